This design comes from an exercise in tuning for a short achievable clock period and few clock cycles on the open sky130 flow, not from production work.
RTL that was checked went through simulation tests only; none was proved equivalent to the original.
The runs stand in the order in which they began. Some may have run side by side, so a run need not build on the results above it, and the first need not be the original design.
The series may have gaps, and a smaller design here may also do less where the tests do not look.
No functional check of the RTL was part of runs 1 to 5 and 7 to 9.

--- design.v ---
module mips_divider (
    input  wire        clk,
    input  wire        rst,
    input  wire        start,       
    input  wire        is_signed,
    input  wire [31:0] dividend,
    input  wire [31:0] divisor,
    output reg         busy,
    output reg         done,        
    output wire [31:0] quotient,
    output wire [31:0] remainder
);
    reg [32:0] rem;
    reg [31:0] quo;
    reg [31:0] dvsr;
    reg [4:0]  count;
    reg        neg_q;
    reg        neg_r;
    wire [31:0] abs_a = (is_signed && dividend[31]) ? -dividend : dividend;
    wire [31:0] abs_b = (is_signed && divisor[31])  ? -divisor  : divisor;
    wire [32:0] rem_shift = {rem[31:0], quo[31]};
    wire [32:0] diff      = rem_shift - {1'b0, dvsr};
    assign quotient  = neg_q ? -quo : quo;
    assign remainder = neg_r ? -rem[31:0] : rem[31:0];
    always @(posedge clk) begin
        if (rst) begin
            busy  <= 1'b0;
            done  <= 1'b0;
            count <= 5'd0;
        end else begin
            done <= 1'b0;
            if (start && !busy) begin
                busy  <= 1'b1;
                count <= 5'd0;
                rem   <= 33'd0;
                quo   <= abs_a;
                dvsr  <= abs_b;
                neg_q <= is_signed && (dividend[31] ^ divisor[31]);
                neg_r <= is_signed && dividend[31];
            end else if (busy) begin
                if (!diff[32]) begin
                    rem <= diff;
                    quo <= {quo[30:0], 1'b1};
                end else begin
                    rem <= rem_shift;
                    quo <= {quo[30:0], 1'b0};
                end
                count <= count + 5'd1;
                if (count == 5'd31) begin
                    busy <= 1'b0;
                    done <= 1'b1;
                end
            end
        end
    end
endmodule
module mips_core (
    input  wire        clk,
    input  wire        rst,            
    input  wire [31:0] text_base,      
    output wire [31:0] imem_addr,
    input  wire [31:0] imem_rdata,
    output wire [31:0] dmem_addr,
    output wire        dmem_re,
    output wire        dmem_we,
    output wire [3:0]  dmem_wstrb,
    output wire [31:0] dmem_wdata,
    input  wire [31:0] dmem_rdata,
    output wire        retire_valid,
    output wire [31:0] retire_pc,
    output wire        retire_we,      
    output wire [4:0]  retire_rd,
    output wire [31:0] retire_wdata,
    output reg         halted,
    output reg  [3:0]  halt_cause,
    output reg  [31:0] halt_pc
);
  localparam [5:0] SLOT_HI = 6'd32;
  localparam [5:0] SLOT_LO = 6'd33;
  localparam [5:0] OP_SLL     = 6'd0;
  localparam [5:0] OP_SRL     = 6'd1;
  localparam [5:0] OP_SRA     = 6'd2;
  localparam [5:0] OP_SLLV    = 6'd3;
  localparam [5:0] OP_SRLV    = 6'd4;
  localparam [5:0] OP_SRAV    = 6'd5;
  localparam [5:0] OP_JR      = 6'd6;
  localparam [5:0] OP_JALR    = 6'd7;
  localparam [5:0] OP_SYSCALL = 6'd8;
  localparam [5:0] OP_BREAK   = 6'd9;
  localparam [5:0] OP_MFHI    = 6'd10;
  localparam [5:0] OP_MTHI    = 6'd11;
  localparam [5:0] OP_MFLO    = 6'd12;
  localparam [5:0] OP_MTLO    = 6'd13;
  localparam [5:0] OP_MULT    = 6'd14;
  localparam [5:0] OP_MULTU   = 6'd15;
  localparam [5:0] OP_DIV     = 6'd16;
  localparam [5:0] OP_DIVU    = 6'd17;
  localparam [5:0] OP_ADD     = 6'd18;
  localparam [5:0] OP_ADDU    = 6'd19;
  localparam [5:0] OP_SUB     = 6'd20;
  localparam [5:0] OP_SUBU    = 6'd21;
  localparam [5:0] OP_AND     = 6'd22;
  localparam [5:0] OP_OR      = 6'd23;
  localparam [5:0] OP_XOR     = 6'd24;
  localparam [5:0] OP_NOR     = 6'd25;
  localparam [5:0] OP_SLT     = 6'd26;
  localparam [5:0] OP_SLTU    = 6'd27;
  localparam [5:0] OP_BEQ     = 6'd28;
  localparam [5:0] OP_BNE     = 6'd29;
  localparam [5:0] OP_BLEZ    = 6'd30;
  localparam [5:0] OP_BGTZ    = 6'd31;
  localparam [5:0] OP_ADDI    = 6'd32;
  localparam [5:0] OP_ADDIU   = 6'd33;
  localparam [5:0] OP_SLTI    = 6'd34;
  localparam [5:0] OP_SLTIU   = 6'd35;
  localparam [5:0] OP_ANDI    = 6'd36;
  localparam [5:0] OP_ORI     = 6'd37;
  localparam [5:0] OP_XORI    = 6'd38;
  localparam [5:0] OP_LUI     = 6'd39;
  localparam [5:0] OP_TRAP    = 6'd40;
  localparam [5:0] OP_LB      = 6'd41;
  localparam [5:0] OP_LH      = 6'd42;
  localparam [5:0] OP_LW      = 6'd43;
  localparam [5:0] OP_LBU     = 6'd44;
  localparam [5:0] OP_LHU     = 6'd45;
  localparam [5:0] OP_SB      = 6'd46;
  localparam [5:0] OP_SH      = 6'd47;
  localparam [5:0] OP_SW      = 6'd48;
  localparam [5:0] OP_J       = 6'd49;
  localparam [5:0] OP_JAL     = 6'd50;
  localparam [5:0] OP_ILLEGAL = 6'd63;
  localparam [3:0] CAUSE_NONE         = 4'd0;
  localparam [3:0] CAUSE_ILLEGAL      = 4'd1;
  localparam [3:0] CAUSE_OVERFLOW     = 4'd2;
  localparam [3:0] CAUSE_DIV_ZERO     = 4'd3;
  localparam [3:0] CAUSE_DIV_OVERFLOW = 4'd4;
  localparam [3:0] CAUSE_MISALIGN_MEM = 4'd5;
  localparam [3:0] CAUSE_MISALIGN_JMP = 4'd6;
  localparam [3:0] CAUSE_SYSCALL      = 4'd7;
  localparam [3:0] CAUSE_BREAK        = 4'd8;
  localparam [3:0] CAUSE_TRAP         = 4'd9;
  reg [31:0] pc;             
  reg        pc_valid;       
  reg        stop;           
  reg        fd_valid;
  reg [31:0] fd_instr;
  reg [31:0] fd_pc;
  reg        de_valid;
  reg [5:0]  de_op;
  reg [31:0] de_pc;
  reg [31:0] de_v1;
  reg [31:0] de_v2;
  reg [25:0] de_field;       
  reg [5:0]  de_dst;
  reg [5:0]  de_dst2;
  reg        de_jump;
  reg        em_valid;
  reg [5:0]  em_op;
  reg [31:0] em_pc;
  reg [31:0] em_result;
  reg [31:0] em_result2;
  reg [31:0] em_addr;
  reg [31:0] em_sdata;
  reg [31:0] em_new_pc;
  reg [5:0]  em_dst;
  reg [5:0]  em_dst2;
  reg        em_jump;
  reg [3:0]  em_cause;
  reg        mw_valid;
  reg [31:0] mw_pc;
  reg [31:0] mw_result;
  reg [31:0] mw_result2;
  reg [31:0] mw_new_pc;
  reg [5:0]  mw_dst;
  reg [5:0]  mw_dst2;
  reg        mw_jump;
  reg [3:0]  mw_cause;
  reg [31:0] gpr [0:31];
  reg [31:0] hi;
  reg [31:0] lo;
  wire w_retire = mw_valid && (mw_cause == CAUSE_NONE);
  wire w_fault  = mw_valid && (mw_cause != CAUSE_NONE);
  wire w_jump   = w_retire && mw_jump;
  assign retire_valid = w_retire;
  assign retire_pc    = mw_pc;
  assign retire_we    = w_retire && (mw_dst != 6'd0) && (mw_dst < 6'd32);
  assign retire_rd    = mw_dst[4:0];
  assign retire_wdata = mw_result;
  integer i;
  always @(posedge clk) begin
    if (rst) begin
      for (i = 0; i < 32; i = i + 1)
        gpr[i] <= 32'd0;
      hi <= 32'd0;
      lo <= 32'd0;
    end else if (w_retire) begin
      if ((mw_dst != 6'd0) && (mw_dst < 6'd32))
        gpr[mw_dst[4:0]] <= mw_result;
      if (mw_dst == SLOT_HI)
        hi <= mw_result;
      if (mw_dst == SLOT_LO)
        lo <= mw_result;
      if (mw_dst2 == SLOT_HI)
        hi <= mw_result2;
    end
  end
  always @(posedge clk) begin
    if (rst) begin
      halted     <= 1'b0;
      halt_cause <= CAUSE_NONE;
      halt_pc    <= 32'd0;
    end else if (w_fault) begin
      halted     <= 1'b1;
      halt_cause <= mw_cause;
      halt_pc    <= mw_pc;
    end
  end
  wire [5:0]  d_opc   = fd_instr[31:26];
  wire [5:0]  d_funct = fd_instr[5:0];
  wire [5:0]  d_rs    = {1'b0, fd_instr[25:21]};
  wire [5:0]  d_rt    = {1'b0, fd_instr[20:16]};
  wire [5:0]  d_rd    = {1'b0, fd_instr[15:11]};
  reg  [5:0]  d_op;
  reg  [5:0]  d_src1;
  reg  [5:0]  d_src2;
  reg  [5:0]  d_dst;
  reg  [5:0]  d_dst2;
  always @* begin
    d_op   = OP_ILLEGAL;
    d_src1 = 6'd0;
    d_src2 = 6'd0;
    d_dst  = 6'd0;
    d_dst2 = 6'd0;
    case (d_opc)
      6'h00: begin
        case (d_funct)
          6'h00: begin d_op = OP_SLL;  d_src1 = d_rt; d_dst = d_rd; end
          6'h02: begin d_op = OP_SRL;  d_src1 = d_rt; d_dst = d_rd; end
          6'h03: begin d_op = OP_SRA;  d_src1 = d_rt; d_dst = d_rd; end
          6'h04: begin d_op = OP_SLLV; d_src1 = d_rt; d_src2 = d_rs; d_dst = d_rd; end
          6'h06: begin d_op = OP_SRLV; d_src1 = d_rt; d_src2 = d_rs; d_dst = d_rd; end
          6'h07: begin d_op = OP_SRAV; d_src1 = d_rt; d_src2 = d_rs; d_dst = d_rd; end
          6'h08: begin d_op = OP_JR;   d_src1 = d_rs; end
          6'h09: begin d_op = OP_JALR; d_src1 = d_rs; d_dst = d_rd; end
          6'h0C: begin d_op = OP_SYSCALL; end
          6'h0D: begin d_op = OP_BREAK; end
          6'h10: begin d_op = OP_MFHI; d_src1 = SLOT_HI; d_dst = d_rd; end
          6'h11: begin d_op = OP_MTHI; d_src1 = d_rs; d_dst = SLOT_HI; end
          6'h12: begin d_op = OP_MFLO; d_src1 = SLOT_LO; d_dst = d_rd; end
          6'h13: begin d_op = OP_MTLO; d_src1 = d_rs; d_dst = SLOT_LO; end
          6'h18: begin d_op = OP_MULT;  d_src1 = d_rs; d_src2 = d_rt; d_dst = SLOT_LO; d_dst2 = SLOT_HI; end
          6'h19: begin d_op = OP_MULTU; d_src1 = d_rs; d_src2 = d_rt; d_dst = SLOT_LO; d_dst2 = SLOT_HI; end
          6'h1A: begin d_op = OP_DIV;   d_src1 = d_rs; d_src2 = d_rt; d_dst = SLOT_LO; d_dst2 = SLOT_HI; end
          6'h1B: begin d_op = OP_DIVU;  d_src1 = d_rs; d_src2 = d_rt; d_dst = SLOT_LO; d_dst2 = SLOT_HI; end
          6'h20: begin d_op = OP_ADD;  d_src1 = d_rs; d_src2 = d_rt; d_dst = d_rd; end
          6'h21: begin d_op = OP_ADDU; d_src1 = d_rs; d_src2 = d_rt; d_dst = d_rd; end
          6'h22: begin d_op = OP_SUB;  d_src1 = d_rs; d_src2 = d_rt; d_dst = d_rd; end
          6'h23: begin d_op = OP_SUBU; d_src1 = d_rs; d_src2 = d_rt; d_dst = d_rd; end
          6'h24: begin d_op = OP_AND;  d_src1 = d_rs; d_src2 = d_rt; d_dst = d_rd; end
          6'h25: begin d_op = OP_OR;   d_src1 = d_rs; d_src2 = d_rt; d_dst = d_rd; end
          6'h26: begin d_op = OP_XOR;  d_src1 = d_rs; d_src2 = d_rt; d_dst = d_rd; end
          6'h27: begin d_op = OP_NOR;  d_src1 = d_rs; d_src2 = d_rt; d_dst = d_rd; end
          6'h2A: begin d_op = OP_SLT;  d_src1 = d_rs; d_src2 = d_rt; d_dst = d_rd; end
          6'h2B: begin d_op = OP_SLTU; d_src1 = d_rs; d_src2 = d_rt; d_dst = d_rd; end
          default: d_op = OP_ILLEGAL;
        endcase
      end
      6'h02: begin d_op = OP_J; end
      6'h03: begin d_op = OP_JAL;   d_dst = 6'd31; end
      6'h04: begin d_op = OP_BEQ;   d_src1 = d_rs; d_src2 = d_rt; end
      6'h05: begin d_op = OP_BNE;   d_src1 = d_rs; d_src2 = d_rt; end
      6'h06: begin d_op = OP_BLEZ;  d_src1 = d_rs; end
      6'h07: begin d_op = OP_BGTZ;  d_src1 = d_rs; end
      6'h08: begin d_op = OP_ADDI;  d_src1 = d_rs; d_dst = d_rt; end
      6'h09: begin d_op = OP_ADDIU; d_src1 = d_rs; d_dst = d_rt; end
      6'h0A: begin d_op = OP_SLTI;  d_src1 = d_rs; d_dst = d_rt; end
      6'h0B: begin d_op = OP_SLTIU; d_src1 = d_rs; d_dst = d_rt; end
      6'h0C: begin d_op = OP_ANDI;  d_src1 = d_rs; d_dst = d_rt; end
      6'h0D: begin d_op = OP_ORI;   d_src1 = d_rs; d_dst = d_rt; end
      6'h0E: begin d_op = OP_XORI;  d_src1 = d_rs; d_dst = d_rt; end
      6'h0F: begin d_op = OP_LUI;   d_dst = d_rt; end
      6'h1A: begin d_op = OP_TRAP; end
      6'h20: begin d_op = OP_LB;    d_src1 = d_rs; d_dst = d_rt; end
      6'h21: begin d_op = OP_LH;    d_src1 = d_rs; d_dst = d_rt; end
      6'h23: begin d_op = OP_LW;    d_src1 = d_rs; d_dst = d_rt; end
      6'h24: begin d_op = OP_LBU;   d_src1 = d_rs; d_dst = d_rt; end
      6'h25: begin d_op = OP_LHU;   d_src1 = d_rs; d_dst = d_rt; end
      6'h28: begin d_op = OP_SB;    d_src1 = d_rs; d_src2 = d_rt; end
      6'h29: begin d_op = OP_SH;    d_src1 = d_rs; d_src2 = d_rt; end
      6'h2B: begin d_op = OP_SW;    d_src1 = d_rs; d_src2 = d_rt; end
      default: d_op = OP_ILLEGAL;
    endcase
  end
  wire d_is_jump = (d_op == OP_BEQ) || (d_op == OP_BNE) || (d_op == OP_BLEZ) ||
                   (d_op == OP_BGTZ) || (d_op == OP_J) || (d_op == OP_JAL) ||
                   (d_op == OP_JR) || (d_op == OP_JALR);
  wire d_pend_src1 = (d_src1 != 6'd0) &&
      ((de_valid && ((de_dst == d_src1) || (de_dst2 == d_src1))) ||
       (em_valid && ((em_dst == d_src1) || (em_dst2 == d_src1))));
  wire d_pend_src2 = (d_src2 != 6'd0) &&
      ((de_valid && ((de_dst == d_src2) || (de_dst2 == d_src2))) ||
       (em_valid && ((em_dst == d_src2) || (em_dst2 == d_src2))));
  wire d_pend_dst  = (d_dst != 6'd0) &&
      ((de_valid && ((de_dst == d_dst) || (de_dst2 == d_dst))) ||
       (em_valid && ((em_dst == d_dst) || (em_dst2 == d_dst))));
  wire d_pend_dst2 = (d_dst2 != 6'd0) &&
      ((de_valid && ((de_dst == d_dst2) || (de_dst2 == d_dst2))) ||
       (em_valid && ((em_dst == d_dst2) || (em_dst2 == d_dst2))));
  wire d_hazard = d_pend_src1 || d_pend_src2 || d_pend_dst || d_pend_dst2;
  wire e_stall;
  wire d_issue = fd_valid && !stop && !d_hazard && !e_stall;
  reg [31:0] d_v1;
  reg [31:0] d_v2;
  always @* begin
    if (d_src1 == 6'd0)                              d_v1 = 32'd0;
    else if (w_retire && (mw_dst == d_src1))         d_v1 = mw_result;
    else if (w_retire && (mw_dst2 == d_src1))        d_v1 = mw_result2;
    else if (d_src1 == SLOT_HI)                      d_v1 = hi;
    else if (d_src1 == SLOT_LO)                      d_v1 = lo;
    else                                             d_v1 = gpr[d_src1[4:0]];
    if (d_src2 == 6'd0)                              d_v2 = 32'd0;
    else if (w_retire && (mw_dst == d_src2))         d_v2 = mw_result;
    else if (w_retire && (mw_dst2 == d_src2))        d_v2 = mw_result2;
    else if (d_src2 == SLOT_HI)                      d_v2 = hi;
    else if (d_src2 == SLOT_LO)                      d_v2 = lo;
    else                                             d_v2 = gpr[d_src2[4:0]];
  end
  wire [31:0] pc_w     = w_jump ? mw_new_pc : pc;
  wire        pcv_w    = w_jump ? 1'b1 : pc_valid;
  wire [31:0] pc_next  = (d_issue && !d_is_jump) ? pc_w + 32'd4 : pc_w;
  wire        pcv_next = (d_issue && d_is_jump) ? 1'b0 : pcv_w;
  wire        d_hold   = fd_valid && !d_issue;
  wire        f_fetch  = !d_hold && pcv_next && !stop;
  assign imem_addr = pc_next;
  wire        e_valid = de_valid && !stop;
  wire [4:0]  e_shamt = de_field[10:6];
  wire [31:0] e_simm  = {{16{de_field[15]}}, de_field[15:0]};
  wire [31:0] e_zimm  = {16'd0, de_field[15:0]};
  wire [31:0] e_pc4   = de_pc + 32'd4;
  wire [31:0] e_btgt  = e_pc4 + {e_simm[29:0], 2'b00};
  wire [31:0] e_jtgt  = {e_pc4[31:28], de_field[25:0], 2'b00};
  wire [31:0] e_addr  = de_v1 + e_simm;
  wire        e_mul_signed = (de_op == OP_MULT);
  wire signed [32:0] e_mul_a = {e_mul_signed & de_v1[31], de_v1};
  wire signed [32:0] e_mul_b = {e_mul_signed & de_v2[31], de_v2};
  wire signed [65:0] e_prod  = e_mul_a * e_mul_b;
  wire        e_is_div  = (de_op == OP_DIV) || (de_op == OP_DIVU);
  wire        e_div_zero = (de_v2 == 32'd0);
  wire        e_div_ovf  = (de_op == OP_DIV) && (de_v1 == 32'h80000000) && (de_v2 == 32'hFFFFFFFF);
  wire        e_div_ok   = e_valid && e_is_div && !e_div_zero && !e_div_ovf;
  wire        div_busy;
  wire        div_done;
  wire [31:0] div_q;
  wire [31:0] div_r;
  mips_divider u_div (
      .clk       (clk),
      .rst       (rst),
      .start     (e_div_ok && !div_busy && !div_done),
      .is_signed (de_op == OP_DIV),
      .dividend  (de_v1),
      .divisor   (de_v2),
      .busy      (div_busy),
      .done      (div_done),
      .quotient  (div_q),
      .remainder (div_r)
  );
  assign e_stall = e_div_ok && !div_done;
  wire [31:0] e_add = de_v1 + de_v2;
  wire [31:0] e_sub = de_v1 - de_v2;
  wire [31:0] e_addi = de_v1 + e_simm;
  reg [31:0] e_result;
  reg [31:0] e_result2;
  reg [31:0] e_new_pc;
  reg [3:0]  e_cause;
  always @* begin
    e_result  = 32'd0;
    e_result2 = 32'd0;
    e_new_pc  = e_pc4;
    e_cause   = CAUSE_NONE;
    case (de_op)
      OP_SLL:   e_result = de_v1 << e_shamt;
      OP_SRL:   e_result = de_v1 >> e_shamt;
      OP_SRA:   e_result = $signed(de_v1) >>> e_shamt;
      OP_SLLV:  e_result = de_v1 << de_v2[4:0];
      OP_SRLV:  e_result = de_v1 >> de_v2[4:0];
      OP_SRAV:  e_result = $signed(de_v1) >>> de_v2[4:0];
      OP_JR: begin
        e_new_pc = de_v1;
        if (de_v1[1:0] != 2'b00) e_cause = CAUSE_MISALIGN_JMP;
      end
      OP_JALR: begin
        e_new_pc = de_v1;
        e_result = e_pc4;
        if (de_v1[1:0] != 2'b00) e_cause = CAUSE_MISALIGN_JMP;
      end
      OP_SYSCALL: e_cause = CAUSE_SYSCALL;
      OP_BREAK:   e_cause = CAUSE_BREAK;
      OP_TRAP:    e_cause = CAUSE_TRAP;
      OP_ILLEGAL: e_cause = CAUSE_ILLEGAL;
      OP_MFHI, OP_MFLO, OP_MTHI, OP_MTLO: e_result = de_v1;
      OP_MULT, OP_MULTU: begin
        e_result  = e_prod[31:0];
        e_result2 = e_prod[63:32];
      end
      OP_DIV, OP_DIVU: begin
        if (e_div_zero)     e_cause = CAUSE_DIV_ZERO;
        else if (e_div_ovf) e_cause = CAUSE_DIV_OVERFLOW;
        e_result  = div_q;
        e_result2 = div_r;
      end
      OP_ADD: begin
        e_result = e_add;
        if ((de_v1[31] == de_v2[31]) && (e_add[31] != de_v1[31])) e_cause = CAUSE_OVERFLOW;
      end
      OP_ADDU:  e_result = e_add;
      OP_SUB: begin
        e_result = e_sub;
        if ((de_v1[31] != de_v2[31]) && (e_sub[31] != de_v1[31])) e_cause = CAUSE_OVERFLOW;
      end
      OP_SUBU:  e_result = e_sub;
      OP_AND:   e_result = de_v1 & de_v2;
      OP_OR:    e_result = de_v1 | de_v2;
      OP_XOR:   e_result = de_v1 ^ de_v2;
      OP_NOR:   e_result = ~(de_v1 | de_v2);
      OP_SLT:   e_result = {31'd0, $signed(de_v1) < $signed(de_v2)};
      OP_SLTU:  e_result = {31'd0, de_v1 < de_v2};
      OP_BEQ:   e_new_pc = (de_v1 == de_v2) ? e_btgt : e_pc4;
      OP_BNE:   e_new_pc = (de_v1 != de_v2) ? e_btgt : e_pc4;
      OP_BLEZ:  e_new_pc = ($signed(de_v1) <= 0) ? e_btgt : e_pc4;
      OP_BGTZ:  e_new_pc = ($signed(de_v1) > 0) ? e_btgt : e_pc4;
      OP_ADDI: begin
        e_result = e_addi;
        if ((de_v1[31] == e_simm[31]) && (e_addi[31] != de_v1[31])) e_cause = CAUSE_OVERFLOW;
      end
      OP_ADDIU: e_result = e_addi;
      OP_SLTI:  e_result = {31'd0, $signed(de_v1) < $signed(e_simm)};
      OP_SLTIU: e_result = {31'd0, de_v1 < e_simm};
      OP_ANDI:  e_result = de_v1 & e_zimm;
      OP_ORI:   e_result = de_v1 | e_zimm;
      OP_XORI:  e_result = de_v1 ^ e_zimm;
      OP_LUI:   e_result = {de_field[15:0], 16'd0};
      OP_LH, OP_LHU, OP_SH: begin
        if (e_addr[0] != 1'b0) e_cause = CAUSE_MISALIGN_MEM;
      end
      OP_LW, OP_SW: begin
        if (e_addr[1:0] != 2'b00) e_cause = CAUSE_MISALIGN_MEM;
      end
      OP_J:     e_new_pc = e_jtgt;
      OP_JAL: begin
        e_new_pc = e_jtgt;
        e_result = e_pc4;
      end
      default: ;
    endcase
  end
  wire e_fault = e_valid && !e_stall && (e_cause != CAUSE_NONE);
  wire m_act   = em_valid && (em_cause == CAUSE_NONE);
  wire m_store = m_act && ((em_op == OP_SB) || (em_op == OP_SH) || (em_op == OP_SW));
  wire m_load  = m_act && ((em_op == OP_LB) || (em_op == OP_LBU) || (em_op == OP_LH) ||
                           (em_op == OP_LHU) || (em_op == OP_LW));
  reg [3:0]  m_wstrb;
  reg [31:0] m_wdata;
  always @* begin
    case (em_op)
      OP_SB: begin
        m_wstrb = 4'b0001 << em_addr[1:0];
        m_wdata = {4{em_sdata[7:0]}};
      end
      OP_SH: begin
        m_wstrb = em_addr[1] ? 4'b1100 : 4'b0011;
        m_wdata = {2{em_sdata[15:0]}};
      end
      default: begin
        m_wstrb = 4'b1111;
        m_wdata = em_sdata;
      end
    endcase
  end
  assign dmem_addr  = em_addr;
  assign dmem_re    = m_load;
  assign dmem_we    = m_store;
  assign dmem_wstrb = m_wstrb;
  assign dmem_wdata = m_wdata;
  wire [31:0] m_shifted = dmem_rdata >> {em_addr[1:0], 3'b000};
  wire [7:0]  m_byte    = m_shifted[7:0];
  wire [15:0] m_half = em_addr[1] ? dmem_rdata[31:16] : dmem_rdata[15:0];
  reg [31:0] m_result;
  always @* begin
    case (em_op)
      OP_LB:   m_result = {{24{m_byte[7]}}, m_byte};
      OP_LBU:  m_result = {24'd0, m_byte};
      OP_LH:   m_result = {{16{m_half[15]}}, m_half};
      OP_LHU:  m_result = {16'd0, m_half};
      OP_LW:   m_result = dmem_rdata;
      default: m_result = em_result;
    endcase
  end
  always @(posedge clk) begin
    if (rst) begin
      pc       <= text_base;
      pc_valid <= 1'b1;
      stop     <= 1'b0;
      fd_valid <= 1'b0;
      de_valid <= 1'b0;
      em_valid <= 1'b0;
      mw_valid <= 1'b0;
    end else begin
      pc       <= pc_next;
      pc_valid <= pcv_next;
      if (e_fault)
        stop <= 1'b1;
      if (!d_hold) begin
        fd_valid <= f_fetch;
        fd_instr <= imem_rdata;
        fd_pc    <= pc_next;
      end
      if (!e_stall) begin
        de_valid <= d_issue;
        de_op    <= d_op;
        de_pc    <= fd_pc;
        de_v1    <= d_v1;
        de_v2    <= d_v2;
        de_field <= fd_instr[25:0];
        de_dst   <= d_dst;
        de_dst2  <= d_dst2;
        de_jump  <= d_is_jump;
      end
      em_valid   <= e_valid && !e_stall;
      em_op      <= de_op;
      em_pc      <= de_pc;
      em_result  <= e_result;
      em_result2 <= e_result2;
      em_addr    <= e_addr;
      em_sdata   <= de_v2;
      em_new_pc  <= e_new_pc;
      em_dst     <= de_dst;
      em_dst2    <= de_dst2;
      em_jump    <= de_jump;
      em_cause   <= e_cause;
      mw_valid   <= em_valid;
      mw_pc      <= em_pc;
      mw_result  <= m_act ? m_result : em_result;
      mw_result2 <= em_result2;
      mw_new_pc  <= em_new_pc;
      mw_dst     <= em_dst;
      mw_dst2    <= em_dst2;
      mw_jump    <= em_jump;
      mw_cause   <= em_cause;
    end
  end
endmodule
--- run.sh ---
#!/bin/bash
# synth_recipe.tcl (not shown) runs the flow's synth.tcl, then flattens the netlist and writes it again
# the make line also repeats each setting of config.mk as NAME=value (left out here)
make -C /OpenROAD-flow-scripts/flow DESIGN_CONFIG=/design/flow/config.mk WORK_HOME=/design/flow/orfs CLKGATE_MAP_FILE= SYNTH_SCRIPT=/design/flow/synth_recipe.tcl finish
--- config.mk ---
export PLATFORM = sky130hd
export DESIGN_NAME = mips_core
export DESIGN_NICKNAME = mips_core
export VERILOG_FILES = /design/flow/design.v
export SDC_FILE = /design/flow/constraint.sdc
export NUM_CORES = 4
export LEC_CHECK = 0
export CAP_MARGIN = 20
export CELL_PAD_IN_SITES_DETAIL_PLACEMENT = 1
export CELL_PAD_IN_SITES_GLOBAL_PLACEMENT = 2
export CORE_MARGIN = 2
export CORE_UTILIZATION = 25
export PLACE_DENSITY = 0.45
export SLEW_MARGIN = 20
--- constraint.sdc ---
create_clock -name core_clock -period 12.5 [get_ports {clk}]
set_input_delay 2.5000 -clock core_clock [delete_from_list [all_inputs] [get_ports {clk}]]
set_output_delay 2.5000 -clock core_clock [all_outputs]
set_load 0.01 [all_outputs]
==> results of run 1 <==
-- cells in the final DEF (no fill, tap or decap), types with 99 or more instances in the layout --
master and n:
nand2_1 3263, edfxtp_1 1672, inv_1 1364, fa_1 1130, and2_1 975, nor2_1 879, nand3_1 705, a21oi_1 606
buf_4 572, ha_1 457, o21ai_0 377, clkdlybuf4s50_1 306, a311oi_1 302, mux2i_1 295, xnor2_1 272, clkbuf_16 271
and3_1 261, nor3_1 195, a211oi_1 171, a31oi_1 146, dfxtp_1 146, a221oi_1 104, a21o_1 101, o211ai_1 101
xor2_1 99
-- area by class of cell --
| type | count | area (µm²) | area share [%] |
|---|---|---|---|
| tap | 7782 | 9740 | 5.71 |
| sequential | 1818 | 53100 | 31.2 |
| clock inverter | 134 | 1600 | 0.939 |
| clock buffer | 349 | 7150 | 4.20 |
| timing repair buffer | 922 | 8220 | 4.82 |
| inverter | 1404 | 5280 | 3.10 |
| antenna | 64 | 160 | 0.0939 |
| multi-input combinational | 11600 | 85200 | 50.0 |
-- how the worst min path moves through the flow --
| stage | startpoint | end | depth (start not counted) |
|---|---|---|---|
| 2_1_floorplan | fd_instr[10] | de_field[10] | 0 |
| 6_report | fd_instr[7] | de_field[7] | 0 |
| 4_1_cts | fd_instr[8] | de_field[8] | 0 |
| 3_3_place_gp | fd_pc[4] | de_pc[4] | 0 |
| 5_1_grt | fd_instr[7] | de_field[7] | 0 |
| 3_5_place_dp | fd_pc[30] | de_pc[30] | 0 |
-- layer usage --
layer,part of all wire [%],GRT usage (%)
met1,44,41.8
met2,45,48.9
met3,6.0,3.94
met4,4.6,12.0
met5,0.014,0
-- stage by stage --
stage          setup WS, ns  hold WS, ns  cell area (µm²)
2_1_floorplan          3.06        0.400           147000
3_3_place_gp          0.771        0.401           161000
3_5_place_dp          0.834        0.405           162000
4_1_cts               0.844        0.347           170000
5_1_grt               0.292        0.381           170000
6_report              0.794        0.391           171000
-- logic make-up after synthesis --
kind of cell | after synthesis | share of synthesized area, %
AND/OR/NAND/NOR | 6753 | 21.0
buffers and inverters | 2679 | 6.91
AO/OA/AOI/OAI | 2513 | 11.6
flip-flops | 1818 | 36.1
adder cells (fa/ha/maj) | 1587 | 19.3
multiplexers | 383 | 2.93
XOR/XNOR | 376 | 2.24
other | 1 | 0.00255
-- critical path, delay by kind of cell, from the launching register on --
| family | cells | cell delay [ns] |
|---|---|---|
| xor gates and xnor gates | 1 | 0.17 |
| AOI/OAI and AO/OA | 9 | 2.08 |
| adders and majority gates | 9 | 4.84 |
| and+or+nand+nor | 4 | 2.49 |
| DFF | 1 | 0.59 |
| buffers and inverters | 7 | 1.23 |
==> flow_summary.ini, run 1 <==
[setup_path]
max_stage_delay_ns = 0.93
r2r-start = de_op[5]
rrSetupSlack_ns = 0.79
cp_slowest_cell = fa_1
worst-setup-path-type = flip-flop to flip-flop
start_kind = flip-flop
endpoint_kind = flip-flop
crit_path_frequent_cell = fa_1
crit_start = de_op[5]
required_ns = 13.20
timing.rr.end = em_result2[27]
path_max_fanout = 13
cp-endpoint = em_result2[27]
r2r_cells = 30
critPathArrivalTime_ns = 12.41

[clock_network]
htreeDepth = 5
worstSkewPairLatency_ns = 1.01
hold_buffers = 0
clock_sink_count = 1818
ctsResizeCount = 0
cts.path.max_buffers = 4
numCtsBuffers = 266
cts_tree = built
postCtsSetupBuffers = 0
path_clk_slew_ns = 0.06
cts_root_buf = clkbuf_16

[floorplan]
floorplan.die_area_um2 = 595000
die_w_um = 771
core_area_um2 = 586000
die_y_um = 771
initial_core_util_pct = 25.1
rows = 281
io_pins = 308

[timing]
max_freq_mhz = 85.4
tightest_slew_ns = 1.30
fin_setup_tns_ns = 0
rsz0062_at_grt = false
slew_viol_final = 0
finalCritPeriodShare_pct = 93.6
setup_violations = 0
final.setup_skew_ns = 0.104
finalCriticalPeriod_ns = 11.71
relSlewSlack_pct = 11.2
finalHoldViolCount = 0

[synth]
yosysWarnings = 2
synthCells = 16100
yosysSeqAreaShare_pct = 36.1
synthTopCellsByArea = edfxtp_1 (34%), fa_1 (15%), nand2_1 (8.3%), and2_1 (4.2%), ha_1 (3.9%)
synthTopCellsByCount = nand2_1 (3269), edfxtp_1 (1672), inv_1 (1383)
synth_area_leader_cell = edfxtp_1
syn-cell-area_um2 = 147000
async_flop_share_pct = 0
synth_seq_cells = 1818
synth-edff-count = 1672
ys_types = 107
synthFlopType = edfxtp_1
avgSynthCellArea_um2 = 9.14
synth_top_area_share_pct = 34.1
yosysMostFrequentCell = nand2_1

[placed_design]
dp_hpwl_um = 651000
gp_congestion = 0.962
dp.cells = 23600
port_buffers = 307

[cells_and_area]
n_fill_cell = 66400
largest_register_ffs = 1024
area_delta_synth_final_pct = 15.8
post-route-util_pct = 29.1
final_cells = 24100
fin_nets = 17700
regMostFlops = gpr
layout-drive-gt1-share_pct = 8.17

[global_route]
grt_pass1_vias = 135000
grt_use_total_pct = 30.5
antenna_found_initial = 158
grt_pass1_wl_um = 1250000
overflow = 0
grt_max_degree = 133

[detailed_routing]
antenna_left = 0
vias = 132000
wire_per_inst_um = 38.7
drc = 0
drtPass1Iterations = 6
wl_um = 932000
drtIter0Drc = 13900
vias_per_cell = 5.47

[flow_run]
cap_violations = 0

[hold_path]
hp-class = flip-flop to flip-flop

[outcome]
status = finished clean
Power of run 1 is not shown: the default activity estimate is doubtful for this run.
==> run 2: too many edits to list; what changed since run 1 <==
design.v: 551 -> 2283 lines; modules unchanged: 0
  mips_divider: edited, 56 -> 84 lines
  mips_core: edited, 495 -> 546 lines
  mips_mul_s1: new, 1517 lines, shown in part
  mips_mul_s2: new, 136 lines
==> module mips_divider as of run 2 <==
module mips_divider (
    input  wire        clk,
    input  wire        rst,
    input  wire        start,       
    input  wire        is_signed,
    input  wire [31:0] dividend,
    input  wire [31:0] divisor,
    output wire        busy,
    output wire        soon,        
    output wire        free_next,   
    output wire        done,        
    output wire [31:0] quotient,
    output wire [31:0] remainder
);
    localparam [1:0] S_IDLE = 2'd0;
    localparam [1:0] S_NORM = 2'd1;
    localparam [1:0] S_ITER = 2'd2;
    localparam [1:0] S_FIX  = 2'd3;
    reg [1:0]  state;
    reg [31:0] rem;
    reg [31:0] quo;
    reg [31:0] dvsr;
    reg [4:0]  count;
    reg        neg_q;
    reg        neg_r;
    wire [31:0] abs_a = (is_signed && dividend[31]) ? -dividend : dividend;
    wire [31:0] abs_b = (is_signed && divisor[31])  ? -divisor  : divisor;
    wire        z4 = (dvsr[31:16] == 16'd0);
    wire [31:0] n4 = z4 ? {dvsr[15:0], 16'd0} : dvsr;
    wire        z3 = (n4[31:24] == 8'd0);
    wire [31:0] n3 = z3 ? {n4[23:0], 8'd0} : n4;
    wire        z2 = (n3[31:28] == 4'd0);
    wire [31:0] n2 = z2 ? {n3[27:0], 4'd0} : n3;
    wire        z1 = (n2[31:30] == 2'd0);
    wire [31:0] n1 = z1 ? {n2[29:0], 2'd0} : n2;
    wire        z0 = ~n1[31];
    wire [31:0] n0 = z0 ? {n1[30:0], 1'd0} : n1;
    wire [4:0]  lz = {z4, z3, z2, z1, z0};
    wire [32:0] diff = {1'b0, rem} - {1'b0, dvsr};
    assign busy      = (state != S_IDLE);
    assign soon      = (state == S_FIX) || ((state == S_ITER) && (count == 5'd0));
    assign free_next = (state == S_IDLE) || (state == S_FIX);
    assign done      = (state == S_FIX);
    assign quotient  = neg_q ? -quo : quo;
    assign remainder = neg_r ? -rem : rem;
    always @(posedge clk) begin
        if (rst) begin
            state <= S_IDLE;
        end else begin
            case (state)
                S_IDLE: if (start) state <= S_NORM;
                S_NORM: state <= S_ITER;
                S_ITER: if (count == 5'd0) state <= S_FIX;
                default: state <= S_IDLE;
            endcase
        end
    end
    always @(posedge clk) begin
        case (state)
            S_IDLE: begin
                rem   <= abs_a;
                dvsr  <= abs_b;
                quo   <= 32'd0;
                neg_q <= is_signed && (dividend[31] ^ divisor[31]);
                neg_r <= is_signed && dividend[31];
            end
            S_NORM: begin
                dvsr  <= n0;
                count <= lz;
            end
            S_ITER: begin
                if (!diff[32]) begin
                    rem <= diff[31:0];
                    quo <= {quo[30:0], 1'b1};
                end else begin
                    quo <= {quo[30:0], 1'b0};
                end
                dvsr  <= dvsr >> 1;
                count <= count - 5'd1;
            end
            default: ;
        endcase
    end
endmodule
==> module mips_core as of run 2 <==
module mips_core (
    input  wire        clk,
    input  wire        rst,            
    input  wire [31:0] text_base,      
    output wire [31:0] imem_addr,
    input  wire [31:0] imem_rdata,
    output wire [31:0] dmem_addr,
    output wire        dmem_re,
    output wire        dmem_we,
    output wire [3:0]  dmem_wstrb,
    output wire [31:0] dmem_wdata,
    input  wire [31:0] dmem_rdata,
    output wire        retire_valid,
    output wire [31:0] retire_pc,
    output wire        retire_we,      
    output wire [4:0]  retire_rd,
    output wire [31:0] retire_wdata,
    output reg         halted,
    output reg  [3:0]  halt_cause,
    output reg  [31:0] halt_pc
);
  localparam [3:0] CAUSE_NONE         = 4'd0;
  localparam [3:0] CAUSE_ILLEGAL      = 4'd1;
  localparam [3:0] CAUSE_OVERFLOW     = 4'd2;
  localparam [3:0] CAUSE_DIV_ZERO     = 4'd3;
  localparam [3:0] CAUSE_DIV_OVERFLOW = 4'd4;
  localparam [3:0] CAUSE_MISALIGN_MEM = 4'd5;
  localparam [3:0] CAUSE_MISALIGN_JMP = 4'd6;
  localparam [3:0] CAUSE_SYSCALL      = 4'd7;
  localparam [3:0] CAUSE_BREAK        = 4'd8;
  localparam [3:0] CAUSE_TRAP         = 4'd9;
  localparam R_ADD  = 0;    
  localparam R_SLT  = 1;    
  localparam R_AND  = 2;
  localparam R_OR   = 3;
  localparam R_XOR  = 4;
  localparam R_NOR  = 5;
  localparam R_LUI  = 6;
  localparam R_SH   = 7;    
  localparam R_LINK = 8;    
  localparam NR     = 9;
  reg [31:0] pc_f;           
  reg [31:0] ras;            
  reg        stop;           
  reg        fd_valid;
  reg [31:0] fd_instr;
  reg [31:0] fd_pc;
  reg [31:0] fd_pc4;
  reg        fd_pt;          
  reg [31:0] fd_ptgt;        
  reg        de_valid;
  reg [31:0] de_pc;
  reg [31:0] de_pc4;
  reg [31:0] de_a;           
  reg [31:0] de_b;           
  reg [31:0] de_st;          
  reg        fa_m, fa_w;     
  reg        fb_m, fb_w;     
  reg        fs_m, fs_w;     
  reg [15:0] de_imm;
  reg [4:0]  de_shamt;
  reg [NR-1:0] de_rsel;
  reg        de_sub;         
  reg        de_sltu;        
  reg        de_ovf;         
  reg        de_shv;         
  reg        de_shr;         
  reg        de_sha;         
  reg [4:0]  de_rd;          
  reg        de_late;        
  reg        de_load;
  reg        de_store;
  reg [1:0]  de_size;        
  reg        de_lsign;       
  reg        de_br;          
  reg [1:0]  de_brk;         
  reg        de_jr;          
  reg        de_pt;
  reg [31:0] de_ptgt;
  reg [31:0] de_btgt;        
  reg        de_mul;
  reg        de_div;
  reg        de_mds;         
  reg        de_mthi, de_mtlo, de_mfhi, de_mflo;
  reg [3:0]  de_cause;       
  reg        em_valid;       
  reg        em_fault;
  reg [3:0]  em_cause;
  reg [31:0] em_pc;
  reg [31:0] em_result;
  reg [31:0] em_addr;
  reg [4:0]  em_rd;
  reg        em_load;
  reg [1:0]  em_size;
  reg        em_lsign;
  reg        em_mfhi, em_mflo;
  reg        em_re, em_we;
  reg [3:0]  em_wstrb;
  reg [31:0] em_wdata;
  reg        mw_valid;
  reg        mw_fault;
  reg [3:0]  mw_cause;
  reg [31:0] mw_pc;
  reg [4:0]  mw_rd;
  reg [31:0] mw_result;
  reg [31:0] gpr [1:31];
  reg [31:0] hi;
  reg [31:0] lo;
  assign retire_valid = mw_valid;
  assign retire_pc    = mw_pc;
  assign retire_we    = mw_valid && (mw_rd != 5'd0);
  assign retire_rd    = mw_rd;
  assign retire_wdata = mw_result;
  wire w_we = mw_valid && (mw_rd != 5'd0);
  integer i;
  always @(posedge clk) begin
    if (rst) begin
      for (i = 1; i < 32; i = i + 1)
        gpr[i] <= 32'd0;
    end else if (w_we) begin
      gpr[mw_rd] <= mw_result;
    end
  end
  always @(posedge clk) begin
    if (rst) begin
      halted     <= 1'b0;
      halt_cause <= CAUSE_NONE;
      halt_pc    <= 32'd0;
    end else if (mw_fault) begin
      halted     <= 1'b1;
      halt_cause <= mw_cause;
      halt_pc    <= mw_pc;
    end
  end
  wire [5:0]  d_opc   = fd_instr[31:26];
  wire [5:0]  d_funct = fd_instr[5:0];
  wire [4:0]  d_rs    = fd_instr[25:21];
  wire [4:0]  d_rt    = fd_instr[20:16];
  wire [4:0]  d_rdf   = fd_instr[15:11];
  reg         d_urs, d_urt;    
  reg         d_immb;          
  reg         d_zext;          
  reg [NR-1:0] d_rsel;
  reg         d_sub, d_sltu, d_ovf, d_shv, d_shr, d_sha;
  reg [4:0]   d_rd;
  reg         d_late, d_load, d_store, d_lsign;
  reg [1:0]   d_size;
  reg         d_br, d_jr;
  reg [1:0]   d_brk;
  reg         d_mul, d_div, d_mds, d_mthi, d_mtlo, d_mfhi, d_mflo;
  reg [3:0]   d_cause;
  always @* begin
    d_urs = 1'b0; d_urt = 1'b0; d_immb = 1'b0; d_zext = 1'b0;
    d_rsel = {NR{1'b0}};
    d_sub = 1'b0; d_sltu = 1'b0; d_ovf = 1'b0;
    d_shv = 1'b0; d_shr = 1'b0; d_sha = 1'b0;
    d_rd = 5'd0;
    d_late = 1'b0; d_load = 1'b0; d_store = 1'b0; d_lsign = 1'b0; d_size = 2'd2;
    d_br = 1'b0; d_brk = d_opc[1:0]; d_jr = 1'b0;
    d_mul = 1'b0; d_div = 1'b0; d_mds = 1'b0;
    d_mthi = 1'b0; d_mtlo = 1'b0; d_mfhi = 1'b0; d_mflo = 1'b0;
    d_cause = CAUSE_NONE;
    case (d_opc)
      6'h00: begin
        case (d_funct)
          6'h00, 6'h02, 6'h03: begin
            d_urt = 1'b1; d_rd = d_rdf; d_rsel[R_SH] = 1'b1;
            d_shr = d_funct[1]; d_sha = d_funct[0];
          end
          6'h04, 6'h06, 6'h07: begin
            d_urs = 1'b1; d_urt = 1'b1; d_rd = d_rdf; d_rsel[R_SH] = 1'b1;
            d_shv = 1'b1; d_shr = d_funct[1]; d_sha = d_funct[0];
          end
          6'h08: begin d_urs = 1'b1; d_jr = 1'b1; end
          6'h09: begin d_urs = 1'b1; d_jr = 1'b1; d_rd = d_rdf; d_rsel[R_LINK] = 1'b1; end
          6'h0C: d_cause = CAUSE_SYSCALL;
          6'h0D: d_cause = CAUSE_BREAK;
          6'h10: begin d_rd = d_rdf; d_late = 1'b1; d_mfhi = 1'b1; end
          6'h11: begin d_urs = 1'b1; d_mthi = 1'b1; end
          6'h12: begin d_rd = d_rdf; d_late = 1'b1; d_mflo = 1'b1; end
          6'h13: begin d_urs = 1'b1; d_mtlo = 1'b1; end
          6'h18, 6'h19: begin d_urs = 1'b1; d_urt = 1'b1; d_mul = 1'b1; d_mds = ~d_funct[0]; end
          6'h1A, 6'h1B: begin d_urs = 1'b1; d_urt = 1'b1; d_div = 1'b1; d_mds = ~d_funct[0]; end
          6'h20, 6'h21, 6'h22, 6'h23: begin
            d_urs = 1'b1; d_urt = 1'b1; d_rd = d_rdf; d_rsel[R_ADD] = 1'b1;
            d_sub = d_funct[1]; d_ovf = ~d_funct[0];
          end
          6'h24: begin d_urs = 1'b1; d_urt = 1'b1; d_rd = d_rdf; d_rsel[R_AND] = 1'b1; end
          6'h25: begin d_urs = 1'b1; d_urt = 1'b1; d_rd = d_rdf; d_rsel[R_OR]  = 1'b1; end
          6'h26: begin d_urs = 1'b1; d_urt = 1'b1; d_rd = d_rdf; d_rsel[R_XOR] = 1'b1; end
          6'h27: begin d_urs = 1'b1; d_urt = 1'b1; d_rd = d_rdf; d_rsel[R_NOR] = 1'b1; end
          6'h2A, 6'h2B: begin
            d_urs = 1'b1; d_urt = 1'b1; d_rd = d_rdf; d_rsel[R_SLT] = 1'b1;
            d_sub = 1'b1; d_sltu = d_funct[0];
          end
          default: d_cause = CAUSE_ILLEGAL;
        endcase
      end
      6'h02: ;
      6'h03: begin d_rd = 5'd31; d_rsel[R_LINK] = 1'b1; end
      6'h04, 6'h05: begin d_urs = 1'b1; d_urt = 1'b1; d_br = 1'b1; end
      6'h06, 6'h07: begin d_urs = 1'b1; d_br = 1'b1; end
      6'h08, 6'h09: begin
        d_urs = 1'b1; d_immb = 1'b1; d_rd = d_rt; d_rsel[R_ADD] = 1'b1; d_ovf = ~d_opc[0];
      end
      6'h0A, 6'h0B: begin
        d_urs = 1'b1; d_immb = 1'b1; d_rd = d_rt; d_rsel[R_SLT] = 1'b1;
        d_sub = 1'b1; d_sltu = d_opc[0];
      end
      6'h0C: begin d_urs = 1'b1; d_immb = 1'b1; d_zext = 1'b1; d_rd = d_rt; d_rsel[R_AND] = 1'b1; end
      6'h0D: begin d_urs = 1'b1; d_immb = 1'b1; d_zext = 1'b1; d_rd = d_rt; d_rsel[R_OR]  = 1'b1; end
      6'h0E: begin d_urs = 1'b1; d_immb = 1'b1; d_zext = 1'b1; d_rd = d_rt; d_rsel[R_XOR] = 1'b1; end
      6'h0F: begin d_rd = d_rt; d_rsel[R_LUI] = 1'b1; end
      6'h1A: d_cause = CAUSE_TRAP;
      6'h20, 6'h21, 6'h23, 6'h24, 6'h25: begin
        d_urs = 1'b1; d_rd = d_rt; d_late = 1'b1; d_load = 1'b1;
        d_size = d_opc[1:0] == 2'b11 ? 2'd2 : {1'b0, d_opc[0]};
        d_lsign = ~d_opc[2];
      end
      6'h28, 6'h29, 6'h2B: begin
        d_urs = 1'b1; d_urt = 1'b1; d_store = 1'b1;
        d_size = d_opc[1:0] == 2'b11 ? 2'd2 : {1'b0, d_opc[0]};
      end
      default: d_cause = CAUSE_ILLEGAL;
    endcase
  end
  wire d_rs_use = d_urs && (d_rs != 5'd0);
  wire d_rt_use = d_urt && (d_rt != 5'd0);
  wire e_lhaz = de_valid && de_late &&
                ((d_rs_use && (de_rd == d_rs)) || (d_rt_use && (de_rd == d_rt)));
  wire div_busy;
  wire div_soon;             
  wire div_free_next;        
  wire d_hilo = d_mthi || d_mtlo || d_mfhi || d_mflo || d_mul;
  wire e_div_pend = de_valid && de_div;
  wire d_mdhaz = ((d_hilo || d_div) && e_div_pend) ||
                 (d_hilo && div_busy && !div_soon) ||
                 (d_div && div_busy && !div_free_next) ||
                 ((d_mfhi || d_mflo) && de_valid && de_mul);
  wire redir;                
  wire d_stall = fd_valid && (e_lhaz || d_mdhaz);
  wire d_issue = fd_valid && !d_stall && !redir;
  wire m_wr = em_valid && (em_rd != 5'd0);
  wire e_wr = de_valid && (de_rd != 5'd0);
  wire n_fa_m = d_urs && e_wr && (de_rd == d_rs);
  wire n_fa_w = d_urs && !n_fa_m && m_wr && (em_rd == d_rs);
  wire n_fs_m = d_urt && e_wr && (de_rd == d_rt);
  wire n_fs_w = d_urt && !n_fs_m && m_wr && (em_rd == d_rt);
  wire [31:0] rf_rs = (d_rs == 5'd0) ? 32'd0 :
                      (w_we && (mw_rd == d_rs)) ? mw_result : gpr[d_rs];
  wire [31:0] rf_rt = (d_rt == 5'd0) ? 32'd0 :
                      (w_we && (mw_rd == d_rt)) ? mw_result : gpr[d_rt];
  wire [31:0] d_imm = d_zext ? {16'd0, fd_instr[15:0]} : {{16{fd_instr[15]}}, fd_instr[15:0]};
  wire [31:0] d_btgt = fd_pc4 + {{14{fd_instr[15]}}, fd_instr[15:0], 2'b00};
  wire        e_valid = de_valid && !stop;
  wire [31:0] ea = fa_m ? em_result : fa_w ? mw_result : de_a;
  wire [31:0] eb = fb_m ? em_result : fb_w ? mw_result : de_b;
  wire [31:0] es = fs_m ? em_result : fs_w ? mw_result : de_st;
  wire [31:0] e_simm = {{16{de_imm[15]}}, de_imm};
  wire [31:0] e_bx  = de_sub ? ~eb : eb;
  wire [32:0] e_sum = {1'b0, ea} + {1'b0, e_bx} + {32'd0, de_sub};
  wire        e_ovf = (ea[31] == e_bx[31]) && (e_sum[31] != ea[31]);
  wire        e_lt  = de_sltu ? ~e_sum[32] :
                      ((ea[31] != eb[31]) ? ea[31] : e_sum[31]);
  wire [4:0]  e_sha = de_shv ? ea[4:0] : de_shamt;
  reg  [31:0] e_shin;
  reg  [31:0] e_shrev;
  always @* begin
    for (i = 0; i < 32; i = i + 1)
      e_shin[i] = de_shr ? eb[i] : eb[31 - i];
  end
  wire        e_shfill = de_sha & eb[31];
  wire [31:0] e_shout = $signed({e_shfill, e_shin}) >>> e_sha;
  always @* begin
    for (i = 0; i < 32; i = i + 1)
      e_shrev[i] = de_shr ? e_shout[i] : e_shout[31 - i];
  end
  wire [31:0] e_result =
      ({32{de_rsel[R_ADD]}}  & e_sum[31:0]) |
      ({32{de_rsel[R_SLT]}}  & {31'd0, e_lt}) |
      ({32{de_rsel[R_AND]}}  & (ea & eb)) |
      ({32{de_rsel[R_OR]}}   & (ea | eb)) |
      ({32{de_rsel[R_XOR]}}  & (ea ^ eb)) |
      ({32{de_rsel[R_NOR]}}  & ~(ea | eb)) |
      ({32{de_rsel[R_LUI]}}  & {de_imm, 16'd0}) |
      ({32{de_rsel[R_SH]}}   & e_shrev) |
      ({32{de_rsel[R_LINK]}} & de_pc4);
  wire [31:0] e_addr = ea + e_simm;
  wire        e_mis  = (de_size == 2'd1 && e_addr[0]) ||
                       (de_size == 2'd2 && e_addr[1:0] != 2'b00);
  wire        e_eq    = (ea == es);
  wire        e_azero = (ea == 32'd0);
  reg         e_taken;
  always @* begin
    case (de_brk)
      2'd0: e_taken = e_eq;
      2'd1: e_taken = !e_eq;
      2'd2: e_taken = ea[31] || e_azero;
      default: e_taken = !ea[31] && !e_azero;
    endcase
  end
  wire e_dzero = (es == 32'd0);
  wire e_dovf  = de_mds && (ea == 32'h80000000) && (es == 32'hFFFFFFFF);
  reg [3:0] e_cause;
  always @* begin
    e_cause = de_cause;
    if (de_cause == CAUSE_NONE) begin
      if (de_ovf && e_ovf)                        e_cause = CAUSE_OVERFLOW;
      else if ((de_load || de_store) && e_mis)    e_cause = CAUSE_MISALIGN_MEM;
      else if (de_jr && ea[1:0] != 2'b00)         e_cause = CAUSE_MISALIGN_JMP;
      else if (de_div && e_dzero)                 e_cause = CAUSE_DIV_ZERO;
      else if (de_div && e_dovf)                  e_cause = CAUSE_DIV_OVERFLOW;
    end
  end
  wire e_fault = e_valid && (e_cause != CAUSE_NONE);
  wire e_ok    = e_valid && (e_cause == CAUSE_NONE);
  wire e_br_mis = de_br && (e_taken != de_pt);
  wire e_jr_mis = de_jr && (!de_pt || (ea != de_ptgt));
  assign redir  = e_ok && (e_br_mis || e_jr_mis);
  wire [31:0] redir_pc = de_jr ? ea : (e_taken ? de_btgt : de_pc4);
  reg [3:0]  e_wstrb;
  reg [31:0] e_wdata;
  always @* begin
    case (de_size)
      2'd0: begin e_wstrb = 4'b0001 << e_addr[1:0]; e_wdata = {4{es[7:0]}}; end
      2'd1: begin e_wstrb = e_addr[1] ? 4'b1100 : 4'b0011; e_wdata = {2{es[15:0]}}; end
      default: begin e_wstrb = 4'b1111; e_wdata = es; end
    endcase
  end
  wire [34:0] e_bb = {{2{de_mds & es[31]}}, es, 1'b0};
  reg  [16:0] e_sng, e_dbl, e_neg;
  always @* begin
    for (i = 0; i < 17; i = i + 1) begin
      e_sng[i] = e_bb[2*i+1] ^ e_bb[2*i];
      e_dbl[i] = (e_bb[2*i+2] & ~e_bb[2*i+1] & ~e_bb[2*i]) |
                 (~e_bb[2*i+2] & e_bb[2*i+1] & e_bb[2*i]);
      e_neg[i] = e_bb[2*i+2];
    end
  end
  reg         m1_mul, m1_mthi, m1_mtlo;
  reg [32:0]  m1_a;
  reg [16:0]  m1_sng, m1_dbl, m1_neg;
  reg [31:0]  m1_val;
  wire [191:0] m1_rows;
  reg         m2_mul;
  reg [191:0] m2_rows;
  wire [63:0] m2_prod;
  mips_mul_s1 u_mul1 (.a(m1_a), .sng(m1_sng), .dbl(m1_dbl), .neg(m1_neg), .rows(m1_rows));
  mips_mul_s2 u_mul2 (.rows(m2_rows), .p(m2_prod));
  wire        div_done;
  wire [31:0] div_q;
  wire [31:0] div_r;
  mips_divider u_div (
      .clk       (clk),
      .rst       (rst),
      .start     (e_ok && de_div),
      .is_signed (de_mds),
      .dividend  (ea),
      .divisor   (es),
      .busy      (div_busy),
      .soon      (div_soon),
      .free_next (div_free_next),
      .done      (div_done),
      .quotient  (div_q),
      .remainder (div_r)
  );
  always @(posedge clk) begin
    if (rst) begin
      m1_mul  <= 1'b0;
      m1_mthi <= 1'b0;
      m1_mtlo <= 1'b0;
      m2_mul  <= 1'b0;
      hi      <= 32'd0;
      lo      <= 32'd0;
    end else begin
      m1_mul  <= e_ok && de_mul;
      m1_mthi <= e_ok && de_mthi;
      m1_mtlo <= e_ok && de_mtlo;
      m2_mul  <= m1_mul;
      if (m1_mthi)
        hi <= m1_val;
      else if (m2_mul)
        hi <= m2_prod[63:32];
      else if (div_done)
        hi <= div_r;
      if (m1_mtlo)
        lo <= m1_val;
      else if (m2_mul)
        lo <= m2_prod[31:0];
      else if (div_done)
        lo <= div_q;
    end
  end
  always @(posedge clk) begin
    m1_a    <= {de_mds & ea[31], ea};
    m1_sng  <= e_sng;
    m1_dbl  <= e_dbl;
    m1_neg  <= e_neg;
    m1_val  <= ea;
    m2_rows <= m1_rows;
  end
  assign dmem_addr  = em_addr;
  assign dmem_re    = em_re;
  assign dmem_we    = em_we;
  assign dmem_wstrb = em_wstrb;
  assign dmem_wdata = em_wdata;
  wire [7:0]  m_byte = em_addr[1] ? (em_addr[0] ? dmem_rdata[31:24] : dmem_rdata[23:16])
                                  : (em_addr[0] ? dmem_rdata[15:8]  : dmem_rdata[7:0]);
  wire [15:0] m_half = em_addr[1] ? dmem_rdata[31:16] : dmem_rdata[15:0];
  reg  [31:0] m_result;
  always @* begin
    if (em_load) begin
      case (em_size)
        2'd0:    m_result = {{24{em_lsign & m_byte[7]}}, m_byte};
        2'd1:    m_result = {{16{em_lsign & m_half[15]}}, m_half};
        default: m_result = dmem_rdata;
      endcase
    end else if (em_mfhi) begin
      m_result = hi;
    end else if (em_mflo) begin
      m_result = lo;
    end else begin
      m_result = em_result;
    end
  end
  assign imem_addr = pc_f;
  wire [31:0] f_ir   = imem_rdata;
  wire [31:0] f_pc4  = pc_f + 32'd4;
  wire        f_j    = (f_ir[31:27] == 5'b00001);                   
  wire        f_jal  = (f_ir[31:26] == 6'h03) ||
                       ((f_ir[31:26] == 6'h00) && (f_ir[5:0] == 6'h09));
  wire        f_jr31 = (f_ir[31:26] == 6'h00) && (f_ir[5:0] == 6'h08) && (f_ir[25:21] == 5'd31);
  wire        f_br   = (f_ir[31:28] == 4'b0001);
  wire        f_brt  = f_br && ((f_ir[27:26] == 2'b01) || f_ir[15]);    
  wire [16:0] f_tlo   = {1'b0, f_pc4[17:2]} + {1'b0, f_ir[15:0]};
  wire [13:0] f_thi0  = f_pc4[31:18];
  wire [13:0] f_thip  = f_pc4[31:18] + 14'd1;
  wire [13:0] f_thim  = f_pc4[31:18] - 14'd1;
  wire [13:0] f_thi   = f_ir[15] ? (f_tlo[16] ? f_thi0 : f_thim)
                                 : (f_tlo[16] ? f_thip : f_thi0);
  wire [31:0] f_btgt  = {f_thi, f_tlo[15:0], 2'b00};
  wire [31:0] f_jtgt  = {f_pc4[31:28], f_ir[25:0], 2'b00};
  wire        f_pt    = f_j || f_jr31 || f_brt;
  wire [31:0] f_next  = f_j ? f_jtgt : f_jr31 ? ras : f_brt ? f_btgt : f_pc4;
  wire        f_acc   = !d_stall;      
  always @(posedge clk) begin
    if (rst) begin
      pc_f     <= text_base;
      ras      <= 32'd0;
      stop     <= 1'b0;
      fd_valid <= 1'b0;
      de_valid <= 1'b0;
      em_valid <= 1'b0;
      em_fault <= 1'b0;
      em_re    <= 1'b0;
      em_we    <= 1'b0;
      mw_valid <= 1'b0;
      mw_fault <= 1'b0;
    end else begin
      if (e_fault)
        stop <= 1'b1;
      if (redir)
        pc_f <= redir_pc;
      else if (f_acc)
        pc_f <= f_next;
      if (!redir && f_acc && f_jal)
        ras <= f_pc4;
      if (redir)
        fd_valid <= 1'b0;
      else if (f_acc)
        fd_valid <= 1'b1;
      de_valid <= d_issue;
      em_valid <= e_ok;
      em_fault <= e_fault;
      em_re    <= e_ok && de_load;
      em_we    <= e_ok && de_store;
      mw_valid <= em_valid;
      mw_fault <= em_fault;
    end
  end
  always @(posedge clk) begin
    if (f_acc) begin
      fd_instr <= f_ir;
      fd_pc    <= pc_f;
      fd_pc4   <= f_pc4;
      fd_pt    <= f_pt;
      fd_ptgt  <= ras;
    end
    de_pc    <= fd_pc;
    de_pc4   <= fd_pc4;
    de_a     <= rf_rs;
    de_b     <= d_immb ? d_imm : rf_rt;
    de_st    <= rf_rt;
    fa_m     <= n_fa_m;
    fa_w     <= n_fa_w;
    fb_m     <= n_fs_m && !d_immb;
    fb_w     <= n_fs_w && !d_immb;
    fs_m     <= n_fs_m;
    fs_w     <= n_fs_w;
    de_imm   <= fd_instr[15:0];
    de_shamt <= fd_instr[10:6];
    de_rsel  <= d_rsel;
    de_sub   <= d_sub;
    de_sltu  <= d_sltu;
    de_ovf   <= d_ovf;
    de_shv   <= d_shv;
    de_shr   <= d_shr;
    de_sha   <= d_sha;
    de_rd    <= d_rd;
    de_late  <= d_late;
    de_load  <= d_load;
    de_store <= d_store;
    de_size  <= d_size;
    de_lsign <= d_lsign;
    de_br    <= d_br;
    de_brk   <= d_brk;
    de_jr    <= d_jr;
    de_pt    <= fd_pt;
    de_ptgt  <= fd_ptgt;
    de_btgt  <= d_btgt;
    de_mul   <= d_mul;
    de_div   <= d_div;
    de_mds   <= d_mds;
    de_mthi  <= d_mthi;
    de_mtlo  <= d_mtlo;
    de_mfhi  <= d_mfhi;
    de_mflo  <= d_mflo;
    de_cause <= d_cause;
    em_cause <= e_cause;
    em_pc    <= de_pc;
    em_result <= e_result;
    em_addr  <= e_addr;
    em_rd    <= e_fault ? 5'd0 : de_rd;
    em_load  <= de_load;
    em_size  <= de_size;
    em_lsign <= de_lsign;
    em_mfhi  <= de_mfhi;
    em_mflo  <= de_mflo;
    em_wstrb <= e_wstrb;
    em_wdata <= e_wdata;
    mw_cause  <= em_cause;
    mw_pc     <= em_pc;
    mw_rd     <= em_rd;
    mw_result <= m_result;
  end
endmodule
==> module mips_mul_s1 as of run 2, first 33 of 1517 lines <==
module mips_mul_s1 (
    input  wire [32:0] a,
    input  wire [16:0] sng,
    input  wire [16:0] dbl,
    input  wire [16:0] neg,
    output wire [191:0] rows
);
  wire t0 = ((sng[0] & a[0]) ^ neg[0]);
  wire t1 = (((sng[0] & a[1]) | (dbl[0] & a[0])) ^ neg[0]);
  wire t2 = (((sng[0] & a[2]) | (dbl[0] & a[1])) ^ neg[0]);
  wire t3 = (((sng[0] & a[3]) | (dbl[0] & a[2])) ^ neg[0]);
  wire t4 = (((sng[0] & a[4]) | (dbl[0] & a[3])) ^ neg[0]);
  wire t5 = (((sng[0] & a[5]) | (dbl[0] & a[4])) ^ neg[0]);
  wire t6 = (((sng[0] & a[6]) | (dbl[0] & a[5])) ^ neg[0]);
  wire t7 = (((sng[0] & a[7]) | (dbl[0] & a[6])) ^ neg[0]);
  wire t8 = (((sng[0] & a[8]) | (dbl[0] & a[7])) ^ neg[0]);
  wire t9 = (((sng[0] & a[9]) | (dbl[0] & a[8])) ^ neg[0]);
  wire t10 = (((sng[0] & a[10]) | (dbl[0] & a[9])) ^ neg[0]);
  wire t11 = (((sng[0] & a[11]) | (dbl[0] & a[10])) ^ neg[0]);
  wire t12 = (((sng[0] & a[12]) | (dbl[0] & a[11])) ^ neg[0]);
  wire t13 = (((sng[0] & a[13]) | (dbl[0] & a[12])) ^ neg[0]);
  wire t14 = (((sng[0] & a[14]) | (dbl[0] & a[13])) ^ neg[0]);
  wire t15 = (((sng[0] & a[15]) | (dbl[0] & a[14])) ^ neg[0]);
  wire t16 = (((sng[0] & a[16]) | (dbl[0] & a[15])) ^ neg[0]);
  wire t17 = (((sng[0] & a[17]) | (dbl[0] & a[16])) ^ neg[0]);
  wire t18 = (((sng[0] & a[18]) | (dbl[0] & a[17])) ^ neg[0]);
  wire t19 = (((sng[0] & a[19]) | (dbl[0] & a[18])) ^ neg[0]);
  wire t20 = (((sng[0] & a[20]) | (dbl[0] & a[19])) ^ neg[0]);
  wire t21 = (((sng[0] & a[21]) | (dbl[0] & a[20])) ^ neg[0]);
  wire t22 = (((sng[0] & a[22]) | (dbl[0] & a[21])) ^ neg[0]);
  wire t23 = (((sng[0] & a[23]) | (dbl[0] & a[22])) ^ neg[0]);
  wire t24 = (((sng[0] & a[24]) | (dbl[0] & a[23])) ^ neg[0]);
  wire t25 = (((sng[0] & a[25]) | (dbl[0] & a[24])) ^ neg[0]);
==> module mips_mul_s2 as of run 2 <==
module mips_mul_s2 (
    input  wire [191:0] rows,
    output wire [63:0] p
);
  wire u0 = rows[0] ^ rows[64];
  wire u1 = rows[0] & rows[64];
  wire u2 = rows[1] ^ rows[65] ^ rows[129];
  wire u3 = (rows[1] & rows[65]) | (rows[1] & rows[129]) | (rows[65] & rows[129]);
  wire u4 = rows[2] ^ rows[66] ^ rows[130];
  wire u5 = (rows[2] & rows[66]) | (rows[2] & rows[130]) | (rows[66] & rows[130]);
  wire u6 = rows[3] ^ rows[67] ^ rows[131];
  wire u7 = (rows[3] & rows[67]) | (rows[3] & rows[131]) | (rows[67] & rows[131]);
  wire u8 = rows[4] ^ rows[68] ^ rows[132];
  wire u9 = (rows[4] & rows[68]) | (rows[4] & rows[132]) | (rows[68] & rows[132]);
  wire u10 = rows[5] ^ rows[69] ^ rows[133];
  wire u11 = (rows[5] & rows[69]) | (rows[5] & rows[133]) | (rows[69] & rows[133]);
  wire u12 = rows[6] ^ rows[70] ^ rows[134];
  wire u13 = (rows[6] & rows[70]) | (rows[6] & rows[134]) | (rows[70] & rows[134]);
  wire u14 = rows[7] ^ rows[71] ^ rows[135];
  wire u15 = (rows[7] & rows[71]) | (rows[7] & rows[135]) | (rows[71] & rows[135]);
  wire u16 = rows[8] ^ rows[72] ^ rows[136];
  wire u17 = (rows[8] & rows[72]) | (rows[8] & rows[136]) | (rows[72] & rows[136]);
  wire u18 = rows[9] ^ rows[73] ^ rows[137];
  wire u19 = (rows[9] & rows[73]) | (rows[9] & rows[137]) | (rows[73] & rows[137]);
  wire u20 = rows[10] ^ rows[74] ^ rows[138];
  wire u21 = (rows[10] & rows[74]) | (rows[10] & rows[138]) | (rows[74] & rows[138]);
  wire u22 = rows[11] ^ rows[75] ^ rows[139];
  wire u23 = (rows[11] & rows[75]) | (rows[11] & rows[139]) | (rows[75] & rows[139]);
  wire u24 = rows[12] ^ rows[76] ^ rows[140];
  wire u25 = (rows[12] & rows[76]) | (rows[12] & rows[140]) | (rows[76] & rows[140]);
  wire u26 = rows[13] ^ rows[77] ^ rows[141];
  wire u27 = (rows[13] & rows[77]) | (rows[13] & rows[141]) | (rows[77] & rows[141]);
  wire u28 = rows[14] ^ rows[78] ^ rows[142];
  wire u29 = (rows[14] & rows[78]) | (rows[14] & rows[142]) | (rows[78] & rows[142]);
  wire u30 = rows[15] ^ rows[79] ^ rows[143];
  wire u31 = (rows[15] & rows[79]) | (rows[15] & rows[143]) | (rows[79] & rows[143]);
  wire u32 = rows[16] ^ rows[80] ^ rows[144];
  wire u33 = (rows[16] & rows[80]) | (rows[16] & rows[144]) | (rows[80] & rows[144]);
  wire u34 = rows[17] ^ rows[81] ^ rows[145];
  wire u35 = (rows[17] & rows[81]) | (rows[17] & rows[145]) | (rows[81] & rows[145]);
  wire u36 = rows[18] ^ rows[82] ^ rows[146];
  wire u37 = (rows[18] & rows[82]) | (rows[18] & rows[146]) | (rows[82] & rows[146]);
  wire u38 = rows[19] ^ rows[83] ^ rows[147];
  wire u39 = (rows[19] & rows[83]) | (rows[19] & rows[147]) | (rows[83] & rows[147]);
  wire u40 = rows[20] ^ rows[84] ^ rows[148];
  wire u41 = (rows[20] & rows[84]) | (rows[20] & rows[148]) | (rows[84] & rows[148]);
  wire u42 = rows[21] ^ rows[85] ^ rows[149];
  wire u43 = (rows[21] & rows[85]) | (rows[21] & rows[149]) | (rows[85] & rows[149]);
  wire u44 = rows[22] ^ rows[86] ^ rows[150];
  wire u45 = (rows[22] & rows[86]) | (rows[22] & rows[150]) | (rows[86] & rows[150]);
  wire u46 = rows[23] ^ rows[87] ^ rows[151];
  wire u47 = (rows[23] & rows[87]) | (rows[23] & rows[151]) | (rows[87] & rows[151]);
  wire u48 = rows[24] ^ rows[88] ^ rows[152];
  wire u49 = (rows[24] & rows[88]) | (rows[24] & rows[152]) | (rows[88] & rows[152]);
  wire u50 = rows[25] ^ rows[89] ^ rows[153];
  wire u51 = (rows[25] & rows[89]) | (rows[25] & rows[153]) | (rows[89] & rows[153]);
  wire u52 = rows[26] ^ rows[90] ^ rows[154];
  wire u53 = (rows[26] & rows[90]) | (rows[26] & rows[154]) | (rows[90] & rows[154]);
  wire u54 = rows[27] ^ rows[91] ^ rows[155];
  wire u55 = (rows[27] & rows[91]) | (rows[27] & rows[155]) | (rows[91] & rows[155]);
  wire u56 = rows[28] ^ rows[92] ^ rows[156];
  wire u57 = (rows[28] & rows[92]) | (rows[28] & rows[156]) | (rows[92] & rows[156]);
  wire u58 = rows[29] ^ rows[93] ^ rows[157];
  wire u59 = (rows[29] & rows[93]) | (rows[29] & rows[157]) | (rows[93] & rows[157]);
  wire u60 = rows[30] ^ rows[94] ^ rows[158];
  wire u61 = (rows[30] & rows[94]) | (rows[30] & rows[158]) | (rows[94] & rows[158]);
  wire u62 = rows[31] ^ rows[95] ^ rows[159];
  wire u63 = (rows[31] & rows[95]) | (rows[31] & rows[159]) | (rows[95] & rows[159]);
  wire u64 = rows[32] ^ rows[96] ^ rows[160];
  wire u65 = (rows[32] & rows[96]) | (rows[32] & rows[160]) | (rows[96] & rows[160]);
  wire u66 = rows[33] ^ rows[97] ^ rows[161];
  wire u67 = (rows[33] & rows[97]) | (rows[33] & rows[161]) | (rows[97] & rows[161]);
  wire u68 = rows[34] ^ rows[98] ^ rows[162];
  wire u69 = (rows[34] & rows[98]) | (rows[34] & rows[162]) | (rows[98] & rows[162]);
  wire u70 = rows[35] ^ rows[99] ^ rows[163];
  wire u71 = (rows[35] & rows[99]) | (rows[35] & rows[163]) | (rows[99] & rows[163]);
  wire u72 = rows[36] ^ rows[100] ^ rows[164];
  wire u73 = (rows[36] & rows[100]) | (rows[36] & rows[164]) | (rows[100] & rows[164]);
  wire u74 = rows[37] ^ rows[101] ^ rows[165];
  wire u75 = (rows[37] & rows[101]) | (rows[37] & rows[165]) | (rows[101] & rows[165]);
  wire u76 = rows[38] ^ rows[102] ^ rows[166];
  wire u77 = (rows[38] & rows[102]) | (rows[38] & rows[166]) | (rows[102] & rows[166]);
  wire u78 = rows[39] ^ rows[103] ^ rows[167];
  wire u79 = (rows[39] & rows[103]) | (rows[39] & rows[167]) | (rows[103] & rows[167]);
  wire u80 = rows[40] ^ rows[104] ^ rows[168];
  wire u81 = (rows[40] & rows[104]) | (rows[40] & rows[168]) | (rows[104] & rows[168]);
  wire u82 = rows[41] ^ rows[105] ^ rows[169];
  wire u83 = (rows[41] & rows[105]) | (rows[41] & rows[169]) | (rows[105] & rows[169]);
  wire u84 = rows[42] ^ rows[106] ^ rows[170];
  wire u85 = (rows[42] & rows[106]) | (rows[42] & rows[170]) | (rows[106] & rows[170]);
  wire u86 = rows[43] ^ rows[107] ^ rows[171];
  wire u87 = (rows[43] & rows[107]) | (rows[43] & rows[171]) | (rows[107] & rows[171]);
  wire u88 = rows[44] ^ rows[108] ^ rows[172];
  wire u89 = (rows[44] & rows[108]) | (rows[44] & rows[172]) | (rows[108] & rows[172]);
  wire u90 = rows[45] ^ rows[109] ^ rows[173];
  wire u91 = (rows[45] & rows[109]) | (rows[45] & rows[173]) | (rows[109] & rows[173]);
  wire u92 = rows[46] ^ rows[110] ^ rows[174];
  wire u93 = (rows[46] & rows[110]) | (rows[46] & rows[174]) | (rows[110] & rows[174]);
  wire u94 = rows[47] ^ rows[111] ^ rows[175];
  wire u95 = (rows[47] & rows[111]) | (rows[47] & rows[175]) | (rows[111] & rows[175]);
  wire u96 = rows[48] ^ rows[112] ^ rows[176];
  wire u97 = (rows[48] & rows[112]) | (rows[48] & rows[176]) | (rows[112] & rows[176]);
  wire u98 = rows[49] ^ rows[113] ^ rows[177];
  wire u99 = (rows[49] & rows[113]) | (rows[49] & rows[177]) | (rows[113] & rows[177]);
  wire u100 = rows[50] ^ rows[114] ^ rows[178];
  wire u101 = (rows[50] & rows[114]) | (rows[50] & rows[178]) | (rows[114] & rows[178]);
  wire u102 = rows[51] ^ rows[115] ^ rows[179];
  wire u103 = (rows[51] & rows[115]) | (rows[51] & rows[179]) | (rows[115] & rows[179]);
  wire u104 = rows[52] ^ rows[116] ^ rows[180];
  wire u105 = (rows[52] & rows[116]) | (rows[52] & rows[180]) | (rows[116] & rows[180]);
  wire u106 = rows[53] ^ rows[117] ^ rows[181];
  wire u107 = (rows[53] & rows[117]) | (rows[53] & rows[181]) | (rows[117] & rows[181]);
  wire u108 = rows[54] ^ rows[118] ^ rows[182];
  wire u109 = (rows[54] & rows[118]) | (rows[54] & rows[182]) | (rows[118] & rows[182]);
  wire u110 = rows[55] ^ rows[119] ^ rows[183];
  wire u111 = (rows[55] & rows[119]) | (rows[55] & rows[183]) | (rows[119] & rows[183]);
  wire u112 = rows[56] ^ rows[120] ^ rows[184];
  wire u113 = (rows[56] & rows[120]) | (rows[56] & rows[184]) | (rows[120] & rows[184]);
  wire u114 = rows[57] ^ rows[121] ^ rows[185];
  wire u115 = (rows[57] & rows[121]) | (rows[57] & rows[185]) | (rows[121] & rows[185]);
  wire u116 = rows[58] ^ rows[122] ^ rows[186];
  wire u117 = (rows[58] & rows[122]) | (rows[58] & rows[186]) | (rows[122] & rows[186]);
  wire u118 = rows[59] ^ rows[123] ^ rows[187];
  wire u119 = (rows[59] & rows[123]) | (rows[59] & rows[187]) | (rows[123] & rows[187]);
  wire u120 = rows[60] ^ rows[124] ^ rows[188];
  wire u121 = (rows[60] & rows[124]) | (rows[60] & rows[188]) | (rows[124] & rows[188]);
  wire u122 = rows[61] ^ rows[125] ^ rows[189];
  wire u123 = (rows[61] & rows[125]) | (rows[61] & rows[189]) | (rows[125] & rows[189]);
  wire u124 = rows[62] ^ rows[126] ^ rows[190];
  wire u125 = (rows[62] & rows[126]) | (rows[62] & rows[190]) | (rows[126] & rows[190]);
  wire u126 = rows[63] ^ rows[127] ^ rows[191];
  wire u127 = (rows[63] & rows[127]) | (rows[63] & rows[191]) | (rows[127] & rows[191]);
  wire [63:0] x = {u125, u123, u121, u119, u117, u115, u113, u111, u109, u107, u105, u103, u101, u99, u97, u95, u93, u91, u89, u87, u85, u83, u81, u79, u77, u75, u73, u71, u69, u67, u65, u63, u61, u59, u57, u55, u53, u51, u49, u47, u45, u43, u41, u39, u37, u35, u33, u31, u29, u27, u25, u23, u21, u19, u17, u15, u13, u11, u9, u7, u5, u3, u1, u0};
  wire [63:0] y = {u126, u124, u122, u120, u118, u116, u114, u112, u110, u108, u106, u104, u102, u100, u98, u96, u94, u92, u90, u88, u86, u84, u82, u80, u78, u76, u74, u72, u70, u68, u66, u64, u62, u60, u58, u56, u54, u52, u50, u48, u46, u44, u42, u40, u38, u36, u34, u32, u30, u28, u26, u24, u22, u20, u18, u16, u14, u12, u10, u8, u6, u4, u2, rows[128]};
  assign p = x + y;
endmodule
==> flow_summary.ini, run 2 <==
[setup_path]
endpoint_kind = flip-flop
rrSetupSlack_ns = 5.51
critPathArrivalTime_ns = 7.39
r2r_cells = 15
path_max_fanout = 30
required_ns = 12.90
start_kind = flip-flop
r2r-start = fa_m
worst-setup-path-type = flip-flop to flip-flop
timing.rr.end = pc_f[4]

[floorplan]
rows = 272
die_y_um = 747
floorplan.die_area_um2 = 557000
core_area_um2 = 549000
initial_core_util_pct = 25.1
die_w_um = 747
io_pins = 308

[timing]
finalCriticalPeriod_ns = 6.99
tightest_slew_ns = 1.21
slew_viol_final = 0
setup_violations = 0
finalCritPeriodShare_pct = 55.9
final.setup_skew_ns = 0.0748
fin_ws_ns = 5.51
rsz0062_at_grt = false
relSlewSlack_pct = 19.2
fin_setup_tns_ns = 0
max_freq_mhz = 143
finalHoldViolCount = 0
fin_hold_ws_ns = 0.320

[synth]
synthTopCellsByArea = edfxtp_1 (28%), dfxtp_1 (13%), mux4_2 (11%), fa_1 (6.8%), and2_1 (4.8%)
synth_top_area_share_pct = 28.0
syn-cell-area_um2 = 138000
async_flop_share_pct = 0
synthCells = 12100
synth-edff-count = 1286
avgSynthCellArea_um2 = 11.4
yosysMostFrequentCell = edfxtp_1
synthTopCellsByCount = edfxtp_1 (1286), and2_1 (1056), dfxtp_1 (925)
yosysSeqAreaShare_pct = 41.4
yosysWarnings = 2
synth_area_leader_cell = edfxtp_1
synthFlopType = edfxtp_1
synth_seq_cells = 2211
ys_types = 104

[detailed_routing]
wl_um = 731000
wire_per_inst_um = 37.3
drc = 0
antenna_left = 0
vias = 105000
vias_per_cell = 5.33
drtIter0Drc = 10600
drtPass1Iterations = 6

[global_route]
overflow = 0
antenna_found_initial = 86
grt_max_degree = 108
grt_use_total_pct = 25.5
grt_pass1_vias = 109000
grt_pass1_wl_um = 985000

[placed_design]
port_buffers = 307
dp_hpwl_um = 513000
pre_cts_slack_ns = 5.19
gp_congestion = 0.895

[flow_run]
cap_violations = 0

[hold_path]
hp-class = flip-flop to flip-flop
min_from = de_pc[27]
hold_depth = 0
hold_end = em_pc[27]

[clock_network]
numCtsBuffers = 304
htreeDepth = 5
worstSkewPairLatency_ns = 1.00
clock_sink_count = 2211
cts.path.max_buffers = 4
path_clk_slew_ns = 0.06
cts_root_buf = clkbuf_16
ctsResizeCount = 0
hold_buffers = 0
cts_tree = built
postCtsSetupBuffers = 0

[cells_and_area]
mostFrequentLayoutCell = edfxtp_1
layout-drive-gt1-share_pct = 16.0
fin_nets = 13000
regMostFlops = gpr
area_delta_synth_final_pct = 16.1
final_cell_mix = edfxtp_1 (1286), and2_1 (1055), dfxtp_1 (816)
reg_top3 = gpr: 1024 flops, m2_rows: 186 flops
largest_register_ffs = 1024
n_fill_cell = 59700

[outcome]
status = finished clean
## run 2: worst max-delay path, stage by stage (launching register included)
cell and delay, ns:
dfxtp_1 0.29, buf_4 0.23, inv_2 0.81, mux2i_4 0.81, inv_1 0.30, ha_1 0.42, a2111oi_0 0.50, and2_1 0.23
a21bo_2 0.28, nor3b_1 0.20, or3_1 0.38, o311a_1 0.21, and2_1 0.43, and2_1 0.28, nor2_1 0.15, nand3_2 0.80
## run 2: layer usage
layer / vias up / wire length, µm / GRT usage, %
li1: 43700 / - / -
met1: 56200 / 318000 / 34.2
met2: 3695 / 349000 / 42.6
met3: 984 / 38300 / 3.16
met4: 20 / 25500 / 8.11
met5: - / 156 / 0
## run 2: cell type report
cell class | count | area, µm² | share of cell area (%)
Multi-Input combinational cell | 8217 | 75100 | 46.9
Clock buffer | 397 | 8340 | 5.21
Inverter | 605 | 2270 | 1.42
Clock inverter | 155 | 1630 | 1.02
Tap cell | 7261 | 9080 | 5.68
Antenna cell | 52 | 130 | 0.0813
Timing Repair Buffer | 704 | 6180 | 3.86
Sequential cell | 2211 | 57300 | 35.8
## run 2: kinds of logic after synthesis
logic type / Yosys count / share of synthesized area [%]
compound gates: 2292 / 11.3
xor+xnor: 1027 / 6.53
fa+ha+maj: 820 / 9.98
buf+inv: 1702 / 4.80
flops: 2211 / 41.4
mux: 1239 / 15.4
other cells: 1 / 0.00272
simple gates: 2807 / 10.5
## run 2: how the worst max path moves through the flow
stage	start	cells past startpoint	end	slack [ns]
finish	fa_m	15	pc_f[4]	5.51
global placement	imem_rdata[0]	15	pc_f[27]	5.19
floorplan	rst	3	gpr[28][0]	6.42
global route	fa_m	15	pc_f[4]	5.26
CTS	fa_m	15	pc_f[18]	5.60
detailed placement	imem_rdata[0]	14	pc_f[31]	5.19
## run 2: metrics by stage
stage / instances / instance area (µm²) / util (%)
6_report: 19600 / 160000 / 29.1
5_1_grt: 19600 / 160000 / 29.1
4_1_cts: 19600 / 160000 / 29.1
3_5_place_dp: 19000 / 150000 / 27.3
3_3_place_gp: 19000 / 150000 / 27.3
2_1_floorplan: 12100 / 138000 / -
Power of run 2 is not shown: the default activity estimate is doubtful for this run.
==> run 3: changes to the inputs <==
--- a/config.mk
+++ b/config.mk
@@ -11,4 +11,5 @@
 export CORE_MARGIN = 2
-export CORE_UTILIZATION = 25
-export PLACE_DENSITY = 0.45
+export CORE_UTILIZATION = 45
+export PLACE_DENSITY = 0.6
+export SETUP_SLACK_MARGIN = 5
 export SLEW_MARGIN = 20
==> flow_summary.ini, run 3 <==
[outcome]
status = finished clean

[synth]
yosysSeqAreaShare_pct = 41.4
synthCells = 12100
synth_seq_cells = 2211
synthTopCellsByCount = edfxtp_1 (1286), and2_1 (1056), dfxtp_1 (925)
yosysWarnings = 2
synthTopCellsByArea = edfxtp_1 (28%), dfxtp_1 (13%), mux4_2 (11%), fa_1 (6.8%), and2_1 (4.8%)
synthFlopType = edfxtp_1
yosysMostFrequentCell = edfxtp_1
ys_types = 104
avgSynthCellArea_um2 = 11.4
async_flop_share_pct = 0
synth_area_leader_cell = edfxtp_1
synth_top_area_share_pct = 28.0
synth-edff-count = 1286
syn-cell-area_um2 = 138000

[clock_network]
clock_sink_count = 2211
htreeDepth = 5
postCtsSetupBuffers = 0
cts_tree = built
cts_root_buf = clkbuf_16
ctsResizeCount = 0
numCtsBuffers = 271
hold_buffers = 0
path_clk_slew_ns = 0.06
worstSkewPairLatency_ns = 0.95
cts.path.max_buffers = 4

[cells_and_area]
fin_nets = 12900
regMostFlops = gpr
final_cell_mix = edfxtp_1 (1286), and2_1 (1054), dfxtp_1 (857)
seq_area_um2 = 57300
multi_input_area_um2 = 74800
area_delta_synth_final_pct = 12.1
largest_register_ffs = 1024
n_fill_cell = 31600
mostFrequentLayoutCell = edfxtp_1
reg_top3 = gpr: 1024 flops, m2_rows: 186 flops
layout-drive-gt1-share_pct = 15.2

[floorplan]
floorplan.die_area_um2 = 311000
die_y_um = 557
rows = 203
io_pins = 308
initial_core_util_pct = 45.2
die_w_um = 557
core_area_um2 = 305000

[timing]
setup_violations = 0
final.setup_skew_ns = 0.0741
finalCritPeriodShare_pct = 55.9
tightest_slew_ns = 1.26
fin_setup_tns_ns = 0
finalCriticalPeriod_ns = 6.99
finalHoldViolCount = 0
fin_hold_ws_ns = 0.316
max_freq_mhz = 143
relSlewSlack_pct = 15.8
slew_viol_final = 0
rsz0062_at_grt = false

[detailed_routing]
drtPass1Iterations = 9
vias = 107000
vias_per_cell = 6.54
drtIter0Drc = 12300
wire_per_inst_um = 38.6
wl_um = 631000
drc = 0
antenna_left = 0

[global_route]
grt_pass1_wl_um = 874000
grt_use_total_pct = 40.0
grt_pass1_vias = 110000
grt_max_degree = 97
antenna_found_initial = 51
overflow = 0

[setup_path]
required_ns = 12.83
worst-setup-path-type = flip-flop to flip-flop
path_max_fanout = 30
start_kind = flip-flop
endpoint_kind = flip-flop
critPathArrivalTime_ns = 7.32

[hold_path]
hp-class = flip-flop to flip-flop

[placed_design]
dp_hpwl_um = 430000
gp_congestion = 1.01
port_buffers = 307

[flow_run]
cap_violations = 0
[run 3: cell counts after synthesis]
Identical to the previous run, type by type.
[run 3: path summary, 6_finish.rpt]
kind	startpoint	to	slack, ns	depth (start not counted)
setup / recovery	fa_m	pc_f[4]	5.51	16
hold / removal	de_pc[5]	em_pc[5]	0.32	0
setup reg to reg	fa_m	pc_f[4]	5.51	16
hold reg to reg	de_pc[5]	em_pc[5]	0.32	0
[run 3: area by class of cell]
cell class / instances / area share [%]
multi-input combinational: 8217 / 48.4
sequential: 2211 / 37.1
clock buffer: 381 / 5.02
timing repair buffer: 686 / 3.86
tap: 4100 / 3.32
inverter: 605 / 1.47
clock inverter: 111 / 0.789
antenna: 21 / 0.0340
[run 3: metrics by stage]
step	setup WS, ns	std cells	area, µm²	util [%]
finish	5.51	16300	155000	50.6
global route	5.28	16300	154000	50.6
CTS	5.61	16300	154000	50.6
detailed placement	5.12	15800	145000	47.6
global placement	5.04	15800	145000	47.6
floorplan	6.42	12100	138000	-
[run 3: kinds of logic after synthesis]
group | after synthesis | synth area share, %
other cells | 1 | 0.00272
buf+inv | 1702 | 4.80
simple gates | 2807 | 10.5
flops | 2211 | 41.4
fa+ha+maj | 820 | 9.98
xor+xnor | 1027 | 6.53
compound gates | 2292 | 11.3
mux | 1239 | 15.4
[run 3: per-layer routing]
| metal | GRT usage [%] | wire (µm) |
|---|---|---|
| met2 | 62.4 | 286000 |
| met1 | 51.3 | 244000 |
| met3 | 8.31 | 55600 |
| met5 | 0 | 117 |
| met4 | 24.1 | 45100 |
[run 3: worst max-delay path, stage by stage (launching register included)]
cell	delay [ns]
dfxtp_1	0.30
buf_4	0.24
inv_2	0.78
mux2i_4	0.88
inv_1	0.34
ha_1	0.37
a2111oi_0	0.61
and2_1	0.23
a21bo_2	0.26
nor3b_1	0.19
or3_1	0.38
o311a_1	0.21
and2_1	0.18
buf_4	0.21
and2_1	0.19
nor2_1	0.15
nand3_2	0.80
Power of run 3 is not shown: the default activity estimate is doubtful for this run.
==> run 4: changes to the inputs <==
--- a/design.v
+++ b/design.v
@@ -14,11 +14,17 @@
 );
-    localparam [1:0] S_IDLE = 2'd0;
-    localparam [1:0] S_NORM = 2'd1;
-    localparam [1:0] S_ITER = 2'd2;
-    localparam [1:0] S_FIX  = 2'd3;
-    reg [1:0]  state;
+    localparam [2:0] S_IDLE  = 3'd0;
+    localparam [2:0] S_NORM  = 3'd1;
+    localparam [2:0] S_ALIGN = 3'd2;
+    localparam [2:0] S_ITER  = 3'd3;
+    localparam [2:0] S_FIX   = 3'd4;
+    reg [2:0]  state;
     reg [31:0] rem;
     reg [31:0] quo;
-    reg [31:0] dvsr;
-    reg [4:0]  count;
+    reg [31:0] dvsr;        
+    reg [33:0] dvsr3;       
+    reg [33:0] dv1;         
+    reg [33:0] dv3;         
+    reg [4:0]  za;
+    reg [4:0]  zd;
+    reg [3:0]  count;       
     reg        neg_q;
@@ -27,16 +33,25 @@
     wire [31:0] abs_b = (is_signed && divisor[31])  ? -divisor  : divisor;
-    wire        z4 = (dvsr[31:16] == 16'd0);
-    wire [31:0] n4 = z4 ? {dvsr[15:0], 16'd0} : dvsr;
-    wire        z3 = (n4[31:24] == 8'd0);
-    wire [31:0] n3 = z3 ? {n4[23:0], 8'd0} : n4;
-    wire        z2 = (n3[31:28] == 4'd0);
-    wire [31:0] n2 = z2 ? {n3[27:0], 4'd0} : n3;
-    wire        z1 = (n2[31:30] == 2'd0);
-    wire [31:0] n1 = z1 ? {n2[29:0], 2'd0} : n2;
-    wire        z0 = ~n1[31];
-    wire [31:0] n0 = z0 ? {n1[30:0], 1'd0} : n1;
-    wire [4:0]  lz = {z4, z3, z2, z1, z0};
-    wire [32:0] diff = {1'b0, rem} - {1'b0, dvsr};
+    function automatic [4:0] clz;
+        input [31:0] v;
+        reg [31:0] n4, n3, n2, n1;
+        reg z4, z3, z2, z1, z0;
+        begin
+            z4 = (v[31:16] == 16'd0);  n4 = z4 ? {v[15:0], 16'd0} : v;
+            z3 = (n4[31:24] == 8'd0);  n3 = z3 ? {n4[23:0], 8'd0} : n4;
+            z2 = (n3[31:28] == 4'd0);  n2 = z2 ? {n3[27:0], 4'd0} : n3;
+            z1 = (n2[31:30] == 2'd0);  n1 = z1 ? {n2[29:0], 2'd0} : n2;
+            z0 = ~n1[31];
+            clz = {z4, z3, z2, z1, z0};
+        end
+    endfunction
+    wire        a_small = (za > zd);               
+    wire [4:0]  a_s     = zd - za;
+    wire [4:0]  a_lsh   = a_small ? 5'd0 : {a_s[4:1], 1'b0};
+    wire [33:0] a_d     = {2'b00, dvsr} << a_lsh;
+    wire [33:0] a_d3    = dvsr3 << a_lsh;
+    wire [34:0] r1 = {3'b000, rem} - {1'b0, dv1};
+    wire [34:0] r2 = {3'b000, rem} - {dv1, 1'b0};
+    wire [34:0] r3 = {3'b000, rem} - {1'b0, dv3};
     assign busy      = (state != S_IDLE);
-    assign soon      = (state == S_FIX) || ((state == S_ITER) && (count == 5'd0));
+    assign soon      = (state == S_FIX) || ((state == S_ITER) && (count == 4'd0));
     assign free_next = (state == S_IDLE) || (state == S_FIX);
@@ -50,5 +65,6 @@
             case (state)
-                S_IDLE: if (start) state <= S_NORM;
-                S_NORM: state <= S_ITER;
-                S_ITER: if (count == 5'd0) state <= S_FIX;
+                S_IDLE:  if (start) state <= S_NORM;
+                S_NORM:  state <= S_ALIGN;
+                S_ALIGN: state <= S_ITER;
+                S_ITER:  if (count == 4'd0) state <= S_FIX;
                 default: state <= S_IDLE;
@@ -67,14 +83,27 @@
             S_NORM: begin
-                dvsr  <= n0;
-                count <= lz;
+                za    <= clz(rem);
+                zd    <= clz(dvsr);
+                dvsr3 <= {2'b00, dvsr} + {1'b0, dvsr, 1'b0};
+            end
+            S_ALIGN: begin
+                dv1   <= a_d;
+                dv3   <= a_d3;
+                count <= a_small ? 4'd0 : a_s[4:1];
             end
             S_ITER: begin
-                if (!diff[32]) begin
-                    rem <= diff[31:0];
-                    quo <= {quo[30:0], 1'b1};
+                if (!r3[34]) begin
+                    rem <= r3[31:0];
+                    quo <= {quo[29:0], 2'b11};
+                end else if (!r2[34]) begin
+                    rem <= r2[31:0];
+                    quo <= {quo[29:0], 2'b10};
+                end else if (!r1[34]) begin
+                    rem <= r1[31:0];
+                    quo <= {quo[29:0], 2'b01};
                 end else begin
-                    quo <= {quo[30:0], 1'b0};
+                    quo <= {quo[29:0], 2'b00};
                 end
-                dvsr  <= dvsr >> 1;
-                count <= count - 5'd1;
+                dv1   <= dv1 >> 2;
+                dv3   <= dv3 >> 2;
+                count <= count - 4'd1;
             end
@@ -321,4 +350,3 @@
                  (d_hilo && div_busy && !div_soon) ||
-                 (d_div && div_busy && !div_free_next) ||
-                 ((d_mfhi || d_mflo) && de_valid && de_mul);
+                 (d_div && div_busy && !div_free_next);
   wire redir;                
@@ -401,4 +429,4 @@
   wire e_br_mis = de_br && (e_taken != de_pt);
-  wire e_jr_mis = de_jr && (!de_pt || (ea != de_ptgt));
-  assign redir  = e_ok && (e_br_mis || e_jr_mis);
+  wire e_jr_mis = de_jr && (ea[1:0] == 2'b00) && (!de_pt || (ea != de_ptgt));
+  assign redir  = e_valid && (e_br_mis || e_jr_mis);
   wire [31:0] redir_pc = de_jr ? ea : (e_taken ? de_btgt : de_pc4);
@@ -502,5 +530,5 @@
     end else if (em_mfhi) begin
-      m_result = hi;
+      m_result = m2_mul ? m2_prod[63:32] : hi;
     end else if (em_mflo) begin
-      m_result = lo;
+      m_result = m2_mul ? m2_prod[31:0] : lo;
     end else begin
==> flow/run.sh (new file) <==
#!/bin/bash
# The standard layout (standard.sh, unchanged synthesis), with the
# timing repair steps asked to leave SETUP_MARGIN ns of setup slack so that
# they also work on paths far shorter than the clock period.
set -euo pipefail
cd "$(dirname "$0")/.."
SETUP_MARGIN=$(cat flow/setup_margin)
bash standard.sh SETUP_SLACK_MARGIN="$SETUP_MARGIN" finish > make_finish.log 2>&1
==> flow/setup_margin (new file) <==
8.5
==> standard.sh (new file) <==
#!/bin/bash
# synth_recipe.tcl (not shown) runs the flow's synth.tcl, then flattens the netlist and writes it again
# the make line also repeats each setting of config.mk as NAME=value (left out here)
make -C /OpenROAD-flow-scripts/flow DESIGN_CONFIG=/design/flow/config.mk WORK_HOME=/design/flow/orfs CLKGATE_MAP_FILE= SYNTH_SCRIPT=/design/flow/synth_recipe.tcl "${@:-finish}"
--- a/config.mk
+++ b/config.mk
@@ -11,5 +11,4 @@
 export CORE_MARGIN = 2
-export CORE_UTILIZATION = 45
+export CORE_UTILIZATION = 40
 export PLACE_DENSITY = 0.6
-export SETUP_SLACK_MARGIN = 5
 export SLEW_MARGIN = 20
removed: run.sh
==> flow_summary.ini, run 4 <==
[hold_path]
hp-class = flip-flop to flip-flop
min_from = fd_ptgt[10]

[setup_path]
worst-setup-path-type = input pin to flip-flop
cp_slowest_cell = fa_2
critical_path_buf_inv_count = 1
max_stage_delay_ns = 0.42
crit_start = imem_rdata[0]
path_max_fanout = 5
rrSetupSlack_ns = 7.66
start_kind = input pin
crit_family = compound AO/OA/AOI/OAI gates
crit_chain = buf_12 -> ha_4 -> fa_2 -> a211oi_4 -> o21ai_2 -> a2111oi_4 -> o21ai_2 -> a41o_4 -> or3_4 -> or3_4 -> a32o_1 -> or4_4 -> nand3_2
endpoint_kind = flip-flop
critPathArrivalTime_ns = 5.71
required_ns = 13.26
r2r-start = pc_f[2]

[timing]
relSlewSlack_pct = 6.99
rsz0062_at_grt = true
max_freq_mhz = 202
final.setup_skew_ns = 0.0886
finalHoldViolCount = 0
tightest_slew_ns = 1.37
slew_viol_final = 0
finalCritPeriodShare_pct = 39.6
setup_violations = 0
finalCriticalPeriod_ns = 4.95
fin_setup_tns_ns = 0

[floorplan]
die_w_um = 612
floorplan.die_area_um2 = 374000
die_y_um = 612
core_area_um2 = 368000
io_pins = 308
initial_core_util_pct = 40.1
rows = 223

[synth]
synth_seq_cells = 2323
synth_area_leader_cell = edfxtp_1
synthFlopType = edfxtp_1
avgSynthCellArea_um2 = 11.2
syn-cell-area_um2 = 148000
yosysWarnings = 2
synth_fa_ha_area_share_pct = 10.2
synth-edff-count = 1397
yosysMostFrequentCell = edfxtp_1
muxShareOfSynthArea_pct = 14.7
synth_top_area_share_pct = 28.4
async_flop_share_pct = 0
ys_types = 104
synthTopCellsByCount = edfxtp_1 (1397), and2_1 (1059), dfxtp_1 (926)
yosysSeqAreaShare_pct = 41.0
synthXorXnorAreaFrac_pct = 6.60
synth_compound_area_share_pct = 12.0
synthCells = 13200
synth_comb_area_leader = multiplexers
synth_simple_gate_area_share_pct = 10.8
synthTopCellsByArea = edfxtp_1 (28%), dfxtp_1 (13%), mux4_2 (10%), fa_1 (6.4%), and2_1 (4.5%)

[global_route]
grt_use_total_pct = 38.6
grt_max_degree = 121
grt_pass1_vias = 123000
grt_pass1_wl_um = 1010000
overflow = 0
antenna_found_initial = 62

[clock_network]
htreeDepth = 5
clock_sink_count = 2323
path_clk_slew_ns = 0.06
cts_tree = built
cts.path.max_buffers = 4
numCtsBuffers = 290
cts_root_buf = clkbuf_16
worstSkewPairLatency_ns = 0.97

[detailed_routing]
wire_per_inst_um = 39.2
drc = 0
antenna_left = 0
wl_um = 741000
drtIter0Drc = 13400
vias = 120000
drtPass1Iterations = 8
vias_per_cell = 6.36

[placed_design]
dp_hpwl_um = 482000
gp_congestion = 0.955
port_buffers = 307

[outcome]
status = finished clean

[cells_and_area]
final_cell_mix = edfxtp_1 (1397), and2_1 (1048), dfxtp_1 (793)
regMostFlops = gpr
fin_nets = 14800
layout-drive-gt1-share_pct = 24.2
reg_top3 = gpr: 1024 flops, m2_rows: 186 flops
largest_register_ffs = 1024
n_fill_cell = 38100
area_delta_synth_final_pct = 21.0
mostFrequentLayoutCell = edfxtp_1

[flow_run]
cap_violations = 0
-- run 4: cell count changes after synthesis, sizes merged, moves of 31 or more --
cell and change:
a211oi -65, a21o +81, a21oi +138, edfxtp +111, ha +103, inv +63, mux2 +31, mux2i +67
nand2 +119, nand2b +34, nor2b +32, o211ai +34, o21ai +83, xnor2 +86
-- run 4: cells by family after synthesis --
family          after synthesis
mux                        1323
other cells                   1
flops                      2323
buf+inv                    1795
fa+ha+maj                   927
xor+xnor                   1109
compound gates             2651
simple gates               3093
-- run 4: final timing paths --
check	end	depth (start not counted)
min reg2reg	de_ptgt[10]	0
max reg2reg	pc_f[29]	15
min	de_ptgt[10]	0
max	pc_f[29]	13
-- run 4: layout make-up --
| cell class | count | area, µm² | share of cell area [%] |
|---|---|---|---|
| Timing Repair Buffer | 1392 | 14800 | 8.26 |
| Antenna cell | 27 | 67.6 | 0.0378 |
| Clock buffer | 405 | 8260 | 4.62 |
| Inverter | 665 | 2600 | 1.45 |
| Tap cell | 4837 | 6050 | 3.39 |
| Sequential cell | 2323 | 60800 | 34.0 |
| Multi-Input combinational cell | 9138 | 85000 | 47.6 |
| Clock inverter | 116 | 1100 | 0.613 |
-- run 4: through the flow --
| stage | instance area (µm²) | hold WS, ns | util (%) | std cells | setup slack (ns) |
|---|---|---|---|---|---|
| after global placement | 157000 | 0.310 | 42.6 | 17700 | 5.50 |
| after global routing | 179000 | 0.330 | 48.5 | 18900 | 7.47 |
| after detailed placement | 157000 | 0.314 | 42.6 | 17700 | 5.59 |
| final | 179000 | 0.318 | 48.5 | 18900 | 7.55 |
| after floorplan | 149000 | 0.310 | - | 13300 | 6.94 |
| after CTS | 175000 | 0.310 | 47.6 | 18700 | 7.52 |
-- run 4: what timing repair did --
item                                     CTS  global route
hold buffers                               0             0
gates cloned                              47            17
pin swaps                                174           209
gates resized for setup                 1923           450
endpoints found under the setup margin  1555           498
setup buffers                            479           120
-- run 4: worst register-to-register path: cells and delay by family (launching register included) --
kind	cells	cell delay (ns)
AO/OA/AOI/OAI	5	1.07
flip-flops	1	0.51
adder cells (fa/ha/maj)	2	0.64
AND/OR/NAND/NOR	7	2.02
XOR/XNOR	1	0.46
-- run 4: layer usage --
layer	track usage [%]	up-vias	part of all wire (%)
met2	60.0	6183	45
met5	0	-	0.014
met3	7.33	1773	8.5
met1	49.6	63200	39
li1	-	49100	-
met4	24.5	16	7.7
Power of run 4 is not shown: the default activity estimate is doubtful for this run.
==> run 5: changes to the inputs <==
--- a/design.v
+++ b/design.v
@@ -198,2 +198,5 @@
   reg [3:0]  de_cause;       
+  reg        de_bad;         
+  reg        de_mem;         
+  reg [31:0] de_bx;          
   reg        em_valid;       
@@ -213,2 +216,3 @@
   reg        mw_valid;
+  reg        mw_we;          
   reg        mw_fault;
@@ -223,6 +227,6 @@
   assign retire_pc    = mw_pc;
-  assign retire_we    = mw_valid && (mw_rd != 5'd0);
+  assign retire_we    = mw_we;
   assign retire_rd    = mw_rd;
   assign retire_wdata = mw_result;
-  wire w_we = mw_valid && (mw_rd != 5'd0);
+  wire w_we = mw_we;
   integer i;
@@ -371,4 +375,8 @@
   wire [31:0] e_simm = {{16{de_imm[15]}}, de_imm};
-  wire [31:0] e_bx  = de_sub ? ~eb : eb;
-  wire [32:0] e_sum = {1'b0, ea} + {1'b0, e_bx} + {32'd0, de_sub};
+  wire [31:0] e_bx  = fb_m ? (em_result ^ {32{de_sub}}) :
+                      fb_w ? (mw_result ^ {32{de_sub}}) : de_bx;
+  wire [31:0] e_sum_lo;
+  wire        e_sum_c;
+  mips_ks_add #(.W(32)) u_alu_add (.a(ea), .b(e_bx), .cin(de_sub), .sum(e_sum_lo), .cout(e_sum_c));
+  wire [32:0] e_sum = {e_sum_c, e_sum_lo};
   wire        e_ovf = (ea[31] == e_bx[31]) && (e_sum[31] != ea[31]);
@@ -399,3 +407,4 @@
       ({32{de_rsel[R_LINK]}} & de_pc4);
-  wire [31:0] e_addr = ea + e_simm;
+  wire [31:0] e_addr;
+  mips_ks_add #(.W(32)) u_addr_add (.a(ea), .b(e_simm), .cin(1'b0), .sum(e_addr), .cout());
   wire        e_mis  = (de_size == 2'd1 && e_addr[0]) ||
@@ -415,2 +424,7 @@
   wire e_dovf  = de_mds && (ea == 32'h80000000) && (es == 32'hFFFFFFFF);
+  wire e_f_ovf  = de_ovf && e_ovf;
+  wire e_f_mis  = de_mem && e_mis;
+  wire e_f_jmis = de_jr && (ea[1:0] != 2'b00);
+  wire e_f_div  = de_div && (e_dzero || e_dovf);
+  wire e_any    = de_bad || e_f_ovf || e_f_mis || e_f_jmis || e_f_div;
   reg [3:0] e_cause;
@@ -426,4 +440,4 @@
   end
-  wire e_fault = e_valid && (e_cause != CAUSE_NONE);
-  wire e_ok    = e_valid && (e_cause == CAUSE_NONE);
+  wire e_fault = e_valid && e_any;
+  wire e_ok    = e_valid && !e_any;
   wire e_br_mis = de_br && (e_taken != de_pt);
@@ -467,3 +481,3 @@
       .rst       (rst),
-      .start     (e_ok && de_div),
+      .start     (e_valid && de_div && !e_dzero && !e_dovf),
       .is_signed (de_mds),
@@ -487,5 +501,5 @@
     end else begin
-      m1_mul  <= e_ok && de_mul;
-      m1_mthi <= e_ok && de_mthi;
-      m1_mtlo <= e_ok && de_mtlo;
+      m1_mul  <= e_valid && de_mul;       
+      m1_mthi <= e_valid && de_mthi;
+      m1_mtlo <= e_valid && de_mtlo;
       m2_mul  <= m1_mul;
@@ -546,9 +560,6 @@
   wire        f_brt  = f_br && ((f_ir[27:26] == 2'b01) || f_ir[15]);    
-  wire [16:0] f_tlo   = {1'b0, f_pc4[17:2]} + {1'b0, f_ir[15:0]};
-  wire [13:0] f_thi0  = f_pc4[31:18];
-  wire [13:0] f_thip  = f_pc4[31:18] + 14'd1;
-  wire [13:0] f_thim  = f_pc4[31:18] - 14'd1;
-  wire [13:0] f_thi   = f_ir[15] ? (f_tlo[16] ? f_thi0 : f_thim)
-                                 : (f_tlo[16] ? f_thip : f_thi0);
-  wire [31:0] f_btgt  = {f_thi, f_tlo[15:0], 2'b00};
+  wire [29:0] f_bsum;
+  mips_ks_add #(.W(30)) u_br_add (.a(pc_f[31:2]), .b({{14{f_ir[15]}}, f_ir[15:0]}), .cin(1'b1),
+                                  .sum(f_bsum), .cout());
+  wire [31:0] f_btgt  = {f_bsum, 2'b00};
   wire [31:0] f_jtgt  = {f_pc4[31:28], f_ir[25:0], 2'b00};
@@ -569,2 +580,3 @@
       mw_valid <= 1'b0;
+      mw_we    <= 1'b0;
       mw_fault <= 1'b0;
@@ -586,5 +598,6 @@
       em_fault <= e_fault;
-      em_re    <= e_ok && de_load;
-      em_we    <= e_ok && de_store;
+      em_re    <= e_valid && de_load && !e_mis;
+      em_we    <= e_valid && de_store && !e_mis;
       mw_valid <= em_valid;
+      mw_we    <= m_wr;
       mw_fault <= em_fault;
@@ -640,2 +653,5 @@
     de_cause <= d_cause;
+    de_bad   <= (d_cause != CAUSE_NONE);
+    de_mem   <= d_load || d_store;
+    de_bx    <= (d_immb ? d_imm : rf_rt) ^ {32{d_sub}};
     em_cause <= e_cause;
@@ -644,3 +660,3 @@
     em_addr  <= e_addr;
-    em_rd    <= e_fault ? 5'd0 : de_rd;
+    em_rd    <= de_rd;
     em_load  <= de_load;
@@ -658,2 +674,31 @@
 endmodule
+module mips_ks_add #(parameter W = 32) (
+    input  wire [W-1:0] a,
+    input  wire [W-1:0] b,
+    input  wire         cin,
+    output wire [W-1:0] sum,
+    output wire         cout
+);
+  localparam L = $clog2(W + 1);
+  wire [W:0] g [0:L];
+  wire [W:0] p [0:L];
+  assign g[0] = {a & b, cin};
+  assign p[0] = {a ^ b, 1'b0};
+  genvar l, k;
+  generate
+    for (l = 0; l < L; l = l + 1) begin : lvl
+      for (k = 0; k <= W; k = k + 1) begin : bitk
+        if (k >= (1 << l)) begin : comb
+          assign g[l+1][k] = g[l][k] | (p[l][k] & g[l][k - (1 << l)]);
+          assign p[l+1][k] = p[l][k] & p[l][k - (1 << l)];
+        end else begin : pass
+          assign g[l+1][k] = g[l][k];
+          assign p[l+1][k] = p[l][k];
+        end
+      end
+    end
+  endgenerate
+  assign sum  = (a ^ b) ^ g[L][W-1:0];
+  assign cout = g[L][W];
+endmodule
 module mips_mul_s1 (
==> flow_summary.ini, run 5 <==
[synth]
ys_types = 93
synth_simple_gate_area_share_pct = 10.6
synth_compound_area_share_pct = 12.6
muxShareOfSynthArea_pct = 14.7
syn-cell-area_um2 = 150000
async_flop_share_pct = 0
synthTopCellsByCount = edfxtp_1 (1397), and2_1 (1026), dfxtp_1 (961)
synth_comb_area_leader = multiplexers
avgSynthCellArea_um2 = 11.2
synth_top_area_share_pct = 28.0
yosysSeqAreaShare_pct = 40.8
synthFlopType = edfxtp_1
synth_area_leader_cell = edfxtp_1
synth-edff-count = 1397
synthCells = 13400
yosysWarnings = 4
yosysMostFrequentCell = edfxtp_1
synth_fa_ha_area_share_pct = 10.2
synthXorXnorAreaFrac_pct = 6.48
synth_seq_cells = 2358
synthTopCellsByArea = edfxtp_1 (28%), dfxtp_1 (13%), mux4_2 (10%), fa_1 (6.3%), and2_1 (4.3%)

[placed_design]
gp_congestion = 0.951
pre_cts_slack_ns = 5.61
dp_hpwl_um = 486000
port_buffers = 307

[detailed_routing]
drtIter0Drc = 14300
vias = 123000
wl_um = 756000
drtPass1Iterations = 7
antenna_left = 0
vias_per_cell = 6.40
drc = 0
wire_per_inst_um = 39.3

[timing]
final.setup_skew_ns = 0.0738
fin_ws_ns = 8.02
tightest_slew_ns = 1.19
finalCriticalPeriod_ns = 4.48
finalHoldViolCount = 0
setup_violations = 0
fin_hold_ws_ns = 0.317
finalCritPeriodShare_pct = 35.8
fin_setup_tns_ns = 0
rsz0062_at_grt = true
slew_viol_final = 0
relSlewSlack_pct = 19.7
max_freq_mhz = 223

[flow_run]
cap_violations = 0

[cells_and_area]
multi_input_area_um2 = 86400
largest_register_ffs = 1024
n_fill_cell = 38400
final_cell_mix = edfxtp_1 (1397), and2_1 (1020), dfxtp_1 (779)
fin_nets = 15000
mostFrequentLayoutCell = edfxtp_1
area_delta_synth_final_pct = 21.1
layout-drive-gt1-share_pct = 24.7
reg_top3 = gpr: 1024 flops, m2_rows: 186 flops
seq_area_um2 = 61600
regMostFlops = gpr

[hold_path]
hold_depth = 0
hold_end = em_pc[30]
hp-class = flip-flop to flip-flop
min_from = de_pc[30]

[clock_network]
numCtsBuffers = 291
worstSkewPairLatency_ns = 0.98
cts_tree = built
cts_root_buf = clkbuf_16
htreeDepth = 5
path_clk_slew_ns = 0.06
clock_sink_count = 2358
cts.path.max_buffers = 4

[global_route]
grt_pass1_vias = 126000
grt_pass1_wl_um = 1030000
overflow = 0
grt_max_degree = 120
antenna_found_initial = 66
grt_use_total_pct = 38.8

[setup_path]
worst-setup-path-type = flip-flop to flip-flop
start_kind = flip-flop
r2r_cells = 19
path_max_fanout = 7
r2r-start = fa_w
timing.rr.end = pc_f[21]
required_ns = 13.29
critPathArrivalTime_ns = 5.27
endpoint_kind = flip-flop
rrSetupSlack_ns = 8.02

[floorplan]
die_w_um = 616
initial_core_util_pct = 40.2
core_area_um2 = 372000
rows = 224
io_pins = 308
floorplan.die_area_um2 = 379000
die_y_um = 616

[outcome]
status = finished clean
==> run 5: changes by cell type after synthesis, sizes merged, moves of 48 or more <==
cell    before  now
o22ai       58  111
and3        38   88
clkbuf     902  960
o21a        72  120
==> run 5: worst max path at each step <==
stage	from	end	cells after the start
CTS	imem_rdata[2]	pc_f[28]	14
floorplan	imem_rdata[0]	pc_f[28]	13
detailed placement	fa_w	pc_f[29]	15
global placement	fa_w	pc_f[27]	15
finish	fa_w	pc_f[21]	19
global route	imem_rdata[0]	pc_f[28]	15
==> run 5: cells by family (layout without fill, tap and decap cells) <==
family,Yosys count,count (layout)
AOI/OAI and AO/OA,2818,2818
xor gates and xnor gates,1109,1109
adders and majority gates,938,938
buffers and inverters,1814,2602
DFF,2358,2358
muxes,1326,1326
other,0,51
and+or+nand+nor,3053,3061
==> run 5: worst max-delay path, cell delays in order, from the launching register on <==
cell	delay, ns
dfxtp_4	0.44
buf_12	0.13
mux2i_4	0.25
o21ai_4	0.15
inv_2	0.11
ha_4	0.16
o311ai_4	0.10
or3_4	0.43
or4_4	0.57
o32ai_4	0.28
or2_1	0.19
o21ai_4	0.12
buf_12	0.18
mux2_4	0.25
nand2_8	0.11
buf_16	0.16
buf_12	0.12
buf_8	0.12
a221o_1	0.25
a31oi_1	0.18
==> run 5: repair_timing <==
item                                    4_1_cts  5_1_grt
resized for setup                          1878      471
endpoints found under the setup margin     2218      599
hold buffers                                  0        0
cloned                                       56       12
pin swaps                                   172      201
setup buffers                               509      150
==> run 5: cell type report <==
class	count	area share, %
multi-input cells	9252	47.7
flip-flops and latches	2358	34.0
repair buffers	1410	8.10
clock buffers	390	4.53
well taps	4972	3.43
inverters	656	1.41
clock inverters	146	0.831
diodes	51	0.0704
==> run 5: metal layers <==
layer | vias up | global-route usage, % | wire length (µm)
met3 | 1933 | 7.95 | 64500
met4 | 34 | 25.8 | 60000
li1 | 50100 | - | -
met2 | 6757 | 60.9 | 342000
met1 | 64300 | 48.5 | 290000
met5 | - | 0.0631 | 242
==> run 5: through the flow <==
step	cells	utilization [%]	cell area, µm²
finish	19200	48.7	181000
CTS	19000	47.7	178000
detailed placement	17900	42.7	159000
global placement	17900	42.7	159000
global route	19200	48.7	181000
floorplan	13400	-	151000
Power of run 5 is not shown: the default activity estimate is doubtful for this run.
==> run 6: changes to the inputs <==
--- a/design.v
+++ b/design.v
@@ -198,5 +198,2 @@
   reg [3:0]  de_cause;       
-  reg        de_bad;         
-  reg        de_mem;         
-  reg [31:0] de_bx;          
   reg        em_valid;       
@@ -216,3 +213,2 @@
   reg        mw_valid;
-  reg        mw_we;          
   reg        mw_fault;
@@ -227,6 +223,6 @@
   assign retire_pc    = mw_pc;
-  assign retire_we    = mw_we;
+  assign retire_we    = mw_valid && (mw_rd != 5'd0);
   assign retire_rd    = mw_rd;
   assign retire_wdata = mw_result;
-  wire w_we = mw_we;
+  wire w_we = mw_valid && (mw_rd != 5'd0);
   integer i;
@@ -375,8 +371,4 @@
   wire [31:0] e_simm = {{16{de_imm[15]}}, de_imm};
-  wire [31:0] e_bx  = fb_m ? (em_result ^ {32{de_sub}}) :
-                      fb_w ? (mw_result ^ {32{de_sub}}) : de_bx;
-  wire [31:0] e_sum_lo;
-  wire        e_sum_c;
-  mips_ks_add #(.W(32)) u_alu_add (.a(ea), .b(e_bx), .cin(de_sub), .sum(e_sum_lo), .cout(e_sum_c));
-  wire [32:0] e_sum = {e_sum_c, e_sum_lo};
+  wire [31:0] e_bx  = de_sub ? ~eb : eb;
+  wire [32:0] e_sum = {1'b0, ea} + {1'b0, e_bx} + {32'd0, de_sub};
   wire        e_ovf = (ea[31] == e_bx[31]) && (e_sum[31] != ea[31]);
@@ -407,4 +399,3 @@
       ({32{de_rsel[R_LINK]}} & de_pc4);
-  wire [31:0] e_addr;
-  mips_ks_add #(.W(32)) u_addr_add (.a(ea), .b(e_simm), .cin(1'b0), .sum(e_addr), .cout());
+  wire [31:0] e_addr = ea + e_simm;
   wire        e_mis  = (de_size == 2'd1 && e_addr[0]) ||
@@ -424,7 +415,2 @@
   wire e_dovf  = de_mds && (ea == 32'h80000000) && (es == 32'hFFFFFFFF);
-  wire e_f_ovf  = de_ovf && e_ovf;
-  wire e_f_mis  = de_mem && e_mis;
-  wire e_f_jmis = de_jr && (ea[1:0] != 2'b00);
-  wire e_f_div  = de_div && (e_dzero || e_dovf);
-  wire e_any    = de_bad || e_f_ovf || e_f_mis || e_f_jmis || e_f_div;
   reg [3:0] e_cause;
@@ -440,4 +426,4 @@
   end
-  wire e_fault = e_valid && e_any;
-  wire e_ok    = e_valid && !e_any;
+  wire e_fault = e_valid && (e_cause != CAUSE_NONE);
+  wire e_ok    = e_valid && (e_cause == CAUSE_NONE);
   wire e_br_mis = de_br && (e_taken != de_pt);
@@ -481,3 +467,3 @@
       .rst       (rst),
-      .start     (e_valid && de_div && !e_dzero && !e_dovf),
+      .start     (e_ok && de_div),
       .is_signed (de_mds),
@@ -501,5 +487,5 @@
     end else begin
-      m1_mul  <= e_valid && de_mul;       
-      m1_mthi <= e_valid && de_mthi;
-      m1_mtlo <= e_valid && de_mtlo;
+      m1_mul  <= e_ok && de_mul;
+      m1_mthi <= e_ok && de_mthi;
+      m1_mtlo <= e_ok && de_mtlo;
       m2_mul  <= m1_mul;
@@ -560,6 +546,4 @@
   wire        f_brt  = f_br && ((f_ir[27:26] == 2'b01) || f_ir[15]);    
-  wire [29:0] f_bsum;
-  mips_ks_add #(.W(30)) u_br_add (.a(pc_f[31:2]), .b({{14{f_ir[15]}}, f_ir[15:0]}), .cin(1'b1),
-                                  .sum(f_bsum), .cout());
-  wire [31:0] f_btgt  = {f_bsum, 2'b00};
+  wire [30:0] f_bsum  = {pc_f[31:2], 1'b1} + {{14{f_ir[15]}}, f_ir[15:0], 1'b1};
+  wire [31:0] f_btgt  = {f_bsum[30:1], 2'b00};
   wire [31:0] f_jtgt  = {f_pc4[31:28], f_ir[25:0], 2'b00};
@@ -580,3 +564,2 @@
       mw_valid <= 1'b0;
-      mw_we    <= 1'b0;
       mw_fault <= 1'b0;
@@ -598,6 +581,5 @@
       em_fault <= e_fault;
-      em_re    <= e_valid && de_load && !e_mis;
-      em_we    <= e_valid && de_store && !e_mis;
+      em_re    <= e_ok && de_load;
+      em_we    <= e_ok && de_store;
       mw_valid <= em_valid;
-      mw_we    <= m_wr;
       mw_fault <= em_fault;
@@ -653,5 +635,2 @@
     de_cause <= d_cause;
-    de_bad   <= (d_cause != CAUSE_NONE);
-    de_mem   <= d_load || d_store;
-    de_bx    <= (d_immb ? d_imm : rf_rt) ^ {32{d_sub}};
     em_cause <= e_cause;
@@ -660,3 +639,3 @@
     em_addr  <= e_addr;
-    em_rd    <= de_rd;
+    em_rd    <= e_fault ? 5'd0 : de_rd;
     em_load  <= de_load;
@@ -674,31 +653,2 @@
 endmodule
-module mips_ks_add #(parameter W = 32) (
-    input  wire [W-1:0] a,
-    input  wire [W-1:0] b,
-    input  wire         cin,
-    output wire [W-1:0] sum,
-    output wire         cout
-);
-  localparam L = $clog2(W + 1);
-  wire [W:0] g [0:L];
-  wire [W:0] p [0:L];
-  assign g[0] = {a & b, cin};
-  assign p[0] = {a ^ b, 1'b0};
-  genvar l, k;
-  generate
-    for (l = 0; l < L; l = l + 1) begin : lvl
-      for (k = 0; k <= W; k = k + 1) begin : bitk
-        if (k >= (1 << l)) begin : comb
-          assign g[l+1][k] = g[l][k] | (p[l][k] & g[l][k - (1 << l)]);
-          assign p[l+1][k] = p[l][k] & p[l][k - (1 << l)];
-        end else begin : pass
-          assign g[l+1][k] = g[l][k];
-          assign p[l+1][k] = p[l][k];
-        end
-      end
-    end
-  endgenerate
-  assign sum  = (a ^ b) ^ g[L][W-1:0];
-  assign cout = g[L][W];
-endmodule
 module mips_mul_s1 (
==> flow_summary.ini, run 6 <==
[synth]
syn-cell-area_um2 = 148000
muxShareOfSynthArea_pct = 14.7
synthFlopType = edfxtp_1
yosysSeqAreaShare_pct = 41.0
synthCells = 13200
yosysMostFrequentCell = edfxtp_1
synth_simple_gate_area_share_pct = 10.6
async_flop_share_pct = 0
synthTopCellsByArea = edfxtp_1 (28%), dfxtp_1 (13%), mux4_2 (10%), fa_1 (6.4%), and2_1 (4.4%)
avgSynthCellArea_um2 = 11.2
synth-edff-count = 1397
synthXorXnorAreaFrac_pct = 6.56
synth_fa_ha_area_share_pct = 10.3
ys_types = 97
yosysWarnings = 2
synth_seq_cells = 2323
synth_area_leader_cell = edfxtp_1
synth_comb_area_leader = multiplexers
synth_compound_area_share_pct = 12.1
synth_top_area_share_pct = 28.4
synthTopCellsByCount = edfxtp_1 (1397), and2_1 (1033), dfxtp_1 (926)

[floorplan]
initial_core_util_pct = 40.1
io_pins = 308
die_y_um = 611
rows = 223
die_w_um = 611
floorplan.die_area_um2 = 374000
core_area_um2 = 368000

[timing]
finalCritPeriodShare_pct = 37.0
fin_setup_tns_ns = 0
fin_hold_ws_ns = 0.322
finalHoldViolCount = 0
slew_viol_final = 0
rsz0062_at_grt = true
tightest_slew_ns = 1.23
final.setup_skew_ns = 0.0695
relSlewSlack_pct = 17.9
setup_violations = 0
fin_ws_ns = 7.87
finalCriticalPeriod_ns = 4.63
max_freq_mhz = 216

[clock_network]
htreeDepth = 5
hold_buffers = 0
cts.path.max_buffers = 4
numCtsBuffers = 288
cts_root_buf = clkbuf_16
path_clk_slew_ns = 0.06
clock_sink_count = 2323
cts_tree = built
worstSkewPairLatency_ns = 0.96

[setup_path]
endpoint_kind = output pin
crit_chain = or3_4 -> o31ai_4 -> inv_2 -> buf_6
crit_family = simple AND/OR/NAND/NOR gates
critical_path_buf_inv_count = 2
required_ns = 10.00
path_max_fanout = 2
worst-setup-path-type = flip-flop to output pin
max_stage_delay_ns = 0.40
critPathArrivalTime_ns = 2.13
cp_slowest_cell = or3_4
start_kind = flip-flop

[cells_and_area]
reg_top3 = gpr: 1024 flops, m2_rows: 186 flops
area_delta_synth_final_pct = 21.4
final_cell_mix = edfxtp_1 (1397), and2_1 (1028), dfxtp_1 (764)
regMostFlops = gpr
layout-drive-gt1-share_pct = 24.9
multi_input_area_um2 = 85400
mostFrequentLayoutCell = edfxtp_1
seq_area_um2 = 60900
n_fill_cell = 38000
fin_nets = 14800
final_cells = 18900
largest_register_ffs = 1024

[placed_design]
pre_cts_slack_ns = 6.22
gp_congestion = 0.987
dp.cells = 17600
dp_hpwl_um = 480000
port_buffers = 307

[detailed_routing]
antenna_left = 0
drtPass1Iterations = 8
vias_per_cell = 6.39
vias = 120000
drtIter0Drc = 14200
wire_per_inst_um = 39.8
drc = 0
wl_um = 751000

[outcome]
status = finished clean

[global_route]
overflow = 0
grt_max_degree = 91
grt_pass1_wl_um = 1020000
antenna_found_initial = 81
grt_use_total_pct = 39.2
grt_pass1_vias = 123000

[hold_path]
hp-class = flip-flop to flip-flop

[flow_run]
cap_violations = 0
[run 6: cell count changes in the layout (fill, tap and decap cells not counted), sizes merged, moves of 22 or more]
cell    previous run  this run
conb               0        32
a22o              39         5
nand4             84        62
nand3            132       161
o21ai            443       419
mux2             192       166
diode             51        27
a21o             183       144
a211oi           151       189
dfxtp            961       926
o211ai            81       105
a21oi            618       560
nand2b            87        63
o22ai            111        70
[run 6: timing repair]
action	4_1_cts	5_1_grt
gates cloned	53	8
endpoints found under the setup margin	953	543
pin swaps	205	193
setup buffers	478	182
hold endpoints to repair	0	0
gates resized for setup	1960	500
[run 6: kinds of logic (layout without fill, tap and decap cells)]
kind of cell	count (synthesis)	in the layout
xor gates and xnor gates	1105	1105
buffers and inverters	1795	2590
and+or+nand+nor	3038	3044
DFF	2323	2323
other	1	59
AOI/OAI and AO/OA	2656	2656
adders and majority gates	938	938
muxes	1305	1306
[run 6: layout make-up]
cell class	count	area share, %
Inverter	667	1.45
Clock inverter	127	0.746
Timing Repair Buffer	1395	8.21
Clock buffer	401	4.52
Sequential cell	2323	34.0
Antenna cell	27	0.0377
Multi-Input combinational cell	9081	47.7
Tap cell	4837	3.38
[run 6: per-stage QoR]
| stage | cell area (µm²) | util (%) |
|---|---|---|
| 6_report | 179000 | 48.7 |
| 5_1_grt | 179000 | 48.7 |
| 4_1_cts | 175000 | 47.6 |
| 3_5_place_dp | 157000 | 42.6 |
| 3_3_place_gp | 157000 | 42.6 |
| 2_1_floorplan | 149000 | - |
[run 6: worst paths after layout]
path / depth (start not counted) / end / startpoint / slack, ns
setup / recovery: 4 / retire_we / mw_rd[4] / 7.87
hold / removal: 0 / mw_pc[23] / em_pc[23] / 0.32
setup reg to reg: 19 / u_div.state[0] / fa_w / 7.96
hold reg to reg: 0 / mw_pc[23] / em_pc[23] / 0.32
[run 6: layer usage]
metal	share of wire [%]	global-route usage [%]	vias up
met5	0.022	0.155	-
met4	8.0	25.6	26
met3	8.7	7.79	1836
met2	44	60.1	6378
met1	39	50.4	63200
li1	-	-	49000
Testbench counts for the RTL of run 6, summed over its fixed seeds: cycles 32,371.
Power of run 6 is not shown: the default activity estimate is doubtful for this run.
==> run 7: changes to the inputs <==
--- a/design.v
+++ b/design.v
@@ -155,2 +155,3 @@
   reg [31:0] pc_f;           
+  reg [31:0] imem_pc;        
   reg [31:0] ras;            
@@ -169,5 +170,5 @@
   reg [31:0] de_st;          
-  reg        fa_m, fa_w;     
-  reg        fb_m, fb_w;     
-  reg        fs_m, fs_w;     
+  reg        fa_m;           
+  reg        fb_m;           
+  reg        fs_m;           
   reg [15:0] de_imm;
@@ -198,2 +199,5 @@
   reg [3:0]  de_cause;       
+  reg        de_bad;         
+  reg        de_mem;         
+  reg [31:0] de_bx;          
   reg        em_valid;       
@@ -212,3 +216,7 @@
   reg [31:0] em_wdata;
+  reg [31:0] m_result;       
   reg        mw_valid;
+  reg        mw_we;          
+  reg [31:1] mw_wen;         
+  reg [31:0] mw_wdata;       
   reg        mw_fault;
@@ -223,6 +231,5 @@
   assign retire_pc    = mw_pc;
-  assign retire_we    = mw_valid && (mw_rd != 5'd0);
+  assign retire_we    = mw_we;
   assign retire_rd    = mw_rd;
-  assign retire_wdata = mw_result;
-  wire w_we = mw_valid && (mw_rd != 5'd0);
+  assign retire_wdata = mw_wdata;
   integer i;
@@ -232,4 +239,6 @@
         gpr[i] <= 32'd0;
-    end else if (w_we) begin
-      gpr[mw_rd] <= mw_result;
+    end else begin
+      for (i = 1; i < 32; i = i + 1)
+        if (mw_wen[i])
+          gpr[i] <= mw_result;
     end
@@ -357,9 +366,9 @@
   wire n_fa_m = d_urs && e_wr && (de_rd == d_rs);
-  wire n_fa_w = d_urs && !n_fa_m && m_wr && (em_rd == d_rs);
   wire n_fs_m = d_urt && e_wr && (de_rd == d_rt);
-  wire n_fs_w = d_urt && !n_fs_m && m_wr && (em_rd == d_rt);
-  wire [31:0] rf_rs = (d_rs == 5'd0) ? 32'd0 :
-                      (w_we && (mw_rd == d_rs)) ? mw_result : gpr[d_rs];
-  wire [31:0] rf_rt = (d_rt == 5'd0) ? 32'd0 :
-                      (w_we && (mw_rd == d_rt)) ? mw_result : gpr[d_rt];
+  wire m_rs = m_wr && (em_rd == d_rs);
+  wire m_rt = m_wr && (em_rd == d_rt);
+  wire [31:0] rf_rs = (d_rs == 5'd0) ? 32'd0 : m_rs ? m_result :
+                      mw_wen[d_rs] ? mw_result : gpr[d_rs];
+  wire [31:0] rf_rt = (d_rt == 5'd0) ? 32'd0 : m_rt ? m_result :
+                      mw_wen[d_rt] ? mw_result : gpr[d_rt];
   wire [31:0] d_imm = d_zext ? {16'd0, fd_instr[15:0]} : {{16{fd_instr[15]}}, fd_instr[15:0]};
@@ -367,8 +376,11 @@
   wire        e_valid = de_valid && !stop;
-  wire [31:0] ea = fa_m ? em_result : fa_w ? mw_result : de_a;
-  wire [31:0] eb = fb_m ? em_result : fb_w ? mw_result : de_b;
-  wire [31:0] es = fs_m ? em_result : fs_w ? mw_result : de_st;
+  wire [31:0] ea = fa_m ? em_result : de_a;
+  wire [31:0] eb = fb_m ? em_result : de_b;
+  wire [31:0] es = fs_m ? em_result : de_st;
   wire [31:0] e_simm = {{16{de_imm[15]}}, de_imm};
-  wire [31:0] e_bx  = de_sub ? ~eb : eb;
-  wire [32:0] e_sum = {1'b0, ea} + {1'b0, e_bx} + {32'd0, de_sub};
+  wire [31:0] e_bx  = fb_m ? (em_result ^ {32{de_sub}}) : de_bx;
+  wire [31:0] e_sum_lo;
+  wire        e_sum_c;
+  mips_ks_add #(.W(32)) u_alu_add (.a(ea), .b(e_bx), .cin(de_sub), .sum(e_sum_lo), .cout(e_sum_c));
+  wire [32:0] e_sum = {e_sum_c, e_sum_lo};
   wire        e_ovf = (ea[31] == e_bx[31]) && (e_sum[31] != ea[31]);
@@ -399,3 +411,4 @@
       ({32{de_rsel[R_LINK]}} & de_pc4);
-  wire [31:0] e_addr = ea + e_simm;
+  wire [31:0] e_addr;
+  mips_ks_add #(.W(32)) u_addr_add (.a(ea), .b(e_simm), .cin(1'b0), .sum(e_addr), .cout());
   wire        e_mis  = (de_size == 2'd1 && e_addr[0]) ||
@@ -415,2 +428,7 @@
   wire e_dovf  = de_mds && (ea == 32'h80000000) && (es == 32'hFFFFFFFF);
+  wire e_f_ovf  = de_ovf && e_ovf;
+  wire e_f_mis  = de_mem && e_mis;
+  wire e_f_jmis = de_jr && (ea[1:0] != 2'b00);
+  wire e_f_div  = de_div && (e_dzero || e_dovf);
+  wire e_any    = de_bad || e_f_ovf || e_f_mis || e_f_jmis || e_f_div;
   reg [3:0] e_cause;
@@ -426,4 +444,4 @@
   end
-  wire e_fault = e_valid && (e_cause != CAUSE_NONE);
-  wire e_ok    = e_valid && (e_cause == CAUSE_NONE);
+  wire e_fault = e_valid && e_any;
+  wire e_ok    = e_valid && !e_any;
   wire e_br_mis = de_br && (e_taken != de_pt);
@@ -467,3 +485,3 @@
       .rst       (rst),
-      .start     (e_ok && de_div),
+      .start     (e_valid && de_div),    
       .is_signed (de_mds),
@@ -487,5 +505,5 @@
     end else begin
-      m1_mul  <= e_ok && de_mul;
-      m1_mthi <= e_ok && de_mthi;
-      m1_mtlo <= e_ok && de_mtlo;
+      m1_mul  <= e_valid && de_mul;       
+      m1_mthi <= e_valid && de_mthi;
+      m1_mtlo <= e_valid && de_mtlo;
       m2_mul  <= m1_mul;
@@ -521,3 +539,2 @@
   wire [15:0] m_half = em_addr[1] ? dmem_rdata[31:16] : dmem_rdata[15:0];
-  reg  [31:0] m_result;
   always @* begin
@@ -537,3 +554,3 @@
   end
-  assign imem_addr = pc_f;
+  assign imem_addr = imem_pc;
   wire [31:0] f_ir   = imem_rdata;
@@ -546,4 +563,6 @@
   wire        f_brt  = f_br && ((f_ir[27:26] == 2'b01) || f_ir[15]);    
-  wire [30:0] f_bsum  = {pc_f[31:2], 1'b1} + {{14{f_ir[15]}}, f_ir[15:0], 1'b1};
-  wire [31:0] f_btgt  = {f_bsum[30:1], 2'b00};
+  wire [29:0] f_bsum;
+  mips_ks_add #(.W(30)) u_br_add (.a(pc_f[31:2]), .b({{14{f_ir[15]}}, f_ir[15:0]}), .cin(1'b1),
+                                  .sum(f_bsum), .cout());
+  wire [31:0] f_btgt  = {f_bsum, 2'b00};
   wire [31:0] f_jtgt  = {f_pc4[31:28], f_ir[25:0], 2'b00};
@@ -555,2 +574,3 @@
       pc_f     <= text_base;
+      imem_pc  <= text_base;
       ras      <= 32'd0;
@@ -564,2 +584,4 @@
       mw_valid <= 1'b0;
+      mw_we    <= 1'b0;
+      mw_wen   <= 31'd0;
       mw_fault <= 1'b0;
@@ -572,3 +594,3 @@
         pc_f <= f_next;
-      if (!redir && f_acc && f_jal)
+      if (f_acc && f_jal)
         ras <= f_pc4;
@@ -581,5 +603,9 @@
       em_fault <= e_fault;
-      em_re    <= e_ok && de_load;
-      em_we    <= e_ok && de_store;
+      em_re    <= e_valid && de_load && !e_mis;
+      em_we    <= e_valid && de_store && !e_mis;
       mw_valid <= em_valid;
+      mw_we    <= m_wr;
+      for (i = 1; i < 32; i = i + 1)
+        mw_wen[i] <= m_wr && (em_rd == i);
+      imem_pc  <= redir ? redir_pc : f_acc ? f_next : pc_f;
       mw_fault <= em_fault;
@@ -601,7 +627,4 @@
     fa_m     <= n_fa_m;
-    fa_w     <= n_fa_w;
     fb_m     <= n_fs_m && !d_immb;
-    fb_w     <= n_fs_w && !d_immb;
     fs_m     <= n_fs_m;
-    fs_w     <= n_fs_w;
     de_imm   <= fd_instr[15:0];
@@ -635,2 +658,5 @@
     de_cause <= d_cause;
+    de_bad   <= (d_cause != CAUSE_NONE);
+    de_mem   <= d_load || d_store;
+    de_bx    <= (d_immb ? d_imm : rf_rt) ^ {32{d_sub}};
     em_cause <= e_cause;
@@ -639,3 +665,3 @@
     em_addr  <= e_addr;
-    em_rd    <= e_fault ? 5'd0 : de_rd;
+    em_rd    <= de_rd;
     em_load  <= de_load;
@@ -651,4 +677,35 @@
     mw_result <= m_result;
+    if (em_valid)
+      mw_wdata <= m_result;
   end
 endmodule
+module mips_ks_add #(parameter W = 32) (
+    input  wire [W-1:0] a,
+    input  wire [W-1:0] b,
+    input  wire         cin,
+    output wire [W-1:0] sum,
+    output wire         cout
+);
+  localparam L = $clog2(W + 1);
+  wire [W:0] g [0:L];
+  wire [W:0] p [0:L];
+  assign g[0] = {a & b, cin};
+  assign p[0] = {a ^ b, 1'b0};
+  genvar l, k;
+  generate
+    for (l = 0; l < L; l = l + 1) begin : lvl
+      for (k = 0; k <= W; k = k + 1) begin : bitk
+        if (k >= (1 << l)) begin : comb
+          assign g[l+1][k] = g[l][k] | (p[l][k] & g[l][k - (1 << l)]);
+          assign p[l+1][k] = p[l][k] & p[l][k - (1 << l)];
+        end else begin : pass
+          assign g[l+1][k] = g[l][k];
+          assign p[l+1][k] = p[l][k];
+        end
+      end
+    end
+  endgenerate
+  assign sum  = (a ^ b) ^ g[L][W-1:0];
+  assign cout = g[L][W];
+endmodule
 module mips_mul_s1 (
==> flow_summary.ini, run 7 <==
[synth]
synth-edff-count = 405
synth_top_area_share_pct = 27.1
syn-cell-area_um2 = 146000
avgSynthCellArea_um2 = 9.22
synth_seq_cells = 2376
synthFlopType = dfxtp_1
yosysSeqAreaShare_pct = 35.5
async_flop_share_pct = 0
synthTopCellsByCount = dfxtp_1 (1971), nor2_1 (1820), mux2i_1 (1348)
synth_area_leader_cell = dfxtp_1
synthTopCellsByArea = dfxtp_1 (27%), mux2i_1 (9.3%), edfxtp_1 (8.4%), fa_1 (6.4%), a22oi_1 (6.0%)
yosysMostFrequentCell = dfxtp_1
ys_types = 100
yosysWarnings = 37
synthCells = 15800

[cells_and_area]
layout-drive-gt1-share_pct = 18.9
largest_register_ffs = 992
multi_input_area_um2 = 92600
regMostFlops = gpr
final_cell_mix = dfxtp_1 (1801), nor2_1 (1756), mux2i_1 (1324)
area_delta_synth_final_pct = 21.7
n_fill_cell = 39700
reg_top3 = gpr: 992 flops, m2_rows: 186 flops
seq_area_um2 = 52000
fin_nets = 17200
mostFrequentLayoutCell = dfxtp_1

[timing]
fin_setup_tns_ns = 0
tightest_slew_ns = 1.23
max_freq_mhz = 224
slew_viol_final = 0
finalHoldViolCount = 0
rsz0062_at_grt = true
final.setup_skew_ns = 0.0682
finalCritPeriodShare_pct = 35.8
relSlewSlack_pct = 17.6
finalCriticalPeriod_ns = 4.47
setup_violations = 0

[detailed_routing]
wire_per_inst_um = 40.3
top_layer = met5
met1_length_um = 325000
drtPass1Iterations = 9
drtIter0Drc = 18900
wl_met3_um = 95700
vias = 143000
wl_um = 855000
vias_per_cell = 6.72
antenna_left = 0
wl_met2_um = 353000
drc = 0

[clock_network]
clock_sink_count = 2376
worstSkewPairLatency_ns = 0.98
path_clk_slew_ns = 0.06
cts.path.max_buffers = 4
htreeDepth = 5
cts_tree = built
cts_root_buf = clkbuf_16
hold_buffers = 0
numCtsBuffers = 293

[global_route]
overflow = 0
grt_pass1_wl_um = 1150000
grt_use_total_pct = 44.0
grt_pass1_vias = 142000
antenna_found_initial = 64
grt_max_degree = 204

[placed_design]
port_buffers = 307
gp_congestion = 1.04
dp_hpwl_um = 559000

[setup_path]
endpoint_kind = output pin
critPathArrivalTime_ns = 1.97
path_max_fanout = 1
required_ns = 10.00
worst-setup-path-type = flip-flop to output pin
cp_slowest_cell = edfxtp_1
start_kind = flip-flop
critical_path_buf_inv_count = 1
max_stage_delay_ns = 0.80
crit_family = flip-flops
crit_chain = buf_2

[floorplan]
floorplan.die_area_um2 = 369000
initial_core_util_pct = 40.2
core_area_um2 = 362000
io_pins = 308
die_y_um = 607
die_w_um = 607
rows = 221

[outcome]
status = finished clean

[hold_path]
hp-class = flip-flop to flip-flop

[flow_run]
cap_violations = 0
-- run 7: changes by cell type after synthesis, sizes merged, moves of 179 or more --
cell / delta
a21oi: +216
a22o: +179
a22oi: +614
and2: -978
clkbuf: +235
dfxtp: +1045
edfxtp: -992
mux2i: +880
mux4: -601
nor2: +1211
-- run 7: kinds of logic (layout without fill, tap and decap cells) --
kind of cell,count (synthesis),in the layout,share of synthesized area (%)
compound gates,3981,3981,19.2
flops,2376,2376,35.5
simple gates,3730,3737,11.4
xor+xnor,1140,1140,6.86
mux,1504,1504,11.0
fa+ha+maj,948,948,10.6
buf+inv,2114,2681,5.58
other cells,0,46,0
-- run 7: path summary, 6_finish.rpt --
check / start / endpoint / slack [ns] / cells past startpoint
hold / removal: de_pc[17] / em_pc[17] / 0.32 / 0
setup reg to reg: m2_rows[156] / mw_wdata[28] / 8.19 / 15
setup / recovery: mw_wdata[10] / retire_wdata[10] / 8.03 / 1
hold reg to reg: de_pc[17] / em_pc[17] / 0.32 / 0
-- run 7: repair_timing --
action / CTS / global route
cloned: 22 / 22
resized for setup: 1949 / 723
setup buffers: 354 / 260
pin swaps: 204 / 318
setup endpoints to repair: 1077 / 710
-- run 7: area by class of cell --
| type | count | area share (%) |
|---|---|---|
| multi-input cells | 11300 | 52.3 |
| flip-flops and latches | 2376 | 29.3 |
| repair buffers | 1421 | 7.76 |
| clock buffers | 411 | 4.77 |
| well taps | 4794 | 3.38 |
| inverters | 729 | 1.61 |
| clock inverters | 117 | 0.792 |
| diodes | 46 | 0.0650 |
| repair inverters | 3 | 0.0127 |
-- run 7: per-layer routing --
metal  vias up  GRT usage (%)
met4        32           33.8
li1      57500              -
met1     72200           55.5
met5         -              0
met2      9772           63.9
met3      3054           11.7
-- run 7: per-stage QoR --
step	hold WS [ns]	area [µm²]	worst slack, ns	std cells	utilization [%]
final	0.321	177000	8.03	21200	48.9
after global routing	0.329	177000	8.02	21200	48.9
after CTS	0.321	171000	8.11	20900	47.2
after detailed placement	0.313	154000	5.74	20000	42.6
after global placement	0.311	154000	6.14	20000	42.6
after floorplan	0.310	146000	7.38	15800	-
Power of run 7 is not shown: the default activity estimate is doubtful for this run.
==> run 8: changes to the inputs <==
--- a/design.v
+++ b/design.v
@@ -155,3 +155,2 @@
   reg [31:0] pc_f;           
-  reg [31:0] imem_pc;        
   reg [31:0] ras;            
@@ -193,3 +192,4 @@
   reg [31:0] de_ptgt;
-  reg [31:0] de_btgt;        
+  reg [31:0] de_rtgt;        
+  reg        de_bk;          
   reg        de_mul;
@@ -204,3 +204,4 @@
   reg        em_fault;
-  reg [3:0]  em_cause;
+  reg [3:0]  em_dcause;      
+  reg        em_f_ovf, em_f_mis, em_f_jmis, em_f_dz, em_f_dovf;
   reg [31:0] em_pc;
@@ -217,2 +218,3 @@
   reg [31:0] m_result;       
+  wire [3:0] m_cause;        
   reg        mw_valid;
@@ -415,13 +417,9 @@
                        (de_size == 2'd2 && e_addr[1:0] != 2'b00);
-  wire        e_eq    = (ea == es);
-  wire        e_azero = (ea == 32'd0);
-  reg         e_taken;
-  always @* begin
-    case (de_brk)
-      2'd0: e_taken = e_eq;
-      2'd1: e_taken = !e_eq;
-      2'd2: e_taken = ea[31] || e_azero;
-      default: e_taken = !ea[31] && !e_azero;
-    endcase
-  end
+  wire        e_eq_aa = (de_a == de_st);
+  wire        e_eq_ma = (em_result == de_st);
+  wire        e_eq_am = (de_a == em_result);
+  wire        e_eq    = fa_m ? (fs_m ? 1'b1 : e_eq_ma) : (fs_m ? e_eq_am : e_eq_aa);
+  wire        e_azero = fa_m ? (em_result == 32'd0) : (de_a == 32'd0);
+  wire        e_le    = ea[31] || e_azero;                 
+  wire        e_tgt_ok = fa_m ? (em_result == de_ptgt) : (de_a == de_ptgt);
   wire e_dzero = (es == 32'd0);
@@ -433,19 +431,8 @@
   wire e_any    = de_bad || e_f_ovf || e_f_mis || e_f_jmis || e_f_div;
-  reg [3:0] e_cause;
-  always @* begin
-    e_cause = de_cause;
-    if (de_cause == CAUSE_NONE) begin
-      if (de_ovf && e_ovf)                        e_cause = CAUSE_OVERFLOW;
-      else if ((de_load || de_store) && e_mis)    e_cause = CAUSE_MISALIGN_MEM;
-      else if (de_jr && ea[1:0] != 2'b00)         e_cause = CAUSE_MISALIGN_JMP;
-      else if (de_div && e_dzero)                 e_cause = CAUSE_DIV_ZERO;
-      else if (de_div && e_dovf)                  e_cause = CAUSE_DIV_OVERFLOW;
-    end
-  end
   wire e_fault = e_valid && e_any;
   wire e_ok    = e_valid && !e_any;
-  wire e_br_mis = de_br && (e_taken != de_pt);
-  wire e_jr_mis = de_jr && (ea[1:0] == 2'b00) && (!de_pt || (ea != de_ptgt));
+  wire e_br_mis = de_br && ((de_brk[1] ? e_le : e_eq) ^ de_bk);
+  wire e_jr_mis = de_jr && (ea[1:0] == 2'b00) && (!de_pt || !e_tgt_ok);
   assign redir  = e_valid && (e_br_mis || e_jr_mis);
-  wire [31:0] redir_pc = de_jr ? ea : (e_taken ? de_btgt : de_pc4);
+  wire [31:0] redir_pc = de_jr ? ea : de_rtgt;
   reg [3:0]  e_wstrb;
@@ -539,2 +526,8 @@
   wire [15:0] m_half = em_addr[1] ? dmem_rdata[31:16] : dmem_rdata[15:0];
+  assign m_cause = em_dcause |
+                   (em_f_ovf  ? CAUSE_OVERFLOW     : CAUSE_NONE) |
+                   (em_f_mis  ? CAUSE_MISALIGN_MEM : CAUSE_NONE) |
+                   (em_f_jmis ? CAUSE_MISALIGN_JMP : CAUSE_NONE) |
+                   (em_f_dz   ? CAUSE_DIV_ZERO     : CAUSE_NONE) |
+                   (em_f_dovf && !em_f_dz ? CAUSE_DIV_OVERFLOW : CAUSE_NONE);
   always @* begin
@@ -554,3 +547,3 @@
   end
-  assign imem_addr = imem_pc;
+  assign imem_addr = pc_f;
   wire [31:0] f_ir   = imem_rdata;
@@ -569,3 +562,3 @@
   wire        f_pt    = f_j || f_jr31 || f_brt;
-  wire [31:0] f_next  = f_j ? f_jtgt : f_jr31 ? ras : f_brt ? f_btgt : f_pc4;
+  wire [31:0] f_next  = f_brt ? f_btgt : f_j ? f_jtgt : f_jr31 ? ras : f_pc4;
   wire        f_acc   = !d_stall;      
@@ -574,3 +567,2 @@
       pc_f     <= text_base;
-      imem_pc  <= text_base;
       ras      <= 32'd0;
@@ -609,3 +601,2 @@
         mw_wen[i] <= m_wr && (em_rd == i);
-      imem_pc  <= redir ? redir_pc : f_acc ? f_next : pc_f;
       mw_fault <= em_fault;
@@ -649,3 +640,4 @@
     de_ptgt  <= fd_ptgt;
-    de_btgt  <= d_btgt;
+    de_rtgt  <= fd_pt ? fd_pc4 : d_btgt;
+    de_bk    <= d_brk[0] ^ fd_pt;
     de_mul   <= d_mul;
@@ -661,3 +653,8 @@
     de_bx    <= (d_immb ? d_imm : rf_rt) ^ {32{d_sub}};
-    em_cause <= e_cause;
+    em_dcause <= de_cause;
+    em_f_ovf  <= e_f_ovf;
+    em_f_mis  <= e_f_mis;
+    em_f_jmis <= e_f_jmis;
+    em_f_dz   <= de_div && e_dzero;
+    em_f_dovf <= de_div && e_dovf;
     em_pc    <= de_pc;
@@ -673,3 +670,3 @@
     em_wdata <= e_wdata;
-    mw_cause  <= em_cause;
+    mw_cause  <= m_cause;
     mw_pc     <= em_pc;
==> flow/setup_margin (replaced) <==
9.0
--- a/config.mk
+++ b/config.mk
@@ -11,4 +11,4 @@
 export CORE_MARGIN = 2
-export CORE_UTILIZATION = 40
-export PLACE_DENSITY = 0.6
+export CORE_UTILIZATION = 50
+export PLACE_DENSITY = 0.65
 export SLEW_MARGIN = 20
==> flow_summary.ini, run 8 <==
[outcome]
status = aborted with a tool error
stop_stage = global routing (5_1_grt)
error = [ERROR GRT-0232] Routing congestion too high. Check the congestion heatmap in the GUI.

[floorplan]
io_pins = 308
rows = 197
initial_core_util_pct = 50.2
die_y_um = 541
die_w_um = 541

[global_route]
grt_max_degree = 230
overflow = 298
antenna_found_initial = 144
grt_use_total_pct = 72.1

[timing]
worstEndpointGrtRepair = de_bx[23]$_DFF_P_/D
worst_path_end_type = register data pin

[synth]
synthFlopType = dfxtp_1
yosysMostFrequentCell = dfxtp_1
avgSynthCellArea_um2 = 9.21
synthTopCellsByCount = dfxtp_1 (1975), nor2_1 (1825), mux2i_1 (1365)
synth_seq_cells = 2380
synth-edff-count = 405
synthTopCellsByArea = dfxtp_1 (27%), mux2i_1 (9.5%), edfxtp_1 (8.4%), fa_1 (6.5%), a22oi_1 (5.9%)
async_flop_share_pct = 0
yosysSeqAreaShare_pct = 35.8
synthCells = 15700
yosysWarnings = 37
syn-cell-area_um2 = 144000
synth_top_area_share_pct = 27.4
synth_area_leader_cell = dfxtp_1
ys_types = 115

[clock_network]
hold_buffers = 0
htreeDepth = 5
cts_root_buf = clkbuf_16
cts.path.max_buffers = 4
clock_sink_count = 2380
numCtsBuffers = 275

[placed_design]
dp_hpwl_um = 496000
gp_congestion = 1.02
postPlaceCellArea_um2 = 152000
port_buffers = 307
-- run 8: logic make-up after synthesis --
group | Yosys count | share of synthesized area (%)
AND/OR/NAND/NOR | 3805 | 11.7
multiplexers | 1473 | 10.7
AO/OA/AOI/OAI | 3828 | 18.5
flip-flops | 2380 | 35.8
XOR/XNOR | 1161 | 7.05
buffers and inverters | 2076 | 5.49
adder cells (fa/ha/maj) | 948 | 10.7
-- run 8: worst min-delay path by stage --
stage	from	end	slack, ns
2_1_floorplan	de_cause[0]	em_dcause[0]	0.31
3_3_place_gp	em_pc[30]	mw_pc[30]	0.31
3_5_place_dp	em_pc[27]	mw_pc[27]	0.31
4_1_cts	em_pc[2]	mw_pc[2]	0.33
-- run 8: per-stage QoR --
stage | setup slack [ns] | instances | hold WS (ns) | utilization [%]
after floorplan | 7.48 | 15700 | 0.310 | -
after global placement | 6.19 | 18800 | 0.311 | 52.7
after detailed placement | 6.16 | 18800 | 0.313 | 52.7
after CTS | 7.88 | 20200 | 0.325 | 61.9
-- run 8: repair_timing --
action / in CTS
resized for setup: 3144
cloned: 78
pin swaps: 605
setup buffers: 780
setup endpoints to repair: 1304
-- run 8: per-layer routing --
metal	track usage [%]	overflow
met4	62.0	101
met3	56.9	31
met2	87.1	103
met5	38.1	6
met1	76.0	57
==> run 9: changes to the inputs <==
--- a/design.v
+++ b/design.v
@@ -162,2 +162,3 @@
   reg        fd_pt;          
+  reg        fd_bfix;        
   reg [31:0] fd_ptgt;        
@@ -365,2 +366,3 @@
   wire d_issue = fd_valid && !d_stall && !redir;
+  wire d_fix   = fd_valid && !d_stall && fd_bfix;    
   wire m_wr = em_valid && (em_rd != 5'd0);
@@ -556,6 +558,8 @@
   wire        f_brt  = f_br && ((f_ir[27:26] == 2'b01) || f_ir[15]);    
-  wire [29:0] f_bsum;
-  mips_ks_add #(.W(30)) u_br_add (.a(pc_f[31:2]), .b({{14{f_ir[15]}}, f_ir[15:0]}), .cin(1'b1),
-                                  .sum(f_bsum), .cout());
-  wire [31:0] f_btgt  = {f_bsum, 2'b00};
+  wire [15:0] f_tlo;
+  wire        f_tc;
+  mips_ks_add #(.W(16)) u_br_add (.a(f_pc4[17:2]), .b(f_ir[15:0]), .cin(1'b0),
+                                  .sum(f_tlo), .cout(f_tc));
+  wire [31:0] f_btgt  = {f_pc4[31:18], f_tlo, 2'b00};
+  wire        f_bfix  = f_brt && (f_tc != f_ir[15]);
   wire [31:0] f_jtgt  = {f_pc4[31:28], f_ir[25:0], 2'b00};
@@ -584,2 +588,4 @@
         pc_f <= redir_pc;
+      else if (d_fix)
+        pc_f <= d_btgt;
       else if (f_acc)
@@ -588,3 +594,3 @@
         ras <= f_pc4;
-      if (redir)
+      if (redir || d_fix)
         fd_valid <= 1'b0;
@@ -610,2 +616,3 @@
       fd_pt    <= f_pt;
+      fd_bfix  <= f_bfix;
       fd_ptgt  <= ras;
@@ -673,5 +680,5 @@
     mw_rd     <= em_rd;
-    mw_result <= m_result;
     if (em_valid)
-      mw_wdata <= m_result;
+      mw_result <= m_result;
+    mw_wdata  <= m_result;
   end
==> flow/setup_margin (replaced) <==
8.5
--- a/config.mk
+++ b/config.mk
@@ -11,4 +11,4 @@
 export CORE_MARGIN = 2
-export CORE_UTILIZATION = 50
-export PLACE_DENSITY = 0.65
+export CORE_UTILIZATION = 40
+export PLACE_DENSITY = 0.6
 export SLEW_MARGIN = 20
==> flow_summary.ini, run 9 <==
[detailed_routing]
vias_per_cell = 6.71
drc = 0
drtPass1Iterations = 7
antenna_left = 0
vias = 142000
drtIter0Drc = 19100
wl_um = 859000
wire_per_inst_um = 40.5

[clock_network]
cts.path.max_buffers = 4
worstSkewPairLatency_ns = 0.98
numCtsBuffers = 294
cts_tree = built
clock_sink_count = 2381
cts_root_buf = clkbuf_16
htreeDepth = 5
path_clk_slew_ns = 0.06

[setup_path]
start_kind = flip-flop
r2r-start = m2_rows[20]
worst-setup-path-type = flip-flop to output pin
critPathArrivalTime_ns = 1.77
path_max_fanout = 2
required_ns = 10.00
max_stage_delay_ns = 0.35
endpoint_kind = output pin
crit_start = m1_sng[0]
crit_chain = buf_12 -> buf_16 -> buf_8
cp_slowest_cell = dfxtp_4

[global_route]
grt_use_total_pct = 44.7
antenna_found_initial = 84
grt_pass1_vias = 140000
grt_pass1_wl_um = 1160000
grt_max_degree = 110
overflow = 0

[timing]
rsz0062_at_grt = true
max_freq_mhz = 234
setup_violations = 0
fin_setup_tns_ns = 0
slew_viol_final = 0
finalCritPeriodShare_pct = 34.1
final.setup_skew_ns = 0.0685
finalHoldViolCount = 0
finalCriticalPeriod_ns = 4.27
relSlewSlack_pct = 7.05
tightest_slew_ns = 1.36

[placed_design]
gp_congestion = 0.995
port_buffers = 307
dp_hpwl_um = 567000

[synth]
synthTopCellsByCount = dfxtp_1 (1975), nor2_1 (1863), mux2i_1 (1367)
syn-cell-area_um2 = 145000
synthFlopType = dfxtp_1
synth_seq_cells = 2381
synthTopCellsByArea = dfxtp_1 (27%), mux2i_1 (9.4%), edfxtp_1 (8.4%), fa_1 (6.5%), a22oi_1 (5.6%)
synth_area_leader_cell = dfxtp_1
yosysWarnings = 37
async_flop_share_pct = 0
synth_top_area_share_pct = 27.2
yosysSeqAreaShare_pct = 35.6
avgSynthCellArea_um2 = 9.28
yosysMostFrequentCell = dfxtp_1
synthCells = 15700
synth-edff-count = 406
ys_types = 106

[floorplan]
die_w_um = 607
initial_core_util_pct = 40.1
io_pins = 308
die_y_um = 607
rows = 221
floorplan.die_area_um2 = 368000
core_area_um2 = 362000

[cells_and_area]
area_delta_synth_final_pct = 22.2
largest_register_ffs = 992
reg_top3 = gpr: 992 flops, m2_rows: 186 flops
mostFrequentLayoutCell = dfxtp_1
regMostFlops = gpr
fin_nets = 17100
final_cell_mix = dfxtp_1 (1792), nor2_1 (1781), mux2i_1 (1331)
layout-drive-gt1-share_pct = 19.8
n_fill_cell = 39500

[outcome]
status = finished clean

[flow_run]
cap_violations = 0

[hold_path]
min_from = de_pc[20]
hp-class = flip-flop to flip-flop
-- run 9: changes by cell type after synthesis, moves of 42 or more --
| cell | delta |
|---|---|
| clkbuf_1 | -51 |
| nand2_1 | -141 |
| o21ai_1 | -42 |
| buf_1 | +55 |
| xor2_1 | -51 |
| a22oi_1 | -44 |
| mux2_2 | +53 |
-- run 9: cell families (layout without fill, tap and decap cells) --
kind of cell | count (synthesis) | in the layout | share of synthesized area [%]
muxes | 1562 | 1562 | 11.6
and+or+nand+nor | 3794 | 3797 | 11.7
other | 0 | 117 | 0
DFF | 2381 | 2381 | 35.6
AOI/OAI and AO/OA | 3763 | 3763 | 18.3
xor gates and xnor gates | 1147 | 1147 | 6.92
buffers and inverters | 2068 | 2700 | 5.45
adders and majority gates | 935 | 935 | 10.5
-- run 9: path summary, 6_finish.rpt --
| check | endpoint | slack (ns) | cells past startpoint |
|---|---|---|---|
| setup / recovery | dmem_wdata[0] | 8.23 | 3 |
| hold / removal | em_pc[20] | 0.32 | 0 |
| setup reg to reg | de_bx[11] | 8.31 | 13 |
| hold reg to reg | em_pc[20] | 0.32 | 0 |
-- run 9: layout make-up --
class	count	area (µm²)	share of cell area, %
clock inverters	131	1620	0.915
multi-input cells	11200	92200	51.9
flip-flops and latches	2381	52200	29.4
inverters	698	2710	1.53
diodes	117	293	0.165
repair buffers	1465	14100	7.92
clock buffers	406	8520	4.80
well taps	4794	6000	3.38
-- run 9: routing by layer --
| metal | track usage (%) | share of wire [%] | vias up |
|---|---|---|---|
| met5 | 0 | 0.036 | - |
| met4 | 32.8 | 8.9 | 42 |
| met3 | 13.4 | 12 | 2839 |
| met2 | 64.3 | 41 | 9801 |
| met1 | 56.6 | 38 | 72400 |
| li1 | - | - | 57100 |
-- run 9: worst max-delay path: cells and delay by family (launching register included) --
family	cells	cell delay, ns
DFF	1	0.35
buffers and inverters	3	0.44
-- run 9: through the flow --
step                util, %  worst slack [ns]  instance area, µm²  std cells  hold slack, ns
floorplan                 -              7.84              146000      15700           0.310
global placement       42.7              6.17              154000      19900           0.310
detailed placement     42.7              6.46              155000      19900           0.313
CTS                    47.6              8.22              172000      20800           0.321
global route           49.0              8.23              177000      21200           0.331
finish                 49.0              8.23              178000      21200           0.318
-- run 9: repair_timing --
action | in CTS | in global routing
pin swaps | 210 | 291
gates resized for setup | 1968 | 671
setup buffers | 382 | 218
cloned | 20 | 16
setup endpoints to repair | 1438 | 592
hold buffers | 0 | 0
Power of run 9 is not shown: the default activity estimate is doubtful for this run.
==> run 10: changes to the inputs <==
--- a/design.v
+++ b/design.v
@@ -387,3 +387,3 @@
   wire        e_sum_c;
-  mips_ks_add #(.W(32)) u_alu_add (.a(ea), .b(e_bx), .cin(de_sub), .sum(e_sum_lo), .cout(e_sum_c));
+  mips_ks_add #(.W(32), .L(6)) u_alu_add (.a(ea), .b(e_bx), .cin(de_sub), .sum(e_sum_lo), .cout(e_sum_c));
   wire [32:0] e_sum = {e_sum_c, e_sum_lo};
@@ -416,3 +416,3 @@
   wire [31:0] e_addr;
-  mips_ks_add #(.W(32)) u_addr_add (.a(ea), .b(e_simm), .cin(1'b0), .sum(e_addr), .cout());
+  mips_ks_add #(.W(32), .L(6)) u_addr_add (.a(ea), .b(e_simm), .cin(1'b0), .sum(e_addr), .cout());
   wire        e_mis  = (de_size == 2'd1 && e_addr[0]) ||
@@ -513,8 +513,12 @@
   always @(posedge clk) begin
-    m1_a    <= {de_mds & ea[31], ea};
-    m1_sng  <= e_sng;
-    m1_dbl  <= e_dbl;
-    m1_neg  <= e_neg;
-    m1_val  <= ea;
-    m2_rows <= m1_rows;
+    if (de_mul) begin
+      m1_a    <= {de_mds & ea[31], ea};
+      m1_sng  <= e_sng;
+      m1_dbl  <= e_dbl;
+      m1_neg  <= e_neg;
+    end
+    if (de_mthi || de_mtlo)
+      m1_val  <= ea;
+    if (m1_mul)
+      m2_rows <= m1_rows;
   end
@@ -560,3 +564,3 @@
   wire        f_tc;
-  mips_ks_add #(.W(16)) u_br_add (.a(f_pc4[17:2]), .b(f_ir[15:0]), .cin(1'b0),
+  mips_ks_add #(.W(16), .L(5)) u_br_add (.a(f_pc4[17:2]), .b(f_ir[15:0]), .cin(1'b0),
                                   .sum(f_tlo), .cout(f_tc));
@@ -685,3 +689,3 @@
 endmodule
-module mips_ks_add #(parameter W = 32) (
+module mips_ks_add #(parameter W = 32, parameter L = 6) (   
     input  wire [W-1:0] a,
@@ -692,3 +696,2 @@
 );
-  localparam L = $clog2(W + 1);
   wire [W:0] g [0:L];
==> flow_summary.ini, run 10 <==
[cells_and_area]
fin_nets = 17300
mostFrequentLayoutCell = nor2_1
final_cell_mix = nor2_1 (1784), dfxtp_1 (1590), mux2i_1 (1339)
area_delta_synth_final_pct = 22.1
layout-drive-gt1-share_pct = 19.5
largest_register_ffs = 992
regMostFlops = gpr
reg_top3 = gpr: 992 flops, m2_rows: 186 flops

[detailed_routing]
antenna_left = 0
wl_um = 871000
wire_per_inst_um = 40.4
drtPass1Iterations = 8
wl_met3_um = 90900
met1_length_um = 333000
drc = 0
top_layer = met5
drtIter0Drc = 20000
vias = 145000
wl_met2_um = 367000
vias_per_cell = 6.71

[synth]
synthCells = 15900
synth_top_area_share_pct = 22.9
yosysSeqAreaShare_pct = 37.1
ys_types = 114
async_flop_share_pct = 0
synthTopCellsByCount = nor2_1 (1852), dfxtp_1 (1711), mux2i_1 (1383)
synth-edff-count = 707
yosysMostFrequentCell = nor2_1
syn-cell-area_um2 = 150000
yosysWarnings = 37
synthFlopType = dfxtp_1
synth_seq_cells = 2418
synth_area_leader_cell = dfxtp_1
avgSynthCellArea_um2 = 9.43
synthTopCellsByArea = dfxtp_1 (23%), edfxtp_1 (14%), mux2i_1 (9.3%), fa_1 (6.3%), a22oi_1 (5.6%)

[flow_run]
cap_violations = 0

[floorplan]
io_pins = 308
rows = 224
initial_core_util_pct = 40.2
floorplan.die_area_um2 = 379000
die_w_um = 616
die_y_um = 616
core_area_um2 = 372000

[timing]
finalCriticalPeriod_ns = 4.45
finalCritPeriodShare_pct = 35.6
max_freq_mhz = 225
finalHoldViolCount = 0
tightest_slew_ns = 1.23
fin_setup_tns_ns = 0
setup_violations = 0
final.setup_skew_ns = 0.0610
relSlewSlack_pct = 17.2
slew_viol_final = 0
rsz0062_at_grt = true

[placed_design]
port_buffers = 307
dp_hpwl_um = 568000
gp_congestion = 1.01

[clock_network]
path_clk_slew_ns = 0.07
worstSkewPairLatency_ns = 0.97
cts_tree = built
hold_buffers = 0
cts.path.max_buffers = 4
htreeDepth = 5
numCtsBuffers = 297
clock_sink_count = 2418
cts_root_buf = clkbuf_16

[setup_path]
rrSetupSlack_ns = 8.05
timing.rr.end = de_bx[23]
endpoint_kind = flip-flop
r2r_cells = 23
critPathArrivalTime_ns = 5.25
required_ns = 13.30
path_max_fanout = 2
crit_start = m2_rows[150]
cp-endpoint = de_bx[23]
r2r-start = m2_rows[150]
worst-setup-path-type = flip-flop to flip-flop
start_kind = flip-flop

[global_route]
grt_pass1_wl_um = 1170000
grt_pass1_vias = 143000
overflow = 0
grt_use_total_pct = 43.6
antenna_found_initial = 55
grt_max_degree = 188

[hold_path]
hp-class = flip-flop to flip-flop
hold_depth = 0

[outcome]
status = finished clean
-- run 10: changes by cell type after synthesis, sizes merged, moves of 26 or more --
cell	change
a222oi	-26
xor2	+31
o21a	+28
o21ai	+95
and2	-27
edfxtp	+301
nand3	-34
nand2b	-36
nand2	+100
dfxtp	-264
a22oi	+26
-- run 10: per-layer routing --
layer  track usage [%]  vias up
met4              32.6       20
met1              54.9    73900
met3              10.6     2935
met2              64.7     9689
met5             0.177        -
li1                  -    58100
-- run 10: timing repair --
| item | CTS | global route |
|---|---|---|
| gates cloned | 25 | 32 |
| setup buffers | 352 | 273 |
| resized for setup | 2128 | 601 |
| setup endpoints to repair | 1139 | 736 |
| pin swaps | 243 | 293 |
-- run 10: critical path: stages, from the launching register on --
cell      delay [ns]
edfxtp_1        0.41
fa_1            0.55
ha_4            0.32
nand2_4         0.05
buf_4           0.13
buf_4           0.12
buf_4           0.13
buf_4           0.12
buf_4           0.12
buf_4           0.12
buf_4           0.12
buf_4           0.12
buf_4           0.12
buf_4           0.12
buf_4           0.13
buf_4           0.13
nor2_1          0.13
a21oi_1         0.13
o311a_4         0.44
a211oi_2        0.25
a21oi_2         0.07
buf_6           0.19
a21oi_4         0.19
xnor2_1         0.10
-- run 10: logic make-up after synthesis --
logic type	count (synthesis)	synth area share, %
xor+xnor	1161	6.81
compound gates	3875	18.2
simple gates	3843	11.5
buf+inv	2085	5.32
mux	1542	10.9
flops	2418	37.1
fa+ha+maj	935	10.2
-- run 10: through the flow --
step                      std cells  hold slack [ns]  instance area, µm²  setup WS (ns)  utilization [%]
after global routing          21500            0.326              183000           7.92             49.1
after floorplan               15900            0.310              150000           7.57                -
after CTS                     21200            0.326              177000           8.07             47.6
after detailed placement      20300            0.313              159000           6.02             42.7
after global placement        20300            0.313              159000           5.99             42.7
final                         21600            0.323              183000           8.05             49.1
-- run 10: how the worst min path moves through the flow --
stage	endpoint	from	slack (ns)
floorplan	em_dcause[0]	de_cause[0]	0.31
global placement	em_pc[18]	de_pc[18]	0.31
detailed placement	mw_cause[3]	em_dcause[3]	0.31
CTS	mw_pc[25]	em_pc[25]	0.33
global route	mw_pc[27]	em_pc[27]	0.33
finish	mw_pc[25]	em_pc[25]	0.32
-- run 10: cell type report --
cell class / count / area (µm²)
fillers: 40600 / 190000
multi-input cells: 11400 / 92800
flip-flops and latches: 2418 / 55800
repair buffers: 1525 / 15000
clock buffers: 419 / 8650
well taps: 4972 / 6220
inverters: 715 / 2800
clock inverters: 112 / 1260
diodes: 41 / 103
Testbench counts for the RTL of run 10, summed over its fixed seeds: cycles 32,389.
Power of run 10 is not shown: the default activity estimate is doubtful for this run.
==> run 11: changes to the inputs <==
--- a/design.v
+++ b/design.v
@@ -513,12 +513,8 @@
   always @(posedge clk) begin
-    if (de_mul) begin
-      m1_a    <= {de_mds & ea[31], ea};
-      m1_sng  <= e_sng;
-      m1_dbl  <= e_dbl;
-      m1_neg  <= e_neg;
-    end
-    if (de_mthi || de_mtlo)
-      m1_val  <= ea;
-    if (m1_mul)
-      m2_rows <= m1_rows;
+    m1_a    <= {de_mds & ea[31], ea};
+    m1_sng  <= e_sng;
+    m1_dbl  <= e_dbl;
+    m1_neg  <= e_neg;
+    m1_val  <= ea;
+    m2_rows <= m1_rows;
   end
==> flow_summary.ini, run 11 <==
[clock_network]
cts_tree = built
path_clk_slew_ns = 0.06
hold_buffers = 0
htreeDepth = 5
clock_sink_count = 2381
cts.path.max_buffers = 4
cts_root_buf = clkbuf_16
numCtsBuffers = 294
worstSkewPairLatency_ns = 0.98

[detailed_routing]
drtIter0Drc = 19100
vias_per_cell = 6.71
drc = 0
wl_um = 859000
vias = 142000
antenna_left = 0
drtPass1Iterations = 7
wire_per_inst_um = 40.5

[global_route]
overflow = 0
antenna_found_initial = 84
grt_pass1_wl_um = 1160000
grt_max_degree = 110
grt_pass1_vias = 140000
grt_use_total_pct = 44.7

[synth]
synth_seq_cells = 2381
synth_area_leader_cell = dfxtp_1
avgSynthCellArea_um2 = 9.28
syn-cell-area_um2 = 145000
synth_top_area_share_pct = 27.2
async_flop_share_pct = 0
synthFlopType = dfxtp_1
yosysMostFrequentCell = dfxtp_1
yosysWarnings = 37
synthTopCellsByCount = dfxtp_1 (1975), nor2_1 (1863), mux2i_1 (1367)
yosysSeqAreaShare_pct = 35.6
synth-edff-count = 406
synthCells = 15700
synthTopCellsByArea = dfxtp_1 (27%), mux2i_1 (9.4%), edfxtp_1 (8.4%), fa_1 (6.5%), a22oi_1 (5.6%)
ys_types = 106

[timing]
final.setup_skew_ns = 0.0685
rsz0062_at_grt = true
fin_ws_ns = 8.23
relSlewSlack_pct = 7.05
fin_setup_tns_ns = 0
finalCritPeriodShare_pct = 34.1
finalHoldViolCount = 0
tightest_slew_ns = 1.36
fin_hold_ws_ns = 0.318
slew_viol_final = 0
max_freq_mhz = 234
finalCriticalPeriod_ns = 4.27
setup_violations = 0

[cells_and_area]
final_cells = 21200
largest_register_ffs = 992
area_delta_synth_final_pct = 22.2
regMostFlops = gpr
final_cell_mix = dfxtp_1 (1792), nor2_1 (1781), mux2i_1 (1331)
mostFrequentLayoutCell = dfxtp_1
fin_nets = 17100
layout-drive-gt1-share_pct = 19.8
reg_top3 = gpr: 992 flops, m2_rows: 186 flops

[setup_path]
worst-setup-path-type = flip-flop to output pin
required_ns = 10.00
start_kind = flip-flop
path_max_fanout = 2
endpoint_kind = output pin
critPathArrivalTime_ns = 1.77

[placed_design]
dp.cells = 19900
pre_cts_slack_ns = 6.46
port_buffers = 307
dp_hpwl_um = 567000
gp_congestion = 0.995

[floorplan]
core_area_um2 = 362000
rows = 221
die_y_um = 607
initial_core_util_pct = 40.1
die_w_um = 607
floorplan.die_area_um2 = 368000
io_pins = 308

[hold_path]
hp-class = flip-flop to flip-flop

[flow_run]
cap_violations = 0

[outcome]
status = finished clean
[run 11: path summary, 6_finish.rpt]
| kind | depth (start not counted) | slack [ns] | endpoint | startpoint |
|---|---|---|---|---|
| hold / removal | 0 | 0.32 | em_pc[20] | de_pc[20] |
| setup reg to reg | 13 | 8.31 | de_bx[11] | m2_rows[20] |
| hold reg to reg | 0 | 0.32 | em_pc[20] | de_pc[20] |
| setup / recovery | 3 | 8.23 | dmem_wdata[0] | m1_sng[0] |
[run 11: cell type report]
cell class	count	area (µm²)
antenna	117	293
clock buffer	406	8520
clock inverter	131	1620
fill	39500	184000
inverter	698	2710
multi-input combinational	11200	92200
sequential	2381	52200
tap	4794	6000
timing repair buffer	1465	14100
[run 11: stage by stage]
stage	instance area (µm²)	util, %
2_1_floorplan	146000	-
3_3_place_gp	154000	42.7
3_5_place_dp	155000	42.7
4_1_cts	172000	47.6
5_1_grt	177000	49.0
6_report	178000	49.0
[run 11: timing repair]
action                     4_1_cts  5_1_grt
pin swaps                      210      291
setup buffers                  382      218
setup endpoints to repair     1438      592
gates cloned                    20       16
resized for setup             1968      671
[run 11: kinds of logic (layout without fill, tap and decap cells)]
| family | after synthesis | after routing | synth area share, % |
|---|---|---|---|
| buffers and inverters | 2068 | 2700 | 5.45 |
| DFF | 2381 | 2381 | 35.6 |
| AOI/OAI and AO/OA | 3763 | 3763 | 18.3 |
| and+or+nand+nor | 3794 | 3797 | 11.7 |
| other | 0 | 117 | 0 |
| muxes | 1562 | 1562 | 11.6 |
| adders and majority gates | 935 | 935 | 10.5 |
| xor gates and xnor gates | 1147 | 1147 | 6.92 |
[run 11: routing by layer]
layer	track usage, %	wire [µm]	vias up
li1	-	-	57100
met2	64.3	353000	9801
met4	32.8	76600	42
met1	56.6	329000	72400
met5	0	306	-
met3	13.4	99300	2839
[run 11: critical path, stage by stage, from the launching register on]
cell     delay (ns)
dfxtp_4        0.35
buf_12         0.13
buf_16         0.15
buf_8          0.16
Testbench counts for the RTL of run 11, summed over its fixed seeds: cycles 32,389.
Power of run 11 is not shown: the default activity estimate is doubtful for this run.
==> run 12: changes to the inputs <==
==> flow/setup_margin (replaced) <==
9.0
==> flow_summary.ini, run 12 <==
[detailed_routing]
vias = 148000
drtPass1Iterations = 8
wire_per_inst_um = 41.9
drc = 0
wl_um = 912000
drtIter0Drc = 20100
wl_met2_um = 378000
vias_per_cell = 6.81
antenna_left = 0
met1_length_um = 330000
top_layer = met5
wl_met3_um = 110000

[setup_path]
required_ns = 13.27
path_max_fanout = 4
critPathArrivalTime_ns = 5.10
worst-setup-path-type = flip-flop to flip-flop
endpoint_kind = flip-flop
start_kind = flip-flop

[cells_and_area]
final_cells = 21800
area_delta_synth_final_pct = 32.7
regMostFlops = gpr
largest_register_ffs = 992
mostFrequentLayoutCell = nor2_1
post-route-util_pct = 53.2
reg_top3 = gpr: 992 flops, m2_rows: 186 flops
layout-drive-gt1-share_pct = 28.3
final_cell_mix = nor2_1 (1740), dfxtp_1 (1669), mux2i_1 (1299)
fin_nets = 17700
n_fill_cell = 38400

[synth]
syn-cell-area_um2 = 145000
synthTopCellsByArea = dfxtp_1 (27%), mux2i_1 (9.4%), edfxtp_1 (8.4%), fa_1 (6.5%), a22oi_1 (5.6%)
async_flop_share_pct = 0
synthTopCellsByCount = dfxtp_1 (1975), nor2_1 (1863), mux2i_1 (1367)
yosysWarnings = 37
synthFlopType = dfxtp_1
synth_top_area_share_pct = 27.2
synth_seq_cells = 2381
yosysSeqAreaShare_pct = 35.6
synth-edff-count = 406
synthCells = 15700
avgSynthCellArea_um2 = 9.28
ys_types = 106
synth_area_leader_cell = dfxtp_1
yosysMostFrequentCell = dfxtp_1

[placed_design]
dp_hpwl_um = 561000
dp.cells = 19900
gp_congestion = 0.979
port_buffers = 307

[global_route]
grt_use_total_pct = 47.5
antenna_found_initial = 62
overflow = 0
grt_pass1_vias = 147000
grt_max_degree = 182
grt_pass1_wl_um = 1220000

[timing]
max_freq_mhz = 231
finalCritPeriodShare_pct = 34.7
finalCriticalPeriod_ns = 4.34
tightest_slew_ns = 1.30
rsz0062_at_grt = true
setup_violations = 0
fin_setup_tns_ns = 0
relSlewSlack_pct = 13.3
finalHoldViolCount = 0
slew_viol_final = 0
final.setup_skew_ns = 0.0792

[floorplan]
rows = 221
floorplan.die_area_um2 = 368000
die_w_um = 607
initial_core_util_pct = 40.1
core_area_um2 = 362000
die_y_um = 607
io_pins = 308

[clock_network]
htreeDepth = 5
cts_tree = built
hold_buffers = 0
worstSkewPairLatency_ns = 0.97
clock_sink_count = 2381
cts_root_buf = clkbuf_16
numCtsBuffers = 293
path_clk_slew_ns = 0.07
cts.path.max_buffers = 4

[flow_run]
cap_violations = 0

[outcome]
status = finished clean

[hold_path]
hp-class = flip-flop to flip-flop
-- run 12: area by class of cell --
| class | instances | area, µm² | share of cell area (%) |
|---|---|---|---|
| diodes | 39 | 97.6 | 0.0506 |
| clock buffers | 418 | 8540 | 4.43 |
| clock inverters | 111 | 1370 | 0.711 |
| inverters | 698 | 2730 | 1.41 |
| multi-input cells | 11200 | 97000 | 50.4 |
| flip-flops and latches | 2381 | 52400 | 27.2 |
| well taps | 4794 | 6000 | 3.11 |
| repair buffers | 2128 | 24500 | 12.7 |
-- run 12: stage by stage --
step           cell area (µm²)  setup WS [ns]  hold WS [ns]
3_3_place_gp            155000           6.77         0.313
4_1_cts                 185000           8.27         0.322
5_1_grt                 193000           8.22         0.323
2_1_floorplan           147000           7.84         0.310
3_5_place_dp            155000           6.76         0.313
6_report                193000           8.16         0.321
-- run 12: critical path: stages (launching register included) --
cell	delay, ns
edfxtp_1	0.51
buf_6	0.19
ha_4	0.16
buf_12	0.14
and3_4	0.21
buf_16	0.14
a222oi_1	0.72
o31a_1	0.44
nand4_1	0.20
a2111oi_2	0.29
buf_4	0.30
nand2_2	0.07
o211ai_1	0.20
nor2_1	0.11
a221o_1	0.34
xnor2_1	0.14
-- run 12: metal layers --
layer  up-vias  global-route usage [%]
met5         -                   0.496
met4        32                    39.2
met3      3820                    14.8
met2     11100                    69.4
met1     75000                    57.0
li1      58400                       -
-- run 12: path summary, 6_finish.rpt --
kind | start | endpoint | slack [ns] | cells past startpoint
setup reg to reg | fd_instr[17] | de_bx[15] | 8.16 | 15
hold / removal | de_pc[30] | em_pc[30] | 0.32 | 0
hold reg to reg | de_pc[30] | em_pc[30] | 0.32 | 0
setup / recovery | fd_instr[17] | de_bx[15] | 8.16 | 15
-- run 12: cell families (layout without fill, tap and decap cells) --
family / Yosys count / count (layout) / share of synthesized area (%)
flops: 2381 / 2381 / 35.6
simple gates: 3794 / 3801 / 11.7
fa+ha+maj: 935 / 935 / 10.5
buf+inv: 2068 / 3355 / 5.45
other cells: 0 / 39 / 0
compound gates: 3763 / 3765 / 18.3
mux: 1562 / 1562 / 11.6
xor+xnor: 1147 / 1147 / 6.92
-- run 12: repair_timing --
item / in CTS / in global routing
setup buffers: 859 / 348
pin swaps: 657 / 589
resized for setup: 3646 / 925
setup endpoints to repair: 1801 / 1316
cloned: 98 / 21
Power of run 12 is not shown: the default activity estimate is doubtful for this run.

[separate check: timing with driven ports]
How much do the figures lean on ideal ports? The routed layouts below were timed once more, with nothing changed but the port constraints.
Step 1, drivers: a clkbuf_16 drives clk and a buf_2 each remaining input, both assumed.
Step 2 moves the port delays by t, midway between the first and last clock arrival at a register: inputs arrive t later, outputs are due t later. That takes back most of the time a late clock gives input paths.
a / b / c = ideal ports / drivers / drivers and shift; a / b = the first two.
run | t (ns) | setup WS [ns] | latest minus earliest clock arrival (ns) | worst data-port slew with drivers (ns) | pins driven straight from the clock port
run 1 | 1.079 | 0.794 / 0.794 / 0.794 | 0.104 / 0.105 | 0.07 | 1
run 2 | 1.079 | 5.507 / 5.507 / 5.097 | 0.082 / 0.082 | 0.09 | 1
run 3 | 1.012 | 5.508 / 5.508 / 4.988 | 0.093 / 0.093 | 0.07 | 1
run 4 | 1.043 | 7.552 / 7.612 / 6.569 | 0.096 / 0.096 | 0.10 | 1
run 5 | 1.052 | 8.020 / 8.020 / 7.114 | 0.085 / 0.085 | 0.09 | 1
run 6 | 1.044 | 7.870 / 7.755 / 6.920 | 0.093 / 0.093 | 0.08 | 1
run 7 | 1.065 | 8.030 / 7.898 / 7.135 | 0.092 / 0.093 | 0.37 | 1
run 9 | 1.065 | 8.235 / 8.124 / 7.200 | 0.078 / 0.078 | 0.41 | 1
run 10 | 1.059 | 8.049 / 8.049 / 7.200 | 0.078 / 0.078 | 0.07 | 1
run 11 | 1.065 | 8.235 / 8.124 / 7.200 | 0.078 / 0.078 | 0.41 | 1
run 12 | 1.060 | 8.164 / 8.164 / 7.338 | 0.104 / 0.103 | 0.22 | 1
After both steps every run listed still meets setup and hold.
